This is an optimization exercise on Yosys and OpenROAD, whose aim is small area, not a production implementation.
At most, simulation tests tie the RTL to the original design; equivalence was not proved.
Order is by start time. A run may have started before the one above it ended, and the first run may already hold edits.
Some runs may be left out. An edit can pass the tests and still lose a function that they never use.
No functional check of the RTL was part of runs 3 to 8.

**flow/run.sh**
```bash
#!/bin/bash
# synth_recipe.tcl (not shown) runs the flow's synth.tcl, then flattens the netlist and writes it again
# the make line also repeats each setting of config.mk as NAME=value (left out here)
make -C /OpenROAD-flow-scripts/flow DESIGN_CONFIG=/design/flow/config.mk WORK_HOME=/design/flow/orfs CLKGATE_MAP_FILE= SYNTH_SCRIPT=/design/flow/synth_recipe.tcl finish
```
**flow/config.mk**
```make
export PLATFORM = sky130hd
export DESIGN_NAME = grip_core
export DESIGN_NICKNAME = grip_core
export VERILOG_FILES = /design/flow/design.v
export SDC_FILE = /design/flow/constraint.sdc
export NUM_CORES = 4
export LEC_CHECK = 0
export CAP_MARGIN = 20
export CORE_MARGIN = 2
export CORE_UTILIZATION = 40
export SLEW_MARGIN = 20
```
**flow/constraint.sdc**
```tcl
create_clock -name core_clock -period 8.0 [get_ports {clk}]
set_input_delay 1.6000 -clock core_clock [delete_from_list [all_inputs] [get_ports {clk}]]
set_output_delay 1.6000 -clock core_clock [all_outputs]
set_load 0.01 [all_outputs]
```
**flow/design.v**
```verilog
module grip_sampler (
    input  wire        clk,
    input  wire        rst,
    input  wire        clk_in,
    input  wire        data_in,
    input  wire        edge_evt,
    output wire        enq_req,     
    output wire [19:0] enq_word
);
    reg  [1:0]  v;
    reg  [1:0]  w;
    reg  [19:0] acc;
    reg  [4:0]  cnt;
    wire [1:0] u = {data_in, clk_in};
    wire is_clk = u[0] ^ v[0];
    wire is_gap = ~u[0] & ~v[0] & ~w[0] & (u[1] ^ v[1]) & (v[1] ^ w[1]);
    assign enq_req  = edge_evt & is_gap & (cnt == 5'd20);
    assign enq_word = acc;
    always @(posedge clk) begin
        if (rst) begin
            v   <= 2'b00;
            w   <= 2'b00;
            acc <= 20'd0;
            cnt <= 5'd0;
        end else if (edge_evt) begin
            if (is_clk) begin
                acc <= {acc[18:0], u[1]};
                if (cnt != 5'd31)
                    cnt <= cnt + 5'd1;
            end else if (is_gap) begin
                acc <= 20'd0;
                cnt <= 5'd0;
            end
            w <= v;
            v <= u;
        end
    end
endmodule
module grip_fifo #(
    parameter QDEPTH = 10,
    parameter WIDTH  = 20
) (
    input  wire             clk,
    input  wire             rst,
    input  wire             enq,
    input  wire [WIDTH-1:0] enq_word,
    input  wire             deq,
    output wire             not_empty,
    output wire [WIDTH-1:0] head
);
    localparam PW = $clog2(QDEPTH);
    localparam CW = $clog2(QDEPTH + 1);
    reg [WIDTH-1:0] mem [0:QDEPTH-1];
    reg [PW-1:0]    wr_ptr;
    reg [PW-1:0]    rd_ptr;
    reg [CW-1:0]    count;
    wire full    = (count == QDEPTH);
    wire do_enq  = enq & ~full;
    wire do_deq  = deq & (count != 0);
    assign not_empty = (count != 0);
    assign head      = mem[rd_ptr];
    always @(posedge clk) begin
        if (do_enq)
            mem[wr_ptr] <= enq_word;
    end
    always @(posedge clk) begin
        if (rst) begin
            wr_ptr <= 0;
            rd_ptr <= 0;
            count  <= 0;
        end else begin
            if (do_enq)
                wr_ptr <= (wr_ptr == QDEPTH - 1) ? 0 : wr_ptr + 1'b1;
            if (do_deq)
                rd_ptr <= (rd_ptr == QDEPTH - 1) ? 0 : rd_ptr + 1'b1;
            if (do_enq & ~do_deq)
                count <= count + 1'b1;
            else if (do_deq & ~do_enq)
                count <= count - 1'b1;
        end
    end
endmodule
module grip_decoder (
    input  wire        clk,
    input  wire        rst,
    input  wire        valid,       
    input  wire [19:0] frame,
    input  wire        rd_req,
    input  wire [3:0]  rd_addr,
    output reg  [15:0] rd_data
);
    localparam [31:0] CRC_CONST = 32'h25cb9e70;
    reg [5:0]  x_r, y_r, lt_r, rt_r, thr_r;
    reg [1:0]  hatx_r, haty_r, dpadx_r, dpady_r;
    reg [10:0] btn_r;
    reg [3:0]  init_r;
    wire [31:0] q     = {12'd0, frame};
    wire [31:0] crc   = q ^ (q >> 7) ^ (q >> 14);
    wire [4:0]  sh    = crc[6:2] & 5'h1c;
    wire [31:0] tbl   = CRC_CONST >> sh;
    wire        crc_ok = ((crc[3:0] ^ tbl[3:0]) == 4'd0);
    wire [1:0]  field = frame[19:18];
    wire [15:0] p     = frame[19:4];
    wire [1:0] hatx_v  = {~p[1] & p[0], p[1] ^ p[0]};
    wire [1:0] haty_v  = {~p[2] & p[3], p[2] ^ p[3]};
    wire [1:0] dpadx_v = {~p[5] & p[4], p[5] ^ p[4]};
    wire [1:0] dpady_v = {~p[6] & p[7], p[6] ^ p[7]};
    always @(posedge clk) begin
        if (rst) begin
            x_r     <= 6'd0;
            y_r     <= 6'd0;
            lt_r    <= 6'd0;
            rt_r    <= 6'd0;
            thr_r   <= 6'd0;
            hatx_r  <= 2'd0;
            haty_r  <= 2'd0;
            dpadx_r <= 2'd0;
            dpady_r <= 2'd0;
            btn_r   <= 11'd0;
            init_r  <= 4'd0;
        end else if (valid && crc_ok) begin
            init_r[field] <= 1'b1;
            case (field)
                2'd0: begin
                    x_r <= p[7:2];
                    y_r <= 6'd63 - p[13:8];
                end
                2'd1: begin
                    lt_r <= p[7:2];
                    rt_r <= p[13:8];
                end
                2'd2: begin
                    thr_r   <= p[13:8];
                    hatx_r  <= hatx_v;
                    haty_r  <= haty_v;
                    dpadx_r <= dpadx_v;
                    dpady_r <= dpady_v;
                end
                default: begin
                    btn_r <= p[13:3];
                end
            endcase
        end
    end
    always @(posedge clk) begin
        if (rst) begin
            rd_data <= 16'd0;
        end else if (rd_req) begin
            case (rd_addr)
                4'd0:    rd_data <= {10'd0, x_r};
                4'd1:    rd_data <= {10'd0, y_r};
                4'd2:    rd_data <= {10'd0, lt_r};
                4'd3:    rd_data <= {10'd0, rt_r};
                4'd4:    rd_data <= {10'd0, thr_r};
                4'd5:    rd_data <= {14'd0, hatx_r};
                4'd6:    rd_data <= {14'd0, haty_r};
                4'd7:    rd_data <= {14'd0, dpadx_r};
                4'd8:    rd_data <= {14'd0, dpady_r};
                4'd9:    rd_data <= {5'd0, btn_r};
                4'd10:   rd_data <= {12'd0, init_r};
                default: rd_data <= 16'd0;
            endcase
        end
    end
endmodule
module grip_core (
    input  wire        clk,
    input  wire        rst,
    input  wire        clk_in,
    input  wire        data_in,
    input  wire        edge_evt,
    input  wire        edge_src,
    input  wire        dec_en,
    input  wire        rd_req,
    input  wire [3:0]  rd_addr,
    output wire [15:0] rd_data
);
    wire        enq_req;
    wire [19:0] enq_word;
    wire        not_empty;
    wire [19:0] head;
    grip_sampler u_sampler (
        .clk      (clk),
        .rst      (rst),
        .clk_in   (clk_in),
        .data_in  (data_in),
        .edge_evt (edge_evt),
        .enq_req  (enq_req),
        .enq_word (enq_word)
    );
    grip_fifo #(.QDEPTH(10), .WIDTH(20)) u_fifo (
        .clk       (clk),
        .rst       (rst),
        .enq       (enq_req),
        .enq_word  (enq_word),
        .deq       (dec_en),
        .not_empty (not_empty),
        .head      (head)
    );
    grip_decoder u_decoder (
        .clk     (clk),
        .rst     (rst),
        .valid   (dec_en & not_empty),
        .frame   (head),
        .rd_req  (rd_req),
        .rd_addr (rd_addr),
        .rd_data (rd_data)
    );
endmodule
```
==> results of run 1 <==
metal layers:
layer	up-vias	part of all wire (%)	track usage, %
li1	3566	-	-
met3	43	4.6	2.52
met1	3723	46	22.8
met4	0	1.6	4.09
met2	159	48	27.2
met5	-	0	0
synthesized netlist by cell type (8+ instances only):
master    number  area, sq um
nor2b_1       22          138
o22ai_1        9         56.3
nand2b_1      55          344
dfxtp_1      109         2180
buf_4         15          113
o21ai_0       12         60.1
mux4_2        21          473
nand2_1       51          191
clkbuf_1      28          105
edfxtp_1     200         6010
mux2i_1       99          991
nand3_1       23          115
nor2_1        59          221
ha_1          11          138
mux2_2        25          282
a21oi_1       57          285
inv_1         12         45.0
xnor2_1        8         70.1
worst max-delay path, stage by stage, from the launching register on:
cell and delay [ns]:
dfxtp_2 0.69, buf_4 0.41, nor2b_1 0.62, a22o_1 0.23, o31a_1 0.19, xor3_1 0.48
xor2_1 0.28, nor4bb_1 0.11, or4b_1 0.84, nand2_1 0.72, mux2_2 0.41
cell families after synthesis:
family	after synthesis	synth area share, %
XOR/XNOR	23	2.34
AND/OR/NAND/NOR	252	9.95
flip-flops	309	62.1
AO/OA/AOI/OAI	127	6.15
adder cells (fa/ha/maj)	12	1.19
other	1	0.0284
buffers and inverters	74	3.68
multiplexers	153	14.6
registers in the layout, indices dropped and copies added, names as in the netlist, 5 cells and up, named ones only:
register           cells
u_fifo.mem           200
u_sampler.acc         20
u_decoder.btn_r       11
u_decoder.rd_data     11
u_decoder.lt_r         6
u_decoder.rt_r         6
u_decoder.thr_r        6
u_decoder.x_r          6
u_decoder.y_r          6
u_sampler.cnt          5
cells in the final DEF (no fill, tap or decap), types with 23 or more instances in the layout:
cell / n
mux2i_1: 99
dfxtp_1: 107
nand2b_1: 55
a21oi_1: 57
nor2_1: 53
edfxtp_1: 200
clkbuf_16: 35
nand3_1: 23
mux2_2: 25
nand2_1: 51
final cells by class:
class | count | area share (%)
Inverter | 12 | 0.302
Tap cell | 442 | 3.71
Clock buffer | 44 | 6.37
Multi-Input combinational cell | 572 | 30.7
Timing Repair Buffer | 40 | 2.35
Sequential cell | 309 | 55.0
Clock inverter | 18 | 1.60
how the worst min path moves through the flow:
stage	to	slack [ns]	cells after the start
after detailed placement	u_decoder.haty_r[1]	0.46	2
after CTS	u_decoder.haty_r[1]	0.47	2
final	u_decoder.haty_r[1]	0.47	2
after global routing	u_decoder.haty_r[1]	0.48	2
after global placement	u_decoder.init_r[0]	0.45	2
after floorplan	u_decoder.init_r[2]	0.44	2
per-stage QoR:
stage | util [%] | hold slack (ns)
after floorplan | - | 0.437
after global placement | 42.2 | 0.452
after detailed placement | 42.2 | 0.458
after CTS | 45.8 | 0.468
after global routing | 45.8 | 0.483
final | 45.8 | 0.469
==> run_results.csv, run 1 <==
group,metric,value,unit
routing,firstDrtPassIters,5,
finish,fin_cells,1437,
sta,post-route-min-period,5.14,ns
yosys,ys.flop_type,"edfxtp_1",
clock_network,cts_sinks,309,
sta,fin_crit_sh,64.2,%
setup_path,crit_fanout,20,
clock_network,clk_root_buffer_cell,"clkbuf_16",
sta,setup_viol,0,
routing,num_vias,7491,
place,post-place-cells,1375,
sta,setup_ws,2.86,ns
place,dp_worst_setup_slack,2.81,ns
sta,worst_clock_skew,0.0172,ns
routing,ant_nets,0,
sta,tns,0,ns
yosys,async_reset_ff_share,0,%
finish,nNetsFinal,993,
yosys,ys_types,70,
routing,wl,27700,um
worst_hold_path,hold_start,"u_decoder.haty_r[1]",
sta,worstMarginPinSlew,1.04,ns
clock_network,clk_pin_slew,0.06,ns
yosys,ys_ff_latch,309,
setup_path,arrival,5.53,ns
sta,clock.fmax,0.195,GHz
clock_network,cts.repair.resized,0,
clock_network,cts_tree,"done",
floorplanning,die_w,186,um
setup_path,start_kind,"register",
place,port_buffers,21,
run_status,outcome,"no timing/DRC/antenna violations",
place,placed_area,13700,sq um
yosys,syn_avg_cell_area,13.9,sq um
clock_network,cts-buffers-inserted,34,
global_routing,grt_pass1_vias,7408,
yosys,yosysSeqAreaShare,62.1,%
clock_network,clockBufferDepth,3,
yosys,synth_area,13200,sq um
setup_path,worstSetupPathType,"register to register",
global_routing,antenna_found_initial,0,
flow_run,drv_cap,0,
finish,num_antenna_cells,0,
routing,vias_per_cell,5.21,
sta,finalHoldViolCount,0,
setup_path,endpoint,"u_decoder.y_r[2]",
finish,seqCellArea,8190,sq um
setup_path,r2r_cells,10,
clock_network,worstSkewPairLatency,0.51,ns
clock_network,cts_hold_buf,0,
floorplanning,die_area,34500,sq um
setup_path,ff2ff_setup_slack,2.86,ns
routing,wl_per_cell,19.3,um
finish,design_area,14900,sq um
floorplanning,start_util,40.6,%
floorplanning,core-area,32500,sq um
place,dp_hpwl,16600,um
global_routing,grt-ovfl-total,0,
finish,fill_cells,2948,
setup_path,r2r-end,"u_decoder.y_r[2]",
routing,drc_errors,0,
yosys,synth_cells,951,
sta,slew_violations,0,
finish,multi_input_area,4570,sq um
place,gp_congestion,0.754,
clock_network,h-tree-depth,2,
setup_path,endpoint_kind,"register",
global_routing,grt_max_degree,102,
yosys,synth-edff-count,200,
floorplanning,boundaryPins,28,
worst_hold_path,min_path_type,"register to register",
routing,dr.first_iter.drc_count,515,
sta,max-slew-margin-rel,30.5,%
yosys,ys.warnings.count,3,
sta,grt_setup_unrepaired,"no",
floorplanning,die_y,186,um
global_routing,grt_pass1_wl,43300,um
floorplanning,rows,66,
finish,syn2layout_area_growth,12.9,%
finish,drive_gt1_share,14.7,%
clock_network,post_cts_buffers,0,
global_routing,grt.total_usage,16.5,%
setup_path,crit_required,8.39,ns
Power of run 1 is not shown: the default activity estimate is doubtful for this run.
==> run 2: changes to the inputs <==
==> flow/design.v (replaced) <==
module grip_core (
    input  wire        clk,
    input  wire        rst,
    input  wire        clk_in,
    input  wire        data_in,
    input  wire        edge_evt,
    input  wire        edge_src,
    input  wire        dec_en,
    input  wire        rd_req,
    input  wire [3:0]  rd_addr,
    output reg  [15:0] rd_data
);
    reg  [1:0]  v;
    reg         wg;       
    reg  [19:0] acc;      
    reg  [4:0]  cnt;
    wire is_clk = clk_in ^ v[0];
    wire is_gap = ~clk_in & ~v[0] & (data_in ^ v[1]) & wg;
    wire cnt20  = (cnt == 5'd20);
    wire enq    = edge_evt & ~is_clk & is_gap & cnt20;
    always @(posedge clk) begin
        if (edge_evt & is_clk)
            acc <= {acc[18:0], data_in};
    end
    always @(posedge clk) begin
        if (rst) begin
            v   <= 2'b00;
            wg  <= 1'b0;
            cnt <= 5'd0;
        end else if (edge_evt) begin
            if (is_clk) begin
                if (cnt != 5'd31)
                    cnt <= cnt + 5'd1;
            end else if (is_gap) begin
                cnt <= 5'd0;
            end
            wg <= ~v[0] & (data_in ^ v[1]);
            v  <= {data_in, clk_in};
        end
    end
    wire [19:0] f = acc;
    wire [6:0]  s;
    assign s[0] = f[0] ^ f[7]  ^ f[14];
    assign s[1] = f[1] ^ f[8]  ^ f[15];
    assign s[2] = f[2] ^ f[9]  ^ f[16];
    assign s[3] = f[3] ^ f[10] ^ f[17];
    assign s[4] = f[4] ^ f[11] ^ f[18];
    assign s[5] = f[5] ^ f[12] ^ f[19];
    assign s[6] = f[6] ^ f[13];
    reg [3:0] nib;
    always @(*) begin
        case (s[6:4])
            3'd0: nib = 4'h0;
            3'd1: nib = 4'h7;
            3'd2: nib = 4'he;
            3'd3: nib = 4'h9;
            3'd4: nib = 4'hb;
            3'd5: nib = 4'hc;
            3'd6: nib = 4'h5;
            default: nib = 4'h2;
        endcase
    end
    wire ok  = (s[3:0] == nib);
    wire is2 = ok & (f[19:18] == 2'd2);
    wire [14:0] enq_code = {is2, f[17:6],
                            is2 ? f[5:4] : (ok ? f[19:18] : 2'b10)};
    reg [14:0] mem [0:9];
    reg [3:0]  wr_ptr, rd_ptr;
    reg        full;
    wire empty  = (wr_ptr == rd_ptr) & ~full;
    wire do_enq = enq & ~full;
    wire do_deq = dec_en & ~empty;
    wire [3:0] wr_nxt = (wr_ptr == 4'd9) ? 4'd0 : wr_ptr + 4'd1;
    wire [3:0] rd_nxt = (rd_ptr == 4'd9) ? 4'd0 : rd_ptr + 4'd1;
    always @(posedge clk) begin
        if (do_enq)
            mem[wr_ptr] <= enq_code;
    end
    always @(posedge clk) begin
        if (rst) begin
            wr_ptr <= 4'd0;
            rd_ptr <= 4'd0;
            full   <= 1'b0;
        end else begin
            if (do_enq)
                wr_ptr <= wr_nxt;
            if (do_deq)
                rd_ptr <= rd_nxt;
            if (do_enq & ~do_deq & (wr_nxt == rd_ptr))
                full <= 1'b1;
            else if (do_deq)
                full <= 1'b0;
        end
    end
    wire [14:0] e = mem[rd_ptr];
    wire wr2 = do_deq & e[14];
    wire wr0 = do_deq & ~e[14] & (e[1:0] == 2'b00);
    wire wr1 = do_deq & ~e[14] & (e[1:0] == 2'b01);
    wire wr3 = do_deq & ~e[14] & (e[1:0] == 2'b11);
    reg [5:0]  x_r, y_r, lt_r, rt_r, thr_r;
    reg [1:0]  hatx_r, haty_r, dpadx_r, dpady_r;
    reg [10:0] btn_r;
    reg [3:0]  init_r;
    always @(posedge clk) begin
        if (rst) begin
            x_r     <= 6'd0;
            y_r     <= 6'd0;
            lt_r    <= 6'd0;
            rt_r    <= 6'd0;
            thr_r   <= 6'd0;
            hatx_r  <= 2'd0;
            haty_r  <= 2'd0;
            dpadx_r <= 2'd0;
            dpady_r <= 2'd0;
            btn_r   <= 11'd0;
            init_r  <= 4'd0;
        end else begin
            if (wr0) begin
                x_r       <= e[7:2];
                y_r       <= ~e[13:8];
                init_r[0] <= 1'b1;
            end
            if (wr1) begin
                lt_r      <= e[7:2];
                rt_r      <= e[13:8];
                init_r[1] <= 1'b1;
            end
            if (wr2) begin
                thr_r     <= e[13:8];
                hatx_r    <= {~e[1] & e[0], e[1] ^ e[0]};
                haty_r    <= {~e[2] & e[3], e[2] ^ e[3]};
                dpadx_r   <= {~e[5] & e[4], e[5] ^ e[4]};
                dpady_r   <= {~e[6] & e[7], e[6] ^ e[7]};
                init_r[2] <= 1'b1;
            end
            if (wr3) begin
                btn_r     <= e[13:3];
                init_r[3] <= 1'b1;
            end
        end
    end
    always @(posedge clk) begin
        if (rst) begin
            rd_data <= 16'd0;
        end else if (rd_req) begin
            case (rd_addr)
                4'd0:    rd_data <= {10'd0, x_r};
                4'd1:    rd_data <= {10'd0, y_r};
                4'd2:    rd_data <= {10'd0, lt_r};
                4'd3:    rd_data <= {10'd0, rt_r};
                4'd4:    rd_data <= {10'd0, thr_r};
                4'd5:    rd_data <= {14'd0, hatx_r};
                4'd6:    rd_data <= {14'd0, haty_r};
                4'd7:    rd_data <= {14'd0, dpadx_r};
                4'd8:    rd_data <= {14'd0, dpady_r};
                4'd9:    rd_data <= {5'd0, btn_r};
                4'd10:   rd_data <= {12'd0, init_r};
                default: rd_data <= 16'd0;
            endcase
        end
    end
endmodule
==> run 2 against run 1 <==
  * Maximum frequency grew 29%
  * Clock skew is 0.0044 ns lower
  * Via count shrank 13%
  * Critical path depth fell by 2
  * Synthesized cell count down 14%
==> run_results.csv, run 2 <==
group,metric,value,unit
run_status,outcome,"no timing/DRC/antenna violations",
clock_network,cts_hold_buf,0,
setup_path,crit_required,8.43,ns
sta,post-route-min-period,3.99,ns
finish,multi_input_area,3640,sq um
place,dp_worst_setup_slack,3.90,ns
yosys,synth.top_cell.area_share,47.4,%
routing,ant_nets,0,
global_routing,grt_max_degree,82,
clock_network,h-tree-depth,1,
flow_run,drv_cap,0,
clock_network,worstSkewPairLatency,0.52,ns
clock_network,cts.repair.resized,0,
setup_path,crit_fanout,32,
sta,fin_crit_sh,49.9,%
global_routing,grt.total_usage,16.3,%
finish,largest-register,"mem",
clock_network,cts-buffers-inserted,27,
yosys,ys_ff_latch,255,
floorplanning,core-area,26700,sq um
finish,biggestRegsByFlops,"mem (150), acc (20)",
setup_path,arrival,4.42,ns
place,gp_congestion,0.772,
sta,grt_setup_unrepaired,"no",
place,port_buffers,21,
place,placed_area,11300,sq um
yosys,yosysSeqAreaShare,63.1,%
finish,syn2layout_area_growth,12.6,%
sta,worstMarginPinSlew,1.08,ns
setup_path,r2r-end,"y_r[4]",
yosys,synth_cells,820,
finish,drive_gt1_share,13.1,%
sta,setup_viol,0,
clock_network,clk_pin_slew,0.06,ns
clock_network,clockBufferDepth,3,
routing,wl_per_cell,19.0,um
routing,num_vias,6545,
yosys,syn_avg_cell_area,13.1,sq um
sta,finalHoldViolCount,0,
sta,tns,0,ns
yosys,synth-edff-count,170,
yosys,synth_area,10800,sq um
clock_network,cts_sinks,255,
yosys,yosys.area.top_type,"edfxtp_1",
global_routing,grt_pass1_wl,36900,um
finish,final_cell_mix,"edfxtp_1, dfxtp_1, a21oi_1",
floorplanning,start_util,40.3,%
finish,design_area,12100,sq um
place,post-place-cells,1143,
routing,dr.first_iter.drc_count,641,
setup_path,start_kind,"register",
yosys,synth.most_common_cell,"edfxtp_1",
global_routing,antenna_found_initial,1,
sta,worst_clock_skew,0.0128,ns
yosys,async_reset_ff_share,0,%
finish,final_common_cell,"edfxtp_1",
setup_path,endpoint_kind,"register",
routing,wl,22600,um
sta,max-slew-margin-rel,28.3,%
routing,drc_errors,0,
setup_path,ff2ff_setup_slack,4.01,ns
clock_network,clk_root_buffer_cell,"clkbuf_16",
setup_path,worstSetupPathType,"register to register",
clock_network,post_cts_buffers,0,
sta,setup_ws,4.01,ns
yosys,synth_commonest_cells,"edfxtp_1, dfxtp_1, a21oi_1",
clock_network,cts_tree,"done",
yosys,ys_top_cells_by_area,"edfxtp_1, dfxtp_1, mux4_2, a21oi_1, mux2i_1",
routing,vias_per_cell,5.50,
yosys,ys.flop_type,"edfxtp_1",
yosys,ys_types,63,
routing,firstDrtPassIters,4,
yosys,ys.warnings.count,1,
setup_path,endpoint,"y_r[4]",
sta,clock.fmax,0.251,GHz
sta,slew_violations,0,
finish,seqCellArea,6810,sq um
floorplanning,die_w,168,um
finish,fin_cells,1191,
finish,fill_cells,2391,
finish,num_antenna_cells,0,
floorplanning,die_y,168,um
floorplanning,boundaryPins,28,
floorplanning,rows,60,
floorplanning,die_area,28300,sq um
global_routing,grt-ovfl-total,0,
finish,largest_register_ffs,150,
worst_hold_path,min_path_type,"register to register",
place,dp_hpwl,14200,um
global_routing,grt_pass1_vias,6536,
finish,nNetsFinal,858,
setup_path,r2r_cells,8,
==> run 2: per-stage QoR <==
stage                     utilization, %  hold slack, ns
after floorplan                        -           0.431
after global placement              42.4           0.443
after detailed placement            42.4           0.449
after CTS                           45.4           0.469
after global routing                45.4           0.496
final                               45.4           0.468
==> run 2: worst min-delay path by stage <==
stage                     from         end  cells past startpoint
detailed placement   init_r[0]   init_r[0]                      2
global placement     init_r[3]   init_r[3]                      2
global route         init_r[2]   init_r[2]                      1
CTS                 rd_data[1]  rd_data[1]                      2
finish              rd_data[1]  rd_data[1]                      2
floorplan            init_r[0]   init_r[0]                      2
==> run 2: kinds of logic after synthesis <==
group	synth area share, %
other cells	0.0348
fa+ha+maj	1.74
buf+inv	3.49
flops	63.1
compound gates	11.1
mux	9.98
simple gates	8.31
xor+xnor	2.19
==> run 2: routing by layer <==
layer | up-vias | share of wire [%] | track usage, %
met5 | - | 0 | 0
met4 | 0 | 1.7 | 3.52
met3 | 32 | 3.6 | 2.35
met2 | 145 | 47 | 26.9
met1 | 3241 | 47 | 23.1
li1 | 3127 | - | -
==> run 2: area by class of cell <==
class / count / share of cell area (%)
Timing Repair Buffer: 40 / 2.87
Sequential cell: 255 / 56.1
Multi-Input combinational cell: 482 / 30.0
Inverter: 25 / 0.773
Clock buffer: 36 / 5.93
Tap cell: 341 / 3.52
Clock inverter: 12 / 0.784
==> run 2: worst max-delay path: stages (launching register included) <==
cell      delay (ns)
dfxtp_2         0.64
buf_4           0.62
mux4_2          0.60
mux2_2          0.28
o21ai_0         0.38
ha_1            0.26
o211a_1         0.65
a21oi_1         0.18
a311oi_2        0.27
Power of run 2 is not shown: the default activity estimate is doubtful for this run.
==> run 3: changes to the inputs <==
--- a/flow/design.v
+++ b/flow/design.v
@@ -66,3 +66,3 @@
                             is2 ? f[5:4] : (ok ? f[19:18] : 2'b10)};
-    reg [14:0] mem [0:9];
+    reg [14:0] q [0:9];
     reg [3:0]  wr_ptr, rd_ptr;
@@ -74,5 +74,7 @@
     wire [3:0] rd_nxt = (rd_ptr == 4'd9) ? 4'd0 : rd_ptr + 4'd1;
+    integer i;
     always @(posedge clk) begin
-        if (do_enq)
-            mem[wr_ptr] <= enq_code;
+        for (i = 0; i < 10; i = i + 1)
+            if (do_enq && wr_ptr == i)
+                q[i] <= enq_code;
     end
@@ -94,3 +96,17 @@
     end
-    wire [14:0] e = mem[rd_ptr];
+    reg [14:0] e;
+    always @(*) begin
+        case (rd_ptr)
+            4'd0: e = q[0];
+            4'd1: e = q[1];
+            4'd2: e = q[2];
+            4'd3: e = q[3];
+            4'd4: e = q[4];
+            4'd5: e = q[5];
+            4'd6: e = q[6];
+            4'd7: e = q[7];
+            4'd8: e = q[8];
+            default: e = q[9];
+        endcase
+    end
     wire wr2 = do_deq & e[14];
@@ -104,38 +120,25 @@
     always @(posedge clk) begin
-        if (rst) begin
-            x_r     <= 6'd0;
-            y_r     <= 6'd0;
-            lt_r    <= 6'd0;
-            rt_r    <= 6'd0;
-            thr_r   <= 6'd0;
-            hatx_r  <= 2'd0;
-            haty_r  <= 2'd0;
-            dpadx_r <= 2'd0;
-            dpady_r <= 2'd0;
-            btn_r   <= 11'd0;
-            init_r  <= 4'd0;
-        end else begin
-            if (wr0) begin
-                x_r       <= e[7:2];
-                y_r       <= ~e[13:8];
-                init_r[0] <= 1'b1;
-            end
-            if (wr1) begin
-                lt_r      <= e[7:2];
-                rt_r      <= e[13:8];
-                init_r[1] <= 1'b1;
-            end
-            if (wr2) begin
-                thr_r     <= e[13:8];
-                hatx_r    <= {~e[1] & e[0], e[1] ^ e[0]};
-                haty_r    <= {~e[2] & e[3], e[2] ^ e[3]};
-                dpadx_r   <= {~e[5] & e[4], e[5] ^ e[4]};
-                dpady_r   <= {~e[6] & e[7], e[6] ^ e[7]};
-                init_r[2] <= 1'b1;
-            end
-            if (wr3) begin
-                btn_r     <= e[13:3];
-                init_r[3] <= 1'b1;
-            end
+        if (wr0) begin
+            x_r <= e[7:2];
+            y_r <= ~e[13:8];
         end
+        if (wr1) begin
+            lt_r <= e[7:2];
+            rt_r <= e[13:8];
+        end
+        if (wr2) begin
+            thr_r   <= e[13:8];
+            hatx_r  <= {~e[1] & e[0], e[1] ^ e[0]};
+            haty_r  <= {~e[2] & e[3], e[2] ^ e[3]};
+            dpadx_r <= {~e[5] & e[4], e[5] ^ e[4]};
+            dpady_r <= {~e[6] & e[7], e[6] ^ e[7]};
+        end
+        if (wr3)
+            btn_r <= e[13:3];
+    end
+    always @(posedge clk) begin
+        if (rst)
+            init_r <= 4'd0;
+        else
+            init_r <= init_r | {wr3, wr2, wr1, wr0};
     end
@@ -146,12 +149,12 @@
             case (rd_addr)
-                4'd0:    rd_data <= {10'd0, x_r};
-                4'd1:    rd_data <= {10'd0, y_r};
-                4'd2:    rd_data <= {10'd0, lt_r};
-                4'd3:    rd_data <= {10'd0, rt_r};
-                4'd4:    rd_data <= {10'd0, thr_r};
-                4'd5:    rd_data <= {14'd0, hatx_r};
-                4'd6:    rd_data <= {14'd0, haty_r};
-                4'd7:    rd_data <= {14'd0, dpadx_r};
-                4'd8:    rd_data <= {14'd0, dpady_r};
-                4'd9:    rd_data <= {5'd0, btn_r};
+                4'd0:    rd_data <= {10'd0, x_r     & {6{init_r[0]}}};
+                4'd1:    rd_data <= {10'd0, y_r     & {6{init_r[0]}}};
+                4'd2:    rd_data <= {10'd0, lt_r    & {6{init_r[1]}}};
+                4'd3:    rd_data <= {10'd0, rt_r    & {6{init_r[1]}}};
+                4'd4:    rd_data <= {10'd0, thr_r   & {6{init_r[2]}}};
+                4'd5:    rd_data <= {14'd0, hatx_r  & {2{init_r[2]}}};
+                4'd6:    rd_data <= {14'd0, haty_r  & {2{init_r[2]}}};
+                4'd7:    rd_data <= {14'd0, dpadx_r & {2{init_r[2]}}};
+                4'd8:    rd_data <= {14'd0, dpady_r & {2{init_r[2]}}};
+                4'd9:    rd_data <= {5'd0,  btn_r   & {11{init_r[3]}}};
                 4'd10:   rd_data <= {12'd0, init_r};
--- a/flow/config.mk
+++ b/flow/config.mk
@@ -7,5 +7,6 @@
 export LEC_CHECK = 0
+export ABC_AREA = 1
 export CAP_MARGIN = 20
 export CORE_MARGIN = 2
-export CORE_UTILIZATION = 40
+export CORE_UTILIZATION = 70
 export SLEW_MARGIN = 20
==> run 3 against run 2 <==
  * Still clean
  * Maximum frequency decreased by 4.0%
  * Final cell count decreased by 3.4%
  * First-iteration DRC count increased by 20%
  * Via count increased by 6.1%
  * Highest routed layer unchanged
==> run_results.csv, run 3 <==
group,metric,value,unit
setup_path,start_kind,"primary input",
floorplanning,rows,44,
clock_network,cts_tree,"done",
yosys,ys_types,39,
place,dp_hpwl,14800,um
flow_run,drv_cap,0,
sta,finalHoldViolCount,0,
setup_path,crit_fanout,15,
routing,firstDrtPassIters,5,
floorplanning,boundaryPins,28,
finish,largest_register_ffs,150,
place,dp_worst_setup_slack,3.36,ns
routing,ant_nets,0,
yosys,synth_commonest_cells,"edfxtp_1, nand2_1, inv_1",
setup_path,r2r-end,"rt_r[1]",
worst_hold_path,min_path_type,"register to register",
sta,fin_crit_sh,52.0,%
sta,post-route-min-period,4.16,ns
setup_path,crit_top_cell,"nor2_2",
run_status,outcome,"no timing/DRC/antenna violations",
finish,nNetsFinal,974,
routing,wl_per_cell,19.8,um
yosys,ys_top_cells_by_area,"edfxtp_1, nand2_1, dfxtp_1, inv_1, nand3_1",
floorplanning,die_area,16000,sq um
clock_network,cts.repair.resized,0,
yosys,synth.most_common_cell,"edfxtp_1",
routing,vias_per_cell,6.04,
routing,dr.first_iter.drc_count,767,
worst_hold_path,hold_start,"rd_data[5]",
yosys,synth-edff-count,219,
setup_path,crit_required,8.13,ns
global_routing,grt_pass1_vias,6727,
place,post-place-cells,1104,
finish,fin_cells,1150,
setup_path,slowest_stage,"nor2_2",
clock_network,clk_pin_slew,0.06,ns
sta,worst_clock_skew,0.0205,ns
global_routing,grt.total_usage,29.0,%
setup_path,crit_path_start,"clk_in",
yosys,ys.warnings.count,2,
yosys,ys.flop_type,"edfxtp_1",
sta,grt_setup_unrepaired,"no",
sta,clock.fmax,0.241,GHz
setup_path,worstSetupPathType,"primary input to register",
setup_path,endpoint_kind,"register",
yosys,async_reset_ff_share,0,%
worst_hold_path,min_to,"rd_data[5]",
yosys,yosysSeqAreaShare,68.6,%
global_routing,antenna_found_initial,0,
clock_network,clk_root_buffer_cell,"clkbuf_16",
place,gp_congestion,0.942,
sta,slew_violations,0,
clock_network,cts_hold_buf,0,
setup_path,r2r-start,"rd_ptr[0]",
routing,drc_errors,0,
sta,max-slew-margin-rel,32.0,%
routing,wl,22800,um
floorplanning,start_util,72.1,%
clock_network,cts_sinks,251,
setup_path,max_stage_delay,0.77,ns
finish,num_antenna_cells,0,
place,port_buffers,21,
floorplanning,core-area,14600,sq um
sta,setup_viol,0,
setup_path,r2r_cells,10,
yosys,syn_avg_cell_area,11.5,sq um
worst_hold_path,worstHoldPathCells,2,
sta,worstMarginPinSlew,1.02,ns
finish,drive_gt1_share,11.2,%
sta,setup_ws,3.84,ns
finish,largest-register,"q",
sta,tns,0,ns
yosys,yosys.area.top_type,"edfxtp_1",
yosys,synth_area,10500,sq um
yosys,ys_ff_latch,251,
global_routing,grt-ovfl-total,0,
clock_network,h-tree-depth,1,
floorplanning,die_w,127,um
clock_network,post_cts_buffers,0,
routing,num_vias,6941,
clock_network,clockBufferDepth,3,
yosys,synth_cells,911,
finish,syn2layout_area_growth,11.4,%
global_routing,grt_pass1_wl,35900,um
yosys,synth.top_cell.area_share,62.5,%
finish,biggestRegsByFlops,"q (150), acc (20)",
global_routing,grt_max_degree,21,
finish,final_cell_mix,"edfxtp_1, nand2_1, inv_1",
setup_path,ff2ff_setup_slack,4.56,ns
floorplanning,die_y,127,um
finish,final_common_cell,"edfxtp_1",
setup_path,arrival,4.29,ns
clock_network,cts-buffers-inserted,25,
clock_network,worstSkewPairLatency,0.52,ns
setup_path,crit_chain,"clkdlybuf4s50_1, inv_1, ha_1, nor3b_1, nand2_1, nor2_2, nand2_2, clkinv_2, nand3_1, nor2_2",
-- run 3: cell types whose count changed after synthesis, moves of 31 or more --
cell      before  now
mux2i_1       31    0
inv_1         25   77
edfxtp_1     170  219
clkbuf_1      36    4
dfxtp_1       85   32
a21oi_1       76   39
mux4_2        31    0
nand2_1       17  210
-- run 3: cells by family after synthesis --
logic type	synth area share (%)
fa+ha+maj	1.78
compound gates	5.46
other cells	0.0357
buf+inv	5.23
simple gates	17.4
xor+xnor	1.50
flops	68.6
-- run 3: worst max-delay path by stage --
| stage | end | cells past startpoint |
|---|---|---|
| floorplan | q[3][0] | 7 |
| global placement | q[2][1] | 10 |
| detailed placement | q[2][1] | 10 |
| CTS | q[2][10] | 10 |
| global route | q[1][10] | 10 |
| finish | q[2][0] | 10 |
-- run 3: per-stage QoR --
step	cell area [sq um]	util, %	hold slack (ns)
2_1_floorplan	10500	-	0.448
3_3_place_gp	10900	74.5	0.453
3_5_place_dp	10900	74.5	0.454
4_1_cts	11700	80.3	0.464
5_1_grt	11700	80.3	0.484
6_report	11700	80.3	0.465
-- run 3: critical path, delay by kind of cell --
family / cells / cell delay, ns
adders and majority gates: 1 / 0.35
buffers and inverters: 3 / 0.63
and+or+nand+nor: 6 / 1.71
-- run 3: final cells by class --
cell class | instances | area (sq um)
fill | 818 | 2870
clock inverter | 19 | 221
clock buffer | 27 | 633
inverter | 97 | 368
tap | 184 | 230
timing repair buffer | 28 | 263
multi-input combinational | 544 | 2790
sequential | 251 | 7220
-- run 3: metal layers --
metal	wire length (um)	vias up	GRT usage (%)
met5	0	-	0
met4	721	0	9.83
met3	1710	61	4.01
met2	11500	334	49.4
met1	8850	3340	38.9
li1	-	3206	-
Power of run 3 is not shown: the default activity estimate is doubtful for this run.
==> run 4: changes to the inputs <==
--- a/flow/config.mk
+++ b/flow/config.mk
@@ -7,6 +7,5 @@
 export LEC_CHECK = 0
-export ABC_AREA = 1
 export CAP_MARGIN = 20
 export CORE_MARGIN = 2
-export CORE_UTILIZATION = 70
+export CORE_UTILIZATION = 40
 export SLEW_MARGIN = 20
==> run 4 against run 3 <==
  * Still clean on timing, DRC and antenna
  * Maximum frequency decreased by 0.43%
  * Synthesized cell count fell by 18%
  * Area after synthesis rose by 0.63%
  * Core utilization down 34 points
  * Sequential share of layout area is 1.9 points lower
  * Final cell count down 2.8%
  * Largest cell class unchanged
==> run_results.csv, run 4 <==
group,metric,value,unit
finish,design_area,12100,sq um
clock_network,h-tree-depth,1,
setup_path,r2r-end,"btn_r[3]",
sta,grt_setup_unrepaired,"no",
sta,post-route-min-period,4.18,ns
run_status,outcome,"no timing/DRC/antenna violations",
yosys,synth_cells,744,
setup_path,crit_fanout,15,
finish,biggestRegsByFlops,"q (150), acc (20)",
floorplanning,die_y,167,um
finish,final_common_cell,"edfxtp_1",
clock_network,cts_sinks,251,
setup_path,arrival,4.32,ns
finish,syn2layout_area_growth,14.3,%
place,gp_congestion,0.792,
setup_path,r2r_cells,9,
yosys,synth.most_common_cell,"edfxtp_1",
finish,largest_register_ffs,150,
global_routing,grt_pass1_vias,6388,
sta,fin_crit_sh,52.2,%
floorplanning,die_area,27800,sq um
yosys,async_reset_ff_share,0,%
finish,largest-register,"q",
global_routing,grt.total_usage,17.0,%
finish,num_antenna_cells,0,
yosys,ys.flop_type,"edfxtp_1",
routing,drc_errors,0,
floorplanning,core-area,26000,sq um
place,port_buffers,21,
yosys,yosysSeqAreaShare,68.2,%
place,placed_area,11100,sq um
finish,drive_gt1_share,11.1,%
global_routing,antenna_found_initial,0,
floorplanning,boundaryPins,28,
finish,seqCellArea,7220,sq um
yosys,synth_commonest_cells,"edfxtp_1, nor2_1, dfxtp_1",
sta,tns,0,ns
setup_path,worstSetupPathType,"primary input to register",
finish,fin_cells,1118,
clock_network,cts-buffers-inserted,26,
routing,wl,23600,um
clock_network,worstSkewPairLatency,0.53,ns
sta,worstMarginPinSlew,1.10,ns
global_routing,grt-ovfl-total,0,
yosys,yosys.area.top_type,"edfxtp_1",
finish,multi_input_area,3120,sq um
yosys,syn_avg_cell_area,14.2,sq um
clock_network,clockBufferDepth,3,
yosys,synth.top_cell.area_share,62.1,%
worst_hold_path,worstHoldPathCells,2,
sta,setup_viol,0,
sta,holdWs,0.455,ns
worst_hold_path,hold_start,"rd_data[5]",
place,dp_hpwl,14800,um
routing,num_vias,6346,
clock_network,cts.repair.resized,0,
finish,final_cell_mix,"edfxtp_1, nor2_1, a21oi_1, dfxtp_1, clkbuf_16",
clock_network,clk_root_buffer_cell,"clkbuf_16",
sta,finalHoldViolCount,0,
routing,wl_per_cell,21.1,um
sta,worst_clock_skew,0.0150,ns
sta,clock.fmax,0.239,GHz
floorplanning,die_w,167,um
global_routing,grt_max_degree,58,
place,post-place-cells,1070,
finish,nNetsFinal,790,
clock_network,post_cts_buffers,0,
setup_path,ff2ff_setup_slack,4.10,ns
yosys,synth-edff-count,219,
routing,vias_per_cell,5.68,
setup_path,start_kind,"primary input",
routing,dr.first_iter.drc_count,685,
yosys,ys.warnings.count,2,
setup_path,crit_required,8.14,ns
global_routing,grt_pass1_wl,37000,um
setup_path,endpoint_kind,"register",
worst_hold_path,min_to,"rd_data[5]",
finish,fill_cells,2247,
sta,slew_violations,0,
clock_network,cts_hold_buf,0,
yosys,ys_types,78,
setup_path,r2r-start,"rd_ptr[1]",
yosys,synth_area,10600,sq um
yosys,ys_ff_latch,251,
flow_run,drv_cap,0,
worst_hold_path,min_path_type,"register to register",
floorplanning,start_util,40.7,%
clock_network,clk_pin_slew,0.06,ns
routing,ant_nets,0,
floorplanning,rows,59,
routing,firstDrtPassIters,5,
sta,max-slew-margin-rel,26.7,%
yosys,ys_top_cells_by_area,"edfxtp_1, dfxtp_1, mux2i_1, xnor2_1, nor2_1",
clock_network,cts_tree,"done",
run 4: final cells by class:
cell class | instances | area share (%)
clock inverter | 16 | 1.76
timing repair buffer | 33 | 2.48
clock buffer | 32 | 6.17
multi-input combinational | 430 | 25.8
sequential | 251 | 59.7
inverter | 21 | 0.651
tap | 335 | 3.46
run 4: worst max path at each step:
stage,start,endpoint,slack (ns),cells after the start
floorplan,clk_in,q[0][0],3.75,6
CTS,clk_in,q[3][5],3.80,7
global placement,clk_in,q[0][8],3.32,7
global route,clk_in,q[3][3],3.60,7
finish,clk_in,q[3][3],3.82,7
detailed placement,clk_in,q[3][1],3.24,7
run 4: per-layer routing:
layer	GRT usage (%)	share of wire (%)	routed length [um]
met3	2.42	5.2	1220
met1	23.5	44	10400
met5	0	0	0
met4	5.55	2.7	629
met2	28.0	48	11300
run 4: per-stage QoR:
step	worst slack (ns)	utilization, %
after floorplan	3.75	-
after global placement	3.32	42.8
after detailed placement	3.24	42.8
after CTS	3.80	46.5
after global routing	3.60	46.6
final	3.82	46.6
run 4: critical path, cell delays in order:
cell and delay, ns:
clkdlybuf4s50_1 0.47, inv_1 0.05, ha_1 0.32, nand4b_2 0.28
nor4_4 0.48, nand2_1 0.26, nor2_2 0.85
run 4: logic make-up (layout without fill, tap and decap cells):
group	after synthesis	after routing	share of synthesized area [%]
AND/OR/NAND/NOR	182	182	9.74
AO/OA/AOI/OAI	162	162	10.9
buffers and inverters	67	102	2.88
flip-flops	251	251	68.2
other	1	5	0.0354
adder cells (fa/ha/maj)	15	15	1.77
XOR/XNOR	30	30	2.48
multiplexers	36	36	3.98
Power of run 4 is not shown: the default activity estimate is doubtful for this run.
==> run 5: changes to the inputs <==
==> flow/design.v (replaced) <==
module grip_core (
    input  wire        clk,
    input  wire        rst,
    input  wire        clk_in,
    input  wire        data_in,
    input  wire        edge_evt,
    input  wire        edge_src,
    input  wire        dec_en,
    input  wire        rd_req,
    input  wire [3:0]  rd_addr,
    output wire [15:0] rd_data
);
    reg  [1:0]  v;
    reg         wg;       
    reg  [19:0] acc;      
    reg  [4:0]  cnt;
    wire is_clk = clk_in ^ v[0];
    wire is_gap = ~clk_in & ~v[0] & (data_in ^ v[1]) & wg;
    wire enq    = edge_evt & is_gap & (cnt == 5'd20);
    always @(posedge clk) begin
        if (edge_evt & is_clk)
            acc <= {acc[18:0], data_in};
    end
    always @(posedge clk) begin
        if (rst) begin
            v   <= 2'b00;
            wg  <= 1'b0;
            cnt <= 5'd0;
        end else if (edge_evt) begin
            if (is_clk) begin
                if (cnt != 5'd31)
                    cnt <= cnt + 5'd1;
            end else if (is_gap) begin
                cnt <= 5'd0;
            end
            wg <= ~v[0] & (data_in ^ v[1]);
            v  <= {data_in, clk_in};
        end
    end
    wire [19:0] f = acc;
    wire [6:0]  s;
    assign s[0] = f[0] ^ f[7]  ^ f[14];
    assign s[1] = f[1] ^ f[8]  ^ f[15];
    assign s[2] = f[2] ^ f[9]  ^ f[16];
    assign s[3] = f[3] ^ f[10] ^ f[17];
    assign s[4] = f[4] ^ f[11] ^ f[18];
    assign s[5] = f[5] ^ f[12] ^ f[19];
    assign s[6] = f[6] ^ f[13];
    reg [3:0] nib;
    always @(*) begin
        case (s[6:4])
            3'd0: nib = 4'h0;
            3'd1: nib = 4'h7;
            3'd2: nib = 4'he;
            3'd3: nib = 4'h9;
            3'd4: nib = 4'hb;
            3'd5: nib = 4'hc;
            3'd6: nib = 4'h5;
            default: nib = 4'h2;
        endcase
    end
    wire ok  = (s[3:0] == nib);
    wire is2 = ok & (f[19:18] == 2'd2);
    wire [14:0] enq_code = {is2, f[17:6],
                            is2 ? f[5:4] : (ok ? f[19:18] : 2'b10)};
    reg [14:0] q [0:9];
    reg [3:0]  count;
    wire full   = (count == 4'd10);
    wire empty  = (count == 4'd0);
    wire do_enq = enq & ~full;
    wire do_deq = dec_en & ~empty;
    integer i;
    always @(posedge clk) begin
        if (do_enq) begin
            q[0] <= enq_code;
            for (i = 1; i < 10; i = i + 1)
                q[i] <= q[i-1];
        end
    end
    always @(posedge clk) begin
        if (rst)
            count <= 4'd0;
        else if (do_enq & ~do_deq)
            count <= count + 4'd1;
        else if (do_deq & ~do_enq)
            count <= count - 4'd1;
    end
    reg [14:0] e;
    always @(*) begin
        e = 15'd0;
        for (i = 0; i < 10; i = i + 1)
            e = e | (q[i] & {15{count == i + 1}});
    end
    wire wr2 = do_deq & e[14];
    wire wr0 = do_deq & ~e[14] & (e[1:0] == 2'b00);
    wire wr1 = do_deq & ~e[14] & (e[1:0] == 2'b01);
    wire wr3 = do_deq & ~e[14] & (e[1:0] == 2'b11);
    reg [5:0]  x_r, yn_r, lt_r, rt_r, thr_r;
    reg [1:0]  hatx_p, haty_p, dpadx_p, dpady_p;
    reg [10:0] btn_r;
    reg [3:0]  init_r;
    always @(posedge clk) begin
        if (wr0) begin
            x_r  <= e[7:2];
            yn_r <= e[13:8];
        end
        if (wr1) begin
            lt_r <= e[7:2];
            rt_r <= e[13:8];
        end
        if (wr2) begin
            thr_r   <= e[13:8];
            hatx_p  <= {e[1], e[0]};
            haty_p  <= {e[2], e[3]};
            dpadx_p <= {e[5], e[4]};
            dpady_p <= {e[6], e[7]};
        end
        if (wr3)
            btn_r <= e[13:3];
    end
    always @(posedge clk) begin
        if (rst)
            init_r <= 4'd0;
        else
            init_r <= init_r | {wr3, wr2, wr1, wr0};
    end
    wire [10:0] sel;
    genvar k;
    generate
        for (k = 0; k < 11; k = k + 1) begin : g_sel
            assign sel[k] = ~rst & (rd_addr == k);
        end
    endgenerate
    wire s0 = init_r[0], s1 = init_r[1], s2 = init_r[2], s3 = init_r[3];
    wire [1:0] dp = ({2{sel[5]}} & hatx_p)  | ({2{sel[6]}} & haty_p) |
                    ({2{sel[7]}} & dpadx_p) | ({2{sel[8]}} & dpady_p);
    wire [1:0] dv = {~dp[1] & dp[0], dp[1] ^ dp[0]} & {2{s2}};
    wire [10:0] rd_val =
          ({11{sel[0] & s0}} & {5'd0, x_r})
        | ({11{sel[1] & s0}} & {5'd0, ~yn_r})
        | ({11{sel[2] & s1}} & {5'd0, lt_r})
        | ({11{sel[3] & s1}} & {5'd0, rt_r})
        | ({11{sel[4] & s2}} & {5'd0, thr_r})
        | {9'd0, dv}
        | ({11{sel[9] & s3}} & btn_r)
        | ({11{sel[10]}}     & {7'd0, init_r});
    reg [10:0] rd_q;
    always @(posedge clk) begin
        if (rst | rd_req)
            rd_q <= rd_val;
    end
    assign rd_data = {5'd0, rd_q};
endmodule
--- a/flow/config.mk
+++ b/flow/config.mk
@@ -7,5 +7,8 @@
 export LEC_CHECK = 0
+export ABC_AREA = 1
 export CAP_MARGIN = 20
 export CORE_MARGIN = 2
-export CORE_UTILIZATION = 40
+export CORE_UTILIZATION = 70
+export CTS_BUF_LIST = sky130_fd_sc_hd__clkbuf_2 sky130_fd_sc_hd__clkbuf_4
+export CTS_CLUSTER_SIZE = 30
 export SLEW_MARGIN = 20
==> run 5 against run 4 <==
  * Final cell count down 6.2%
  * Non-clock buffer count decreased by 8
  * Die area down 46%
  * Synthesized cell count rose by 1.9%
  * Core utilization up 33 points
  * First-iteration DRC count is 17% higher
  * Critical path type unchanged
  * Via count fell by 3.8%
  * Hold slack worse by 0.018 ns
  * Still clean on timing, DRC and antenna
==> run_results.csv, run 5 <==
group,metric,value,unit
run_status,outcome,"no timing/DRC/antenna violations",
setup_path,arrival,4.54,ns
clock_network,cts_hold_buf,0,
yosys,synth_xor_area_share,1.42,%
finish,biggestRegsByFlops,"q (150), acc (20)",
yosys,synth.top_cell.area_share,70.0,%
sta,worstMarginPinSlew,1.17,ns
global_routing,antenna_found_initial,1,
floorplanning,boundaryPins,28,
yosys,synth-edff-count,230,
yosys,syn_avg_cell_area,13.0,sq um
routing,ant_nets,0,
clock_network,clockBufferDepth,3,
yosys,ys.warnings.count,2,
sta,clock.fmax,0.235,GHz
sta,worst_clock_skew,0.0406,ns
floorplanning,die_y,123,um
setup_path,crit_fanout,82,
finish,syn2layout_area_growth,11.4,%
routing,firstDrtPassIters,5,
worst_hold_path,worstHoldPathCells,0,
setup_path,crit_top_cell,"buf_4",
routing,dr.first_iter.drc_count,803,
place,dp_hpwl,12200,um
floorplanning,start_util,71.4,%
global_routing,grt_max_degree,83,
clock_network,worstSkewPairLatency,0.69,ns
yosys,ys_top_cells_by_area,"edfxtp_1, nand2_1, inv_1, dfxtp_1, nand3_1",
global_routing,grt.total_usage,27.2,%
finish,drive_gt1_share,14.2,%
finish,largest-register,"q",
routing,wl,19400,um
worst_hold_path,min_to,"q[8][3]",
setup_path,r2r-start,"count[0]",
setup_path,r2r-end,"q[6][1]",
clock_network,cts.repair.resized,0,
finish,largest_register_ffs,150,
sta,fin_crit_sh,53.1,%
sta,finalHoldViolCount,0,
setup_path,crit_required,8.30,ns
clock_network,cts-buffers-inserted,59,
clock_network,h-tree-depth,2,
place,gp_congestion,0.815,
worst_hold_path,min_path_type,"register to register",
setup_path,worstSetupPathType,"primary input to register",
yosys,yosys.area_share.simple,11.7,%
worst_hold_path,hold_start,"q[7][3]",
floorplanning,die_w,123,um
setup_path,crit_chain,"clkdlybuf4s50_1, xor2_1, nand4_1, nor3_4, buf_4, buf_4",
yosys,yosys.area.top_type,"edfxtp_1",
floorplanning,die_area,15100,sq um
clock_network,cts_sinks,246,
yosys,synth_cells,758,
routing,num_vias,6107,
yosys,synth_commonest_cells,"edfxtp_1, nand2_1, inv_1",
sta,grt_setup_unrepaired,"no",
routing,vias_per_cell,5.82,
global_routing,grt_pass1_vias,6017,
finish,nNetsFinal,851,
yosys,synthAdderAreaFrac,1.90,%
floorplanning,rows,43,
place,port_buffers,21,
setup_path,crit_path_start,"data_in",
routing,drc_errors,0,
yosys,ys_ff_latch,246,
sta,max-slew-margin-rel,21.8,%
clock_network,clk_root_buffer_cell,"clkbuf_4",
setup_path,ff2ff_setup_slack,4.42,ns
yosys,async_reset_ff_share,0,%
sta,post-route-min-period,4.25,ns
sta,slew_violations,0,
sta,setup_viol,0,
clock_network,clk_pin_slew,0.08,ns
setup_path,endpoint_kind,"register",
setup_path,slowest_stage,"buf_4",
setup_path,r2r_cells,8,
global_routing,grt-ovfl-total,0,
yosys,yosysSeqAreaShare,73.2,%
global_routing,grt_pass1_wl,30600,um
routing,wl_per_cell,18.5,um
setup_path,start_kind,"primary input",
flow_run,drv_cap,0,
clock_network,post_cts_buffers,0,
yosys,synth_comb_area_leader,"simple AND/OR/NAND/NOR gates",
clock_network,cts_tree,"done",
yosys,synth_compound_area_share,6.41,%
yosys,synthMuxAreaShare,0,%
floorplanning,core-area,13800,sq um
finish,final_common_cell,"edfxtp_1",
yosys,ys.flop_type,"edfxtp_1",
sta,tns,0,ns
yosys,synth_area,9870,sq um
yosys,synth.most_common_cell,"edfxtp_1",
setup_path,max_stage_delay,0.82,ns
yosys,ys_types,34,
finish,final_cell_mix,"edfxtp_1, nand2_1, inv_1",
## run 5: cell count changes in the layout (fill, tap and decap cells not counted), sizes merged, moves of 10 or more
cell	change
o22ai	+17
nand4	+21
inv	+79
nor2b	-14
mux2i	-23
dfxtp	-16
clkbuf	+60
nand3	+44
xnor2	-19
edfxtp	+11
a22oi	-17
nand2b	-10
nand2	+90
## run 5: metal layers
layer | routed length, um | global-route usage, % | up-vias
met5 | 0 | 0 | -
met4 | 312 | 10.4 | 0
met3 | 1330 | 5.53 | 32
met2 | 9720 | 45.2 | 261
met1 | 8080 | 35.7 | 2945
li1 | - | - | 2869
## run 5: worst max-delay path by stage
stage / to / slack (ns) / depth (start not counted)
2_1_floorplan: count[2] / 1.28 / 9
3_3_place_gp: q[8][0] / 3.30 / 6
3_5_place_dp: q[9][0] / 3.10 / 6
4_1_cts: q[7][0] / 3.85 / 6
5_1_grt: q[2][0] / 3.56 / 6
6_report: q[6][1] / 3.75 / 6
## run 5: metrics by stage
stage	std cells	hold slack, ns	setup WS, ns	area [sq um]	utilization (%)
after global placement	942	0.429	3.30	10200	73.8
after floorplan	762	0.426	1.28	9900	-
after global routing	1049	0.450	3.56	11000	79.5
final	1049	0.436	3.75	11000	79.5
after detailed placement	942	0.434	3.10	10200	73.8
after CTS	1047	0.436	3.85	11000	79.4
## run 5: cell families after synthesis
logic type | count (synthesis)
xor gates and xnor gates | 16
and+or+nand+nor | 258
DFF | 246
other | 1
AOI/OAI and AO/OA | 98
adders and majority gates | 15
buffers and inverters | 124
## run 5: layout make-up
class,instances,area (sq um)
Antenna cell,1,2.50
Clock buffer,92,691
Clock inverter,13,85.1
Fill cell,798,2830
Inverter,100,375
Multi-Input combinational cell,392,2150
Sequential cell,246,7230
Tap cell,180,225
Timing Repair Buffer,25,240
## run 5: critical path: cells and delay by family
kind / cells / cell delay [ns]
xor gates and xnor gates: 1 / 0.23
buffers and inverters: 3 / 2.20
and+or+nand+nor: 2 / 0.40
Power of run 5 is not shown: the default activity estimate is doubtful for this run.
==> run 6: changes to the inputs <==
--- a/flow/config.mk
+++ b/flow/config.mk
@@ -11,4 +11,3 @@
 export CORE_UTILIZATION = 70
-export CTS_BUF_LIST = sky130_fd_sc_hd__clkbuf_2 sky130_fd_sc_hd__clkbuf_4
-export CTS_CLUSTER_SIZE = 30
+export CTS_BUF_LIST = sky130_fd_sc_hd__clkbuf_4
 export SLEW_MARGIN = 20
==> run 6 against run 5 <==
  * Still clean
  * Worst setup slack is the same
  * Sequential share of layout area is the same
  * Core utilization is the same
  * Design area is the same
  * Maximum frequency is the same
  * Die area is the same
  * Largest cell class unchanged
  * Highest routed layer unchanged
==> run_results.csv, run 6 <==
group,metric,value,unit
run_status,outcome,"no timing/DRC/antenna violations",
sta,post-route-min-period,4.25,ns
yosys,synth-edff-count,230,
yosys,async_reset_ff_share,0,%
setup_path,r2r-end,"q[6][1]",
setup_path,crit_path_start,"data_in",
yosys,ys.flop_type,"edfxtp_1",
place,port_buffers,21,
yosys,yosysSeqAreaShare,73.2,%
setup_path,worstSetupPathType,"primary input to register",
finish,final_common_cell,"edfxtp_1",
floorplanning,die_y,123,um
global_routing,grt_pass1_vias,6017,
sta,fin_crit_sh,53.1,%
routing,dr.first_iter.drc_count,803,
routing,wl_per_cell,18.5,um
setup_path,start_kind,"primary input",
worst_hold_path,min_path_type,"register to register",
finish,seqCellArea,7230,sq um
clock_network,post_cts_buffers,0,
yosys,ys_top_cells_by_area,"edfxtp_1, nand2_1, inv_1, dfxtp_1, nand3_1",
clock_network,h-tree-depth,2,
floorplanning,boundaryPins,28,
finish,fill_cells,798,
flow_run,drv_cap,0,
place,post-place-cells,942,
sta,grt_setup_unrepaired,"no",
clock_network,clockBufferDepth,3,
finish,multi_input_area,2150,sq um
floorplanning,start_util,71.4,%
floorplanning,die_w,123,um
routing,vias_per_cell,5.82,
yosys,synth_area,9870,sq um
floorplanning,rows,43,
clock_network,cts_sinks,246,
place,dp_hpwl,12200,um
clock_network,cts_hold_buf,0,
setup_path,r2r-start,"count[0]",
sta,worst_clock_skew,0.0406,ns
sta,worstMarginPinSlew,1.17,ns
routing,ant_nets,0,
sta,setup_viol,0,
yosys,ys_types,34,
setup_path,endpoint_kind,"register",
yosys,yosys.area.top_type,"edfxtp_1",
setup_path,r2r_cells,8,
setup_path,crit_fanout,82,
yosys,ys_ff_latch,246,
setup_path,crit_required,8.30,ns
global_routing,grt_pass1_wl,30600,um
routing,firstDrtPassIters,5,
finish,nNetsFinal,851,
clock_network,worstSkewPairLatency,0.69,ns
floorplanning,die_area,15100,sq um
place,gp_congestion,0.815,
finish,drive_gt1_share,14.2,%
floorplanning,core-area,13800,sq um
clock_network,cts_tree,"done",
setup_path,ff2ff_setup_slack,4.42,ns
yosys,synth_commonest_cells,"edfxtp_1, nand2_1, inv_1",
finish,final_cell_mix,"edfxtp_1, nand2_1, inv_1",
sta,finalHoldViolCount,0,
yosys,synth_cells,758,
setup_path,arrival,4.54,ns
yosys,syn_avg_cell_area,13.0,sq um
global_routing,antenna_found_initial,1,
finish,largest-register,"q",
finish,biggestRegsByFlops,"q (150), acc (20)",
clock_network,cts.repair.resized,0,
finish,syn2layout_area_growth,11.4,%
global_routing,grt_max_degree,83,
routing,drc_errors,0,
global_routing,grt.total_usage,27.2,%
yosys,synth.most_common_cell,"edfxtp_1",
clock_network,cts-buffers-inserted,59,
routing,wl,19400,um
setup_path,endpoint,"q[6][1]",
yosys,synth.top_cell.area_share,70.0,%
routing,num_vias,6107,
global_routing,grt-ovfl-total,0,
clock_network,clk_root_buffer_cell,"clkbuf_4",
sta,slew_violations,0,
sta,clock.fmax,0.235,GHz
yosys,ys.warnings.count,2,
finish,fin_cells,1049,
clock_network,clk_pin_slew,0.08,ns
sta,tns,0,ns
sta,max-slew-margin-rel,21.8,%
finish,largest_register_ffs,150,
[run 6: logic make-up after synthesis]
kind of cell / synth area share, %
AND/OR/NAND/NOR: 11.7
flip-flops: 73.2
buffers and inverters: 5.31
AO/OA/AOI/OAI: 6.41
XOR/XNOR: 1.42
adder cells (fa/ha/maj): 1.90
other: 0.0380
[run 6: routing by layer]
metal  share of wire, %  vias up  GRT usage [%]
met5                  0        -              0
met4                1.6        0           10.4
met3                6.8       32           5.53
met2                 50      261           45.2
met1                 42     2945           35.7
li1                   -     2869              -
[run 6: worst min-delay path by stage]
stage	startpoint	to	slack, ns	cells past startpoint
3_3_place_gp	q[5][3]	q[6][3]	0.43	0
2_1_floorplan	q[1][1]	q[2][1]	0.43	0
6_report	q[7][3]	q[8][3]	0.44	0
3_5_place_dp	q[7][10]	q[8][10]	0.43	0
4_1_cts	q[8][5]	q[9][5]	0.44	0
5_1_grt	q[8][5]	q[9][5]	0.45	0
[run 6: critical path, stage by stage]
cell and delay (ns):
clkdlybuf4s50_1 0.61, xor2_1 0.23, nand4_1 0.22, nor3_4 0.18, buf_4 0.77, buf_4 0.82
[run 6: through the flow]
step           hold WS, ns  instance area (sq um)  util, %  setup WS [ns]
2_1_floorplan        0.426                   9900        -           1.28
3_3_place_gp         0.429                  10200     73.8           3.30
4_1_cts              0.436                  11000     79.4           3.85
3_5_place_dp         0.434                  10200     73.8           3.10
6_report             0.436                  11000     79.5           3.75
5_1_grt              0.450                  11000     79.5           3.56
[run 6: area by class of cell]
cell class	instances	share of cell area, %
clock inverters	13	0.774
flip-flops and latches	246	65.7
inverters	100	3.41
clock buffers	92	6.28
multi-input cells	392	19.6
diodes	1	0.0228
repair buffers	25	2.18
well taps	180	2.05
Power of run 6 is not shown: the default activity estimate is doubtful for this run.
==> run 7: changes to the inputs <==
--- a/flow/config.mk
+++ b/flow/config.mk
@@ -11,3 +11,5 @@
 export CORE_UTILIZATION = 70
-export CTS_BUF_LIST = sky130_fd_sc_hd__clkbuf_4
+export CTS_BUF_LIST = sky130_fd_sc_hd__clkbuf_16
+export CTS_CLUSTER_DIAMETER = 80
+export CTS_CLUSTER_SIZE = 30
 export SLEW_MARGIN = 20
==> run 7 against run 6 <==
  * Count of clock-buffer cells in the layout fell by 79
  * Non-clock buffer count did not move
  * Sequential share of layout area rose by 2.5 points
  * Synthesized cell count did not move
  * Register-to-register slack got worse by 0.03 ns
  * Via count fell by 5.0%
  * Final cell count fell by 8.3%
==> run_results.csv, run 7 <==
group,metric,value,unit
run_status,outcome,"no timing/DRC/antenna violations",
place,gp_congestion,0.815,
clock_network,cts-buffers-inserted,12,
routing,num_vias,5801,
yosys,synth.top_cell.area_share,70.0,%
clock_network,clk_pin_slew,0.11,ns
yosys,ys_top_cells_by_area,"edfxtp_1, nand2_1, inv_1, dfxtp_1, nand3_1",
finish,biggestRegsByFlops,"q (150), acc (20)",
yosys,yosys.area.top_type,"edfxtp_1",
clock_network,post_cts_buffers,0,
sta,finalHoldViolCount,0,
flow_run,drv_cap,0,
sta,worstMarginPinSlew,1.06,ns
floorplanning,start_util,71.4,%
yosys,yosysSeqAreaShare,73.2,%
global_routing,grt.busiest_layer,"met2",
sta,slew_violations,0,
global_routing,grt_pass1_vias,5649,
finish,fill_cells,840,
setup_path,start_kind,"primary input",
setup_path,worstSetupPathType,"primary input to register",
global_routing,grt-ovfl-total,0,
yosys,ys_types,34,
yosys,synth-edff-count,230,
setup_path,crit_top_cell,"buf_4",
place,dp_worst_setup_slack,3.10,ns
finish,drive_gt1_share,5.24,%
routing,dr.first_iter.drc_count,828,
global_routing,use_met1,35.0,%
floorplanning,die_y,123,um
sta,grt_setup_unrepaired,"no",
sta,fin_crit_sh,55.4,%
finish,final_cell_mix,"edfxtp_1, nand2_1, inv_1",
routing,drc_errors,0,
setup_path,crit_path_start,"data_in",
floorplanning,rows,43,
global_routing,grt.total_usage,25.7,%
finish,largest_register_ffs,150,
setup_path,max_stage_delay,0.80,ns
yosys,synth_area,9870,sq um
setup_path,crit_chain,"clkdlybuf4s50_1, xor2_1, nand4_1, nor3_4, buf_4, buf_4",
setup_path,cp.depth,6,
sta,setup_ws,3.57,ns
yosys,synth_commonest_cells,"edfxtp_1, nand2_1, inv_1",
setup_path,endpoint_kind,"register",
finish,num_antenna_cells,0,
floorplanning,die_area,15100,sq um
routing,firstDrtPassIters,5,
yosys,ys.flop_type,"edfxtp_1",
clock_network,clockBufferDepth,3,
floorplanning,die_w,123,um
setup_path,path_delay_family,"buffers and inverters",
finish,seqCellArea,7230,sq um
setup_path,crit_required,8.10,ns
global_routing,grt_max_degree,83,
clock_network,cts_tree,"done",
sta,post-route-min-period,4.43,ns
place,dp_hpwl,12200,um
global_routing,grt_use_met3,3.53,%
setup_path,r2r_cells,8,
worst_hold_path,min_path_type,"register to register",
global_routing,use_met2,43.5,%
setup_path,r2r-start,"count[0]",
finish,utilization,76.6,%
routing,wl_per_cell,19.3,um
worst_hold_path,hold_start,"q[1][14]",
global_routing,antenna_found_initial,0,
routing,wl,18600,um
yosys,ys_ff_latch,246,
place,port_buffers,21,
setup_path,slowest_stage,"buf_4",
clock_network,clk_root_buffer_cell,"clkbuf_16",
setup_path,crit_fanout,82,
routing,ant_nets,0,
finish,largest-register,"q",
finish,nNetsFinal,804,
routing,vias_per_cell,6.03,
yosys,ys.warnings.count,2,
clock_network,cts.repair.resized,0,
floorplanning,boundaryPins,28,
sta,worst_clock_skew,0.0263,ns
worst_hold_path,worstHoldPathCells,0,
clock_network,worstSkewPairLatency,0.48,ns
finish,final_common_cell,"edfxtp_1",
setup_path,arrival,4.52,ns
clock_network,h-tree-depth,1,
sta,max-slew-margin-rel,29.4,%
floorplanning,core-area,13800,sq um
clock_network,cts_hold_buf,0,
sta,setup_viol,0,
sta,tns,0,ns
setup_path,crit_buf_inv,3,
finish,syn2layout_area_growth,7.25,%
sta,clock.fmax,0.226,GHz
clock_network,cts_sinks,246,
yosys,synth.most_common_cell,"edfxtp_1",
finish,multi_input_area,2150,sq um
yosys,syn_avg_cell_area,13.0,sq um
global_routing,grt_pass1_wl,29100,um
yosys,synth_cells,758,
yosys,async_reset_ff_share,0,%
==> run 7: cell count changes in the layout (fill, tap and decap cells not counted), sizes merged <==
cell / before / now
inv: 100 / 105
bufinv: 1 / 0
clkbuf: 92 / 13
diode: 1 / 0
clkinv: 12 / 1
==> run 7: layout make-up <==
cell class / count / share of cell area, %
Clock buffer: 13 / 3.07
Multi-Input combinational cell: 392 / 20.3
Clock inverter: 6 / 0.378
Sequential cell: 246 / 68.3
Timing Repair Buffer: 25 / 2.27
Inverter: 100 / 3.55
Tap cell: 180 / 2.13
==> run 7: cells by family (layout without fill, tap and decap cells) <==
kind of cell | after synthesis | in the layout | share of synthesized area, %
AO/OA/AOI/OAI | 98 | 98 | 6.41
XOR/XNOR | 16 | 16 | 1.42
adder cells (fa/ha/maj) | 15 | 15 | 1.90
buffers and inverters | 124 | 144 | 5.31
flip-flops | 246 | 246 | 73.2
other | 1 | 5 | 0.0380
AND/OR/NAND/NOR | 258 | 258 | 11.7
==> run 7: final timing paths <==
path,end,slack [ns]
min reg2reg,q[2][14],0.45
max,q[1][14],3.57
max reg2reg,q[1][14],4.39
min,q[2][14],0.45
==> run 7: metal layers <==
metal  share of wire [%]  vias up
met5                   0        -
met4                 2.4        0
met3                 7.0       36
met2                  50      249
met1                  41     2796
li1                    -     2720
==> run 7: through the flow <==
step	cell area, sq um	hold slack [ns]	cells
after global routing	10600	0.463	962
after detailed placement	10200	0.434	942
after CTS	10600	0.456	961
after floorplan	9900	0.426	762
after global placement	10200	0.429	942
final	10600	0.453	962
Power of run 7 is not shown: the default activity estimate is doubtful for this run.
==> run 8: changes to the inputs <==
--- a/flow/config.mk
+++ b/flow/config.mk
@@ -11,5 +11,5 @@
 export CORE_UTILIZATION = 70
-export CTS_BUF_LIST = sky130_fd_sc_hd__clkbuf_16
-export CTS_CLUSTER_DIAMETER = 80
-export CTS_CLUSTER_SIZE = 30
+export CTS_BUF_LIST = sky130_fd_sc_hd__clkbuf_8 sky130_fd_sc_hd__clkbuf_16
+export CTS_CLUSTER_DIAMETER = 60
+export CTS_CLUSTER_SIZE = 20
 export SLEW_MARGIN = 20
==> run 8 against run 7 <==
  * Core utilization up 1.1 points
  * First-iteration DRC count down 15%
  * Critical path depth unchanged
  * Hold slack got worse by 0.0097 ns
  * Critical path type unchanged
  * Still clean on timing, DRC and antenna
  * Die area is the same
  * Routed wire length up 1.7%
  * Highest routed layer unchanged
  * Non-clock buffer count shrank 1
==> run_results.csv, run 8 <==
group,metric,value,unit
global_routing,grt_pass1_wl,29400,um
place,dp_hpwl,12200,um
finish,largest-register,"q",
setup_path,path_delay_family,"buffers and inverters",
setup_path,crit_buf_inv,3,
setup_path,worstSetupPathType,"primary input to register",
floorplanning,die_w,123,um
global_routing,grt-ovfl-total,0,
yosys,synth_comb_area_leader,"simple AND/OR/NAND/NOR gates",
worst_hold_path,min_path_type,"register to register",
finish,nNetsFinal,808,
setup_path,crit_chain,"clkdlybuf4s50_1, xor2_1, nand4_1, nor3_4, buf_4, buf_4",
finish,drive_gt1_share,5.82,%
finish,final_cell_mix,"edfxtp_1, nand2_1, inv_1",
floorplanning,core-area,13800,sq um
yosys,synth_area,9870,sq um
global_routing,grt.total_usage,26.1,%
yosys,syn_avg_cell_area,13.0,sq um
yosys,synthAdderAreaFrac,1.90,%
yosys,synth-edff-count,230,
finish,largest_register_ffs,150,
sta,clock.fmax,0.226,GHz
place,port_buffers,21,
yosys,ys.flop_type,"edfxtp_1",
clock_network,clk_root_buffer_cell,"clkbuf_16",
run_status,outcome,"no timing/DRC/antenna violations",
floorplanning,die_y,123,um
clock_network,clockBufferDepth,3,
yosys,yosys.area.top_type,"edfxtp_1",
sta,finalHoldViolCount,0,
yosys,synth_compound_area_share,6.41,%
routing,dr.first_iter.drc_count,704,
yosys,async_reset_ff_share,0,%
setup_path,crit_required,8.10,ns
routing,wl,18900,um
clock_network,cts.repair.resized,0,
routing,wl_per_cell,19.5,um
yosys,synth.top_cell.area_share,70.0,%
yosys,synth_commonest_cells,"edfxtp_1, nand2_1, inv_1",
global_routing,antenna_found_initial,0,
yosys,yosys.area_share.simple,11.7,%
sta,post-route-min-period,4.42,ns
finish,final_common_cell,"edfxtp_1",
sta,setup_viol,0,
sta,slew_violations,0,
setup_path,arrival,4.52,ns
sta,fin_crit_sh,55.3,%
finish,biggestRegsByFlops,"q (150), acc (20)",
clock_network,worstSkewPairLatency,0.49,ns
routing,drc_errors,0,
setup_path,max_stage_delay,0.81,ns
sta,worstMarginPinSlew,1.09,ns
floorplanning,rows,43,
sta,worst_clock_skew,0.0180,ns
sta,max-slew-margin-rel,26.8,%
floorplanning,start_util,71.4,%
global_routing,grt_max_degree,83,
clock_network,clk_pin_slew,0.08,ns
yosys,ys_ff_latch,246,
clock_network,cts_tree,"done",
yosys,synth_xor_area_share,1.42,%
yosys,yosysSeqAreaShare,73.2,%
clock_network,cts-buffers-inserted,17,
yosys,synth.most_common_cell,"edfxtp_1",
flow_run,drv_cap,0,
finish,num_antenna_cells,0,
setup_path,crit_top_cell,"buf_4",
floorplanning,boundaryPins,28,
routing,firstDrtPassIters,7,
setup_path,start_kind,"primary input",
clock_network,post_cts_buffers,0,
setup_path,crit_fanout,82,
clock_network,cts_sinks,246,
routing,vias_per_cell,6.07,
sta,tns,0,ns
yosys,synth_cells,758,
sta,grt_setup_unrepaired,"no",
yosys,ys_types,34,
clock_network,cts_hold_buf,0,
yosys,ys.warnings.count,2,
finish,fill_cells,826,
place,gp_congestion,0.815,
clock_network,h-tree-depth,1,
yosys,ys_top_cells_by_area,"edfxtp_1, nand2_1, inv_1, dfxtp_1, nand3_1",
yosys,synthMuxAreaShare,0,%
floorplanning,die_area,15100,sq um
setup_path,slowest_stage,"buf_4",
routing,ant_nets,0,
finish,syn2layout_area_growth,8.75,%
setup_path,endpoint_kind,"register",
global_routing,grt_pass1_vias,5680,
routing,num_vias,5890,
-- run 8: cell counts after synthesis --
Identical to the previous run, type by type.
-- run 8: per-stage QoR --
step,worst slack (ns),hold slack (ns),utilization [%],instance area (sq um),cells
4_1_cts,3.62,0.445,77.6,10700,971
3_3_place_gp,3.30,0.429,73.8,10200,942
6_report,3.58,0.443,77.6,10700,971
3_5_place_dp,3.10,0.434,73.8,10200,942
2_1_floorplan,1.28,0.426,-,9900,762
5_1_grt,3.35,0.457,77.6,10700,971
-- run 8: final cells by class --
cell class              instances  area [sq um]  share of cell area [%]
multi-input cells             392          2150                    20.1
well taps                     180           225                    2.10
clock buffers                  17           425                    3.96
repair buffers                 24           233                    2.17
flip-flops and latches        246          7230                    67.3
clock inverters                12          95.1                   0.886
inverters                     100           375                    3.50
-- run 8: worst register-to-register path, cell delays in order, from the launching register on --
cell	delay, ns
dfxtp_1	0.41
inv_1	0.13
ha_1	0.37
nand3_1	0.15
inv_1	0.05
buf_4	0.20
nor3_4	0.21
buf_4	0.79
buf_4	0.84
-- run 8: worst paths after layout --
| check | startpoint | endpoint | slack (ns) | cells past startpoint |
|---|---|---|---|---|
| min | q[7][6] | q[8][6] | 0.44 | 0 |
| max reg2reg | count[0] | q[9][0] | 4.42 | 8 |
| max | data_in | q[9][0] | 3.58 | 6 |
| min reg2reg | q[7][6] | q[8][6] | 0.44 | 0 |
-- run 8: kinds of logic after synthesis --
kind of cell,count (synthesis)
other,1
and+or+nand+nor,258
buffers and inverters,124
DFF,246
xor gates and xnor gates,16
AOI/OAI and AO/OA,98
adders and majority gates,15
-- run 8: routing by layer --
layer | vias to the layer above | routed length, um | GRT usage [%] | share of wire [%]
met2 | 259 | 9320 | 43.6 | 49
met5 | - | 0 | 0 | 0
met4 | 0 | 463 | 8.33 | 2.4
li1 | 2731 | - | - | -
met1 | 2862 | 7890 | 35.8 | 42
met3 | 38 | 1250 | 3.67 | 6.6
Power of run 8 is not shown: the default activity estimate is doubtful for this run.
==> run 9: changes to the inputs <==
--- a/flow/design.v
+++ b/flow/design.v
@@ -18,3 +18,3 @@
     wire is_gap = ~clk_in & ~v[0] & (data_in ^ v[1]) & wg;
-    wire enq    = edge_evt & is_gap & (cnt == 5'd20);
+    wire enq    = edge_evt & is_gap & (cnt == 5'd27);
     always @(posedge clk) begin
@@ -30,4 +30,4 @@
             if (is_clk) begin
-                if (cnt != 5'd31)
-                    cnt <= cnt + 5'd1;
+                if (cnt != 5'd22)
+                    cnt <= {cnt[3:0], ~(cnt[4] ^ cnt[2])};
             end else if (is_gap) begin
==> flow/flow/run.sh (new file) <==
#!/bin/bash
# Own flow: the standard layout (standard.sh), with one change: the
# ABC script that ORFS's synthesis uses for ABC_AREA=1 is replaced by
# flow/abc_area.script (area-oriented mapping without buffering or
# upsizing). Everything else, including the registers Yosys makes, is
# the standard flow's.
set -euo pipefail
W=$PWD
mkdir -p "$W/scripts_mod"
cp -r "$FLOW_HOME/scripts/." "$W/scripts_mod/"
cp "$W/flow/abc_area.script" "$W/scripts_mod/abc_area.script"
bash "$W/standard.sh" SCRIPTS_DIR="$W/scripts_mod" finish > "$W/standard_flow.log" 2>&1
==> flow/flow/abc_area.script (new file) <==
strash
ifraig
scorr
dc2
strash
dch -f
amap
topo
==> flow/standard.sh (new file) <==
#!/bin/bash
# synth_recipe.tcl (not shown) runs the flow's synth.tcl, then flattens the netlist and writes it again
# the make line also repeats each setting of config.mk as NAME=value (left out here)
make -C /OpenROAD-flow-scripts/flow DESIGN_CONFIG=/design/flow/config.mk WORK_HOME=/design/flow/orfs CLKGATE_MAP_FILE= SYNTH_SCRIPT=/design/flow/synth_recipe.tcl "${@:-finish}"
--- a/flow/config.mk
+++ b/flow/config.mk
@@ -11,5 +11,5 @@
 export CORE_UTILIZATION = 70
-export CTS_BUF_LIST = sky130_fd_sc_hd__clkbuf_8 sky130_fd_sc_hd__clkbuf_16
-export CTS_CLUSTER_DIAMETER = 60
-export CTS_CLUSTER_SIZE = 20
+export CTS_BUF_LIST = sky130_fd_sc_hd__clkbuf_16
+export CTS_CLUSTER_DIAMETER = 80
+export CTS_CLUSTER_SIZE = 30
 export SLEW_MARGIN = 20
removed: flow/run.sh
==> run 9 against run 8 <==
  * Area after synthesis down 7.7%
  * Die area down 7.4%
  * First-iteration DRC count up 33%
  * Worst setup slack better by 0.24 ns
  * Synthesized cell count down 28%
  * Hold slack better by 0.010 ns
  * Via count down 13%
  * Sequential share of layout area up 4.7 points
  * Clock skew down 0.0020 ns
  * Critical path type unchanged
==> run_results.csv, run 9 <==
group,metric,value,unit
run_status,outcome,"no timing/DRC/antenna violations",
routing,vias_per_cell,6.60,
setup_path,r2r-end,"btn_r[7]",
yosys,yosys.area.top_type,"edfxtp_1",
floorplanning,core-area,12700,sq um
routing,ant_nets,0,
clock_network,cts_tree,"done",
place,dp_hpwl,11000,um
yosys,ys.flop_type,"edfxtp_1",
worst_hold_path,hold_start,"q[1][5]",
finish,num_antenna_cells,0,
finish,final_cell_mix,"edfxtp_1, a222oi_1, nor2_1",
finish,nNetsFinal,620,
setup_path,crit_required,8.10,ns
clock_network,clk_pin_slew,0.10,ns
yosys,ys_types,39,
sta,setup_viol,0,
setup_path,r2r_cells,6,
global_routing,grt_pass1_wl,27000,um
setup_path,r2r-start,"count[2]",
yosys,synth_area,9110,sq um
setup_path,ff2ff_setup_slack,4.61,ns
worst_hold_path,worstHoldPathCells,0,
yosys,synth.top_cell.area_share,75.8,%
routing,dr.first_iter.drc_count,935,
global_routing,grt_max_degree,81,
floorplanning,start_util,71.9,%
sta,slew_violations,0,
sta,fin_crit_sh,52.3,%
finish,largest_register_ffs,150,
worst_hold_path,min_path_type,"register to register",
floorplanning,boundaryPins,28,
routing,wl,17200,um
yosys,synth-edff-count,230,
yosys,synth_compound_area_share,9.65,%
yosys,synthAdderAreaFrac,1.65,%
place,port_buffers,21,
place,gp_congestion,0.896,
setup_path,endpoint_kind,"register",
yosys,yosysSeqAreaShare,79.3,%
sta,post-route-min-period,4.18,ns
setup_path,start_kind,"primary input",
yosys,synth_commonest_cells,"edfxtp_1, a222oi_1, nor2_1",
floorplanning,die_y,118,um
sta,grt_setup_unrepaired,"no",
setup_path,worstSetupPathType,"primary input to register",
yosys,ys_ff_latch,246,
routing,firstDrtPassIters,6,
sta,tns,0,ns
finish,fill_cells,721,
global_routing,antenna_found_initial,0,
clock_network,cts-buffers-inserted,12,
clock_network,cts.repair.resized,0,
routing,num_vias,5106,
finish,fin_cells,774,
sta,worstMarginPinSlew,1.02,ns
yosys,synth.most_common_cell,"edfxtp_1",
clock_network,cts_sinks,246,
clock_network,clk_root_buffer_cell,"clkbuf_16",
worst_hold_path,min_to,"q[2][5]",
sta,max-slew-margin-rel,31.8,%
finish,syn2layout_area_growth,10.1,%
yosys,synth_xor_area_share,0.288,%
sta,worst_clock_skew,0.0161,ns
finish,final_common_cell,"edfxtp_1",
finish,biggestRegsByFlops,"q (150), acc (20)",
sta,finalHoldViolCount,0,
clock_network,worstSkewPairLatency,0.47,ns
global_routing,grt_pass1_vias,4852,
clock_network,h-tree-depth,1,
global_routing,grt-ovfl-total,0,
finish,largest-register,"q",
clock_network,cts_hold_buf,0,
yosys,synth_cells,547,
floorplanning,die_w,118,um
yosys,yosys.area_share.simple,7.37,%
yosys,async_reset_ff_share,0,%
yosys,synthMuxAreaShare,0,%
routing,wl_per_cell,22.3,um
clock_network,clockBufferDepth,3,
sta,clock.fmax,0.239,GHz
setup_path,crit_fanout,80,
setup_path,arrival,4.29,ns
finish,drive_gt1_share,5.98,%
yosys,synth_comb_area_leader,"compound AO/OA/AOI/OAI gates",
clock_network,post_cts_buffers,0,
yosys,syn_avg_cell_area,16.7,sq um
place,post-place-cells,754,
floorplanning,rows,41,
global_routing,grt.total_usage,25.1,%
floorplanning,die_area,13900,sq um
flow_run,drv_cap,0,
yosys,ys.warnings.count,2,
yosys,ys_top_cells_by_area,"edfxtp_1, a222oi_1, dfxtp_1, nor2_1, ha_1",
routing,drc_errors,0,
run 9: cell families after synthesis:
logic type / after synthesis
buf+inv: 36
simple gates: 143
xor+xnor: 3
flops: 246
compound gates: 106
fa+ha+maj: 12
other cells: 1
run 9: routing by layer:
metal	part of all wire (%)	global-route usage, %	wire length (um)
met2	50	40.2	8560
met1	42	37.7	7170
met3	7.2	4.07	1250
met4	1.5	5.05	257
met5	0	0	0
run 9: metrics by stage:
| step | utilization, % | hold slack (ns) | cell area, sq um | setup slack, ns |
|---|---|---|---|---|
| 4_1_cts | 79.2 | 0.454 | 10000 | 3.84 |
| 2_1_floorplan | - | 0.425 | 9140 | 0.0554 |
| 3_3_place_gp | 76.3 | 0.427 | 9660 | 3.43 |
| 6_report | 79.2 | 0.453 | 10000 | 3.82 |
| 3_5_place_dp | 76.3 | 0.434 | 9660 | 3.32 |
| 5_1_grt | 79.2 | 0.460 | 10000 | 3.59 |
run 9: worst max path at each step:
| stage | endpoint | startpoint | slack, ns |
|---|---|---|---|
| final | q[7][2] | data_in | 3.82 |
| after floorplan | count[2] | data_in | 0.06 |
| after global placement | q[4][7] | data_in | 3.43 |
| after CTS | q[7][2] | data_in | 3.84 |
| after detailed placement | q[7][7] | data_in | 3.32 |
| after global routing | q[8][8] | data_in | 3.59 |
run 9: worst max-delay path, stage by stage:
cell             delay, ns
clkdlybuf4s50_1       0.46
nand2_1               0.08
o21ai_0               0.08
nand3b_1              0.24
nor4_4                0.16
buf_4                 0.71
buf_4                 0.85
run 9: area by class of cell:
class	count	area (sq um)	area share, %
multi-input combinational	269	1780	17.8
timing repair buffer	36	323	3.22
clock inverter	7	45.0	0.449
inverter	31	116	1.16
sequential	246	7230	72.0
clock buffer	13	325	3.24
tap	172	215	2.14
Power of run 9 is not shown: the default activity estimate is doubtful for this run.
==> run 10: changes to the inputs <==
==> flow/flow/run.sh (replaced) <==
#!/bin/bash
# Own flow: the standard layout (standard.sh) with these changes:
#  - the ABC script ORFS's synthesis uses for ABC_AREA=1 is replaced by
#    flow/abc_area.script (area mapping, no buffering or upsizing);
#  - port buffers are buf_1 cells;
#  - CTS inserts no dummy loads.
# The registers Yosys makes, the floorplan, power grid and tap cells are
# the standard flow's.
set -euo pipefail
W=$PWD
mkdir -p "$W/scripts_mod"
cp -r "$FLOW_HOME/scripts/." "$W/scripts_mod/"
cp "$W/flow/abc_area.script" "$W/scripts_mod/abc_area.script"
bash "$W/standard.sh" \
    SCRIPTS_DIR="$W/scripts_mod" \
    "BUFFER_PORTS_ARGS=-buffer_cell sky130_fd_sc_hd__buf_1" \
    "CTS_ARGS=-sink_clustering_enable -repair_clock_nets -sink_clustering_size 30 -sink_clustering_max_diameter 80 -buf_list sky130_fd_sc_hd__clkbuf_16 -dont_use_dummy_load -root_buf sky130_fd_sc_hd__clkbuf_4" \
    finish > "$W/standard_flow.log" 2>&1
==> run 10 against run 9 <==
  * Non-clock buffer count decreased by 2
  * Still clean on timing, DRC and antenna
  * Worst setup slack better by 0.49 ns
  * Clock skew increased by 0.046 ns
  * Synthesized cell count is the same
  * Register-to-register slack got worse by 0.07 ns
  * Largest cell class unchanged
  * Count of clock-buffer cells in the layout fell by 1
  * Routed wire length is 0.60% higher
==> run_results.csv, run 10 <==
group,metric,value,unit
run_status,outcome,"no timing/DRC/antenna violations",
setup_path,crit_required,8.21,ns
yosys,syn_avg_cell_area,16.7,sq um
sta,setup_viol,0,
routing,ant_nets,0,
yosys,synth.most_common_cell,"edfxtp_1",
setup_path,crit_buf_inv,3,
clock_network,cts_sinks,246,
setup_path,crit_chain,"buf_1, nand2_1, o21ai_0, nand3b_1, nor4_4, buf_4, buf_4",
finish,largest_register_ffs,150,
setup_path,crit_top_cell,"buf_4",
finish,nNetsFinal,618,
yosys,synth_area,9110,sq um
global_routing,grt-ovfl-total,0,
yosys,async_reset_ff_share,0,%
sta,fin_crit_sh,46.2,%
floorplanning,core-area,12700,sq um
clock_network,cts_hold_buf,0,
floorplanning,boundaryPins,28,
routing,firstDrtPassIters,9,
yosys,synth_commonest_cells,"edfxtp_1, a222oi_1, nor2_1",
setup_path,endpoint_kind,"register",
setup_path,max_stage_delay,0.81,ns
clock_network,post_cts_buffers,0,
floorplanning,die_w,118,um
routing,wl,17300,um
sta,finalHoldViolCount,0,
yosys,ys_top_cells_by_area,"edfxtp_1, a222oi_1, dfxtp_1, nor2_1, ha_1",
setup_path,arrival,3.90,ns
setup_path,start_kind,"primary input",
yosys,ys_ff_latch,246,
finish,syn2layout_area_growth,7.26,%
routing,vias_per_cell,6.74,
sta,tns,0,ns
global_routing,grt_max_degree,81,
clock_network,cts-buffers-inserted,12,
clock_network,clk_pin_slew,0.11,ns
floorplanning,die_area,13900,sq um
finish,largest-register,"q",
finish,final_common_cell,"edfxtp_1",
clock_network,worstSkewPairLatency,0.61,ns
yosys,yosys.area.top_type,"edfxtp_1",
clock_network,cts.repair.resized,0,
clock_network,h-tree-depth,1,
global_routing,grt_pass1_vias,4875,
clock_network,cts_tree,"done",
setup_path,crit_fanout,80,
finish,biggestRegsByFlops,"q (150), acc (20)",
sta,worst_clock_skew,0.0620,ns
sta,worstMarginPinSlew,0.950,ns
finish,drive_gt1_share,5.57,%
yosys,synth.top_cell.area_share,75.8,%
worst_hold_path,min_path_type,"register to register",
routing,drc_errors,0,
finish,final_cell_mix,"edfxtp_1, a222oi_1, nor2_1",
global_routing,grt.total_usage,24.7,%
clock_network,clockBufferDepth,3,
yosys,ys.warnings.count,2,
yosys,synth-edff-count,230,
global_routing,grt_pass1_wl,26600,um
setup_path,worstSetupPathType,"primary input to register",
sta,slew_violations,0,
floorplanning,die_y,118,um
routing,dr.first_iter.drc_count,846,
routing,num_vias,5147,
sta,holdWs,0.431,ns
sta,post-route-min-period,3.69,ns
setup_path,slowest_stage,"buf_4",
sta,clock.fmax,0.271,GHz
sta,grt_setup_unrepaired,"no",
yosys,ys.flop_type,"edfxtp_1",
yosys,ys_types,39,
sta,max-slew-margin-rel,36.7,%
flow_run,drv_cap,0,
place,gp_congestion,0.938,
clock_network,clk_root_buffer_cell,"clkbuf_4",
place,port_buffers,21,
floorplanning,start_util,71.9,%
global_routing,antenna_found_initial,0,
routing,wl_per_cell,22.7,um
setup_path,path_delay_family,"buffers and inverters",
yosys,synth_cells,547,
place,dp_hpwl,11000,um
finish,num_antenna_cells,0,
floorplanning,rows,41,
yosys,yosysSeqAreaShare,79.3,%
run 10: changes by cell type in the layout (fill, tap and decap cells not counted), sizes merged:
cell,previous run,this run
buf,15,34
clkbuf,13,12
clkdlybuf4s50,21,0
clkinvlp,1,0
inv,6,0
run 10: per-stage QoR:
step / utilization (%) / setup slack (ns) / cell area (sq um) / std cells
finish: 77.1 / 4.31 / 9770 / 764
detailed placement: 75.1 / 3.66 / 9520 / 751
CTS: 77.1 / 4.28 / 9760 / 763
floorplan: - / 0.0554 / 9140 / 551
global placement: 75.1 / 3.77 / 9510 / 751
global route: 77.1 / 4.06 / 9770 / 764
run 10: final cells by class:
type | count | area, sq um
Timing Repair Buffer | 34 | 176
Sequential cell | 246 | 7230
Clock buffer | 12 | 248
Multi-Input combinational cell | 269 | 1790
Fill cell | 751 | 2900
Inverter | 31 | 116
Tap cell | 172 | 215
run 10: worst reg2reg max path, cell delays in order, from the launching register on:
cell	delay (ns)
dfxtp_1	0.51
clkinv_1	0.29
and3_1	0.56
a222oi_1	0.43
and4_1	0.34
nand2b_1	0.11
or2_0	0.26
nor2b_2	0.63
run 10: logic make-up after synthesis:
group | count (synthesis) | synth area share [%]
AO/OA/AOI/OAI | 106 | 9.65
adder cells (fa/ha/maj) | 12 | 1.65
other | 1 | 0.0412
flip-flops | 246 | 79.3
AND/OR/NAND/NOR | 143 | 7.37
buffers and inverters | 36 | 1.69
XOR/XNOR | 3 | 0.288
run 10: metal layers:
metal / wire (um) / global-route usage [%]
met1: 7250 / 36.7
met2: 8260 / 38.8
met3: 1510 / 4.51
met4: 312 / 6.17
met5: 0 / 0
run 10: worst paths after layout:
check                start       end  slack, ns  cells past startpoint
setup reg to reg  count[2]   rt_r[1]       4.54                      7
hold reg to reg   q[8][11]  q[9][11]       0.43                      0
setup / recovery   data_in  q[9][13]       4.31                      7
hold / removal    q[8][11]  q[9][11]       0.43                      0
Power of run 10 is not shown: the default activity estimate is doubtful for this run.
==> run 11: changes to the inputs <==
--- a/flow/flow/run.sh
+++ b/flow/flow/run.sh
@@ -16,3 +16,3 @@
     "BUFFER_PORTS_ARGS=-buffer_cell sky130_fd_sc_hd__buf_1" \
-    "CTS_ARGS=-sink_clustering_enable -repair_clock_nets -sink_clustering_size 30 -sink_clustering_max_diameter 80 -buf_list sky130_fd_sc_hd__clkbuf_16 -dont_use_dummy_load -root_buf sky130_fd_sc_hd__clkbuf_4" \
+    "CTS_ARGS=-sink_clustering_enable -repair_clock_nets -sink_clustering_size 30 -sink_clustering_max_diameter 80 -buf_list sky130_fd_sc_hd__clkbuf_16 -dont_use_dummy_load" \
     finish > "$W/standard_flow.log" 2>&1
==> run 11 against run 10 <==
  * Register-to-register slack is essentially flat
  * Non-clock buffer count stayed put
  * Worst setup slack worse by 0.12 ns
  * Maximum frequency shrank 3.2%
  * Still clean on timing, DRC and antenna
  * Routed wire length hardly changed
  * Design area is 0.54% higher
  * Die area is the same
  * Core utilization up 0.41 points
  * Synthesized cell count did not move
  * Critical path type unchanged
  * Count of clock-buffer cells in the layout stayed put
==> run_results.csv, run 11 <==
group,metric,value,unit
finish,drive_gt1_share,5.57,%
clock_network,cts.repair.resized,0,
sta,slew_violations,0,
clock_network,cts_sinks,246,
finish,final_common_cell,"edfxtp_1",
flow_run,drv_cap,0,
floorplanning,rows,41,
sta,max-slew-margin-rel,34.7,%
yosys,ys_ff_latch,246,
sta,clock.fmax,0.262,GHz
clock_network,cts_tree,"done",
place,post-place-cells,751,
sta,grt_setup_unrepaired,"no",
yosys,async_reset_ff_share,0,%
setup_path,arrival,3.91,ns
setup_path,r2r-end,"rt_r[1]",
setup_path,worstSetupPathType,"primary input to register",
global_routing,grt_pass1_wl,26800,um
yosys,ys_types,39,
floorplanning,core-area,12700,sq um
routing,firstDrtPassIters,6,
clock_network,clk_pin_slew,0.11,ns
place,dp_hpwl,11000,um
setup_path,r2r_cells,7,
floorplanning,die_y,118,um
routing,wl,17300,um
clock_network,h-tree-depth,1,
worst_hold_path,min_path_type,"register to register",
global_routing,use_met1,37.1,%
setup_path,crit_required,8.09,ns
global_routing,grt.total_usage,24.8,%
yosys,synth_compound_area_share,9.65,%
yosys,ys.flop_type,"edfxtp_1",
yosys,synthAdderAreaFrac,1.65,%
yosys,synth_area,9110,sq um
yosys,yosys.area_share.simple,7.37,%
yosys,synth-edff-count,230,
setup_path,r2r-start,"count[2]",
sta,setup_viol,0,
setup_path,ff2ff_setup_slack,4.53,ns
global_routing,grt.busiest_layer,"met2",
routing,num_vias,5164,
yosys,synth_cells,547,
place,gp_congestion,0.938,
finish,fin_cells,764,
routing,vias_per_cell,6.76,
setup_path,crit_fanout,80,
yosys,syn_avg_cell_area,16.7,sq um
sta,worstMarginPinSlew,0.972,ns
clock_network,cts_hold_buf,0,
global_routing,use_met2,38.7,%
yosys,yosysSeqAreaShare,79.3,%
sta,post-route-min-period,3.81,ns
sta,setup_ws,4.19,ns
worst_hold_path,hold_start,"q[8][11]",
run_status,outcome,"no timing/DRC/antenna violations",
global_routing,grt-ovfl-total,0,
routing,drc_errors,0,
floorplanning,start_util,71.9,%
global_routing,grt_use_met3,4.99,%
yosys,synthMuxAreaShare,0,%
routing,ant_nets,0,
global_routing,antenna_found_initial,0,
setup_path,start_kind,"primary input",
place,dp_worst_setup_slack,3.66,ns
worst_hold_path,min_to,"q[9][11]",
floorplanning,die_w,118,um
setup_path,endpoint_kind,"register",
finish,num_antenna_cells,0,
sta,finalHoldViolCount,0,
routing,wl_per_cell,22.7,um
finish,final_cell_mix,"edfxtp_1, a222oi_1, nor2_1",
global_routing,grt_pass1_vias,4899,
floorplanning,boundaryPins,28,
finish,nNetsFinal,618,
global_routing,grt_max_degree,81,
clock_network,post_cts_buffers,0,
yosys,yosys.area.top_type,"edfxtp_1",
yosys,synth_commonest_cells,"edfxtp_1, a222oi_1, nor2_1",
sta,tns,0,ns
clock_network,clockBufferDepth,3,
routing,dr.first_iter.drc_count,891,
finish,largest-register,"q",
yosys,synth_comb_area_leader,"compound AO/OA/AOI/OAI gates",
yosys,synth.most_common_cell,"edfxtp_1",
yosys,ys.warnings.count,2,
worst_hold_path,worstHoldPathCells,0,
yosys,synth.top_cell.area_share,75.8,%
floorplanning,die_area,13900,sq um
place,port_buffers,21,
sta,fin_crit_sh,47.7,%
finish,utilization,77.6,%
clock_network,clk_root_buffer_cell,"clkbuf_16",
yosys,synth_xor_area_share,0.288,%
yosys,ys_top_cells_by_area,"edfxtp_1, a222oi_1, dfxtp_1, nor2_1, ha_1",
finish,syn2layout_area_growth,7.84,%
finish,largest_register_ffs,150,
sta,worst_clock_skew,0.0421,ns
clock_network,cts-buffers-inserted,12,
finish,biggestRegsByFlops,"q (150), acc (20)",
clock_network,worstSkewPairLatency,0.48,ns
run 11: final cells by class:
class	count	area [sq um]
sequential	246	7230
fill	749	2840
timing repair buffer	34	176
multi-input combinational	269	1790
clock buffer	12	300
tap	172	215
inverter	31	116
run 11: stage by stage:
step | hold WS (ns) | area, sq um
3_5_place_dp | 0.433 | 9520
5_1_grt | 0.431 | 9830
4_1_cts | 0.428 | 9820
2_1_floorplan | 0.425 | 9140
6_report | 0.430 | 9830
3_3_place_gp | 0.426 | 9510
run 11: cells by family after synthesis:
kind of cell / after synthesis
AOI/OAI and AO/OA: 106
xor gates and xnor gates: 3
adders and majority gates: 12
buffers and inverters: 36
DFF: 246
other: 1
and+or+nand+nor: 143
run 11: worst max-delay path by stage:
stage                        from  slack [ns]        to
after floorplan           data_in        0.06  count[2]
after global placement    data_in        3.77   q[9][3]
after detailed placement  data_in        3.66  q[8][13]
after CTS                 data_in        4.17  q[9][13]
after global routing      data_in        3.94  q[9][13]
final                     data_in        4.19  q[9][13]
run 11: layer usage:
layer  vias to the layer above  part of all wire [%]
li1                       2311                     -
met1                      2533                    41
met2                       297                    48
met3                        23                   9.4
met4                         0                   1.7
met5                         -                     0
run 11: worst max-delay path, stage by stage:
cell	delay, ns
buf_1	0.10
nand2_1	0.07
o21ai_0	0.09
nand3b_1	0.24
nor4_4	0.16
buf_4	0.77
buf_4	0.81
Power of run 11 is not shown: the default activity estimate is doubtful for this run.
==> run 12: changes to the inputs <==
--- a/flow/flow/run.sh
+++ b/flow/flow/run.sh
@@ -16,3 +16,3 @@
     "BUFFER_PORTS_ARGS=-buffer_cell sky130_fd_sc_hd__buf_1" \
-    "CTS_ARGS=-sink_clustering_enable -repair_clock_nets -sink_clustering_size 30 -sink_clustering_max_diameter 80 -buf_list sky130_fd_sc_hd__clkbuf_16 -dont_use_dummy_load" \
+    "CTS_ARGS=-sink_clustering_enable -repair_clock_nets -sink_clustering_size 30 -sink_clustering_max_diameter 80 -buf_list sky130_fd_sc_hd__clkbuf_16 -dont_use_dummy_load -root_buf sky130_fd_sc_hd__clkbuf_4" \
     finish > "$W/standard_flow.log" 2>&1
--- a/flow/config.mk
+++ b/flow/config.mk
@@ -10,6 +10,3 @@
 export CORE_MARGIN = 2
-export CORE_UTILIZATION = 70
-export CTS_BUF_LIST = sky130_fd_sc_hd__clkbuf_16
-export CTS_CLUSTER_DIAMETER = 80
-export CTS_CLUSTER_SIZE = 30
+export CORE_UTILIZATION = 85
 export SLEW_MARGIN = 20
==> run 12 against run 11 <==
  * Count of clock-buffer cells in the layout did not move
  * Global-route usage rose by 20 points
  * Register-to-register slack worse by 0.82 ns
  * Die area shrank 17%
  * Critical path type unchanged
==> run_results.csv, run 12 <==
group,metric,value,unit
run_status,outcome,"no timing/DRC/antenna violations",
setup_path,crit_buf_inv,3,
clock_network,h-tree-depth,1,
floorplanning,die_w,108,um
clock_network,clockBufferDepth,3,
place,gp_congestion,0.914,
clock_network,cts_hold_buf,0,
routing,wl,25400,um
sta,clock.fmax,0.226,GHz
yosys,synth_area,9110,sq um
sta,holdWs,0.443,ns
finish,final_common_cell,"edfxtp_1",
finish,fill_cells,234,
yosys,synth.top_cell.area_share,75.8,%
yosys,synth-edff-count,230,
finish,utilization,93.6,%
clock_network,post_cts_buffers,0,
setup_path,crit_fanout,78,
setup_path,max_stage_delay,0.81,ns
setup_path,worstSetupPathType,"primary input to register",
finish,drive_gt1_share,4.92,%
sta,setup_ws,3.58,ns
clock_network,cts_sinks,246,
routing,top_layer,"met4",
finish,largest-register,"q",
sta,max-slew-margin-rel,19.7,%
yosys,syn_avg_cell_area,16.7,sq um
global_routing,grt.total_usage,45.3,%
routing,dr.first_iter.drc_count,1704,
sta,post-route-min-period,4.42,ns
floorplanning,start_util,87.9,%
routing,wl_met2,12000,um
clock_network,cts.repair.resized,0,
setup_path,slowest_stage,"buf_4",
setup_path,r2r-start,"count[0]",
floorplanning,rows,37,
sta,worst_clock_skew,0.0475,ns
setup_path,path_delay_family,"buffers and inverters",
worst_hold_path,hold_start,"q[1][9]",
place,dp_hpwl,13700,um
finish,num_antenna_cells,0,
routing,num_vias,6164,
floorplanning,boundaryPins,28,
clock_network,clk_pin_slew,0.11,ns
place,port_buffers,21,
sta,tns,0,ns
setup_path,r2r-end,"count[2]",
sta,finalHoldViolCount,0,
yosys,synth_commonest_cells,"edfxtp_1, a222oi_1, nor2_1",
yosys,yosys.area.top_type,"edfxtp_1",
yosys,ys.warnings.count,2,
yosys,async_reset_ff_share,0,%
routing,drc_errors,0,
finish,syn2layout_area_growth,6.49,%
floorplanning,die_y,108,um
setup_path,start_kind,"primary input",
sta,slew_violations,0,
routing,vias_per_cell,8.49,
sta,fin_crit_sh,55.2,%
clock_network,cts_tree,"done",
sta,worstMarginPinSlew,1.19,ns
yosys,synth.most_common_cell,"edfxtp_1",
place,dp_worst_setup_slack,3.63,ns
setup_path,crit_chain,"buf_1, o21ai_0, nand3b_1, nor4_4, buf_4, ha_1, clkinv_1, o221ai_1, nor2_1, a211oi_1",
finish,final_cell_mix,"edfxtp_1, a222oi_1, nor2_1",
global_routing,antenna_found_initial,0,
routing,firstDrtPassIters,7,
floorplanning,core-area,10400,sq um
setup_path,crit_required,8.51,ns
routing,met1Wirelength,7530,um
global_routing,grt_pass1_wl,37100,um
worst_hold_path,worstHoldPathCells,0,
flow_run,drv_cap,0,
clock_network,worstSkewPairLatency,0.64,ns
worst_hold_path,min_to,"q[2][9]",
finish,largest_register_ffs,150,
setup_path,endpoint_kind,"register",
setup_path,arrival,4.93,ns
routing,wl_per_cell,34.9,um
yosys,ys_types,39,
routing,route.met3.wl,3980,um
yosys,synth_cells,547,
worst_hold_path,min_path_type,"register to register",
finish,nNetsFinal,616,
global_routing,grt-ovfl-total,0,
global_routing,grt_pass1_vias,5837,
global_routing,grt_max_degree,79,
yosys,ys.flop_type,"edfxtp_1",
clock_network,cts-buffers-inserted,12,
setup_path,r2r_cells,12,
yosys,ys_top_cells_by_area,"edfxtp_1, a222oi_1, dfxtp_1, nor2_1, ha_1",
floorplanning,die_area,11600,sq um
sta,grt_setup_unrepaired,"no",
routing,ant_nets,0,
sta,setup_viol,0,
setup_path,ff2ff_setup_slack,3.71,ns
yosys,yosysSeqAreaShare,79.3,%
clock_network,clk_root_buffer_cell,"clkbuf_4",
finish,biggestRegsByFlops,"q (150), acc (20)",
yosys,ys_ff_latch,246,
run 12: metrics by stage:
stage,std cells,cell area [sq um]
final,726,9700
after global routing,726,9700
after CTS,726,9700
after detailed placement,714,9450
after global placement,714,9450
after floorplan,551,9140
run 12: routing by layer:
layer	global-route usage, %	vias to the layer above
met3	10.8	178
li1	-	2304
met5	0	-
met1	59.5	2842
met4	21.0	0
met2	73.2	840
run 12: logic make-up after synthesis:
| logic type | synth area share [%] |
|---|---|
| and+or+nand+nor | 7.37 |
| buffers and inverters | 1.69 |
| AOI/OAI and AO/OA | 9.65 |
| xor gates and xnor gates | 0.288 |
| other | 0.0412 |
| DFF | 79.3 |
| adders and majority gates | 1.65 |
run 12: layout make-up:
type / count / area (sq um) / area share, %
Inverter: 31 / 116 / 1.20
Multi-Input combinational cell: 269 / 1780 / 18.4
Tap cell: 136 / 170 / 1.75
Clock buffer: 12 / 248 / 2.55
Sequential cell: 246 / 7230 / 74.5
Timing Repair Buffer: 32 / 161 / 1.66
run 12: worst max-delay path by stage:
stage                     cells past startpoint    start  slack (ns)        to
after global routing                         10  data_in        3.52  count[2]
after floorplan                               9  data_in        0.06  count[2]
final                                        10  data_in        3.58  count[2]
after detailed placement                      7  data_in        3.63   q[5][7]
after CTS                                    10  data_in        3.88  count[2]
after global placement                        7  data_in        3.83   q[6][7]
Power of run 12 is not shown: the default activity estimate is doubtful for this run.
==> run 13: changes to the inputs <==
--- a/flow/flow/run.sh
+++ b/flow/flow/run.sh
@@ -5,3 +5,4 @@
 #  - port buffers are buf_1 cells;
-#  - CTS inserts no dummy loads.
+#  - CTS inserts no dummy loads and its root buffer is clkbuf_4;
+#  - no adder extraction (ADDER_MAP_FILE empty), so ABC maps adders.
 # The registers Yosys makes, the floorplan, power grid and tap cells are
@@ -15,2 +16,3 @@
     SCRIPTS_DIR="$W/scripts_mod" \
+    ADDER_MAP_FILE= \
     "BUFFER_PORTS_ARGS=-buffer_cell sky130_fd_sc_hd__buf_1" \
--- a/flow/config.mk
+++ b/flow/config.mk
@@ -10,3 +10,6 @@
 export CORE_MARGIN = 2
-export CORE_UTILIZATION = 85
+export CORE_UTILIZATION = 70
+export CTS_BUF_LIST = sky130_fd_sc_hd__clkbuf_16
+export CTS_CLUSTER_DIAMETER = 80
+export CTS_CLUSTER_SIZE = 30
 export SLEW_MARGIN = 20
==> run 13 against run 12 <==
  * Still clean
  * Die area increased by 18%
  * Clock skew grew 0.030 ns
  * Worst setup slack better by 0.59 ns
  * Global-route usage is 20 points lower
  * Final cell count increased by 3.0%
  * Sequential share of layout area up 0.84 points
  * Routed wire length down 33%
  * Design area decreased by 1.1%
  * Count of clock-buffer cells in the layout stayed put
  * Non-clock buffer count up 3
  * Register-to-register slack better by 0.91 ns
==> run_results.csv, run 13 <==
group,metric,value,unit
run_status,outcome,"no timing/DRC/antenna violations",
setup_path,crit_chain,"buf_1, clkinv_1, nor3_1, nand3_1, inv_4, buf_4",
global_routing,grt_pass1_wl,25700,um
place,gp_congestion,0.836,
global_routing,grt-ovfl-total,0,
global_routing,grt_max_degree,80,
clock_network,clk_root_buffer_cell,"clkbuf_4",
setup_path,endpoint_kind,"register",
sta,finalHoldViolCount,0,
yosys,async_reset_ff_share,0,%
yosys,synth.top_cell.area_share,77.4,%
sta,max-slew-margin-rel,33.6,%
yosys,ys.warnings.count,2,
finish,fin_cells,748,
floorplanning,die_w,117,um
place,port_buffers,21,
place,post-place-cells,736,
yosys,ys_top_cells_by_area,"edfxtp_1, a222oi_1, dfxtp_1, nor2_1, nand2_1",
sta,worst_clock_skew,0.0774,ns
clock_network,h-tree-depth,1,
routing,firstDrtPassIters,7,
global_routing,grt_pass1_vias,4706,
finish,design_area,9600,sq um
yosys,ys_ff_latch,246,
clock_network,cts-buffers-inserted,12,
sta,fin_crit_sh,47.9,%
clock_network,clockBufferDepth,3,
yosys,synth_commonest_cells,"edfxtp_1, nor2_1, a222oi_1",
yosys,yosysSeqAreaShare,80.9,%
setup_path,worstSetupPathType,"primary input to register",
global_routing,antenna_found_initial,0,
setup_path,crit_required,8.17,ns
yosys,synth.most_common_cell,"edfxtp_1",
finish,utilization,76.7,%
setup_path,max_stage_delay,0.83,ns
finish,final_common_cell,"edfxtp_1",
finish,num_antenna_cells,0,
floorplanning,rows,41,
setup_path,slowest_stage,"buf_4",
finish,drive_gt1_share,6.25,%
sta,tns,0,ns
clock_network,cts.repair.resized,0,
finish,fill_cells,751,
setup_path,crit_fanout,79,
sta,grt_setup_unrepaired,"no",
finish,biggestRegsByFlops,"q (150), acc (20)",
sta,clock.fmax,0.261,GHz
place,placed_area,9340,sq um
routing,wl,16900,um
clock_network,clk_pin_slew,0.11,ns
yosys,synth-edff-count,230,
yosys,yosys.area.top_type,"edfxtp_1",
sta,slew_violations,0,
yosys,ys_types,34,
clock_network,cts_sinks,246,
finish,nNetsFinal,590,
finish,final_cell_mix,"edfxtp_1, a222oi_1, nor2_1",
routing,ant_nets,0,
yosys,ys.flop_type,"edfxtp_1",
clock_network,cts_tree,"done",
floorplanning,core-area,12500,sq um
routing,vias_per_cell,6.65,
setup_path,arrival,4.00,ns
sta,post-route-min-period,3.83,ns
floorplanning,die_area,13700,sq um
setup_path,crit_buf_inv,4,
routing,dr.first_iter.drc_count,820,
clock_network,post_cts_buffers,0,
setup_path,start_kind,"primary input",
clock_network,worstSkewPairLatency,0.61,ns
yosys,synth_cells,530,
setup_path,path_delay_family,"buffers and inverters",
worst_hold_path,min_path_type,"register to register",
sta,worstMarginPinSlew,0.996,ns
routing,drc_errors,0,
global_routing,grt.total_usage,25.3,%
floorplanning,start_util,71.3,%
routing,wl_per_cell,22.6,um
finish,largest_register_ffs,150,
floorplanning,die_y,117,um
sta,setup_viol,0,
floorplanning,boundaryPins,28,
finish,syn2layout_area_growth,7.48,%
yosys,syn_avg_cell_area,16.8,sq um
place,dp_hpwl,10700,um
routing,num_vias,4974,
yosys,synth_area,8930,sq um
finish,largest-register,"q",
flow_run,drv_cap,0,
clock_network,cts_hold_buf,0,
-- run 13: cells by family (layout without fill, tap and decap cells) --
kind of cell	after synthesis	after routing	share of synthesized area, %
AOI/OAI and AO/OA	107	107	9.82
xor gates and xnor gates	5	5	0.490
buffers and inverters	32	74	1.56
DFF	246	246	80.9
other	1	5	0.0420
and+or+nand+nor	139	139	7.15
-- run 13: routing by layer --
| metal | up-vias | share of wire [%] | GRT usage (%) |
|---|---|---|---|
| li1 | 2259 | - | - |
| met1 | 2431 | 41 | 36.9 |
| met2 | 260 | 49 | 41.5 |
| met3 | 24 | 8.2 | 3.45 |
| met4 | 0 | 2.1 | 6.20 |
| met5 | - | 0 | 0 |
-- run 13: worst register-to-register path, delay by kind of cell, from the launching register on --
kind	cells	cell delay, ns
buffers and inverters	4	2.06
DFF	1	0.39
and+or+nand+nor	4	0.52
-- run 13: final timing paths --
path,start,cells after the start,end,slack [ns]
min reg2reg,q[5][6],0,q[6][6],0.42
max,edge_evt,6,q[2][5],4.17
max reg2reg,count[0],8,q[2][5],4.62
min,q[5][6],0,q[6][6],0.42
-- run 13: layout make-up --
class / instances / area [sq um] / area share, %
sequential: 246 / 7230 / 75.3
multi-input combinational: 256 / 1620 / 16.9
clock buffer: 12 / 248 / 2.58
tap: 172 / 215 / 2.24
timing repair buffer: 35 / 184 / 1.92
inverter: 27 / 104 / 1.08
-- run 13: per-stage QoR --
stage,hold WS (ns),worst slack [ns]
final,0.419,4.17
after global routing,0.419,3.91
after CTS,0.411,4.20
after detailed placement,0.433,3.60
after global placement,0.427,3.76
after floorplan,0.425,1.59
Power of run 13 is not shown: the default activity estimate is doubtful for this run.
==> run 14: changes to the inputs <==
==> flow/config.mk (replaced) <==
export PLATFORM = sky130hd
export DESIGN_NAME = grip_core
export DESIGN_NICKNAME = grip_core
export VERILOG_FILES = /design/flow/design.v
export SDC_FILE = /design/flow/constraint.sdc
export NUM_CORES = 4
export LEC_CHECK = 0
export ABC_AREA = 1
export CAP_MARGIN = 0
export CORE_MARGIN = 2
export CORE_UTILIZATION = 70
export SLEW_MARGIN = 0
==> run 14 against run 13 <==
  * Via count increased by 0.52%
  * Clock skew rose by 0.0052 ns
  * Maximum frequency decreased by 0.15%
  * Critical path depth unchanged
  * Design area fell by 0.12%
  * Count of clock-buffer cells in the layout unchanged
  * Hold slack got worse by 0.044 ns
  * Core utilization fell by 0.090 points
  * Area after synthesis unchanged
  * Routed wire length decreased by 0.16%
  * Die area is the same
  * Largest cell class unchanged
==> run_results.csv, run 14 <==
group,metric,value,unit
global_routing,grt-ovfl-total,0,
yosys,synth_area,8930,sq um
finish,largest_register_ffs,150,
finish,nNetsFinal,590,
flow_run,drv_cap,0,
finish,biggestRegsByFlops,"q (150), acc (20)",
clock_network,clk_root_buffer_cell,"clkbuf_4",
yosys,ys_types,34,
yosys,yosysSeqAreaShare,80.9,%
floorplanning,core-area,12500,sq um
routing,dr.first_iter.drc_count,871,
floorplanning,rows,41,
clock_network,clk_pin_slew,0.10,ns
yosys,ys.flop_type,"edfxtp_1",
floorplanning,boundaryPins,28,
setup_path,path_delay_family,"buffers and inverters",
yosys,synth.top_cell.area_share,77.4,%
global_routing,grt_pass1_vias,4742,
setup_path,worstSetupPathType,"primary input to register",
sta,setup_viol,0,
floorplanning,start_util,71.3,%
finish,final_common_cell,"edfxtp_1",
yosys,syn_avg_cell_area,16.8,sq um
setup_path,crit_buf_inv,4,
routing,drc_errors,0,
global_routing,grt_max_degree,80,
setup_path,max_stage_delay,0.82,ns
sta,tns,0,ns
clock_network,cts_hold_buf,0,
worst_hold_path,min_path_type,"register to register",
global_routing,grt_pass1_wl,25900,um
yosys,ys.warnings.count,2,
sta,worst_clock_skew,0.0825,ns
finish,num_antenna_cells,0,
setup_path,crit_chain,"buf_1, clkinv_1, nor3_1, nand3_1, inv_4, buf_4",
routing,vias_per_cell,6.68,
sta,post-route-min-period,3.84,ns
clock_network,cts.repair.resized,0,
sta,finalHoldViolCount,0,
sta,clock.fmax,0.261,GHz
global_routing,grt.total_usage,25.3,%
clock_network,cts_tree,"done",
yosys,async_reset_ff_share,0,%
place,placed_area,9340,sq um
yosys,synth_commonest_cells,"edfxtp_1, nor2_1, a222oi_1",
setup_path,crit_required,8.16,ns
clock_network,cts-buffers-inserted,12,
clock_network,clockBufferDepth,3,
sta,worstMarginPinSlew,1.24,ns
run_status,outcome,"no timing/DRC/antenna violations",
routing,wl_per_cell,22.6,um
yosys,yosys.area.top_type,"edfxtp_1",
yosys,ys_ff_latch,246,
finish,drive_gt1_share,5.73,%
yosys,ys_top_cells_by_area,"edfxtp_1, a222oi_1, dfxtp_1, nor2_1, nand2_1",
setup_path,arrival,4.00,ns
floorplanning,die_area,13700,sq um
finish,largest-register,"q",
yosys,synth_cells,530,
sta,slew_violations,0,
sta,max-slew-margin-rel,17.3,%
yosys,synth.most_common_cell,"edfxtp_1",
place,gp_congestion,0.836,
global_routing,antenna_found_initial,0,
floorplanning,die_y,117,um
clock_network,worstSkewPairLatency,0.61,ns
clock_network,h-tree-depth,1,
setup_path,endpoint_kind,"register",
floorplanning,die_w,117,um
place,port_buffers,21,
sta,holdWs,0.376,ns
yosys,synth-edff-count,230,
finish,syn2layout_area_growth,7.36,%
setup_path,start_kind,"primary input",
place,dp_hpwl,10700,um
sta,fin_crit_sh,48.0,%
routing,wl,16900,um
finish,final_cell_mix,"edfxtp_1, a222oi_1, nor2_1",
setup_path,slowest_stage,"buf_4",
finish,design_area,9590,sq um
sta,grt_setup_unrepaired,"no",
routing,firstDrtPassIters,6,
routing,num_vias,5000,
clock_network,post_cts_buffers,0,
clock_network,cts_sinks,246,
setup_path,crit_fanout,79,
routing,ant_nets,0,
run 14: cell counts after synthesis:
No cell type changed its count.
run 14: cell families (layout without fill, tap and decap cells):
kind of cell           after synthesis  after routing  synth area share (%)
AO/OA/AOI/OAI                      107            107                  9.82
flip-flops                         246            246                  80.9
buffers and inverters               32             74                  1.56
AND/OR/NAND/NOR                    139            139                  7.15
XOR/XNOR                             5              5                 0.490
other                                1              5                0.0420
run 14: layout make-up:
type	count	area [sq um]
Clock buffer	12	248
Fill cell	754	2930
Inverter	27	104
Multi-Input combinational cell	256	1610
Sequential cell	246	7230
Tap cell	172	215
Timing Repair Buffer	35	184
run 14: final timing paths:
| check | startpoint | to | slack, ns | cells past startpoint |
|---|---|---|---|---|
| worst max register to register | count[0] | q[2][5] | 4.60 | 8 |
| worst max-delay path | edge_evt | q[2][5] | 4.16 | 6 |
| worst min register to register | q[0][3] | q[1][3] | 0.38 | 0 |
| worst min-delay path | q[0][3] | q[1][3] | 0.38 | 0 |
run 14: stage by stage:
stage,utilization (%),worst slack [ns],cells
after detailed placement,74.6,3.59,736
after floorplan,-,1.59,534
after global placement,74.6,3.76,736
after global routing,76.6,3.90,748
after CTS,76.6,4.19,748
final,76.6,4.16,748
run 14: routing by layer:
layer	GRT usage (%)	up-vias	part of all wire (%)
li1	-	2262	-
met3	4.58	22	9.3
met1	36.3	2463	40
met4	6.98	0	1.8
met5	0	-	0
met2	41.3	253	49
Power of run 14 is not shown: the default activity estimate is doubtful for this run.
==> run 15: changes to the inputs <==
--- a/flow/design.v
+++ b/flow/design.v
@@ -14,10 +14,18 @@
     reg         wg;       
-    reg  [19:0] acc;      
     reg  [4:0]  cnt;
+    reg  [15:0] acc;      
+    reg  [3:0]  c;        
     wire is_clk = clk_in ^ v[0];
     wire is_gap = ~clk_in & ~v[0] & (data_in ^ v[1]) & wg;
-    wire enq    = edge_evt & is_gap & (cnt == 5'd27);
+    wire enq    = edge_evt & is_gap & (cnt == 5'd20);
+    wire bit_in = edge_evt & is_clk;
     always @(posedge clk) begin
-        if (edge_evt & is_clk)
-            acc <= {acc[18:0], data_in};
+        if (bit_in & ~cnt[4])
+            acc <= {acc[14:0], data_in};
+        if (bit_in) begin
+            if (cnt == 5'd0)
+                c <= {3'b000, data_in};
+            else
+                c <= {c[2], c[1] ^ c[3], c[0] ^ c[3], c[3] ^ data_in};
+        end
     end
@@ -30,4 +38,4 @@
             if (is_clk) begin
-                if (cnt != 5'd22)
-                    cnt <= {cnt[3:0], ~(cnt[4] ^ cnt[2])};
+                if (cnt != 5'd31)
+                    cnt <= cnt + 5'd1;
             end else if (is_gap) begin
@@ -39,28 +47,7 @@
     end
-    wire [19:0] f = acc;
-    wire [6:0]  s;
-    assign s[0] = f[0] ^ f[7]  ^ f[14];
-    assign s[1] = f[1] ^ f[8]  ^ f[15];
-    assign s[2] = f[2] ^ f[9]  ^ f[16];
-    assign s[3] = f[3] ^ f[10] ^ f[17];
-    assign s[4] = f[4] ^ f[11] ^ f[18];
-    assign s[5] = f[5] ^ f[12] ^ f[19];
-    assign s[6] = f[6] ^ f[13];
-    reg [3:0] nib;
-    always @(*) begin
-        case (s[6:4])
-            3'd0: nib = 4'h0;
-            3'd1: nib = 4'h7;
-            3'd2: nib = 4'he;
-            3'd3: nib = 4'h9;
-            3'd4: nib = 4'hb;
-            3'd5: nib = 4'hc;
-            3'd6: nib = 4'h5;
-            default: nib = 4'h2;
-        endcase
-    end
-    wire ok  = (s[3:0] == nib);
-    wire is2 = ok & (f[19:18] == 2'd2);
-    wire [14:0] enq_code = {is2, f[17:6],
-                            is2 ? f[5:4] : (ok ? f[19:18] : 2'b10)};
+    wire [15:0] p   = acc;            
+    wire        ok  = (c == 4'd0);
+    wire        is2 = ok & (p[15:14] == 2'd2);
+    wire [14:0] enq_code = {is2, p[13:2],
+                            is2 ? p[1:0] : (ok ? p[15:14] : 2'b10)};
     reg [14:0] q [0:9];
--- a/flow/config.mk
+++ b/flow/config.mk
@@ -8,5 +8,8 @@
 export ABC_AREA = 1
-export CAP_MARGIN = 0
+export CAP_MARGIN = 20
 export CORE_MARGIN = 2
 export CORE_UTILIZATION = 70
-export SLEW_MARGIN = 0
+export CTS_BUF_LIST = sky130_fd_sc_hd__clkbuf_16
+export CTS_CLUSTER_DIAMETER = 80
+export CTS_CLUSTER_SIZE = 30
+export SLEW_MARGIN = 20
==> run 15 against run 14 <==
  * Hold slack gained 0.051 ns
  * Worst setup slack got worse by 0.18 ns
  * Final cell count is 2.3% lower
  * Design area decreased by 0.74%
  * First-iteration DRC count increased by 0.57%
  * Area after synthesis decreased by 1.2%
  * Sequential cell count unchanged
  * Synthesized cell count decreased by 3.6%
  * Critical path depth did not move
  * Via count is 2.6% lower
==> run_results.csv, run 15 <==
group,metric,value,unit
setup_path,arrival,4.18,ns
finish,largest-register,"q",
sta,finalHoldViolCount,0,
yosys,yosysSeqAreaShare,81.9,%
setup_path,slowest_stage,"inv_4",
sta,max-slew-margin-rel,34.8,%
global_routing,grt_pass1_vias,4603,
sta,clock.fmax,0.249,GHz
global_routing,grt_max_degree,84,
setup_path,crit_chain,"buf_1, o21ai_0, nor3b_1, nand4_1, inv_4, buf_4",
floorplanning,die_area,13500,sq um
finish,final_cell_mix,"edfxtp_1, a222oi_1, nor2_1",
routing,wl_per_cell,22.5,um
setup_path,endpoint_kind,"register",
setup_path,max_stage_delay,0.78,ns
clock_network,worstSkewPairLatency,0.59,ns
setup_path,crit_fanout,83,
clock_network,h-tree-depth,1,
flow_run,drv_cap,0,
routing,wl,16500,um
finish,largest_register_ffs,150,
global_routing,grt_pass1_wl,24900,um
yosys,async_reset_ff_share,0,%
yosys,yosys.area.top_type,"edfxtp_1",
clock_network,cts_tree,"done",
routing,dr.first_iter.drc_count,876,
setup_path,worstSetupPathType,"primary input to register",
sta,grt_setup_unrepaired,"no",
finish,biggestRegsByFlops,"q (150), acc (16)",
worst_hold_path,min_path_type,"register to register",
yosys,ys_ff_latch,246,
clock_network,cts-buffers-inserted,12,
global_routing,grt.total_usage,24.7,%
clock_network,cts.repair.resized,0,
clock_network,clk_pin_slew,0.10,ns
clock_network,clockBufferDepth,3,
floorplanning,die_w,116,um
yosys,synth_commonest_cells,"edfxtp_1, a222oi_1, nor2_1",
routing,firstDrtPassIters,6,
setup_path,path_delay_family,"buffers and inverters",
global_routing,grt-ovfl-total,0,
place,dp_hpwl,10500,um
floorplanning,rows,41,
clock_network,cts_hold_buf,0,
place,port_buffers,21,
floorplanning,boundaryPins,28,
yosys,synth.most_common_cell,"edfxtp_1",
floorplanning,start_util,70.8,%
sta,post-route-min-period,4.01,ns
routing,vias_per_cell,6.66,
finish,syn2layout_area_growth,7.84,%
routing,drc_errors,0,
finish,nNetsFinal,573,
sta,worst_clock_skew,0.0553,ns
sta,worstMarginPinSlew,0.978,ns
finish,final_common_cell,"edfxtp_1",
clock_network,post_cts_buffers,0,
yosys,synth_cells,511,
clock_network,clk_root_buffer_cell,"clkbuf_4",
yosys,ys_types,32,
global_routing,antenna_found_initial,0,
yosys,ys.warnings.count,2,
yosys,ys.flop_type,"edfxtp_1",
yosys,syn_avg_cell_area,17.3,sq um
routing,num_vias,4869,
yosys,synth.top_cell.area_share,78.3,%
place,gp_congestion,0.790,
setup_path,start_kind,"primary input",
sta,fin_crit_sh,50.2,%
yosys,synth-edff-count,230,
yosys,ys_top_cells_by_area,"edfxtp_1, a222oi_1, dfxtp_1, nor2_1, clkinv_1",
routing,ant_nets,0,
sta,slew_violations,0,
finish,drive_gt1_share,6.62,%
yosys,synth_area,8820,sq um
setup_path,crit_buf_inv,3,
finish,num_antenna_cells,0,
sta,tns,0,ns
setup_path,crit_required,8.17,ns
floorplanning,core-area,12500,sq um
floorplanning,die_y,116,um
sta,setup_viol,0,
run_status,outcome,"no timing/DRC/antenna violations",
clock_network,cts_sinks,246,
## run 15: cell types whose count changed after synthesis, sizes merged, moves of 2 or more
cell	before	now
a22oi	6	8
nand2	32	28
nand4	14	16
xor2	5	0
a221oi	5	3
nor3	17	13
a21oi	16	7
nor4	4	9
clkinv	27	33
nor2	51	43
## run 15: final cells by class
cell class | count | area, sq um
sequential | 246 | 7230
fill | 754 | 2950
multi-input combinational | 231 | 1500
clock buffer | 12 | 248
tap | 172 | 215
timing repair buffer | 37 | 199
inverter | 33 | 126
## run 15: path summary, 6_finish.rpt
path	start	endpoint	slack (ns)	cells after the start
max reg2reg	count[1]	q[3][6]	4.68	7
max	data_in	q[3][6]	3.99	6
min reg2reg	q[7][9]	q[8][9]	0.43	0
min	q[7][9]	q[8][9]	0.43	0
## run 15: cell families (layout without fill, tap and decap cells)
group	count (synthesis)	count (layout)	share of synthesized area, %
buffers and inverters	38	82	1.83
other	1	5	0.0425
AO/OA/AOI/OAI	94	94	9.06
AND/OR/NAND/NOR	132	132	7.15
flip-flops	246	246	81.9
## run 15: worst reg2reg max path: stages (launching register included)
cell and delay (ns):
dfxtp_1 0.39, clkinv_1 0.22, nor4_2 0.06, buf_4 0.23, nor2_1 0.13, nand4_1 0.24, inv_4 0.78, buf_4 0.82
## run 15: metrics by stage
| stage | setup slack (ns) | cells | area (sq um) | hold WS (ns) | utilization, % |
|---|---|---|---|---|---|
| 3_5_place_dp | 3.40 | 719 | 9270 | 0.432 | 74.3 |
| 3_3_place_gp | 3.53 | 719 | 9270 | 0.427 | 74.3 |
| 4_1_cts | 3.97 | 731 | 9510 | 0.419 | 76.3 |
| 5_1_grt | 3.72 | 731 | 9510 | 0.424 | 76.3 |
| 2_1_floorplan | 1.40 | 515 | 8840 | 0.421 | - |
| 6_report | 3.99 | 731 | 9510 | 0.426 | 76.3 |
## run 15: per-layer routing
layer,part of all wire [%],global-route usage [%],wire [um]
met3,8.6,3.27,1420
met4,1.3,5.40,214
met5,0,0,0
met1,41,36.7,6770
met2,49,40.5,8060
Power of run 15 is not shown: the default activity estimate is doubtful for this run.
==> run 16: changes to the inputs <==
--- a/flow/config.mk
+++ b/flow/config.mk
@@ -11,5 +11,3 @@
 export CORE_UTILIZATION = 70
-export CTS_BUF_LIST = sky130_fd_sc_hd__clkbuf_16
-export CTS_CLUSTER_DIAMETER = 80
-export CTS_CLUSTER_SIZE = 30
+export GPL_TIMING_DRIVEN = 0
 export SLEW_MARGIN = 20
==> run 16 against run 15 <==
  * Die area stayed put
  * Routed wire length increased by 1.5%
  * Count of clock-buffer cells in the layout unchanged
  * Global-route usage grew 0.058 points
  * First-iteration DRC count fell by 5.7%
  * Maximum frequency grew 11%
  * Via count is 1.7% higher
  * Core utilization is 0.83 points higher
  * Register-to-register slack got worse by 0.15 ns
  * Critical path depth rose by 3
  * Area after synthesis did not move
  * Critical path type unchanged
  * Largest cell class unchanged
==> run_results.csv, run 16 <==
group,metric,value,unit
clock_network,worstSkewPairLatency,0.60,ns
yosys,ys.flop_type,"edfxtp_1",
floorplanning,die_y,116,um
yosys,ys.warnings.count,2,
clock_network,clockBufferDepth,3,
yosys,synth-edff-count,230,
setup_path,max_stage_delay,0.55,ns
worst_hold_path,hold_start,"q[2][14]",
clock_network,clk_pin_slew,0.10,ns
yosys,synth.top_cell.area_share,78.3,%
sta,max-slew-margin-rel,36.2,%
clock_network,cts.repair.resized,0,
yosys,async_reset_ff_share,0,%
place,dp_hpwl,11400,um
global_routing,grt_use_met3,4.51,%
worst_hold_path,min_path_type,"register to register",
worst_hold_path,min_to,"q[3][14]",
global_routing,grt-ovfl-total,0,
clock_network,cts_tree,"done",
routing,num_vias,4954,
setup_path,slowest_stage,"buf_1",
place,gp_congestion,0.825,
clock_network,h-tree-depth,1,
run_status,outcome,"no timing/DRC/antenna violations",
setup_path,endpoint_kind,"register",
routing,ant_nets,0,
finish,seqCellArea,7230,sq um
routing,wl_per_cell,22.5,um
yosys,synth_cells,511,
routing,drc_errors,0,
floorplanning,rows,41,
setup_path,start_kind,"primary input",
yosys,ys_top_cells_by_area,"edfxtp_1, a222oi_1, dfxtp_1, nor2_1, clkinv_1",
finish,nNetsFinal,584,
sta,tns,0,ns
sta,finalHoldViolCount,0,
finish,syn2layout_area_growth,9.02,%
setup_path,ff2ff_setup_slack,4.53,ns
global_routing,use_met1,36.7,%
place,post-place-cells,730,
finish,num_antenna_cells,0,
setup_path,crit_fanout,16,
yosys,synth_commonest_cells,"edfxtp_1, a222oi_1, nor2_1",
yosys,ys_types,32,
global_routing,grt.busiest_layer,"met2",
clock_network,cts_sinks,246,
finish,design_area,9620,sq um
floorplanning,core-area,12500,sq um
floorplanning,boundaryPins,28,
finish,final_common_cell,"edfxtp_1",
finish,biggestRegsByFlops,"q (150), acc (16)",
finish,utilization,77.2,%
yosys,yosysSeqAreaShare,81.9,%
setup_path,arrival,3.92,ns
global_routing,grt_pass1_wl,25000,um
finish,drive_gt1_share,9.65,%
yosys,yosys.area.top_type,"edfxtp_1",
sta,post-route-min-period,3.61,ns
global_routing,grt.total_usage,24.7,%
clock_network,clk_root_buffer_cell,"clkbuf_4",
finish,fill_cells,713,
setup_path,worstSetupPathType,"primary input to register",
yosys,synth.most_common_cell,"edfxtp_1",
flow_run,drv_cap,0,
routing,vias_per_cell,6.68,
routing,wl,16700,um
sta,slew_violations,0,
worst_hold_path,worstHoldPathCells,0,
sta,worst_clock_skew,0.0779,ns
setup_path,r2r-start,"count[0]",
finish,largest_register_ffs,150,
clock_network,cts-buffers-inserted,12,
sta,worstMarginPinSlew,0.949,ns
yosys,synth_area,8820,sq um
floorplanning,die_area,13500,sq um
setup_path,crit_required,8.32,ns
floorplanning,die_w,116,um
global_routing,grt_pass1_vias,4501,
routing,firstDrtPassIters,6,
setup_path,crit_chain,"buf_1, clkinv_1, nand3_1, nor2_1, a222oi_1, o21ai_0, and3_1, a21oi_1, nand4_1",
global_routing,grt_max_degree,98,
finish,largest-register,"q",
yosys,ys_ff_latch,246,
finish,multi_input_area,1530,sq um
finish,final_cell_mix,"edfxtp_1, a222oi_1, nor2_1",
global_routing,use_met2,38.2,%
setup_path,r2r-end,"rt_r[1]",
floorplanning,start_util,70.8,%
finish,fin_cells,742,
sta,fin_crit_sh,45.1,%
sta,setup_viol,0,
clock_network,post_cts_buffers,0,
place,placed_area,9370,sq um
setup_path,r2r_cells,9,
yosys,syn_avg_cell_area,17.3,sq um
place,port_buffers,21,
sta,grt_setup_unrepaired,"no",
global_routing,antenna_found_initial,0,
routing,dr.first_iter.drc_count,826,
sta,clock.fmax,0.277,GHz
clock_network,cts_hold_buf,0,
## run 16: changes by cell type in the layout (fill, tap and decap cells not counted), sizes merged
cell    delta
inv        -1
buf       +11
clkinv     +1
## run 16: final cells by class
| type | count | area share, % |
|---|---|---|
| Sequential cell | 246 | 75.1 |
| Multi-Input combinational cell | 231 | 15.9 |
| Clock buffer | 12 | 2.58 |
| Timing Repair Buffer | 43 | 2.46 |
| Tap cell | 172 | 2.24 |
| Inverter | 33 | 1.34 |
| Buffer | 5 | 0.390 |
## run 16: worst max-delay path by stage
stage / from / to / cells after the start / slack (ns)
2_1_floorplan: count[3] / count[2] / 10 / 1.40
3_3_place_gp: count[3] / count[2] / 10 / -1.38
3_5_place_dp: rst / rd_q[0] / 9 / 3.89
4_1_cts: rst / rd_q[0] / 9 / 4.49
5_1_grt: rst / rd_q[0] / 9 / 4.22
6_report: rst / rd_q[0] / 9 / 4.39
## run 16: metrics by stage
step,hold slack (ns),setup slack (ns)
floorplan,0.421,1.40
global placement,0.430,-1.38
detailed placement,0.431,3.89
CTS,0.407,4.49
global route,0.420,4.22
finish,0.415,4.39
## run 16: logic make-up after synthesis
| kind of cell | synth area share, % |
|---|---|
| AO/OA/AOI/OAI | 9.06 |
| buffers and inverters | 1.83 |
| flip-flops | 81.9 |
| other | 0.0425 |
| AND/OR/NAND/NOR | 7.15 |
## run 16: worst max-delay path: cells and delay by family
family,cells,cell delay (ns)
buf+inv,2,0.99
simple gates,4,0.72
compound gates,3,0.60
## run 16: metal layers
layer / up-vias / share of wire (%)
li1: 2212 / -
met5: - / 0
met2: 269 / 48
met4: 0 / 2.8
met1: 2434 / 41
met3: 39 / 8.6
Power of run 16 is not shown: the default activity estimate is doubtful for this run.
==> run 17: changes to the inputs <==
--- a/flow/design.v
+++ b/flow/design.v
@@ -49,6 +49,30 @@
     wire        ok  = (c == 4'd0);
-    wire        is2 = ok & (p[15:14] == 2'd2);
-    wire [14:0] enq_code = {is2, p[13:2],
-                            is2 ? p[1:0] : (ok ? p[15:14] : 2'b10)};
-    reg [14:0] q [0:9];
+    wire [1:0] t1 = {~p[1] & p[0], p[1] ^ p[0]};     
+    wire [1:0] t2 = {~p[2] & p[3], p[2] ^ p[3]};     
+    wire [1:0] t3 = {~p[5] & p[4], p[5] ^ p[4]};     
+    wire [1:0] t4 = {~p[6] & p[7], p[6] ^ p[7]};     
+    reg  [4:0] kc;
+    always @(*) begin
+        if (t3 == 2'b00)
+            kc = {1'b0, t1, t2};
+        else if (t2 != 2'b11)
+            kc = {1'b1, t3[1], t1, t2[0]};
+        else if (t1 != 2'b11)
+            kc = {1'b1, t3[1], 2'b10, t1[0]};
+        else
+            kc = {3'b010, t3[1], 1'b0};
+    end
+    reg [13:0] enq_code;
+    always @(*) begin
+        if (!ok)
+            enq_code = {6'd0, 5'b01001, 3'b111};
+        else case (p[15:14])
+            2'd0:    enq_code = {p[13:2], 2'b00};
+            2'd1:    enq_code = {p[13:2], 2'b01};
+            2'd3:    enq_code = {p[13:3], 3'b011};
+            default: enq_code = t4[1] ? {p[13:8], kc, 3'b111}
+                                      : {p[13:8], kc, t4[0], 2'b10};
+        endcase
+    end
+    reg [13:0] q [0:9];
     reg [3:0]  count;
@@ -74,14 +98,17 @@
     end
-    reg [14:0] e;
+    reg [13:0] e;
     always @(*) begin
-        e = 15'd0;
+        e = 14'd0;
         for (i = 0; i < 10; i = i + 1)
-            e = e | (q[i] & {15{count == i + 1}});
+            e = e | (q[i] & {14{count == i + 1}});
     end
-    wire wr2 = do_deq & e[14];
-    wire wr0 = do_deq & ~e[14] & (e[1:0] == 2'b00);
-    wire wr1 = do_deq & ~e[14] & (e[1:0] == 2'b01);
-    wire wr3 = do_deq & ~e[14] & (e[1:0] == 2'b11);
+    wire [4:0] ek  = e[7:3];
+    wire       rej = (ek == 5'b01001);
+    wire wr0 = do_deq & (e[1:0] == 2'b00);
+    wire wr1 = do_deq & (e[1:0] == 2'b01);
+    wire wr3 = do_deq & (e[2:0] == 3'b011);
+    wire wr2 = do_deq & ((e[1:0] == 2'b10) | ((e[2:0] == 3'b111) & ~rej));
     reg [5:0]  x_r, yn_r, lt_r, rt_r, thr_r;
-    reg [1:0]  hatx_p, haty_p, dpadx_p, dpady_p;
+    reg [4:0]  dk_r;      
+    reg [1:0]  dpady_p;   
     reg [10:0] btn_r;
@@ -99,6 +126,4 @@
             thr_r   <= e[13:8];
-            hatx_p  <= {e[1], e[0]};
-            haty_p  <= {e[2], e[3]};
-            dpadx_p <= {e[5], e[4]};
-            dpady_p <= {e[6], e[7]};
+            dk_r    <= ek;
+            dpady_p <= e[0] ? 2'b11 : {1'b0, e[2]};
         end
@@ -121,5 +146,29 @@
     wire s0 = init_r[0], s1 = init_r[1], s2 = init_r[2], s3 = init_r[3];
+    reg [1:0] d1, d2, d3;
+    always @(*) begin
+        if (!dk_r[4]) begin
+            if (dk_r[3:2] == 2'b10) begin
+                d1 = 2'b11;
+                d2 = 2'b11;
+                d3 = {dk_r[1], 1'b1};
+            end else begin
+                d1 = dk_r[3:2];
+                d2 = dk_r[1:0];
+                d3 = 2'b00;
+            end
+        end else begin
+            d3 = {dk_r[3], 1'b1};
+            if (dk_r[2:1] == 2'b10) begin
+                d1 = {1'b0, dk_r[0]};
+                d2 = 2'b11;
+            end else begin
+                d1 = dk_r[2:1];
+                d2 = {1'b0, dk_r[0]};
+            end
+        end
+    end
+    wire [1:0] hatx_p = d1, haty_p = d2, dpadx_p = d3;
     wire [1:0] dp = ({2{sel[5]}} & hatx_p)  | ({2{sel[6]}} & haty_p) |
                     ({2{sel[7]}} & dpadx_p) | ({2{sel[8]}} & dpady_p);
-    wire [1:0] dv = {~dp[1] & dp[0], dp[1] ^ dp[0]} & {2{s2}};
+    wire [1:0] dv = dp & {2{s2}};
     wire [10:0] rd_val =
--- a/flow/config.mk
+++ b/flow/config.mk
@@ -11,3 +11,5 @@
 export CORE_UTILIZATION = 70
-export GPL_TIMING_DRIVEN = 0
+export CTS_BUF_LIST = sky130_fd_sc_hd__clkbuf_16
+export CTS_CLUSTER_DIAMETER = 80
+export CTS_CLUSTER_SIZE = 30
 export SLEW_MARGIN = 20
==> run 17 against run 16 <==
  * Still clean on timing, DRC and antenna
  * Area after synthesis decreased by 0.88%
  * Count of clock-buffer cells in the layout decreased by 1
  * Clock skew decreased by 0.054 ns
  * Final cell count increased by 3.1%
  * Global-route usage increased by 1.1 points
  * Non-clock buffer count decreased by 10
  * First-iteration DRC count decreased by 0.85%
  * Critical path depth increased by 1
  * Worst setup slack got worse by 0.28 ns
  * Sequential cell count decreased by 11
  * Register-to-register slack improved by 0.18 ns
  * Critical endpoint is now count[3]
==> run_results.csv, run 17 <==
group,metric,value,unit
place,gp_congestion,0.841,
global_routing,grt.total_usage,25.9,%
finish,drive_gt1_share,5.53,%
setup_path,crit_top_cell,"o21ai_0",
worst_hold_path,worstHoldPathCells,0,
routing,vias_per_cell,6.78,
finish,nNetsFinal,611,
yosys,async_reset_ff_share,0,%
setup_path,r2r-end,"init_r[2]",
routing,drc_errors,0,
clock_network,cts_tree,"done",
yosys,ys_top_cells_by_area,"edfxtp_1, a222oi_1, dfxtp_1, nor2_1, clkinv_1",
clock_network,post_cts_buffers,0,
yosys,synth.most_common_cell,"edfxtp_1",
finish,final_common_cell,"edfxtp_1",
place,placed_area,9180,sq um
sta,setup_viol,0,
yosys,yosys.area.top_type,"edfxtp_1",
routing,dr.first_iter.drc_count,819,
setup_path,r2r_cells,11,
sta,worstMarginPinSlew,0.982,ns
sta,clock.fmax,0.258,GHz
finish,largest_register_ffs,140,
yosys,ys.warnings.count,2,
yosys,synth-edff-count,219,
yosys,synth_cells,549,
worst_hold_path,hold_start,"q[5][10]",
place,post-place-cells,754,
global_routing,antenna_found_initial,0,
floorplanning,core-area,12100,sq um
clock_network,worstSkewPairLatency,0.58,ns
yosys,synth_commonest_cells,"edfxtp_1, nor2_1, a222oi_1",
floorplanning,die_y,116,um
sta,worst_clock_skew,0.0238,ns
clock_network,cts_sinks,235,
clock_network,clk_root_buffer_cell,"clkbuf_4",
routing,num_vias,5183,
finish,design_area,9400,sq um
run_status,outcome,"no timing/DRC/antenna violations",
floorplanning,die_area,13400,sq um
yosys,yosysSeqAreaShare,78.9,%
setup_path,arrival,4.36,ns
yosys,ys_types,38,
global_routing,grt_max_degree,81,
global_routing,grt_pass1_wl,25900,um
flow_run,drv_cap,0,
finish,num_antenna_cells,0,
routing,firstDrtPassIters,6,
sta,tns,0,ns
sta,grt_setup_unrepaired,"no",
sta,max-slew-margin-rel,34.0,%
setup_path,ff2ff_setup_slack,4.71,ns
floorplanning,die_w,116,um
setup_path,slowest_stage,"buf_4",
yosys,ys.flop_type,"edfxtp_1",
routing,ant_nets,0,
finish,fin_cells,765,
clock_network,clockBufferDepth,3,
finish,final_cell_mix,"edfxtp_1, nor2_1, a222oi_1",
floorplanning,rows,40,
sta,fin_crit_sh,48.5,%
setup_path,start_kind,"primary input",
clock_network,cts_hold_buf,0,
clock_network,clk_pin_slew,0.10,ns
worst_hold_path,min_path_type,"register to register",
setup_path,endpoint_kind,"register",
floorplanning,boundaryPins,28,
setup_path,crit_chain,"buf_1, o21ai_0, nor3b_1, nor4b_4, buf_4, nor2b_1, nand2_1, o21ai_0, o21ai_0, a211oi_1",
floorplanning,start_util,72.2,%
clock_network,h-tree-depth,1,
sta,post-route-min-period,3.88,ns
setup_path,worstSetupPathType,"primary input to register",
setup_path,max_stage_delay,0.77,ns
finish,syn2layout_area_growth,7.50,%
finish,fill_cells,705,
finish,largest-register,"q",
yosys,synth.top_cell.area_share,75.2,%
routing,wl,16900,um
clock_network,cts.repair.resized,0,
sta,slew_violations,0,
finish,biggestRegsByFlops,"q (140), acc (16)",
global_routing,grt_pass1_vias,4864,
routing,wl_per_cell,22.1,um
worst_hold_path,min_to,"q[6][10]",
yosys,synth_area,8740,sq um
setup_path,crit_required,8.48,ns
clock_network,cts-buffers-inserted,11,
yosys,syn_avg_cell_area,15.9,sq um
global_routing,grt-ovfl-total,0,
place,port_buffers,21,
place,dp_hpwl,10900,um
sta,finalHoldViolCount,0,
setup_path,crit_fanout,80,
yosys,ys_ff_latch,235,
setup_path,r2r-start,"count[2]",
## run 17: cell count changes in the layout (fill, tap and decap cells not counted), moves of 7 or more
cell      previous run  this run
nor2b_1              6        14
nor2_1              39        52
edfxtp_1           230       219
buf_2               14         0
nand2_1             28        38
buf_4               10        17
## run 17: layout make-up
class	count	area, sq um	area share (%)
Sequential cell	235	6900	73.4
Timing Repair Buffer	38	206	2.20
Inverter	38	143	1.52
Tap cell	168	210	2.24
Clock buffer	11	223	2.37
Multi-Input combinational cell	275	1720	18.3
## run 17: critical path, delay by kind of cell
family / cells / cell delay, ns
buffers and inverters: 2 / 0.97
AND/OR/NAND/NOR: 4 / 1.02
AO/OA/AOI/OAI: 4 / 0.76
## run 17: logic make-up (layout without fill, tap and decap cells)
logic type	Yosys count	after routing	synth area share, %
flops	235	235	78.9
other cells	1	5	0.0429
compound gates	111	111	10.5
simple gates	159	159	8.57
buf+inv	43	87	2.06
## run 17: worst max path at each step
stage / start / endpoint / depth (start not counted)
finish: data_in / count[3] / 10
global route: data_in / count[3] / 10
CTS: data_in / q[1][10] / 6
detailed placement: data_in / q[0][10] / 6
global placement: data_in / q[6][9] / 6
floorplan: data_in / count[3] / 9
## run 17: stage by stage
stage | hold WS [ns] | util (%) | worst slack, ns
3_5_place_dp | 0.429 | 75.8 | 3.55
5_1_grt | 0.457 | 77.6 | 3.78
3_3_place_gp | 0.427 | 75.8 | 3.62
6_report | 0.447 | 77.6 | 4.12
2_1_floorplan | 0.418 | - | 0.543
4_1_cts | 0.451 | 77.6 | 4.17
## run 17: layer usage
| layer | wire, um | track usage [%] | vias up |
|---|---|---|---|
| li1 | - | - | 2316 |
| met2 | 8250 | 42.3 | 318 |
| met1 | 6820 | 36.9 | 2524 |
| met4 | 311 | 7.94 | 0 |
| met3 | 1550 | 4.08 | 25 |
| met5 | 0 | 0 | - |
Power of run 17 is not shown: the default activity estimate is doubtful for this run.
==> run 18: changes to the inputs <==
==> flow/flow/run.sh (replaced) <==
#!/bin/bash
# Own flow: the standard layout (standard.sh) with these changes:
#  - synthesis: the ABC script ORFS uses for ABC_AREA=1 is replaced by
#    flow/abc_area.script (area mapping, no buffering or upsizing), and
#    no adder extraction (ADDER_MAP_FILE empty), so ABC maps adders too;
#  - after synthesis, the larger plain buffers (buf_4 and up) are not used,
#    so repair uses the small ones;
#  - port buffers are buf_1 cells;
#  - CTS inserts no dummy loads and its root buffer is clkbuf_4.
# The registers Yosys makes, the floorplan, power grid and tap cells are
# the standard flow's.
set -euo pipefail
W=$PWD
mkdir -p "$W/scripts_mod"
cp -r "$FLOW_HOME/scripts/." "$W/scripts_mod/"
cp "$W/flow/abc_area.script" "$W/scripts_mod/abc_area.script"
PLATFORM_DONT_USE="sky130_fd_sc_hd__probe_p_8 sky130_fd_sc_hd__probec_p_8
 sky130_fd_sc_hd__lpflow_bleeder_1 sky130_fd_sc_hd__lpflow_clkbufkapwr_1
 sky130_fd_sc_hd__lpflow_clkbufkapwr_16 sky130_fd_sc_hd__lpflow_clkbufkapwr_2
 sky130_fd_sc_hd__lpflow_clkbufkapwr_4 sky130_fd_sc_hd__lpflow_clkbufkapwr_8
 sky130_fd_sc_hd__lpflow_clkinvkapwr_1 sky130_fd_sc_hd__lpflow_clkinvkapwr_16
 sky130_fd_sc_hd__lpflow_clkinvkapwr_2 sky130_fd_sc_hd__lpflow_clkinvkapwr_4
 sky130_fd_sc_hd__lpflow_clkinvkapwr_8 sky130_fd_sc_hd__lpflow_decapkapwr_12
 sky130_fd_sc_hd__lpflow_decapkapwr_3 sky130_fd_sc_hd__lpflow_decapkapwr_4
 sky130_fd_sc_hd__lpflow_decapkapwr_6 sky130_fd_sc_hd__lpflow_decapkapwr_8
 sky130_fd_sc_hd__lpflow_inputiso0n_1 sky130_fd_sc_hd__lpflow_inputiso0p_1
 sky130_fd_sc_hd__lpflow_inputiso1n_1 sky130_fd_sc_hd__lpflow_inputiso1p_1
 sky130_fd_sc_hd__lpflow_inputisolatch_1 sky130_fd_sc_hd__lpflow_isobufsrc_1
 sky130_fd_sc_hd__lpflow_isobufsrc_16 sky130_fd_sc_hd__lpflow_isobufsrc_2
 sky130_fd_sc_hd__lpflow_isobufsrc_4 sky130_fd_sc_hd__lpflow_isobufsrc_8
 sky130_fd_sc_hd__lpflow_isobufsrckapwr_16
 sky130_fd_sc_hd__lpflow_lsbuf_lh_hl_isowell_tap_1
 sky130_fd_sc_hd__lpflow_lsbuf_lh_hl_isowell_tap_2
 sky130_fd_sc_hd__lpflow_lsbuf_lh_hl_isowell_tap_4
 sky130_fd_sc_hd__lpflow_lsbuf_lh_isowell_4
 sky130_fd_sc_hd__lpflow_lsbuf_lh_isowell_tap_1
 sky130_fd_sc_hd__lpflow_lsbuf_lh_isowell_tap_2
 sky130_fd_sc_hd__lpflow_lsbuf_lh_isowell_tap_4"
BIG_BUFS="sky130_fd_sc_hd__buf_4 sky130_fd_sc_hd__buf_6 sky130_fd_sc_hd__buf_8
 sky130_fd_sc_hd__buf_12 sky130_fd_sc_hd__buf_16"
COMMON=(SCRIPTS_DIR="$W/scripts_mod" ADDER_MAP_FILE=)
bash "$W/standard.sh" "${COMMON[@]}" synth > "$W/standard_synth.log" 2>&1
bash "$W/standard.sh" "${COMMON[@]}" \
    "DONT_USE_CELLS=$(echo $PLATFORM_DONT_USE $BIG_BUFS)" \
    "BUFFER_PORTS_ARGS=-buffer_cell sky130_fd_sc_hd__buf_1" \
    "CTS_ARGS=-sink_clustering_enable -repair_clock_nets -sink_clustering_size 30 -sink_clustering_max_diameter 80 -buf_list sky130_fd_sc_hd__clkbuf_16 -dont_use_dummy_load -root_buf sky130_fd_sc_hd__clkbuf_4" \
    finish > "$W/standard_flow.log" 2>&1
==> run 18 against run 17 <==
  * Hold slack got worse by 0.0045 ns
  * Global-route usage down 0.48 points
  * Area after synthesis stayed put
  * Largest cell class unchanged
  * Sequential share of layout area shrank 0.18 points
  * Critical path depth fell by 1
  * Final cell count is 0.13% lower
  * Maximum frequency is 8.2% lower
  * Die area stayed put
  * Design area up 0.24%
  * Register-to-register slack got worse by 0.94 ns
  * Worst setup slack got worse by 0.35 ns
==> run_results.csv, run 18 <==
group,metric,value,unit
floorplanning,die_w,116,um
worst_hold_path,worstHoldPathCells,0,
clock_network,clk_root_buffer_cell,"clkbuf_4",
finish,final_cell_mix,"edfxtp_1, nor2_1, a222oi_1",
sta,worst_clock_skew,0.0347,ns
routing,drc_errors,0,
routing,dr.first_iter.drc_count,957,
worst_hold_path,min_path_type,"register to register",
clock_network,cts_tree,"done",
global_routing,grt_pass1_wl,25600,um
yosys,synth.most_common_cell,"edfxtp_1",
setup_path,cp.depth,9,
sta,grt_setup_unrepaired,"no",
global_routing,antenna_found_initial,0,
setup_path,arrival,4.47,ns
yosys,yosysSeqAreaShare,78.9,%
finish,biggestRegsByFlops,"q (140), acc (16)",
finish,largest_register_ffs,140,
setup_path,r2r-start,"count[3]",
global_routing,grt_max_degree,122,
place,gp_congestion,0.839,
floorplanning,die_y,116,um
yosys,synth_commonest_cells,"edfxtp_1, nor2_1, a222oi_1",
sta,post-route-min-period,4.23,ns
yosys,ys_types,38,
setup_path,path_delay_family,"buffers and inverters",
sta,max-slew-margin-rel,37.3,%
place,dp_worst_setup_slack,3.61,ns
setup_path,crit_chain,"clkinv_1, nor3_2, dlygate4sd1_1, a222oi_1, nand4_1, nand3b_1, o31ai_1, a21oi_1, dlygate4sd1_1",
floorplanning,boundaryPins,28,
worst_hold_path,min_to,"q[6][13]",
finish,nNetsFinal,610,
setup_path,ff2ff_setup_slack,3.77,ns
yosys,ys_ff_latch,235,
clock_network,post_cts_buffers,0,
yosys,async_reset_ff_share,0,%
setup_path,crit_buf_inv,3,
place,dp_hpwl,10900,um
yosys,synth_cells,549,
sta,clock.fmax,0.236,GHz
sta,worstMarginPinSlew,0.933,ns
clock_network,cts_sinks,235,
yosys,yosys.area.top_type,"edfxtp_1",
finish,drive_gt1_share,2.85,%
finish,largest-register,"q",
finish,final_common_cell,"edfxtp_1",
yosys,synth.top_cell.area_share,75.2,%
sta,setup_ws,3.77,ns
setup_path,crit_top_cell,"dlygate4sd1_1",
run_status,outcome,"no timing/DRC/antenna violations",
setup_path,worstSetupPathType,"register to register",
yosys,ys_top_cells_by_area,"edfxtp_1, a222oi_1, dfxtp_1, nor2_1, clkinv_1",
routing,vias_per_cell,6.65,
routing,ant_nets,0,
clock_network,h-tree-depth,1,
setup_path,endpoint_kind,"register",
global_routing,grt.total_usage,25.4,%
sta,slew_violations,0,
yosys,ys.flop_type,"edfxtp_1",
clock_network,cts_hold_buf,0,
setup_path,crit_fanout,9,
flow_run,drv_cap,0,
setup_path,r2r-end,"thr_r[4]",
floorplanning,start_util,72.2,%
global_routing,grt-ovfl-total,0,
finish,num_antenna_cells,0,
floorplanning,die_area,13400,sq um
routing,wl_per_cell,21.8,um
floorplanning,rows,40,
routing,num_vias,5080,
clock_network,worstSkewPairLatency,0.57,ns
yosys,ys.warnings.count,2,
setup_path,start_kind,"register",
finish,fill_cells,705,
setup_path,r2r_cells,9,
clock_network,clk_pin_slew,0.11,ns
finish,utilization,77.8,%
global_routing,grt_pass1_vias,4784,
sta,fin_crit_sh,52.9,%
worst_hold_path,hold_start,"q[5][13]",
clock_network,cts.repair.resized,0,
sta,finalHoldViolCount,0,
floorplanning,core-area,12100,sq um
sta,tns,0,ns
clock_network,clockBufferDepth,3,
setup_path,max_stage_delay,0.77,ns
clock_network,cts-buffers-inserted,11,
yosys,synth_area,8740,sq um
sta,setup_viol,0,
setup_path,crit_required,8.25,ns
yosys,synth-edff-count,219,
yosys,syn_avg_cell_area,15.9,sq um
routing,firstDrtPassIters,8,
place,port_buffers,21,
finish,syn2layout_area_growth,7.76,%
sta,holdWs,0.442,ns
routing,wl,16600,um
setup_path,slowest_stage,"nor3_2",
## run 18: cell count changes in the layout (fill, tap and decap cells not counted)
cell / previous run / this run
bufbuf_8: 0 / 1
dlygate4sd1_1: 0 / 15
buf_4: 17 / 0
## run 18: layer usage
| layer | routed length (um) | track usage [%] | up-vias |
|---|---|---|---|
| met2 | 8170 | 42.1 | 257 |
| li1 | - | - | 2306 |
| met3 | 1410 | 4.03 | 19 |
| met5 | 0 | 0 | - |
| met4 | 241 | 6.03 | 0 |
| met1 | 6810 | 36.6 | 2498 |
## run 18: through the flow
stage | instance area, sq um | cells
detailed placement | 9200 | 753
global route | 9420 | 764
CTS | 9420 | 764
global placement | 9200 | 753
finish | 9420 | 764
floorplan | 8770 | 553
## run 18: final cells by class
| class | instances | area, sq um | share of cell area (%) |
|---|---|---|---|
| sequential | 235 | 6900 | 73.2 |
| timing repair buffer | 37 | 229 | 2.43 |
| tap | 168 | 210 | 2.23 |
| clock buffer | 11 | 223 | 2.36 |
| inverter | 38 | 143 | 1.51 |
| multi-input combinational | 275 | 1720 | 18.3 |
## run 18: worst reg2reg max path: cells and delay by family, from the launching register on
family / cells / cell delay [ns]
AOI/OAI and AO/OA: 3 / 0.83
and+or+nand+nor: 3 / 1.26
DFF: 1 / 0.49
buffers and inverters: 3 / 1.32
## run 18: worst max path at each step
stage / end / start / slack, ns
floorplan: count[3] / data_in / 0.54
global placement: q[7][5] / data_in / 3.71
detailed placement: q[7][6] / data_in / 3.61
CTS: thr_r[3] / count[3] / 3.77
global route: thr_r[4] / count[3] / 3.55
finish: thr_r[4] / count[3] / 3.77
## run 18: kinds of logic after synthesis
group	count (synthesis)	synth area share, %
flops	235	78.9
simple gates	159	8.57
compound gates	111	10.5
buf+inv	43	2.06
other cells	1	0.0429
Power of run 18 is not shown: the default activity estimate is doubtful for this run.
==> run 19: changes to the inputs <==
==> flow/flow/run.sh (replaced) <==
#!/bin/bash
# Own flow: the standard layout (standard.sh) with these changes:
#  - the ABC script ORFS's synthesis uses for ABC_AREA=1 is replaced by
#    flow/abc_area.script (area mapping, no buffering or upsizing);
#  - port buffers are buf_1 cells;
#  - CTS inserts no dummy loads and its root buffer is clkbuf_4;
#  - no adder extraction (ADDER_MAP_FILE empty), so ABC maps adders.
# The registers Yosys makes, the floorplan, power grid and tap cells are
# the standard flow's.
set -euo pipefail
W=$PWD
mkdir -p "$W/scripts_mod"
cp -r "$FLOW_HOME/scripts/." "$W/scripts_mod/"
cp "$W/flow/abc_area.script" "$W/scripts_mod/abc_area.script"
bash "$W/standard.sh" \
    SCRIPTS_DIR="$W/scripts_mod" \
    ADDER_MAP_FILE= \
    "BUFFER_PORTS_ARGS=-buffer_cell sky130_fd_sc_hd__buf_1" \
    "CTS_ARGS=-sink_clustering_enable -repair_clock_nets -sink_clustering_size 34 -sink_clustering_max_diameter 80 -buf_list sky130_fd_sc_hd__clkbuf_16 -dont_use_dummy_load -root_buf sky130_fd_sc_hd__clkbuf_4" \
    finish > "$W/standard_flow.log" 2>&1
--- a/flow/config.mk
+++ b/flow/config.mk
@@ -10,6 +10,3 @@
 export CORE_MARGIN = 2
-export CORE_UTILIZATION = 70
-export CTS_BUF_LIST = sky130_fd_sc_hd__clkbuf_16
-export CTS_CLUSTER_DIAMETER = 80
-export CTS_CLUSTER_SIZE = 30
+export CORE_UTILIZATION = 80
 export SLEW_MARGIN = 20
==> run 19 against run 18 <==
  * Sequential cell count is the same
  * Still clean on timing, DRC and antenna
  * Maximum frequency grew 2.7%
  * Clock skew grew 0.074 ns
  * Global-route usage grew 8.1 points
  * Core utilization grew 9.4 points
  * Hold slack lost 0.047 ns
  * Worst setup slack gained 0.11 ns
  * Die area shrank 12%
  * First-iteration DRC count grew 2.3%
==> run_results.csv, run 19 <==
group,metric,value,unit
finish,utilization,87.2,%
yosys,ys_types,38,
clock_network,clk_root_buffer_cell,"clkbuf_4",
routing,ant_nets,0,
global_routing,antenna_found_initial,0,
yosys,ys.flop_type,"edfxtp_1",
floorplanning,rows,38,
setup_path,start_kind,"primary input",
finish,multi_input_area,1720,sq um
setup_path,crit_fanout,16,
place,port_buffers,21,
clock_network,cts.repair.resized,0,
clock_network,clockBufferDepth,3,
floorplanning,die_area,11800,sq um
yosys,synth-edff-count,219,
sta,post-route-min-period,4.12,ns
clock_network,h-tree-depth,1,
routing,wl,19200,um
setup_path,max_stage_delay,0.70,ns
place,gp_congestion,0.881,
finish,fin_cells,737,
floorplanning,boundaryPins,28,
setup_path,arrival,4.40,ns
sta,clock.fmax,0.243,GHz
run_status,outcome,"no timing/DRC/antenna violations",
floorplanning,core-area,10700,sq um
yosys,syn_avg_cell_area,15.9,sq um
finish,syn2layout_area_growth,7.10,%
sta,tns,0,ns
routing,wl_per_cell,26.1,um
clock_network,clk_pin_slew,0.11,ns
setup_path,crit_buf_inv,2,
clock_network,cts-buffers-inserted,11,
clock_network,post_cts_buffers,0,
yosys,synth_commonest_cells,"edfxtp_1, nor2_1, a222oi_1",
yosys,synth.most_common_cell,"edfxtp_1",
sta,finalHoldViolCount,0,
finish,drive_gt1_share,5.53,%
sta,worstMarginPinSlew,1.01,ns
global_routing,grt-ovfl-total,0,
finish,fill_cells,442,
yosys,ys_ff_latch,235,
setup_path,crit_chain,"buf_1, clkinv_1, nand3_1, nor2_1, a222oi_1, nand2_1, a221oi_1, o2111ai_1",
finish,largest-register,"q",
yosys,async_reset_ff_share,0,%
yosys,synth_cells,549,
setup_path,worstSetupPathType,"primary input to register",
sta,setup_viol,0,
yosys,yosysSeqAreaShare,78.9,%
place,dp_hpwl,12200,um
yosys,yosys.area.top_type,"edfxtp_1",
finish,final_cell_mix,"edfxtp_1, nor2_1, a222oi_1",
setup_path,path_delay_family,"buffers and inverters",
routing,drc_errors,0,
routing,vias_per_cell,7.43,
sta,slew_violations,0,
routing,firstDrtPassIters,9,
global_routing,grt.total_usage,33.5,%
finish,largest_register_ffs,140,
floorplanning,die_y,109,um
routing,dr.first_iter.drc_count,979,
setup_path,slowest_stage,"buf_1",
setup_path,crit_required,8.28,ns
routing,num_vias,5476,
global_routing,grt_max_degree,81,
yosys,ys.warnings.count,2,
sta,grt_setup_unrepaired,"no",
setup_path,endpoint_kind,"register",
global_routing,grt_pass1_vias,5320,
finish,num_antenna_cells,0,
floorplanning,start_util,81.4,%
place,post-place-cells,726,
finish,biggestRegsByFlops,"q (140), acc (16)",
sta,max-slew-margin-rel,32.0,%
clock_network,cts_hold_buf,0,
clock_network,cts_tree,"done",
global_routing,grt_pass1_wl,28700,um
finish,seqCellArea,6900,sq um
sta,fin_crit_sh,51.5,%
yosys,ys_top_cells_by_area,"edfxtp_1, a222oi_1, dfxtp_1, nor2_1, clkinv_1",
sta,worst_clock_skew,0.109,ns
floorplanning,die_w,109,um
worst_hold_path,min_path_type,"register to register",
finish,nNetsFinal,611,
yosys,synth.top_cell.area_share,75.2,%
clock_network,worstSkewPairLatency,0.60,ns
yosys,synth_area,8740,sq um
flow_run,drv_cap,0,
clock_network,cts_sinks,235,
finish,final_common_cell,"edfxtp_1",
-- run 19: layout make-up --
type | count | area share, %
Sequential cell | 235 | 73.6
Multi-Input combinational cell | 275 | 18.4
Clock buffer | 11 | 2.38
Timing Repair Buffer | 38 | 2.20
Tap cell | 140 | 1.87
Inverter | 38 | 1.52
-- run 19: path summary, 6_finish.rpt --
path         startpoint  slack [ns]  cells after the start       end
max                 rst        3.88                      8   rd_q[0]
min             q[8][2]        0.40                      0   q[9][2]
max reg2reg    count[0]        4.10                      9  thr_r[0]
min reg2reg     q[8][2]        0.40                      0   q[9][2]
-- run 19: cell families (layout without fill, tap and decap cells) --
logic type | Yosys count | count (layout) | share of synthesized area, %
simple gates | 159 | 159 | 8.57
flops | 235 | 235 | 78.9
other cells | 1 | 5 | 0.0429
buf+inv | 43 | 87 | 2.06
compound gates | 111 | 111 | 10.5
-- run 19: routing by layer --
layer | part of all wire, % | vias to the layer above | GRT usage (%)
li1 | - | 2309 | -
met1 | 34 | 2633 | 43.1
met2 | 51 | 458 | 56.7
met3 | 11 | 76 | 6.21
met4 | 4.4 | 0 | 14.8
met5 | 0 | - | 0
-- run 19: through the flow --
step                setup WS (ns)  instance area [sq um]  hold slack, ns
finish                       3.88                   9370           0.395
global placement             3.67                   9140           0.429
floorplan                   0.543                   8770           0.418
detailed placement           3.51                   9140           0.432
global route                 3.80                   9370           0.395
CTS                          4.04                   9370           0.396
Power of run 19 is not shown: the default activity estimate is doubtful for this run.
==> run 20: changes to the inputs <==
--- a/flow/design.v
+++ b/flow/design.v
@@ -38,3 +38,3 @@
             if (is_clk) begin
-                if (cnt != 5'd31)
+                if (~(cnt[4] & cnt[3]))   
                     cnt <= cnt + 5'd1;
--- a/flow/flow/run.sh
+++ b/flow/flow/run.sh
@@ -18,3 +18,3 @@
     "BUFFER_PORTS_ARGS=-buffer_cell sky130_fd_sc_hd__buf_1" \
-    "CTS_ARGS=-sink_clustering_enable -repair_clock_nets -sink_clustering_size 34 -sink_clustering_max_diameter 80 -buf_list sky130_fd_sc_hd__clkbuf_16 -dont_use_dummy_load -root_buf sky130_fd_sc_hd__clkbuf_4" \
+    "CTS_ARGS=-sink_clustering_enable -repair_clock_nets -sink_clustering_size 30 -sink_clustering_max_diameter 80 -buf_list sky130_fd_sc_hd__clkbuf_16 -dont_use_dummy_load -root_buf sky130_fd_sc_hd__clkbuf_4" \
     finish > "$W/standard_flow.log" 2>&1
--- a/flow/config.mk
+++ b/flow/config.mk
@@ -10,3 +10,6 @@
 export CORE_MARGIN = 2
-export CORE_UTILIZATION = 80
+export CORE_UTILIZATION = 70
+export CTS_BUF_LIST = sky130_fd_sc_hd__clkbuf_16
+export CTS_CLUSTER_DIAMETER = 80
+export CTS_CLUSTER_SIZE = 30
 export SLEW_MARGIN = 20
==> run 20 against run 19 <==
  * Critical endpoint is now q[0][0]
  * Core utilization is 9.6 points lower
  * Routed wire length is 12% lower
  * Die area is 14% higher
  * First-iteration DRC count is 19% lower
  * Register-to-register slack better by 0.56 ns
  * Clock skew is 0.084 ns lower
  * Area after synthesis is 0.17% lower
  * Maximum frequency is 5.4% higher
  * Sequential cell count stayed put
  * Final cell count is 3.0% higher
  * Non-clock buffer count is 1 lower
==> run_results.csv, run 20 <==
group,metric,value,unit
routing,top_layer,"met4",
floorplanning,start_util,72.1,%
sta,fin_crit_sh,48.8,%
routing,num_vias,5139,
finish,drive_gt1_share,5.42,%
clock_network,h-tree-depth,1,
routing,vias_per_cell,6.77,
finish,fill_cells,733,
yosys,syn_avg_cell_area,16.1,sq um
place,dp_hpwl,10800,um
floorplanning,rows,40,
clock_network,clk_pin_slew,0.10,ns
routing,route.met3.wl,1480,um
yosys,synth.top_cell.area_share,75.3,%
sta,post-route-min-period,3.91,ns
yosys,synth_commonest_cells,"edfxtp_1, a222oi_1, nor2_1",
yosys,ys_ff_latch,235,
sta,grt_setup_unrepaired,"no",
routing,met1Wirelength,6870,um
yosys,synth_cells,543,
setup_path,worstSetupPathType,"primary input to register",
routing,ant_nets,0,
routing,wl,16900,um
setup_path,endpoint_kind,"register",
clock_network,cts-buffers-inserted,11,
clock_network,cts.repair.resized,0,
flow_run,drv_cap,0,
global_routing,grt_max_degree,82,
yosys,yosys.area.top_type,"edfxtp_1",
sta,max-slew-margin-rel,31.4,%
yosys,ys.warnings.count,2,
routing,wl_met2,8180,um
setup_path,crit_fanout,81,
floorplanning,die_area,13400,sq um
floorplanning,die_y,116,um
routing,firstDrtPassIters,6,
yosys,yosysSeqAreaShare,79.0,%
run_status,outcome,"no timing/DRC/antenna violations",
yosys,synth_area,8730,sq um
yosys,async_reset_ff_share,0,%
routing,dr.first_iter.drc_count,790,
routing,wl_per_cell,22.3,um
global_routing,grt-ovfl-total,0,
finish,nNetsFinal,604,
floorplanning,core-area,12100,sq um
finish,largest-register,"q",
setup_path,crit_required,8.19,ns
place,port_buffers,21,
clock_network,worstSkewPairLatency,0.57,ns
routing,drc_errors,0,
clock_network,post_cts_buffers,0,
sta,setup_viol,0,
floorplanning,boundaryPins,28,
clock_network,cts_tree,"done",
sta,worstMarginPinSlew,1.02,ns
clock_network,clockBufferDepth,3,
finish,biggestRegsByFlops,"q (140), acc (16)",
sta,tns,0,ns
clock_network,cts_hold_buf,0,
global_routing,grt_pass1_wl,26400,um
clock_network,cts_sinks,235,
setup_path,start_kind,"primary input",
sta,worst_clock_skew,0.0249,ns
finish,final_cell_mix,"edfxtp_1, a222oi_1, nor2_1",
yosys,ys.flop_type,"edfxtp_1",
floorplanning,die_w,116,um
finish,seqCellArea,6900,sq um
global_routing,antenna_found_initial,0,
yosys,synth.most_common_cell,"edfxtp_1",
yosys,synth-edff-count,219,
setup_path,arrival,4.09,ns
worst_hold_path,min_path_type,"register to register",
yosys,ys_types,37,
place,gp_congestion,0.843,
finish,syn2layout_area_growth,7.57,%
clock_network,clk_root_buffer_cell,"clkbuf_4",
sta,finalHoldViolCount,0,
global_routing,grt.total_usage,26.2,%
yosys,ys_top_cells_by_area,"edfxtp_1, a222oi_1, dfxtp_1, nor2_1, clkinv_1",
finish,largest_register_ffs,140,
finish,multi_input_area,1720,sq um
sta,clock.fmax,0.256,GHz
global_routing,grt_pass1_vias,5045,
finish,final_common_cell,"edfxtp_1",
sta,slew_violations,0,
[run 20: changes by cell type after synthesis, sizes merged, moves of 2 or more]
cell	change
nor3	+2
a21oi	+4
nand2	-5
a221oi	-2
nor4	+2
nor2	-10
[run 20: path summary, 6_finish.rpt]
| kind | to | cells after the start | start | slack [ns] |
|---|---|---|---|---|
| min reg2reg | q[3][3] | 0 | q[2][3] | 0.44 |
| max reg2reg | q[0][0] | 7 | count[0] | 4.66 |
| max | q[0][0] | 7 | data_in | 4.09 |
| min | q[3][3] | 0 | q[2][3] | 0.44 |
[run 20: stage by stage]
stage	instance area [sq um]	hold WS, ns	setup WS, ns	std cells	util [%]
3_5_place_dp	9170	0.426	3.42	747	75.7
4_1_cts	9390	0.441	4.05	758	77.5
3_3_place_gp	9160	0.428	3.60	746	75.6
2_1_floorplan	8760	0.418	0.498	547	-
6_report	9390	0.443	4.09	759	77.5
5_1_grt	9390	0.458	3.84	758	77.5
[run 20: worst max-delay path, cell delays in order]
cell and delay [ns]:
buf_1 0.22, nor2_1 0.08, a211oi_1 0.25, nand4_1 0.23, nor4_4 0.17, buf_4 0.77
buf_4 0.75
[run 20: metal layers]
metal	track usage, %	vias up
met4	9.52	0
li1	-	2297
met2	42.7	288
met1	37.2	2520
met5	0	-
met3	3.77	34
[run 20: cells by family (layout without fill, tap and decap cells)]
kind of cell | Yosys count | count (layout) | synth area share [%]
buf+inv | 44 | 87 | 2.11
compound gates | 113 | 113 | 10.5
flops | 235 | 235 | 79.0
other cells | 1 | 6 | 0.0430
simple gates | 150 | 150 | 8.36
[run 20: area by class of cell]
type / instances / share of cell area, %
multi-input combinational: 268 / 18.3
tap: 168 / 2.24
clock buffer: 11 / 2.37
sequential: 235 / 73.4
antenna: 1 / 0.0266
inverter: 39 / 1.56
timing repair buffer: 37 / 2.08
Power of run 20 is not shown: the default activity estimate is doubtful for this run.
==> run 21: changes to the inputs <==
--- a/flow/flow/run.sh
+++ b/flow/flow/run.sh
@@ -18,3 +18,3 @@
     "BUFFER_PORTS_ARGS=-buffer_cell sky130_fd_sc_hd__buf_1" \
-    "CTS_ARGS=-sink_clustering_enable -repair_clock_nets -sink_clustering_size 30 -sink_clustering_max_diameter 80 -buf_list sky130_fd_sc_hd__clkbuf_16 -dont_use_dummy_load -root_buf sky130_fd_sc_hd__clkbuf_4" \
+    "CTS_ARGS=-sink_clustering_enable -repair_clock_nets -sink_clustering_size 20 -sink_clustering_max_diameter 60 -buf_list sky130_fd_sc_hd__clkbuf_8 -dont_use_dummy_load -root_buf sky130_fd_sc_hd__clkbuf_4" \
     finish > "$W/standard_flow.log" 2>&1
==> run 21 against run 20 <==
  * Still clean
  * Clock skew up 0.027 ns
  * Register-to-register slack worse by 0.03 ns
  * Routed wire length down 0.35%
  * Count of clock-buffer cells in the layout up 5
  * Final cell count up 0.53%
  * Critical path depth unchanged
==> run_results.csv, run 21 <==
group,metric,value,unit
setup_path,cp.depth,7,
finish,biggestRegsByFlops,"q (140), acc (16)",
sta,post-route-min-period,3.92,ns
place,port_buffers,21,
finish,drive_gt1_share,6.22,%
setup_path,crit_fanout,81,
routing,wl,16900,um
sta,clock.fmax,0.255,GHz
sta,grt_setup_unrepaired,"no",
clock_network,post_cts_buffers,0,
yosys,yosys.area.top_type,"edfxtp_1",
setup_path,crit_chain,"buf_1, nor2_1, a211oi_1, nand4_1, nor4_4, buf_4, buf_4",
clock_network,h-tree-depth,1,
floorplanning,die_area,13400,sq um
finish,final_common_cell,"edfxtp_1",
clock_network,clk_pin_slew,0.10,ns
global_routing,grt-ovfl-total,0,
yosys,synth-edff-count,219,
yosys,synth.top_cell.area_share,75.3,%
floorplanning,core-area,12100,sq um
setup_path,crit_top_cell,"buf_4",
floorplanning,start_util,72.1,%
clock_network,cts.repair.resized,0,
global_routing,grt_pass1_vias,5070,
clock_network,worstSkewPairLatency,0.59,ns
routing,num_vias,5110,
setup_path,crit_required,8.17,ns
clock_network,clk_root_buffer_cell,"clkbuf_4",
setup_path,crit_buf_inv,3,
setup_path,slowest_stage,"buf_4",
yosys,synth_cells,543,
sta,setup_viol,0,
yosys,synth_area,8730,sq um
setup_path,start_kind,"primary input",
yosys,synth_commonest_cells,"edfxtp_1, a222oi_1, nor2_1",
sta,worst_clock_skew,0.0516,ns
routing,drc_errors,0,
place,dp_hpwl,10800,um
flow_run,drv_cap,0,
clock_network,cts_tree,"done",
routing,vias_per_cell,6.70,
yosys,ys_types,37,
sta,max-slew-margin-rel,29.5,%
finish,nNetsFinal,609,
yosys,synth.most_common_cell,"edfxtp_1",
sta,slew_violations,0,
setup_path,r2r_cells,7,
yosys,ys.warnings.count,2,
routing,firstDrtPassIters,6,
clock_network,cts_hold_buf,0,
floorplanning,die_y,116,um
worst_hold_path,min_path_type,"register to register",
finish,largest_register_ffs,140,
floorplanning,boundaryPins,28,
finish,design_area,9370,sq um
routing,dr.first_iter.drc_count,731,
yosys,ys.flop_type,"edfxtp_1",
clock_network,cts_sinks,235,
setup_path,arrival,4.09,ns
finish,final_cell_mix,"edfxtp_1, a222oi_1, nor2_1",
routing,ant_nets,0,
clock_network,clockBufferDepth,3,
setup_path,crit_path_start,"data_in",
worst_hold_path,worstHoldPathCells,0,
setup_path,worstSetupPathType,"primary input to register",
global_routing,antenna_found_initial,0,
sta,tns,0,ns
clock_network,cts-buffers-inserted,16,
setup_path,endpoint_kind,"register",
worst_hold_path,hold_start,"q[0][3]",
sta,fin_crit_sh,49.0,%
yosys,ys_ff_latch,235,
yosys,async_reset_ff_share,0,%
yosys,ys_top_cells_by_area,"edfxtp_1, a222oi_1, dfxtp_1, nor2_1, clkinv_1",
setup_path,r2r-start,"count[0]",
sta,finalHoldViolCount,0,
finish,largest-register,"q",
floorplanning,rows,40,
sta,worstMarginPinSlew,1.05,ns
place,gp_congestion,0.843,
global_routing,grt_pass1_wl,26600,um
global_routing,grt_max_degree,82,
yosys,yosysSeqAreaShare,79.0,%
place,placed_area,9170,sq um
routing,wl_per_cell,22.1,um
run_status,outcome,"no timing/DRC/antenna violations",
setup_path,path_delay_family,"buffers and inverters",
global_routing,grt.total_usage,26.4,%
finish,syn2layout_area_growth,7.30,%
yosys,syn_avg_cell_area,16.1,sq um
finish,num_antenna_cells,0,
floorplanning,die_w,116,um
setup_path,max_stage_delay,0.77,ns
## run 21: cell counts after synthesis
No cell type changed its count.
## run 21: cell families after synthesis
| family | after synthesis | synth area share [%] |
|---|---|---|
| compound gates | 113 | 10.5 |
| buf+inv | 44 | 2.11 |
| flops | 235 | 79.0 |
| other cells | 1 | 0.0430 |
| simple gates | 150 | 8.36 |
## run 21: worst paths after layout
| path | to | slack (ns) |
|---|---|---|
| max | q[0][3] | 4.08 |
| min | q[1][3] | 0.42 |
| max reg2reg | q[0][3] | 4.63 |
| min reg2reg | q[1][3] | 0.42 |
## run 21: cell type report
type / count / area (sq um)
Sequential cell: 235 / 6900
Fill cell: 738 / 2750
Multi-Input combinational cell: 268 / 1720
Tap cell: 168 / 210
Clock buffer: 16 / 201
Timing Repair Buffer: 37 / 195
Inverter: 39 / 146
## run 21: per-layer routing
layer | part of all wire [%] | vias up | global-route usage (%)
met2 | 48 | 291 | 43.0
li1 | - | 2300 | -
met1 | 39 | 2478 | 36.1
met5 | 0 | - | 0
met4 | 2.7 | 0 | 8.89
met3 | 10 | 41 | 6.01
## run 21: worst register-to-register path, stage by stage (launching register included)
cell      delay, ns
dfxtp_1        0.36
clkinv_1       0.26
nand2_1        0.23
nor3_2         0.06
buf_4          0.24
nor4_4         0.29
buf_4          0.77
buf_4          0.76
## run 21: per-stage QoR
step	hold WS (ns)	utilization, %	instances	worst slack, ns
floorplan	0.418	-	547	0.498
global placement	0.428	75.6	746	3.60
detailed placement	0.426	75.7	747	3.42
CTS	0.416	77.3	763	4.04
global route	0.421	77.3	763	3.83
finish	0.418	77.3	763	4.08
Power of run 21 is not shown: the default activity estimate is doubtful for this run.

[afterwards: timing with drivers on the ports]
In the flow no input, the clock included, has a driving cell. The finished layouts below were timed again as built, in two steps. Step 1 assumes that a clkbuf_16 drives the clock port and a buf_2 every other input. Step 2 times the ports against the registers' clock, not the clock port: input delays grow and output delays shrink by t, the midpoint of the rising clock arrivals with the driver on. a / b / c = no drivers / after step 1 / after step 2; a / b = the first two.
run | shift t [ns] | setup slack, ns | worst setup path after step 2
run 1 | 0.556 | 2.861 / 2.861 / 2.861 | register to register
run 2 | 0.562 | 4.008 / 4.008 / 3.852 | input to register
run 3 | 0.557 | 3.842 / 3.864 / 3.306 | input to register
run 4 | 0.570 | 3.824 / 3.847 / 3.277 | input to register
run 5 | 0.714 | 3.750 / 3.760 / 3.046 | input to register
run 6 | 0.714 | 3.750 / 3.760 / 3.046 | input to register
run 7 | 0.516 | 3.572 / 3.586 / 3.071 | input to register
run 8 | 0.524 | 3.580 / 3.591 / 3.066 | input to register
run 9 | 0.506 | 3.816 / 3.838 / 3.332 | input to register
run 10 | 0.615 | 4.306 / 4.320 / 3.705 | input to register
run 11 | 0.497 | 4.185 / 4.207 / 3.710 | input to register
run 12 | 0.648 | 3.584 / 3.593 / 2.945 | input to register
run 13 | 0.609 | 4.169 / 4.182 / 3.573 | input to register
run 14 | 0.605 | 4.164 / 4.175 / 3.570 | input to register
run 15 | 0.597 | 3.987 / 3.998 / 3.402 | input to register
run 16 | 0.595 | 4.394 / 4.400 / 3.805 | input to register
run 17 | 0.603 | 4.118 / 4.129 / 3.526 | input to register
run 18 | 0.593 | 3.771 / 3.771 / 3.583 | input to register
run 19 | 0.575 | 3.881 / 3.873 / 3.298 | input to register
run 20 | 0.589 | 4.093 / 4.105 / 3.516 | input to register
run 21 | 0.600 | 4.082 / 4.096 / 3.496 | input to register
After both steps setup and hold are still met in every run listed.
